Background: an optimization exercise with open tools, aiming at small area, a short achievable clock period and few clock cycles. Do not read the settings as production practice. Only simulation tests tie the RTL to the original design; equivalence was not proved. Order is by start time. A run may have started before the one above it ended, and the first run may already hold edits. Not every run is shown, and edits may drop behaviour that the tests do not exercise.

==> flow/design.v <==
module bert_core (
    input  wire        clk,
    input  wire        rst,
    input  wire        cmd_valid,
    output wire        cmd_ready,
    input  wire [63:0] cmd_data,
    output reg         rsp_valid,
    output reg  [3:0]  rsp_status,
    output reg  [63:0] rsp_value,
    output reg         mem_req,
    output reg         mem_we,
    output reg  [31:0] mem_addr,
    output reg  [7:0]  mem_wdata,
    input  wire        mem_gnt,
    input  wire [7:0]  mem_rdata
);
    localparam [3:0] ST_OK      = 4'd0;
    localparam [3:0] ST_ILLEGAL = 4'd1;
    localparam [3:0] ST_CONFIG  = 4'd2;
    localparam [3:0] ST_NOTCONF = 4'd3;
    localparam [3:0] ST_RANGE   = 4'd4;
    localparam [7:0] OP_GEN_INIT = 8'h10;
    localparam [7:0] OP_GEN_FILL = 8'h11;
    localparam [7:0] OP_CHK_INIT = 8'h20;
    localparam [7:0] OP_CHK_CHK  = 8'h21;
    localparam [7:0] OP_RDRX     = 8'h28;
    localparam [7:0] OP_RDSYNC   = 8'h29;
    localparam [7:0] OP_RDERR    = 8'h2A;
    localparam [7:0] OP_RDST     = 8'h2B;
    localparam [7:0] OP_RDLOSS   = 8'h2C;
    localparam [3:0] S_IDLE     = 4'd0;
    localparam [3:0] S_DECODE   = 4'd1;
    localparam [3:0] S_GEN_BITS = 4'd2;
    localparam [3:0] S_GEN_WR   = 4'd3;
    localparam [3:0] S_CHK_RD   = 4'd4;
    localparam [3:0] S_CHK_DATA = 4'd5;
    localparam [3:0] S_CHK_BITS = 4'd6;
    localparam [3:0] S_DONE     = 4'd7;
    function [31:0] tap_mask(input [5:0] n);
        case (n)
            6'd2:  tap_mask = 32'h00000003;
            6'd3:  tap_mask = 32'h00000006;
            6'd4:  tap_mask = 32'h0000000C;
            6'd5:  tap_mask = 32'h00000014;
            6'd6:  tap_mask = 32'h00000030;
            6'd7:  tap_mask = 32'h00000060;
            6'd8:  tap_mask = 32'h000000E1;
            6'd9:  tap_mask = 32'h00000110;
            6'd10: tap_mask = 32'h00000240;
            6'd11: tap_mask = 32'h00000500;
            6'd12: tap_mask = 32'h00000E08;
            6'd13: tap_mask = 32'h00001C80;
            6'd14: tap_mask = 32'h00003802;
            6'd15: tap_mask = 32'h00006000;
            6'd16: tap_mask = 32'h0000D008;
            6'd17: tap_mask = 32'h00012000;
            6'd18: tap_mask = 32'h00020400;
            6'd19: tap_mask = 32'h00072000;
            6'd20: tap_mask = 32'h00090000;
            6'd21: tap_mask = 32'h00140000;
            6'd22: tap_mask = 32'h00300000;
            6'd23: tap_mask = 32'h00420000;
            6'd24: tap_mask = 32'h00E10000;
            6'd25: tap_mask = 32'h01200000;
            6'd26: tap_mask = 32'h03880000;
            6'd27: tap_mask = 32'h07200000;
            6'd28: tap_mask = 32'h09000000;
            6'd29: tap_mask = 32'h14000000;
            6'd30: tap_mask = 32'h38000040;
            6'd31: tap_mask = 32'h48000000;
            6'd32: tap_mask = 32'hE0000200;
            default: tap_mask = 32'h00000000;
        endcase
    endfunction
    function [31:0] low_mask32(input [5:0] n);
        integer i;
        begin
            for (i = 0; i < 32; i = i + 1)
                low_mask32[i] = (i < n);
        end
    endfunction
    function [63:0] low_mask64(input [6:0] k);
        integer i;
        begin
            for (i = 0; i < 64; i = i + 1)
                low_mask64[i] = (i < k);
        end
    endfunction
    function [31:0] pn_next(input [5:0] n, input [31:0] r);
        reg f;
        begin
            f       = ^(r & tap_mask(n));
            pn_next = {r[30:0], f} & low_mask32(n);
        end
    endfunction
    function [6:0] popcount64(input [63:0] v);
        integer i;
        begin
            popcount64 = 7'd0;
            for (i = 0; i < 64; i = i + 1)
                popcount64 = popcount64 + {6'd0, v[i]};
        end
    endfunction
    function [63:0] satinc(input [63:0] c);
        satinc = (&c) ? c : c + 64'd1;
    endfunction
    reg [3:0]  state;
    reg [63:0] cmd;           
    reg        gen_conf;
    reg [5:0]  gen_order;
    reg [31:0] gen_r;
    reg        chk_conf;
    reg [5:0]  chk_order;
    reg [31:0] chk_r;
    reg [63:0] chk_rx;        
    reg [63:0] chk_insync;    
    reg [63:0] chk_err;       
    reg [63:0] chk_loss;      
    reg        chk_synced;    
    reg [63:0] chk_win;       
    reg [6:0]  chk_fill;      
    reg [63:0] chk_hist;      
    reg [31:0] buf_addr;      
    reg [23:0] buf_left;      
    reg [2:0]  bit_cnt;       
    reg [7:0]  byte_reg;      
    assign cmd_ready = (state == S_IDLE);
    wire [7:0]  opc      = cmd[63:56];
    wire [5:0]  c_order  = cmd[5:0];
    wire [23:0] c_len    = cmd[55:32];
    wire [31:0] c_addr   = cmd[31:0];
    wire fmt_o_ok = (cmd[55:6] == 50'd0);
    wire fmt_q_ok = (cmd[55:0] == 56'd0);
    wire is_gen_init = (opc == OP_GEN_INIT) && fmt_o_ok;
    wire is_gen_fill = (opc == OP_GEN_FILL);
    wire is_chk_init = (opc == OP_CHK_INIT) && fmt_o_ok;
    wire is_chk_chk  = (opc == OP_CHK_CHK);
    wire is_query    = ((opc == OP_RDRX) || (opc == OP_RDSYNC) || (opc == OP_RDERR) ||
                        (opc == OP_RDST) || (opc == OP_RDLOSS)) && fmt_q_ok;
    wire order_ok  = (c_order >= 6'd2) && (c_order <= 6'd32);
    wire range_bad = ({1'b0, c_addr} + {9'd0, c_len}) > 33'h1_0000_0000;
    wire [31:0] gen_r_next = pn_next(gen_order, gen_r);
    wire        gen_bit    = gen_r_next[0];
    wire        rx_bit    = byte_reg[bit_cnt];
    wire [31:0] chk_taps  = tap_mask(chk_order);
    wire [6:0]  win_len   = {chk_order, 1'b0};           
    wire [63:0] win_mask  = low_mask64(win_len);
    wire [63:0] win_push  = {chk_win[62:0], rx_bit} & win_mask;
    wire [6:0]  fill_push = (chk_fill == win_len) ? chk_fill : chk_fill + 7'd1;
    wire        win_full  = (fill_push == win_len);
    reg         cand_nz;
    reg         conf_ok;
    integer     j;
    always @(*) begin
        cand_nz = 1'b0;
        for (j = 0; j < 64; j = j + 1)
            if ((j >= chk_order) && (j < win_len) && win_push[j])
                cand_nz = 1'b1;
        conf_ok = 1'b1;
        for (j = 0; j < 32; j = j + 1)
            if (j < chk_order)
                if (win_push[j] != ^(win_push[j+1 +: 32] & chk_taps))
                    conf_ok = 1'b0;
    end
    wire        acq_lock  = win_full && cand_nz && conf_ok;
    wire [31:0] chk_r_next = pn_next(chk_order, chk_r);
    wire        mism       = chk_r_next[0] ^ rx_bit;
    wire [63:0] hist_push  = {chk_hist[62:0], mism} & win_mask;    
    wire        sync_lost  = popcount64(hist_push) > {1'b0, chk_order};
    always @(posedge clk) begin
        if (rst) begin
            state      <= S_IDLE;
            cmd        <= 64'd0;
            rsp_valid  <= 1'b0;
            rsp_status <= 4'd0;
            rsp_value  <= 64'd0;
            mem_req    <= 1'b0;
            mem_we     <= 1'b0;
            mem_addr   <= 32'd0;
            mem_wdata  <= 8'd0;
            gen_conf   <= 1'b0;
            gen_order  <= 6'd0;
            gen_r      <= 32'd0;
            chk_conf   <= 1'b0;
            chk_order  <= 6'd0;
            chk_r      <= 32'd0;
            chk_rx     <= 64'd0;
            chk_insync <= 64'd0;
            chk_err    <= 64'd0;
            chk_loss   <= 64'd0;
            chk_synced <= 1'b0;
            chk_win    <= 64'd0;
            chk_fill   <= 7'd0;
            chk_hist   <= 64'd0;
            buf_addr   <= 32'd0;
            buf_left   <= 24'd0;
            bit_cnt    <= 3'd0;
            byte_reg   <= 8'd0;
        end else begin
            rsp_valid <= 1'b0;
            case (state)
                S_IDLE: begin
                    if (cmd_valid) begin
                        cmd   <= cmd_data;
                        state <= S_DECODE;
                    end
                end
                S_DECODE: begin
                    rsp_status <= ST_OK;
                    rsp_value  <= 64'd0;
                    state      <= S_DONE;
                    if (is_gen_init) begin
                        if (!order_ok) begin
                            rsp_status <= ST_CONFIG;
                        end else begin
                            gen_conf  <= 1'b1;
                            gen_order <= c_order;
                            gen_r     <= 32'd1;
                        end
                    end else if (is_chk_init) begin
                        if (!order_ok) begin
                            rsp_status <= ST_CONFIG;
                        end else begin
                            chk_conf   <= 1'b1;
                            chk_order  <= c_order;
                            chk_r      <= 32'd1;
                            chk_rx     <= 64'd0;
                            chk_insync <= 64'd0;
                            chk_err    <= 64'd0;
                            chk_loss   <= 64'd0;
                            chk_synced <= 1'b0;
                            chk_win    <= 64'd0;
                            chk_fill   <= 7'd0;
                            chk_hist   <= 64'd0;
                        end
                    end else if (is_gen_fill) begin
                        if (!gen_conf)
                            rsp_status <= ST_NOTCONF;
                        else if (range_bad)
                            rsp_status <= ST_RANGE;
                        else if (c_len != 24'd0) begin
                            buf_addr <= c_addr;
                            buf_left <= c_len;
                            bit_cnt  <= 3'd7;
                            state    <= S_GEN_BITS;
                        end
                    end else if (is_chk_chk) begin
                        if (!chk_conf)
                            rsp_status <= ST_NOTCONF;
                        else if (range_bad)
                            rsp_status <= ST_RANGE;
                        else if (c_len != 24'd0) begin
                            buf_addr <= c_addr;
                            buf_left <= c_len;
                            state    <= S_CHK_RD;
                        end
                    end else if (is_query) begin
                        if (!chk_conf) begin
                            rsp_status <= ST_NOTCONF;
                        end else begin
                            case (opc)
                                OP_RDRX:   rsp_value <= chk_rx;
                                OP_RDSYNC: rsp_value <= chk_insync;
                                OP_RDERR:  rsp_value <= chk_err;
                                OP_RDST:   rsp_value <= {63'd0, chk_synced};
                                default:   rsp_value <= chk_loss;
                            endcase
                        end
                    end else begin
                        rsp_status <= ST_ILLEGAL;
                    end
                end
                S_GEN_BITS: begin
                    gen_r             <= gen_r_next;
                    byte_reg[bit_cnt] <= gen_bit;
                    bit_cnt           <= bit_cnt - 3'd1;
                    if (bit_cnt == 3'd0) begin
                        mem_req   <= 1'b1;
                        mem_we    <= 1'b1;
                        mem_addr  <= buf_addr;
                        mem_wdata <= {byte_reg[7:1], gen_bit};
                        state     <= S_GEN_WR;
                    end
                end
                S_GEN_WR: begin
                    if (mem_gnt) begin
                        mem_req  <= 1'b0;
                        mem_we   <= 1'b0;
                        buf_addr <= buf_addr + 32'd1;
                        buf_left <= buf_left - 24'd1;
                        bit_cnt  <= 3'd7;
                        if (buf_left == 24'd1)
                            state <= S_DONE;
                        else
                            state <= S_GEN_BITS;
                    end
                end
                S_CHK_RD: begin
                    mem_req  <= 1'b1;
                    mem_we   <= 1'b0;
                    mem_addr <= buf_addr;
                    if (mem_req && mem_gnt) begin
                        mem_req <= 1'b0;
                        state   <= S_CHK_DATA;
                    end
                end
                S_CHK_DATA: begin
                    byte_reg <= mem_rdata;
                    bit_cnt  <= 3'd7;
                    state    <= S_CHK_BITS;
                end
                S_CHK_BITS: begin
                    chk_rx  <= satinc(chk_rx);
                    bit_cnt <= bit_cnt - 3'd1;
                    if (!chk_synced) begin
                        if (acq_lock) begin
                            chk_r      <= win_push[31:0] & low_mask32(chk_order);
                            chk_synced <= 1'b1;
                            chk_hist   <= 64'd0;
                            chk_win    <= 64'd0;
                            chk_fill   <= 7'd0;
                        end else begin
                            chk_win  <= win_push;
                            chk_fill <= fill_push;
                        end
                    end else begin
                        chk_r      <= chk_r_next;
                        chk_insync <= satinc(chk_insync);
                        if (mism)
                            chk_err <= satinc(chk_err);
                        if (sync_lost) begin
                            chk_synced <= 1'b0;
                            chk_loss   <= satinc(chk_loss);
                            chk_win    <= 64'd0;
                            chk_fill   <= 7'd0;
                            chk_hist   <= 64'd0;
                        end else begin
                            chk_hist <= hist_push;
                        end
                    end
                    if (bit_cnt == 3'd0) begin
                        buf_addr <= buf_addr + 32'd1;
                        buf_left <= buf_left - 24'd1;
                        if (buf_left == 24'd1)
                            state <= S_DONE;
                        else
                            state <= S_CHK_RD;
                    end
                end
                S_DONE: begin
                    rsp_valid <= 1'b1;
                    state     <= S_IDLE;
                end
                default: state <= S_IDLE;
            endcase
        end
    end
endmodule
==> flow/run.sh <==
#!/bin/bash
# synth_recipe.tcl (not shown) runs the flow's synth.tcl, then flattens the netlist and writes it again
# the make line also repeats each setting of config.mk as NAME=value (left out here)
make -C /OpenROAD-flow-scripts/flow DESIGN_CONFIG=/design/flow/config.mk WORK_HOME=/design/flow/orfs CLKGATE_MAP_FILE= SYNTH_SCRIPT=/design/flow/synth_recipe.tcl finish
==> flow/config.mk <==
export PLATFORM = sky130hd
export DESIGN_NAME = bert_core
export DESIGN_NICKNAME = bert_core
export VERILOG_FILES = /design/flow/design.v
export SDC_FILE = /design/flow/constraint.sdc
export NUM_CORES = 4
export LEC_CHECK = 0
export CAP_MARGIN = 20
export CORE_MARGIN = 2
export CORE_UTILIZATION = 40
export SLEW_MARGIN = 20
==> flow/constraint.sdc <==
create_clock -name core_clock -period 11.0 [get_ports {clk}]
set_input_delay 2.2000 -clock core_clock [delete_from_list [all_inputs] [get_ports {clk}]]
set_output_delay 2.2000 -clock core_clock [all_outputs]
set_load 0.01 [all_outputs]
==> results of run 1 <==
how the worst max path moves through the flow:
| stage | from | to | slack, ps | cells past startpoint |
|---|---|---|---|---|
| after floorplan | chk_taps[0] | chk_loss[61] | 390 | 40 |
| after global placement | chk_order[4] | chk_loss[59] | 710 | 32 |
| after detailed placement | chk_r[16] | chk_loss[59] | 610 | 36 |
| after CTS | chk_r[16] | chk_loss[59] | 550 | 36 |
| after global routing | chk_r[16] | chk_loss[59] | 10 | 38 |
| final | chk_order[4] | chk_loss[59] | 610 | 32 |
routing by layer:
metal  up-vias  wire length, µm
li1      24530                -
met1     26070            93140
met2      3240            95860
met3       827            26420
met4         4            12530
met5         -               31
cell families (layout without fill, tap and decap cells):
family                     Yosys count  count (layout)  share of synthesized area (%)
and+or+nand+nor                   3158            3158                          24.56
AOI/OAI and AO/OA                 1235            1235                          14.96
xor gates and xnor gates          1198            1198                          21.64
DFF                                776             776                          27.79
buffers and inverters              712             671                          5.373
adders and majority gates          129             129                          3.625
muxes                              110             110                          2.052
other                                1               2                       0.006707
cell type report:
| type | count | area (µm²) |
|---|---|---|
| timing repair buffer | 360 | 3211 |
| fill | 14060 | 76940 |
| tap | 1876 | 2347 |
| clock inverter | 33 | 422.9 |
| inverter | 147 | 551.8 |
| clock buffer | 131 | 2670 |
| sequential | 776 | 15550 |
| antenna | 1 | 2.502 |
| multi-input combinational | 5831 | 37490 |
stage by stage:
| stage | utilization (%) | hold slack, ps |
|---|---|---|
| after floorplan | - | 432.2 |
| after global placement | 42.49 | 441.3 |
| after detailed placement | 42.49 | 443.0 |
| after CTS | 44.71 | 450.5 |
| after global routing | 44.72 | 462.6 |
| final | 44.72 | 448.3 |
worst min-delay path, stage by stage, from the launching register on:
cell	delay [ps]
dfxtp_1	310
nand2_1	50
a21oi_1	50
synth_stat cells (all sizes together), types with 7 or more instances:
| cell type | number |
|---|---|
| a211oi | 16 |
| a32oi | 17 |
| xnor2 | 670 |
| a211o | 7 |
| o2111ai | 8 |
| o21a | 26 |
| xor2 | 414 |
| o22ai | 31 |
| nor2 | 515 |
| a32o | 67 |
| dfxtp | 776 |
| mux2 | 7 |
| o21ai | 149 |
| buf | 206 |
| or3 | 59 |
| a22oi | 35 |
| and3 | 73 |
| nand2b | 17 |
| a21boi | 10 |
| or2 | 28 |
| or4 | 9 |
| nand4 | 72 |
| clkbuf | 359 |
| a22o | 81 |
| nor4 | 54 |
| nand2 | 1737 |
| o31ai | 24 |
| o211ai | 198 |
| inv | 145 |
| a31o | 7 |
| nand3 | 350 |
| fa | 55 |
| a31oi | 45 |
| and2 | 77 |
| and4 | 22 |
| o2bb2ai | 8 |
| nor3 | 103 |
| mux2i | 100 |
| a21o | 38 |
| a21oi | 390 |
| ha | 74 |
| a221oi | 14 |
| xnor3 | 113 |
| nor2b | 17 |
==> results.yml, run 1 <==
floorplan:
  dieWidth_um: 377.9
  start_util_pct: 40.17
  row_count: 137
  core_region_area_mm2: 0.1392
  die_area_mm2: 0.1428
  ios: 188
  die_h_um: 377.9
drt:
  post-route-drc-count: 0
  wl_per_cell_um: 24.90
  postRouteAntennaNets: 0
  via_count: 54680
  drtIter0Drc: 7192
  drt_wl_total_um: 228000
  viasPerCell: 5.972
  dr.pass1.iters: 6
timing:
  timing.fmax_mhz: 96.23
  layout_setup_ws_ps: 608.8
  fin_crit_sh_pct: 94.47
  clock_skew_ps: 37.83
  setup_tns_ps: 0
  period_needed_ps: 10390
  rsz0062_at_grt: "no"
  relSlewSlack_pct: 23.83
  drv_slew: 0
  finalHoldViolations: 0
  setup_violations: 0
  tightest_slew_ps: 1133
setup_path:
  critical_path_class: "reg2reg"
  slowest_stage: "dfxtp_2"
  cp.required_ps: 11630
  rr_endpoint: "chk_loss[59]"
  timing.rr.start: "chk_order[4]"
  critical_path.top_delay_family: "adder cells"
  cpPeakStageDelay_ps: 920
  path_buf_inv: 5
  end_kind: "flip-flop"
  crit_top_cell: "fa_1"
  crit_arrival_ps: 11020
  r2r_cells: 32
  cp_max_fo: 38
  start_kind: "flip-flop"
  rrSetupSlack_ps: 610
global_routing:
  grt.met1_usage_pct: 41.60
  grt_max_degree: 176
  gr-max-usage-layer: "met2"
  grt_overflow: 0
  grt_pass1_vias: 51140
  use_met3_pct: 7.517
  antenna_found_initial: 4
  grt_pass1_wl_um: 335700
  grt_use_total_pct: 30.96
  grtUsageMet2_pct: 46.13
clock_tree:
  cts_buffer_depth: 3
  ctsHoldBuffers: 0
  clock-sinks: 776
  h-tree-depth: 3
  cts.reportedPaths.clkPinSlew_ps: 60
  cts-root-buf: "clkbuf_16"
  cts_setup_buffers: 0
  numCtsBuffers: 90
  cts_resized: 0
  cts_tree: "done"
  clk_latency_ps: 720
final_layout:
  fin_cells: 9155
  syn_to_final_growth_pct: 11.34
  stdcell_area_mm2: 0.06225
  drive_gt1_share_pct: 5.908
  layout.nets: 7411
  layout_commonest_cell: "nand2_1"
  mostFrequentLayoutCells: "nand2_1, dfxtp_1, xnor2_1, nor2_1, xor2_1"
yosys:
  synth_flop_cell: "dfxtp_1"
  synth.largest_area_cell: "dfxtp_1"
  synth_area_leaders: "dfxtp_1, nand2_1, xnor2_1, xor2_1, xnor3_1"
  async_flop_share_pct: 0
  netlist_area_mm2: 0.05591
  synth_edf_count: 0
  syn_avg_cell_area_um2: 7.639
  ys_seq_area_share_pct: 27.79
  ys_ff_latch: 776
  synth_warnings: 1
  yosysUniqueCellTypes: 104
  synth_cells: 7319
  synthDominantCellAreaShare_pct: 27.79
hold_path:
  hold_path_class: "reg2reg"
  hp-start: "rsp_value[15]"
  hold_depth: 2
  min_to: "rsp_value[15]"
placement:
  routabilityCongestion: 1.017
  placed_area_mm2: 0.05914
  place_inst: 8990
  dp_slack_ps: 613.7
  io_buffers: 186
  dp.final_hpwl_um: 149300
job:
  drv_cap: 0
run_status:
  status: "timing/DRC/antenna clean"
Testbench counts, summed over its fixed seeds: cycles 204,872.
Power of run 1 is not shown: the default activity estimate is doubtful for this run.
==> run 2, diff against run 1 <==
==> flow/design.v (replaced) <==
module bert_core (
    input  wire        clk,
    input  wire        rst,
    input  wire        cmd_valid,
    output wire        cmd_ready,
    input  wire [63:0] cmd_data,
    output reg         rsp_valid,
    output reg  [3:0]  rsp_status,
    output reg  [63:0] rsp_value,
    output reg         mem_req,
    output reg         mem_we,
    output reg  [31:0] mem_addr,
    output reg  [7:0]  mem_wdata,
    input  wire        mem_gnt,
    input  wire [7:0]  mem_rdata
);
    localparam [3:0] ST_OK      = 4'd0;
    localparam [3:0] ST_ILLEGAL = 4'd1;
    localparam [3:0] ST_CONFIG  = 4'd2;
    localparam [3:0] ST_NOTCONF = 4'd3;
    localparam [3:0] ST_RANGE   = 4'd4;
    localparam [1:0] S_IDLE = 2'd0;
    localparam [1:0] S_DEC  = 2'd1;
    localparam [1:0] S_GEN  = 2'd2;
    localparam [1:0] S_RD   = 2'd3;
    function [31:0] tap_mask(input [5:0] n);
        case (n)
            6'd2:  tap_mask = 32'h00000003;
            6'd3:  tap_mask = 32'h00000006;
            6'd4:  tap_mask = 32'h0000000C;
            6'd5:  tap_mask = 32'h00000014;
            6'd6:  tap_mask = 32'h00000030;
            6'd7:  tap_mask = 32'h00000060;
            6'd8:  tap_mask = 32'h000000E1;
            6'd9:  tap_mask = 32'h00000110;
            6'd10: tap_mask = 32'h00000240;
            6'd11: tap_mask = 32'h00000500;
            6'd12: tap_mask = 32'h00000E08;
            6'd13: tap_mask = 32'h00001C80;
            6'd14: tap_mask = 32'h00003802;
            6'd15: tap_mask = 32'h00006000;
            6'd16: tap_mask = 32'h0000D008;
            6'd17: tap_mask = 32'h00012000;
            6'd18: tap_mask = 32'h00020400;
            6'd19: tap_mask = 32'h00072000;
            6'd20: tap_mask = 32'h00090000;
            6'd21: tap_mask = 32'h00140000;
            6'd22: tap_mask = 32'h00300000;
            6'd23: tap_mask = 32'h00420000;
            6'd24: tap_mask = 32'h00E10000;
            6'd25: tap_mask = 32'h01200000;
            6'd26: tap_mask = 32'h03880000;
            6'd27: tap_mask = 32'h07200000;
            6'd28: tap_mask = 32'h09000000;
            6'd29: tap_mask = 32'h14000000;
            6'd30: tap_mask = 32'h38000040;
            6'd31: tap_mask = 32'h48000000;
            6'd32: tap_mask = 32'hE0000200;
            default: tap_mask = 32'h00000000;
        endcase
    endfunction
    function slow_order(input [5:0] n);
        slow_order = (n < 6'd6) || (n == 6'd8) || (n == 6'd12) ||
                     (n == 6'd14) || (n == 6'd16);
    endfunction
    reg [1:0]  st;
    reg        rdy;
    reg [7:0]  op;
    reg [23:0] len;           
    assign cmd_ready = rdy;
    wire fmt_o_ok = (len == 24'd0) && (mem_addr[31:6] == 26'd0);
    wire fmt_q_ok = (len == 24'd0) && (mem_addr == 32'd0);
    wire [5:0] c_order = mem_addr[5:0];
    wire is_gen_init = (op == 8'h10) && fmt_o_ok;
    wire is_gen_fill = (op == 8'h11);
    wire is_chk_init = (op == 8'h20) && fmt_o_ok;
    wire is_chk_chk  = (op == 8'h21);
    wire is_query    = (op >= 8'h28) && (op <= 8'h2C) && fmt_q_ok;
    wire order_ok  = (c_order >= 6'd2) && (c_order <= 6'd32);
    wire range_bad = ({1'b0, mem_addr} + {9'd0, len}) > 33'h1_0000_0000;
    reg        gen_conf;
    reg [5:0]  gen_order;
    reg [31:0] gen_h;         
    reg        chk_conf;
    reg [5:0]  chk_order;
    reg [31:0] chk_h;         
    reg        chk_sync;
    reg [63:0] hist;          
    reg [5:0]  slack;         
    reg [6:0]  rem;           
    reg [5:0]  zr;            
    reg [6:0]  qr;            
    reg [7:0]  rx_lo;  reg [52:0] rx_hi;  reg rx_cy;  reg rx_sat;     
    reg [7:0]  in_lo;  reg [55:0] in_hi;  reg in_cy;  reg in_sat;
    reg [7:0]  er_lo;  reg [55:0] er_hi;  reg er_cy;  reg er_sat;
    reg [7:0]  ls_lo;  reg [55:0] ls_hi;  reg ls_cy;  reg ls_sat;
    reg [3:0]  in_inc;
    reg [3:0]  er_inc;
    reg        ls_inc;
    wire [63:0] rx_val = rx_sat ? {64{1'b1}} : {rx_hi, rx_lo, 3'b000};
    wire [63:0] in_val = in_sat ? {64{1'b1}} : {in_hi, in_lo};
    wire [63:0] er_val = er_sat ? {64{1'b1}} : {er_hi, er_lo};
    wire [63:0] ls_val = ls_sat ? {64{1'b1}} : {ls_hi, ls_lo};
    reg [31:0] tp;            
    reg        ser;           
    reg [2:0]  o;             
    reg [7:0]  pfx;           
    reg [7:0]  ebuf;          
    reg [23:0] cnt;           
    reg [7:0]  fifo0, fifo1, fifo2, fifo3;
    reg [1:0]  wp, rp;
    reg [2:0]  fcnt;          
    reg [2:0]  occ;           
    reg        rvd;           
    wire gen_act  = (st == S_GEN);
    wire rd_grant = mem_req && mem_gnt && !mem_we;
    wire chk_busy = (occ != 3'd0) || (in_inc != 4'd0) || (er_inc != 4'd0) || ls_inc ||
                    rx_cy || in_cy || er_cy || ls_cy || rvd;
    reg [7:0] bb;
    always @(*) begin
        case (rp)
            2'd0: bb = {fifo0[0], fifo0[1], fifo0[2], fifo0[3], fifo0[4], fifo0[5], fifo0[6], fifo0[7]};
            2'd1: bb = {fifo1[0], fifo1[1], fifo1[2], fifo1[3], fifo1[4], fifo1[5], fifo1[6], fifo1[7]};
            2'd2: bb = {fifo2[0], fifo2[1], fifo2[2], fifo2[3], fifo2[4], fifo2[5], fifo2[6], fifo2[7]};
            default: bb = {fifo3[0], fifo3[1], fifo3[2], fifo3[3], fifo3[4], fifo3[5], fifo3[6], fifo3[7]};
        endcase
    end
    wire [31:0] hs = gen_act ? gen_h : chk_h;
    wire        pm = gen_act || chk_sync;           
    reg [7:0]  lt;            
    reg [7:0]  m;             
    reg [7:0]  nbnc;          
    reg [7:0]  t;             
    reg [7:0]  nbv;           
    reg [31:0] terms;
    integer    k, i;
    always @(*) begin
        for (k = 0; k < 8; k = k + 1) begin
            lt[k]   = (k < o);
            m[k]    = ser ? (k == o) : !lt[k];
            nbnc[k] = lt[k] ? pfx[k] : bb[k];
        end
        for (k = 0; k < 8; k = k + 1) begin
            for (i = 0; i < 32; i = i + 1) begin
                if (i >= k)
                    terms[i] = tp[i] & hs[i - k];
                else if (i >= 4)
                    terms[i] = tp[i] & nbv[k - 1 - i];
                else
                    terms[i] = tp[i] & nbnc[k - 1 - i];
            end
            t[k]   = ^terms;
            nbv[k] = lt[k] ? pfx[k] : (pm ? t[k] : bb[k]);
        end
    end
    wire [7:0] x = bb ^ t;    
    wire [71:0] uvec;
    genvar gi;
    generate
        for (gi = 0; gi < 64; gi = gi + 1) begin : g_u
            assign uvec[gi] = hist[63 - gi];
        end
        for (gi = 0; gi < 8; gi = gi + 1) begin : g_ue
            assign uvec[64 + gi] = ebuf[gi];
        end
    endgenerate
    wire [5:0]  xsh = 6'd0 - {chk_order[4:0], 1'b0};      
    wire [71:0] xw  = uvec >> xsh;
    wire [7:0]  xb  = xw[7:0];
    wire [6:0] n2 = {chk_order, 1'b0};
    reg [4:0]        dk   [0:7];    
    reg [3:0]        ak   [0:7];
    reg [3:0]        rk   [0:7];
    reg              azk  [0:7];
    reg [7:0]        ev;
    reg [4:0]        d;
    reg [3:0]        a, r, rq;
    reg              az, aq, full, zok, qz, lossk, lockk;
    always @(*) begin
        d = 5'd8; a = 4'd0; r = 4'd0; rq = 4'd0; az = 1'b1; aq = 1'b1;
        for (k = 0; k < 8; k = k + 1) begin
            if (m[k]) begin
                a = a + 4'd1;
                d = d + {4'd0, x[k]} - {4'd0, xb[k]};
                if (x[k]) begin r = 4'd0; az = 1'b0; end else r = r + 4'd1;
                if (bb[k]) begin rq = 4'd0; aq = 1'b0; end else rq = rq + 4'd1;
            end
            dk[k] = d; ak[k] = a; rk[k] = r; azk[k] = az;
            lossk = ({2'd0, d} > ({1'b0, slack} + 7'd8));
            full  = ({3'd0, a} >= rem);
            zok   = az ? ({2'd0, a} >= zr) : ({2'd0, r} >= chk_order);
            qz    = aq ? ({3'd0, a} >= qr) : ({3'd0, rq} >= n2);
            lockk = full && zok && !qz;
            ev[k] = m[k] && !gen_act && (chk_sync ? lossk : lockk);
        end
    end
    reg [7:0] cm;             
    reg [7:0] endsel;         
    reg       anyev;
    always @(*) begin
        anyev = 1'b0;
        for (k = 0; k < 8; k = k + 1) begin
            cm[k]     = m[k] && !anyev;
            endsel[k] = cm[k] && (ev[k] || (ser ? 1'b1 : (k == 7)));
            anyev     = anyev || ev[k];
        end
    end
    reg [4:0]        d_end;
    reg [3:0]        a_end, r_end, rq_end;
    reg              az_end, aq_end;
    reg [2:0]        k_end;
    reg [3:0]        n_cm, n_err;
    reg              rq_az;
    always @(*) begin
        d_end = 5'd8; a_end = 4'd0; r_end = 4'd0; az_end = 1'b0; k_end = 3'd0;
        for (k = 0; k < 8; k = k + 1)
            if (endsel[k]) begin
                d_end = dk[k]; a_end = ak[k]; r_end = rk[k]; az_end = azk[k]; k_end = k;
            end
        n_cm = 4'd0; n_err = 4'd0;
        for (k = 0; k < 8; k = k + 1) begin
            n_cm  = n_cm + {3'd0, cm[k]};
            n_err = n_err + {3'd0, cm[k] & x[k]};
        end
        rq_end = 4'd0; aq_end = 1'b1;
        for (k = 0; k < 8; k = k + 1)
            if (cm[k]) begin
                if (bb[k]) begin rq_end = 4'd0; aq_end = 1'b0; end
                else rq_end = rq_end + 4'd1;
            end
    end
    wire       byte_done = endsel[7];
    wire [7:0] nbf = (cm & nbv) | (~cm & pfx);
    wire [7:0] ebf = (cm & (x & {8{chk_sync}})) | (~cm & ebuf);
    wire [7:0] nbf_r = {nbf[0], nbf[1], nbf[2], nbf[3], nbf[4], nbf[5], nbf[6], nbf[7]};
    wire [7:0] ebf_r = {ebf[0], ebf[1], ebf[2], ebf[3], ebf[4], ebf[5], ebf[6], ebf[7]};
    function [6:0] subsat(input [6:0] v, input [3:0] s);
        subsat = (v > {3'd0, s}) ? v - {3'd0, s} : 7'd0;
    endfunction
    wire gen_step = (cnt != 24'd0) && ((ser && (o != 3'd7)) || !mem_req || mem_gnt);
    wire chk_step = !gen_act && (fcnt != 3'd0);
    wire step     = gen_act ? gen_step : chk_step;
    wire pop      = chk_step && byte_done;
    always @(posedge clk) begin
        if (rdy) begin
            op  <= cmd_data[63:56];
            len <= cmd_data[55:32];
        end
        if (rvd) begin
            case (wp)
                2'd0: fifo0 <= mem_rdata;
                2'd1: fifo1 <= mem_rdata;
                2'd2: fifo2 <= mem_rdata;
                default: fifo3 <= mem_rdata;
            endcase
        end
        {rx_cy, rx_lo} <= {1'b0, rx_lo} + {8'd0, rvd};
        rx_hi  <= rx_hi + {52'd0, rx_cy};
        rx_sat <= rx_sat || (rx_cy && (&rx_hi));
        {in_cy, in_lo} <= {1'b0, in_lo} + {5'd0, in_inc};
        in_hi  <= in_hi + {55'd0, in_cy};
        in_sat <= in_sat || (in_cy && (&in_hi));
        {er_cy, er_lo} <= {1'b0, er_lo} + {5'd0, er_inc};
        er_hi  <= er_hi + {55'd0, er_cy};
        er_sat <= er_sat || (er_cy && (&er_hi));
        {ls_cy, ls_lo} <= {1'b0, ls_lo} + {8'd0, ls_inc};
        ls_hi  <= ls_hi + {55'd0, ls_cy};
        ls_sat <= ls_sat || (ls_cy && (&ls_hi));
        in_inc <= 4'd0;
        er_inc <= 4'd0;
        ls_inc <= 1'b0;
        if (step) begin
            pfx <= nbf;
            if (byte_done) o <= 3'd0;
            else           o <= k_end + 3'd1;
            if (gen_act) begin
                if (byte_done) gen_h <= {gen_h[23:0], nbf_r};
            end else begin
                ebuf <= ebf;
                if (byte_done) chk_h <= {chk_h[23:0], nbf_r};
                if (chk_sync) begin
                    in_inc <= n_cm;
                    er_inc <= n_err;
                    if (anyev) begin
                        chk_sync <= 1'b0;
                        ls_inc   <= 1'b1;
                        rem      <= n2;
                        zr       <= chk_order;
                        qr       <= n2;
                    end else begin
                        slack <= slack + 6'd8 - {1'b0, d_end};
                    end
                    if (byte_done) hist <= {hist[55:0], ebf_r};
                end else begin
                    if (anyev) begin
                        chk_sync <= 1'b1;
                        slack    <= chk_order;
                        hist     <= 64'd0;
                        ebuf     <= 8'd0;
                    end else begin
                        rem <= subsat(rem, a_end);
                        zr  <= az_end ? subsat({1'b0, zr}, a_end) : subsat({1'b0, chk_order}, r_end);
                        qr  <= aq_end ? subsat(qr, a_end) : subsat(n2, rq_end);
                        if (byte_done) hist <= {hist[55:0], ebf_r};
                    end
                end
            end
        end
        if (rvd) wp <= wp + 2'd1;
        if (pop) rp <= rp + 2'd1;
        fcnt <= fcnt + {2'd0, rvd} - {2'd0, pop};
        occ  <= occ + {2'd0, rd_grant} - {2'd0, pop};
        rvd  <= rd_grant;
        rsp_valid <= 1'b0;
        case (st)
            S_IDLE: begin
                if (cmd_valid) begin
                    rdy <= 1'b0;
                    st  <= S_DEC;
                end
            end
            S_DEC: begin
                if (!chk_busy) begin
                    rsp_status <= ST_OK;
                    rsp_value  <= 64'd0;
                    rsp_valid  <= 1'b1;
                    rdy        <= 1'b1;
                    st         <= S_IDLE;
                    o          <= 3'd0;
                    if (is_gen_init) begin
                        if (!order_ok) rsp_status <= ST_CONFIG;
                        else begin
                            gen_conf  <= 1'b1;
                            gen_order <= c_order;
                            gen_h     <= 32'd1;
                        end
                    end else if (is_chk_init) begin
                        if (!order_ok) rsp_status <= ST_CONFIG;
                        else begin
                            chk_conf  <= 1'b1;
                            chk_order <= c_order;
                            chk_h     <= 32'd1;
                            chk_sync  <= 1'b0;
                            rem       <= {c_order, 1'b0};
                            zr        <= c_order;
                            qr        <= {c_order, 1'b0};
                            slack     <= c_order;
                            hist      <= 64'd0;
                            rx_lo <= 8'd0; rx_hi <= 53'd0; rx_sat <= 1'b0;
                            in_lo <= 8'd0; in_hi <= 56'd0; in_sat <= 1'b0;
                            er_lo <= 8'd0; er_hi <= 56'd0; er_sat <= 1'b0;
                            ls_lo <= 8'd0; ls_hi <= 56'd0; ls_sat <= 1'b0;
                        end
                    end else if (is_gen_fill) begin
                        if (!gen_conf) rsp_status <= ST_NOTCONF;
                        else if (range_bad) rsp_status <= ST_RANGE;
                        else if (len != 24'd0) begin
                            rsp_valid <= 1'b0;
                            rdy       <= 1'b0;
                            st        <= S_GEN;
                            cnt       <= len;
                            tp        <= tap_mask(gen_order);
                            ser       <= slow_order(gen_order);
                        end
                    end else if (is_chk_chk) begin
                        if (!chk_conf) rsp_status <= ST_NOTCONF;
                        else if (range_bad) rsp_status <= ST_RANGE;
                        else if (len != 24'd0) begin
                            rsp_valid <= 1'b0;
                            rdy       <= 1'b0;
                            st        <= S_RD;
                            cnt       <= len - 24'd1;
                            mem_req   <= 1'b1;
                            mem_we    <= 1'b0;
                            tp        <= tap_mask(chk_order);
                            ser       <= slow_order(chk_order);
                        end
                    end else if (is_query) begin
                        if (!chk_conf) rsp_status <= ST_NOTCONF;
                        else begin
                            case (op[2:0])
                                3'd0:    rsp_value <= rx_val;
                                3'd1:    rsp_value <= in_val;
                                3'd2:    rsp_value <= er_val;
                                3'd3:    rsp_value <= {63'd0, chk_sync};
                                default: rsp_value <= ls_val;
                            endcase
                        end
                    end else begin
                        rsp_status <= ST_ILLEGAL;
                    end
                end
            end
            S_GEN: begin
                if (gen_step && byte_done) begin
                    mem_req   <= 1'b1;
                    mem_we    <= 1'b1;
                    mem_wdata <= nbf_r;
                    cnt       <= cnt - 24'd1;
                end else if (mem_req && mem_gnt) begin
                    mem_req <= 1'b0;
                    if (cnt == 24'd0) begin
                        rsp_status <= ST_OK;
                        rsp_value  <= 64'd0;
                        rsp_valid  <= 1'b1;
                        rdy        <= 1'b1;
                        st         <= S_IDLE;
                    end
                end
            end
            default: begin  
                if (mem_req && !mem_gnt) begin
                end else if (cnt != 24'd0 && ({1'b0, occ} + {3'd0, rd_grant}) <= 4'd3) begin
                    mem_req <= 1'b1;
                    cnt     <= cnt - 24'd1;
                end else begin
                    mem_req <= 1'b0;
                    if (rd_grant && cnt == 24'd0) begin
                        rsp_status <= ST_OK;
                        rsp_value  <= 64'd0;
                        rsp_valid  <= 1'b1;
                        rdy        <= 1'b1;
                        st         <= S_IDLE;
                    end
                end
            end
        endcase
        if (rdy) mem_addr <= cmd_data[31:0];
        else if (mem_req && mem_gnt) mem_addr <= mem_addr + 32'd1;
        if (rst) begin
            st        <= S_IDLE;
            rdy       <= 1'b1;
            rsp_valid <= 1'b0;
            mem_req   <= 1'b0;
            mem_we    <= 1'b0;
            gen_conf  <= 1'b0;
            chk_conf  <= 1'b0;
            o         <= 3'd0;
            wp        <= 2'd0;
            rp        <= 2'd0;
            fcnt      <= 3'd0;
            occ       <= 3'd0;
            rvd       <= 1'b0;
            in_inc    <= 4'd0;
            er_inc    <= 4'd0;
            ls_inc    <= 1'b0;
            rx_cy     <= 1'b0;
            in_cy     <= 1'b0;
            er_cy     <= 1'b0;
            ls_cy     <= 1'b0;
            rx_lo     <= 8'd0;
            in_lo     <= 8'd0;
            er_lo     <= 8'd0;
            ls_lo     <= 8'd0;
        end
    end
endmodule
==> run 2 against run 1 <==
Compared with the run above:
- now fails the layout checks on setup timing
- worst setup slack got worse by 1600 ps
- worst hold slack improved by 26 ps
- routed wire length fell by 21%
- critical endpoint is now rem[4]
- first-iteration DRC count shrank 41%
- design area rose by 3.3%
- clock-buffer cell count shrank 17
- register-to-register slack got worse by 1600 ps
- critical path type unchanged
==> results.yml, run 2 <==
clock_tree:
  cts_buffer_depth: 3
  h-tree-depth: 3
  numCtsBuffers: 87
  cts-root-buf: "clkbuf_16"
  cts_tree: "done"
  cts.reportedPaths.clkPinSlew_ps: 70
  clock-sinks: 766
  clk_latency_ps: 710
setup_path:
  crit_top_cell: "ha_4"
  critical_path.top_delay_family: "compound AO/OA/AOI/OAI gates"
  slowest_stage: "fa_1"
  end_kind: "flip-flop"
  critical_path_class: "reg2reg"
  cp.required_ps: 11590
  path_buf_inv: 9
  start_kind: "flip-flop"
  crit_arrival_ps: 12580
  cp_max_fo: 7
  cpPeakStageDelay_ps: 480
final_layout:
  layout_commonest_cell: "nor2_1"
  mostFrequentLayoutCells: "nor2_1, nand2_1, buf_4, dfxtp_1, xnor2_1"
  top_regs: "hist (64), rsp_value (64)"
  num_antenna_cells: 0
  syn_to_final_growth_pct: 25.62
  layout.nets: 7110
  drive_gt1_share_pct: 19.07
  fill_cells: 11840
  fin_cells: 8412
floorplan:
  die_area_mm2: 0.1309
  dieWidth_um: 361.8
  core_region_area_mm2: 0.1274
  die_h_um: 361.8
  row_count: 131
  ios: 188
  start_util_pct: 40.21
timing:
  rsz0062_at_grt: "yes"
  layout_setup_ws_ps: -989.0
  drv_slew: 0
  fin_crit_sh_pct: 109.0
  period_needed_ps: 11990
  tightest_slew_ps: 1230
  timing.fmax_mhz: 83.41
  clock_skew_ps: 46.28
  relSlewSlack_pct: 17.71
  finalHoldViolations: 0
  setup_violations: 110
drt:
  via_count: 47450
  drt_wl_total_um: 180700
  dr.pass1.iters: 8
  wl_per_cell_um: 21.48
  drtIter0Drc: 4273
  viasPerCell: 5.640
  post-route-drc-count: 0
  postRouteAntennaNets: 0
yosys:
  synthDominantCellAreaShare_pct: 19.98
  synth_warnings: 5
  netlist_area_mm2: 0.05121
  syn_avg_cell_area_um2: 8.564
  synth_common_cells: "nor2_1, nand2_1, dfxtp_1, xnor2_1, ha_1"
  ys_ff_latch: 766
  ys_seq_area_share_pct: 34.93
  synth.largest_area_cell: "dfxtp_1"
  synth_area_leaders: "dfxtp_1, edfxtp_1, ha_1, xnor2_1, nor2_1"
  synth_flop_cell: "dfxtp_1"
  yosysMostFrequentCell: "nor2_1"
  synth_cells: 5980
  synth_edf_count: 255
  async_flop_share_pct: 0
  yosysUniqueCellTypes: 107
hold_path:
  hold_path_class: "reg2reg"
placement:
  io_buffers: 186
  place_inst: 8146
  routabilityCongestion: 0.9957
  dp.final_hpwl_um: 135600
global_routing:
  antenna_found_initial: 0
  grt_use_total_pct: 26.89
  grt_pass1_vias: 45450
  grt_pass1_wl_um: 275400
  grt_overflow: 0
  grt_max_degree: 111
run_status:
  so_faults: "setup timing"
  status: "failed layout checks"
job:
  drv_cap: 0
## run 2: cell count changes in the layout (fill, tap and decap cells not counted), moves of 213 or more
| cell | previous run | this run |
|---|---|---|
| xnor2_1 | 669 | 354 |
| buf_4 | 171 | 634 |
| dfxtp_1 | 767 | 507 |
| ha_1 | 74 | 287 |
| edfxtp_1 | 0 | 255 |
| nand3_1 | 348 | 127 |
| nor2_1 | 508 | 835 |
| nand2_1 | 1732 | 682 |
## run 2: layout make-up
| class | count | area (µm²) | share of cell area [%] |
|---|---|---|---|
| Tap cell | 1662 | 2079 | 3.232 |
| Inverter | 239 | 934.6 | 1.453 |
| Timing Repair Buffer | 880 | 7468 | 11.61 |
| Clock buffer | 114 | 2402 | 3.734 |
| Multi-Input combinational cell | 4703 | 33110 | 51.46 |
| Sequential cell | 766 | 17890 | 27.82 |
| Clock inverter | 48 | 445.4 | 0.6924 |
## run 2: final timing paths
path	startpoint	to	slack, ps	depth (start not counted)
worst max-delay path	st[0]	rem[4]	-990	60
worst max register to register	st[0]	rem[4]	-990	60
worst min-delay path	gen_h[29]	gen_h[29]	470	2
worst min register to register	gen_h[29]	gen_h[29]	470	2
## run 2: logic make-up after synthesis
group                      count (synthesis)  synth area share (%)
xor gates and xnor gates                 593                 10.50
other                                      1              0.007323
AOI/OAI and AO/OA                       1263                 15.64
muxes                                    215                 5.993
and+or+nand+nor                         2266                 19.84
adders and majority gates                357                 9.089
DFF                                      766                 34.93
buffers and inverters                    519                 4.004
## run 2: per-stage QoR
step           utilization [%]  worst slack, ps  instance area (µm²)  TNS [ps]  hold slack, ps
3_3_place_gp             46.33            -1259                59010    -83260           446.8
3_5_place_dp             46.33            -1617                59010   -130360           461.8
2_1_floorplan                -            -1427                51780    -21600           432.9
6_report                 50.51           -989.0                64330    -53370           474.0
4_1_cts                  49.64           -882.1                63220    -48570           467.0
5_1_grt                  50.51            -1544                64330   -130740           502.4
## run 2: worst min-delay path: cells and delay by family (launching register included)
| family | cells | cell delay, ps |
|---|---|---|
| AO/OA/AOI/OAI | 1 | 50 |
| AND/OR/NAND/NOR | 1 | 50 |
| flip-flops | 1 | 320 |
## run 2: repair_timing
action,in CTS,in global routing
cloned,1,0
setup buffers,67,47
endpoints found under the setup margin,216,218
hold buffers,0,0
pin swaps,139,132
gates resized for setup,189,163
## run 2: per-layer routing
layer	share of wire [%]	GRT usage, %	vias to the layer above	routed length [µm]
li1	-	-	22570	-
met5	0	0	-	0
met1	46	37.86	23000	82270
met3	6.3	3.858	294	11450
met4	3.0	7.819	0	5487
met2	45	42.71	1582	81450
Testbench counts for the RTL of run 2, summed over its fixed seeds: cycles 22,527.
Power of run 2 is not shown: default switching activity piles up to over one toggle a cycle in this logic, so the estimate is an artifact.
==> run 3, diff against run 2 <==
--- a/flow/design.v
+++ b/flow/design.v
@@ -64,4 +64,14 @@
                      (n == 6'd14) || (n == 6'd16);
     endfunction
+    function [6:0] subsat(input [6:0] v, input [3:0] s);
+        subsat = (v > {3'd0, s}) ? v - {3'd0, s} : 7'd0;
+    endfunction
+    function [3:0] pop8(input [7:0] v);
+        pop8 = {3'd0, v[0]} + {3'd0, v[1]} + {3'd0, v[2]} + {3'd0, v[3]} +
+               {3'd0, v[4]} + {3'd0, v[5]} + {3'd0, v[6]} + {3'd0, v[7]};
+    endfunction
+    function [7:0] rev8(input [7:0] v);
+        rev8 = {v[0], v[1], v[2], v[3], v[4], v[5], v[6], v[7]};
+    endfunction
     reg [1:0]  st;
     reg        rdy;
@@ -84,7 +94,6 @@
     reg        chk_conf;
     reg [5:0]  chk_order;
+    reg        chk_sync;      
     reg [31:0] chk_h;         
-    reg        chk_sync;
-    reg [63:0] hist;          
     reg [5:0]  slack;         
     reg [6:0]  rem;           
@@ -95,7 +104,4 @@
     reg [7:0]  er_lo;  reg [55:0] er_hi;  reg er_cy;  reg er_sat;
     reg [7:0]  ls_lo;  reg [55:0] ls_hi;  reg ls_cy;  reg ls_sat;
-    reg [3:0]  in_inc;
-    reg [3:0]  er_inc;
-    reg        ls_inc;
     wire [63:0] rx_val = rx_sat ? {64{1'b1}} : {rx_hi, rx_lo, 3'b000};
     wire [63:0] in_val = in_sat ? {64{1'b1}} : {in_hi, in_lo};
@@ -104,28 +110,38 @@
     reg [31:0] tp;            
     reg        ser;           
-    reg [2:0]  o;             
-    reg [7:0]  pfx;           
-    reg [7:0]  ebuf;          
     reg [23:0] cnt;           
-    reg [7:0]  fifo0, fifo1, fifo2, fifo3;
-    reg [1:0]  wp, rp;
-    reg [2:0]  fcnt;          
+    reg [7:0]  fifo [0:5];
+    reg [2:0]  wp;            
+    reg [2:0]  rp_s;          
+    reg [2:0]  rp_c;          
     reg [2:0]  occ;           
     reg        rvd;           
+    function [2:0] inc6(input [2:0] p);
+        inc6 = (p == 3'd5) ? 3'd0 : p + 3'd1;
+    endfunction
+    reg [31:0] hw;            
+    reg [7:0]  pfx_s;         
+    reg [2:0]  o_s;           
+    reg [63:0] hist;          
+    reg [7:0]  ebuf;          
+    reg        va;
+    reg [7:0]  xa;            
+    reg [7:0]  ba;            
+    reg [7:0]  nba;           
+    reg [7:0]  xba;           
+    reg [2:0]  oa;
+    reg [7:0]  pfx_c;
+    reg [2:0]  o_c;
+    reg        fl;            
+    reg [7:0]  c_ins;
+    reg [7:0]  c_err;
+    reg        c_loss;
     wire gen_act  = (st == S_GEN);
     wire rd_grant = mem_req && mem_gnt && !mem_we;
-    wire chk_busy = (occ != 3'd0) || (in_inc != 4'd0) || (er_inc != 4'd0) || ls_inc ||
+    wire chk_busy = (occ != 3'd0) || va || fl || (c_ins != 8'd0) || c_loss ||
                     rx_cy || in_cy || er_cy || ls_cy || rvd;
-    reg [7:0] bb;
-    always @(*) begin
-        case (rp)
-            2'd0: bb = {fifo0[0], fifo0[1], fifo0[2], fifo0[3], fifo0[4], fifo0[5], fifo0[6], fifo0[7]};
-            2'd1: bb = {fifo1[0], fifo1[1], fifo1[2], fifo1[3], fifo1[4], fifo1[5], fifo1[6], fifo1[7]};
-            2'd2: bb = {fifo2[0], fifo2[1], fifo2[2], fifo2[3], fifo2[4], fifo2[5], fifo2[6], fifo2[7]};
-            default: bb = {fifo3[0], fifo3[1], fifo3[2], fifo3[3], fifo3[4], fifo3[5], fifo3[6], fifo3[7]};
-        endcase
-    end
-    wire [31:0] hs = gen_act ? gen_h : chk_h;
-    wire        pm = gen_act || chk_sync;           
+    wire [7:0] fb = fifo[rp_s];
+    wire [7:0] bb = rev8(fb);
+    wire       pm = gen_act || chk_sync;       
     reg [7:0]  lt;            
     reg [7:0]  m;             
@@ -137,12 +153,12 @@
     always @(*) begin
         for (k = 0; k < 8; k = k + 1) begin
-            lt[k]   = (k < o);
-            m[k]    = ser ? (k == o) : !lt[k];
-            nbnc[k] = lt[k] ? pfx[k] : bb[k];
+            lt[k]   = (k < o_s);
+            m[k]    = ser ? (k == o_s) : !lt[k];
+            nbnc[k] = lt[k] ? pfx_s[k] : bb[k];
         end
         for (k = 0; k < 8; k = k + 1) begin
             for (i = 0; i < 32; i = i + 1) begin
                 if (i >= k)
-                    terms[i] = tp[i] & hs[i - k];
+                    terms[i] = tp[i] & hw[i - k];
                 else if (i >= 4)
                     terms[i] = tp[i] & nbv[k - 1 - i];
@@ -151,8 +167,10 @@
             end
             t[k]   = ^terms;
-            nbv[k] = lt[k] ? pfx[k] : (pm ? t[k] : bb[k]);
+            nbv[k] = lt[k] ? pfx_s[k] : (pm ? t[k] : bb[k]);
         end
     end
-    wire [7:0] x = bb ^ t;    
+    wire [7:0] x  = bb ^ t;
+    wire [7:0] ea = m & x & {8{chk_sync}};
+    wire [7:0] ebuf_n = ea | (~m & ebuf);
     wire [71:0] uvec;
     genvar gi;
@@ -167,79 +185,66 @@
     wire [5:0]  xsh = 6'd0 - {chk_order[4:0], 1'b0};      
     wire [71:0] xw  = uvec >> xsh;
-    wire [7:0]  xb  = xw[7:0];
+    wire a_done   = !ser || (o_s == 3'd7);
+    wire gen_step = (cnt != 24'd0) && ((ser && (o_s != 3'd7)) || !mem_req || mem_gnt);
+    wire a_chk    = !gen_act && !fl && (rp_s != wp);
+    wire a_go     = gen_act ? gen_step : a_chk;
+    wire [5:0] n  = chk_order;
     wire [6:0] n2 = {chk_order, 1'b0};
-    reg [4:0]        dk   [0:7];    
-    reg [3:0]        ak   [0:7];
-    reg [3:0]        rk   [0:7];
-    reg              azk  [0:7];
-    reg [7:0]        ev;
-    reg [4:0]        d;
-    reg [3:0]        a, r, rq;
-    reg              az, aq, full, zok, qz, lossk, lockk;
+    reg [7:0] mb, le;                  
+    reg [3:0] ak;                      
+    reg [3:0] uk, xk;
+    reg [7:0] mz;
+    reg       full, zok, qz, cnd;
+    reg [7:0] ev;
     always @(*) begin
-        d = 5'd8; a = 4'd0; r = 4'd0; rq = 4'd0; az = 1'b1; aq = 1'b1;
+        for (k = 0; k < 8; k = k + 1)
+            mb[k] = ser ? (k == oa) : (k >= oa);
         for (k = 0; k < 8; k = k + 1) begin
-            if (m[k]) begin
-                a = a + 4'd1;
-                d = d + {4'd0, x[k]} - {4'd0, xb[k]};
-                if (x[k]) begin r = 4'd0; az = 1'b0; end else r = r + 4'd1;
-                if (bb[k]) begin rq = 4'd0; aq = 1'b0; end else rq = rq + 4'd1;
-            end
-            dk[k] = d; ak[k] = a; rk[k] = r; azk[k] = az;
-            lossk = ({2'd0, d} > ({1'b0, slack} + 7'd8));
-            full  = ({3'd0, a} >= rem);
-            zok   = az ? ({2'd0, a} >= zr) : ({2'd0, r} >= chk_order);
-            qz    = aq ? ({3'd0, a} >= qr) : ({3'd0, rq} >= n2);
-            lockk = full && zok && !qz;
-            ev[k] = m[k] && !gen_act && (chk_sync ? lossk : lockk);
+            for (i = 0; i < 8; i = i + 1) begin
+                le[i] = mb[i] && (i <= k);
+                mz[i] = le[i] && ((i + n) > k);
+            end
+            ak   = pop8(le);
+            uk   = pop8(le & xa);
+            xk   = pop8(le & xba);
+            full = ({3'd0, ak} >= rem);
+            cnd  = ((k + 1) >= (oa + n)) || ({2'd0, ak} >= zr);
+            zok  = !(|(xa & mz)) && cnd;
+            qz   = !(|(ba & le)) && ({3'd0, ak} >= qr);
+            ev[k] = mb[k] && (chk_sync ? ({3'd0, uk} > ({1'b0, slack} + {3'd0, xk}))
+                                       : (full && zok && !qz));
         end
     end
-    reg [7:0] cm;             
-    reg [7:0] endsel;         
+    reg [7:0] cm;                      
     reg       anyev;
+    reg [2:0] kend;                    
     always @(*) begin
         anyev = 1'b0;
+        kend  = 3'd7;
         for (k = 0; k < 8; k = k + 1) begin
-            cm[k]     = m[k] && !anyev;
-            endsel[k] = cm[k] && (ev[k] || (ser ? 1'b1 : (k == 7)));
-            anyev     = anyev || ev[k];
+            cm[k] = mb[k] && !anyev;
+            if (ev[k] && !anyev) kend = k;
+            anyev = anyev || ev[k];
         end
+        if (!anyev && ser) kend = oa;
     end
-    reg [4:0]        d_end;
-    reg [3:0]        a_end, r_end, rq_end;
-    reg              az_end, aq_end;
-    reg [2:0]        k_end;
-    reg [3:0]        n_cm, n_err;
-    reg              rq_az;
+    wire [3:0] a7  = pop8(mb);
+    wire [3:0] u7  = pop8(mb & xa);
+    wire [3:0] x7  = pop8(mb & xba);
+    wire       zx7 = !(|(mb & xa));
+    wire       zb7 = !(|(mb & ba));
+    reg  [3:0] r7, rq7;                
     always @(*) begin
-        d_end = 5'd8; a_end = 4'd0; r_end = 4'd0; az_end = 1'b0; k_end = 3'd0;
-        for (k = 0; k < 8; k = k + 1)
-            if (endsel[k]) begin
-                d_end = dk[k]; a_end = ak[k]; r_end = rk[k]; az_end = azk[k]; k_end = k;
-            end
-        n_cm = 4'd0; n_err = 4'd0;
+        r7 = 4'd0; rq7 = 4'd0;
         for (k = 0; k < 8; k = k + 1) begin
-            n_cm  = n_cm + {3'd0, cm[k]};
-            n_err = n_err + {3'd0, cm[k] & x[k]};
-        end
-        rq_end = 4'd0; aq_end = 1'b1;
-        for (k = 0; k < 8; k = k + 1)
-            if (cm[k]) begin
-                if (bb[k]) begin rq_end = 4'd0; aq_end = 1'b0; end
-                else rq_end = rq_end + 4'd1;
+            if (mb[k]) begin
+                if (xa[k]) r7 = 4'd0; else r7 = r7 + 4'd1;
+                if (ba[k]) rq7 = 4'd0; else rq7 = rq7 + 4'd1;
             end
+        end
     end
-    wire       byte_done = endsel[7];
-    wire [7:0] nbf = (cm & nbv) | (~cm & pfx);
-    wire [7:0] ebf = (cm & (x & {8{chk_sync}})) | (~cm & ebuf);
-    wire [7:0] nbf_r = {nbf[0], nbf[1], nbf[2], nbf[3], nbf[4], nbf[5], nbf[6], nbf[7]};
-    wire [7:0] ebf_r = {ebf[0], ebf[1], ebf[2], ebf[3], ebf[4], ebf[5], ebf[6], ebf[7]};
-    function [6:0] subsat(input [6:0] v, input [3:0] s);
-        subsat = (v > {3'd0, s}) ? v - {3'd0, s} : 7'd0;
-    endfunction
-    wire gen_step = (cnt != 24'd0) && ((ser && (o != 3'd7)) || !mem_req || mem_gnt);
-    wire chk_step = !gen_act && (fcnt != 3'd0);
-    wire step     = gen_act ? gen_step : chk_step;
-    wire pop      = chk_step && byte_done;
+    wire       b_go   = va && !fl;
+    wire       b_done = (kend == 3'd7);
+    wire [7:0] nbf    = (cm & nba) | (~cm & pfx_c);
     always @(posedge clk) begin
         if (rdy) begin
@@ -248,68 +253,83 @@
         end
         if (rvd) begin
-            case (wp)
-                2'd0: fifo0 <= mem_rdata;
-                2'd1: fifo1 <= mem_rdata;
-                2'd2: fifo2 <= mem_rdata;
-                default: fifo3 <= mem_rdata;
-            endcase
+            fifo[wp] <= mem_rdata;
+            wp       <= inc6(wp);
         end
+        rvd <= rd_grant;
+        occ <= occ + {2'd0, rd_grant} - {2'd0, b_go && b_done};
         {rx_cy, rx_lo} <= {1'b0, rx_lo} + {8'd0, rvd};
         rx_hi  <= rx_hi + {52'd0, rx_cy};
         rx_sat <= rx_sat || (rx_cy && (&rx_hi));
-        {in_cy, in_lo} <= {1'b0, in_lo} + {5'd0, in_inc};
+        {in_cy, in_lo} <= {1'b0, in_lo} + {5'd0, pop8(c_ins)};
         in_hi  <= in_hi + {55'd0, in_cy};
         in_sat <= in_sat || (in_cy && (&in_hi));
-        {er_cy, er_lo} <= {1'b0, er_lo} + {5'd0, er_inc};
+        {er_cy, er_lo} <= {1'b0, er_lo} + {5'd0, pop8(c_err)};
         er_hi  <= er_hi + {55'd0, er_cy};
         er_sat <= er_sat || (er_cy && (&er_hi));
-        {ls_cy, ls_lo} <= {1'b0, ls_lo} + {8'd0, ls_inc};
+        {ls_cy, ls_lo} <= {1'b0, ls_lo} + {8'd0, c_loss};
         ls_hi  <= ls_hi + {55'd0, ls_cy};
         ls_sat <= ls_sat || (ls_cy && (&ls_hi));
-        in_inc <= 4'd0;
-        er_inc <= 4'd0;
-        ls_inc <= 1'b0;
-        if (step) begin
-            pfx <= nbf;
-            if (byte_done) o <= 3'd0;
-            else           o <= k_end + 3'd1;
-            if (gen_act) begin
-                if (byte_done) gen_h <= {gen_h[23:0], nbf_r};
+        va <= 1'b0;
+        if (fl) begin
+            hw    <= chk_h;
+            pfx_s <= pfx_c;
+            o_s   <= o_c;
+            rp_s  <= rp_c;
+            hist  <= 64'd0;
+            ebuf  <= 8'd0;
+        end else if (a_go) begin
+            pfx_s <= nbv;
+            if (a_done) begin
+                o_s <= 3'd0;
+                hw  <= {hw[23:0], rev8(nbv)};
             end else begin
-                ebuf <= ebf;
-                if (byte_done) chk_h <= {chk_h[23:0], nbf_r};
-                if (chk_sync) begin
-                    in_inc <= n_cm;
-                    er_inc <= n_err;
-                    if (anyev) begin
-                        chk_sync <= 1'b0;
-                        ls_inc   <= 1'b1;
-                        rem      <= n2;
-                        zr       <= chk_order;
-                        qr       <= n2;
-                    end else begin
-                        slack <= slack + 6'd8 - {1'b0, d_end};
-                    end
-                    if (byte_done) hist <= {hist[55:0], ebf_r};
-                end else begin
-                    if (anyev) begin
-                        chk_sync <= 1'b1;
-                        slack    <= chk_order;
-                        hist     <= 64'd0;
-                        ebuf     <= 8'd0;
-                    end else begin
-                        rem <= subsat(rem, a_end);
-                        zr  <= az_end ? subsat({1'b0, zr}, a_end) : subsat({1'b0, chk_order}, r_end);
-                        qr  <= aq_end ? subsat(qr, a_end) : subsat(n2, rq_end);
-                        if (byte_done) hist <= {hist[55:0], ebf_r};
-                    end
+                o_s <= o_s + 3'd1;
+            end
+            if (!gen_act) begin
+                va    <= 1'b1;
+                ebuf  <= ebuf_n;
+                if (a_done) begin
+                    rp_s <= inc6(rp_s);
+                    hist <= {hist[55:0], rev8(ebuf_n)};
                 end
             end
         end
-        if (rvd) wp <= wp + 2'd1;
-        if (pop) rp <= rp + 2'd1;
-        fcnt <= fcnt + {2'd0, rvd} - {2'd0, pop};
-        occ  <= occ + {2'd0, rd_grant} - {2'd0, pop};
-        rvd  <= rd_grant;
+        xa  <= x;
+        ba  <= bb;
+        nba <= nbv;
+        xba <= xw[7:0];
+        oa  <= o_s;
+        fl     <= 1'b0;
+        c_ins  <= 8'd0;
+        c_err  <= 8'd0;
+        c_loss <= 1'b0;
+        if (b_go) begin
+            pfx_c <= nbf;
+            if (b_done) begin
+                o_c   <= 3'd0;
+                chk_h <= {chk_h[23:0], rev8(nbf)};
+                rp_c  <= inc6(rp_c);
+            end else begin
+                o_c <= kend + 3'd1;
+            end
+            if (chk_sync) begin
+                c_ins  <= cm;
+                c_err  <= cm & xa;
+                c_loss <= anyev;
+            end
+            if (anyev) begin
+                fl       <= 1'b1;
+                chk_sync <= !chk_sync;
+                slack    <= n;
+                rem      <= n2;
+                zr       <= n;
+                qr       <= n2;
+            end else begin
+                slack <= slack + {2'd0, x7} - {2'd0, u7};
+                rem   <= subsat(rem, a7);
+                zr    <= zx7 ? subsat({1'b0, zr}, a7) : subsat({1'b0, n}, r7);
+                qr    <= zb7 ? subsat(qr, a7) : subsat(n2, rq7);
+            end
+        end
         rsp_valid <= 1'b0;
         case (st)
@@ -327,5 +347,5 @@
                     rdy        <= 1'b1;
                     st         <= S_IDLE;
-                    o          <= 3'd0;
+                    o_s        <= 3'd0;
                     if (is_gen_init) begin
                         if (!order_ok) rsp_status <= ST_CONFIG;
@@ -346,5 +366,4 @@
                             qr        <= {c_order, 1'b0};
                             slack     <= c_order;
-                            hist      <= 64'd0;
                             rx_lo <= 8'd0; rx_hi <= 53'd0; rx_sat <= 1'b0;
                             in_lo <= 8'd0; in_hi <= 56'd0; in_sat <= 1'b0;
@@ -360,4 +379,5 @@
                             st        <= S_GEN;
                             cnt       <= len;
+                            hw        <= gen_h;
                             tp        <= tap_mask(gen_order);
                             ser       <= slow_order(gen_order);
@@ -373,4 +393,5 @@
                             mem_req   <= 1'b1;
                             mem_we    <= 1'b0;
+                            hw        <= chk_h;
                             tp        <= tap_mask(chk_order);
                             ser       <= slow_order(chk_order);
@@ -393,8 +414,8 @@
             end
             S_GEN: begin
-                if (gen_step && byte_done) begin
+                if (gen_step && a_done) begin
                     mem_req   <= 1'b1;
                     mem_we    <= 1'b1;
-                    mem_wdata <= nbf_r;
+                    mem_wdata <= rev8(nbv);
                     cnt       <= cnt - 24'd1;
                 end else if (mem_req && mem_gnt) begin
@@ -406,4 +427,5 @@
                         rdy        <= 1'b1;
                         st         <= S_IDLE;
+                        gen_h      <= hw;
                     end
                 end
@@ -411,5 +433,5 @@
             default: begin  
                 if (mem_req && !mem_gnt) begin
-                end else if (cnt != 24'd0 && ({1'b0, occ} + {3'd0, rd_grant}) <= 4'd3) begin
+                end else if (cnt != 24'd0 && ({1'b0, occ} + {3'd0, rd_grant}) <= 4'd4) begin
                     mem_req <= 1'b1;
                     cnt     <= cnt - 24'd1;
@@ -436,13 +458,15 @@
             gen_conf  <= 1'b0;
             chk_conf  <= 1'b0;
-            o         <= 3'd0;
-            wp        <= 2'd0;
-            rp        <= 2'd0;
-            fcnt      <= 3'd0;
+            o_s       <= 3'd0;
+            wp        <= 3'd0;
+            rp_s      <= 3'd0;
+            rp_c      <= 3'd0;
             occ       <= 3'd0;
             rvd       <= 1'b0;
-            in_inc    <= 4'd0;
-            er_inc    <= 4'd0;
-            ls_inc    <= 1'b0;
+            va        <= 1'b0;
+            fl        <= 1'b0;
+            c_ins     <= 8'd0;
+            c_err     <= 8'd0;
+            c_loss    <= 1'b0;
             rx_cy     <= 1'b0;
             in_cy     <= 1'b0;
==> run 3 against run 2 <==
Compared with the run above:
- now clean on timing, DRC and antenna
- synthesized cell count up 4.8%
- via count down 4.7%
- critical path depth down 24
- utilization down 5.1 points
- routed wire length down 6.1%
- clock skew up 34 ps
- maximum frequency up 22%
- sequential cell count up 108
- highest routed layer is now met5
==> results.yml, run 3 <==
final_layout:
  stdcell_area_mm2: 0.06041
  mostFrequentLayoutCells: "nand2_1, nor2_1, dfxtp_1, a21oi_1, xnor2_1"
  top_regs: "hist (64), rsp_value (64)"
  syn_to_final_growth_pct: 13.14
  drive_gt1_share_pct: 6.128
  layout_commonest_cell: "nand2_1"
  multiInputGateArea_mm2: 0.03077
  fill_cells: 12950
  regArea_mm2: 0.02057
  layout.nets: 6673
  final_util_pct: 45.44
drt:
  drtIter0Drc: 3844
  via_count: 45220
  post-route-drc-count: 0
  drt_wl_total_um: 169600
  wl_per_cell_um: 20.85
  postRouteAntennaNets: 0
  dr.pass1.iters: 6
  viasPerCell: 5.560
floorplan:
  start_util_pct: 40.16
  core_region_area_mm2: 0.1330
  row_count: 134
  ios: 188
  die_h_um: 369.4
  die_area_mm2: 0.1364
  dieWidth_um: 369.4
yosys:
  synth.largest_area_cell: "dfxtp_1"
  synth_area_leaders: "dfxtp_1, edfxtp_1, nand2_1, ha_1, nor2_1"
  synth_common_cells: "nand2_1, nor2_1, dfxtp_1, a21oi_1, clkbuf_1"
  yosysUniqueCellTypes: 88
  syn_avg_cell_area_um2: 8.518
  yosysMostFrequentCell: "nand2_1"
  synth_edf_count: 306
  async_flop_share_pct: 0
  synthDominantCellAreaShare_pct: 21.29
  synth_flop_cell: "dfxtp_1"
  synth_warnings: 1
  ys_ff_latch: 874
  ys_seq_area_share_pct: 38.50
  synth_cells: 6269
  netlist_area_mm2: 0.05340
timing:
  rsz0062_at_grt: "no"
  finalHoldViolations: 0
  relSlewSlack_pct: 12.84
  setup_tns_ps: 0
  period_needed_ps: 9808
  drv_slew: 0
  timing.fmax_mhz: 102.0
  fin_crit_sh_pct: 89.17
  tightest_slew_ps: 1275
  setup_violations: 0
  clock_skew_ps: 80.71
clock_tree:
  numCtsBuffers: 99
  cts_buffer_depth: 3
  ctsHoldBuffers: 0
  cts_setup_buffers: 0
  h-tree-depth: 3
  clk_latency_ps: 740
  cts-root-buf: "clkbuf_16"
  cts.reportedPaths.clkPinSlew_ps: 60
  cts_tree: "done"
  clock-sinks: 874
  cts_resized: 0
job:
  drv_cap: 0
setup_path:
  cpPeakStageDelay_ps: 730
  end_kind: "flip-flop"
  rrSetupSlack_ps: 1190
  crit_top_cell: "ha_1"
  crit_arrival_ps: 10340
  startpoint: "oa[1]"
  start_kind: "flip-flop"
  timing.rr.start: "oa[1]"
  cp.required_ps: 11530
  critical_path_class: "reg2reg"
  path_buf_inv: 6
  slowest_stage: "dfxtp_1"
  cp_max_fo: 33
  critical_path.top_delay_family: "adder cells"
placement:
  io_buffers: 186
  dp.final_hpwl_um: 122900
  placed_area_mm2: 0.05684
  routabilityCongestion: 0.9644
hold_path:
  hp-start: "in_lo[7]"
  hold_path_class: "reg2reg"
global_routing:
  grt_max_degree: 93
  grt_overflow: 0
  antenna_found_initial: 6
  grt_use_total_pct: 24.40
  grt_pass1_wl_um: 261600
  grt_pass1_vias: 43260
run_status:
  status: "timing/DRC/antenna clean"
==> run 3: cells by family after synthesis <==
logic type / after synthesis / share of synthesized area (%)
other: 1 / 0.007023
AOI/OAI and AO/OA: 1171 / 13.35
buffers and inverters: 580 / 4.138
adders and majority gates: 320 / 8.229
xor gates and xnor gates: 594 / 9.874
DFF: 874 / 38.50
muxes: 184 / 4.527
and+or+nand+nor: 2545 / 21.37
==> run 3: tightest hold or removal path, stage by stage, from the launching register on <==
cell	delay, ps
dfxtp_1	340
nand2_1	80
nor3_1	50
==> run 3: per-stage QoR <==
| step | worst slack (ps) | instances | hold WS, ps |
|---|---|---|---|
| 3_5_place_dp | 1258 | 7943 | 447.3 |
| 2_1_floorplan | 2287 | 6269 | 354.0 |
| 5_1_grt | 630.9 | 8133 | 465.1 |
| 6_report | 1192 | 8134 | 435.9 |
| 3_3_place_gp | 1443 | 7943 | 441.6 |
| 4_1_cts | 1275 | 8131 | 431.0 |
==> run 3: final timing paths <==
kind,end,depth (start not counted)
worst max-delay path,occ[2],36
worst min-delay path,in_cy,2
worst max register to register,occ[2],36
worst min register to register,in_cy,2
==> run 3: layout make-up <==
type / instances / area share, %
diodes: 2 / 0.008284
clock buffers: 129 / 4.649
clock inverters: 59 / 1.207
inverters: 220 / 1.379
multi-input cells: 4815 / 50.94
flip-flops and latches: 874 / 34.05
well taps: 1768 / 3.662
repair buffers: 267 / 4.113
==> run 3: metal layers <==
layer	part of all wire (%)	vias to the layer above	global-route usage, %
met3	7.3	296	4.719
li1	-	21760	-
met2	45	1573	39.11
met1	44	21600	32.68
met5	0.011	-	0
met4	3.5	2	8.619
Testbench counts for the RTL of run 3, summed over its fixed seeds: cycles 22,771.
Power of run 3 is not shown: the default activity estimate is doubtful for this run.
==> run 4, diff against run 3 <==
--- a/flow/design.v
+++ b/flow/design.v
@@ -68,6 +68,15 @@
     endfunction
     function [3:0] pop8(input [7:0] v);
-        pop8 = {3'd0, v[0]} + {3'd0, v[1]} + {3'd0, v[2]} + {3'd0, v[3]} +
-               {3'd0, v[4]} + {3'd0, v[5]} + {3'd0, v[6]} + {3'd0, v[7]};
+        reg [1:0] p0, p1, p2, p3;
+        reg [2:0] q0, q1;
+        begin
+            p0 = {1'b0, v[0]} + {1'b0, v[1]};
+            p1 = {1'b0, v[2]} + {1'b0, v[3]};
+            p2 = {1'b0, v[4]} + {1'b0, v[5]};
+            p3 = {1'b0, v[6]} + {1'b0, v[7]};
+            q0 = {1'b0, p0} + {1'b0, p1};
+            q1 = {1'b0, p2} + {1'b0, p3};
+            pop8 = {1'b0, q0} + {1'b0, q1};
+        end
     endfunction
     function [7:0] rev8(input [7:0] v);
@@ -86,7 +95,8 @@
     wire is_chk_init = (op == 8'h20) && fmt_o_ok;
     wire is_chk_chk  = (op == 8'h21);
-    wire is_query    = (op >= 8'h28) && (op <= 8'h2C) && fmt_q_ok;
+    wire is_query    = (op[7:3] == 5'b00101) && (op[2:0] <= 3'd4) && fmt_q_ok;
     wire order_ok  = (c_order >= 6'd2) && (c_order <= 6'd32);
-    wire range_bad = ({1'b0, mem_addr} + {9'd0, len}) > 33'h1_0000_0000;
+    wire [24:0] rsum      = {1'b0, mem_addr[23:0]} + {1'b0, len};
+    wire        range_bad = (&mem_addr[31:24]) && rsum[24] && (rsum[23:0] != 24'd0);
     reg        gen_conf;
     reg [5:0]  gen_order;
@@ -100,16 +110,18 @@
     reg [5:0]  zr;            
     reg [6:0]  qr;            
-    reg [7:0]  rx_lo;  reg [52:0] rx_hi;  reg rx_cy;  reg rx_sat;     
-    reg [7:0]  in_lo;  reg [55:0] in_hi;  reg in_cy;  reg in_sat;
-    reg [7:0]  er_lo;  reg [55:0] er_hi;  reg er_cy;  reg er_sat;
-    reg [7:0]  ls_lo;  reg [55:0] ls_hi;  reg ls_cy;  reg ls_sat;
-    wire [63:0] rx_val = rx_sat ? {64{1'b1}} : {rx_hi, rx_lo, 3'b000};
-    wire [63:0] in_val = in_sat ? {64{1'b1}} : {in_hi, in_lo};
-    wire [63:0] er_val = er_sat ? {64{1'b1}} : {er_hi, er_lo};
-    wire [63:0] ls_val = ls_sat ? {64{1'b1}} : {ls_hi, ls_lo};
+    reg        clr;           
+    reg [63:0] rx_v;  reg [7:1] rx_c;  reg rx_s;    
+    reg [63:0] in_v;  reg [7:1] in_c;  reg in_s;
+    reg [63:0] er_v;  reg [7:1] er_c;  reg er_s;
+    reg [63:0] ls_v;  reg [7:1] ls_c;  reg ls_s;
+    wire [63:0] rx_val = rx_s ? {64{1'b1}} : rx_v;
+    wire [63:0] in_val = in_s ? {64{1'b1}} : in_v;
+    wire [63:0] er_val = er_s ? {64{1'b1}} : er_v;
+    wire [63:0] ls_val = ls_s ? {64{1'b1}} : ls_v;
     reg [31:0] tp;            
     reg        ser;           
     reg [23:0] cnt;           
-    reg [7:0]  fifo [0:5];
+    reg        cnt0, cnt1;    
+    reg [7:0]  fifo [0:7];
     reg [2:0]  wp;            
     reg [2:0]  rp_s;          
@@ -117,7 +129,4 @@
     reg [2:0]  occ;           
     reg        rvd;           
-    function [2:0] inc6(input [2:0] p);
-        inc6 = (p == 3'd5) ? 3'd0 : p + 3'd1;
-    endfunction
     reg [31:0] hw;            
     reg [7:0]  pfx_s;         
@@ -131,4 +140,8 @@
     reg [7:0]  xba;           
     reg [2:0]  oa;
+    reg        vb;
+    reg [7:0]  xb2, bb2, nb2;
+    reg [2:0]  ob2;
+    reg [4:0]  sk [0:7];      
     reg [7:0]  pfx_c;
     reg [2:0]  o_c;
@@ -137,8 +150,12 @@
     reg [7:0]  c_err;
     reg        c_loss;
-    wire gen_act  = (st == S_GEN);
-    wire rd_grant = mem_req && mem_gnt && !mem_we;
-    wire chk_busy = (occ != 3'd0) || va || fl || (c_ins != 8'd0) || c_loss ||
-                    rx_cy || in_cy || er_cy || ls_cy || rvd;
+    reg [3:0]  c_ins_n, c_err_n;
+    wire gen_act   = (st == S_GEN);
+    wire rd_grant  = mem_req && mem_gnt && !mem_we;
+    wire pipe_busy = (occ != 3'd0) || va || vb || fl || rvd;
+    wire rx_busy   = pipe_busy || (rx_c != 7'd0);
+    wire chk_busy  = pipe_busy || (c_ins != 8'd0) || c_loss || (c_ins_n != 4'd0) ||
+                     (in_c != 7'd0) || (er_c != 7'd0) || (ls_c != 7'd0) || clr;
+    wire dec_wait  = (op == 8'h28) ? rx_busy : chk_busy;
     wire [7:0] fb = fifo[rp_s];
     wire [7:0] bb = rev8(fb);
@@ -147,7 +164,9 @@
     reg [7:0]  m;             
     reg [7:0]  nbnc;          
+    reg [7:0]  th;            
     reg [7:0]  t;             
     reg [7:0]  nbv;           
-    reg [31:0] terms;
+    reg [31:0] hterms;
+    reg [7:0]  bterms;
     integer    k, i;
     always @(*) begin
@@ -158,13 +177,16 @@
         end
         for (k = 0; k < 8; k = k + 1) begin
-            for (i = 0; i < 32; i = i + 1) begin
+            for (i = 0; i < 32; i = i + 1)
+                hterms[i] = (i >= k) ? (tp[i] & hw[i - k]) : 1'b0;
+            th[k] = ^hterms;
+            for (i = 0; i < 8; i = i + 1) begin
                 if (i >= k)
-                    terms[i] = tp[i] & hw[i - k];
+                    bterms[i] = 1'b0;
                 else if (i >= 4)
-                    terms[i] = tp[i] & nbv[k - 1 - i];
+                    bterms[i] = tp[i] & nbv[k - 1 - i];
                 else
-                    terms[i] = tp[i] & nbnc[k - 1 - i];
+                    bterms[i] = tp[i] & nbnc[k - 1 - i];
             end
-            t[k]   = ^terms;
+            t[k]   = th[k] ^ (^bterms);
             nbv[k] = lt[k] ? pfx_s[k] : (pm ? t[k] : bb[k]);
         end
@@ -183,21 +205,43 @@
         end
     endgenerate
-    wire [5:0]  xsh = 6'd0 - {chk_order[4:0], 1'b0};      
+    wire [5:0]  xsh = ~{chk_order[4:0], 1'b0} + 6'd1;    
     wire [71:0] xw  = uvec >> xsh;
     wire a_done   = !ser || (o_s == 3'd7);
-    wire gen_step = (cnt != 24'd0) && ((ser && (o_s != 3'd7)) || !mem_req || mem_gnt);
+    wire gen_step = !cnt0 && ((ser && (o_s != 3'd7)) || !mem_req || mem_gnt);
     wire a_chk    = !gen_act && !fl && (rp_s != wp);
     wire a_go     = gen_act ? gen_step : a_chk;
+    reg [7:0] m1;
+    reg [1:0] w [0:7];
+    reg [2:0] p01, p23, p45, p67;
+    reg [3:0] p03, p47;
+    always @(*) begin
+        for (k = 0; k < 8; k = k + 1) begin
+            m1[k] = ser ? (k == oa) : (k >= oa);
+            w[k]  = !m1[k] ? 2'd1 : {xa[k] & !xba[k], !(xa[k] ^ xba[k])};
+        end
+        p01 = {1'b0, w[0]} + {1'b0, w[1]};
+        p23 = {1'b0, w[2]} + {1'b0, w[3]};
+        p45 = {1'b0, w[4]} + {1'b0, w[5]};
+        p67 = {1'b0, w[6]} + {1'b0, w[7]};
+        p03 = {1'b0, p01} + {1'b0, p23};
+        p47 = {1'b0, p45} + {1'b0, p67};
+    end
+    wire [4:0] s0 = {3'd0, w[0]};
+    wire [4:0] s1 = {2'd0, p01};
+    wire [4:0] s2 = {2'd0, p01} + {3'd0, w[2]};
+    wire [4:0] s3 = {1'b0, p03};
+    wire [4:0] s4 = {1'b0, p03} + {3'd0, w[4]};
+    wire [4:0] s5 = {1'b0, p03} + {2'd0, p45};
+    wire [4:0] s6 = {1'b0, p03} + ({2'd0, p45} + {3'd0, w[6]});
+    wire [4:0] s7 = {1'b0, p03} + {1'b0, p47};
     wire [5:0] n  = chk_order;
     wire [6:0] n2 = {chk_order, 1'b0};
-    reg [7:0] mb, le;                  
+    reg [7:0] mb, le, mz;
     reg [3:0] ak;                      
-    reg [3:0] uk, xk;
-    reg [7:0] mz;
-    reg       full, zok, qz, cnd;
+    reg       full, zok, qz, cnd, lossk;
     reg [7:0] ev;
     always @(*) begin
         for (k = 0; k < 8; k = k + 1)
-            mb[k] = ser ? (k == oa) : (k >= oa);
+            mb[k] = ser ? (k == ob2) : (k >= ob2);
         for (k = 0; k < 8; k = k + 1) begin
             for (i = 0; i < 8; i = i + 1) begin
@@ -205,13 +249,12 @@
                 mz[i] = le[i] && ((i + n) > k);
             end
-            ak   = pop8(le);
-            uk   = pop8(le & xa);
-            xk   = pop8(le & xba);
-            full = ({3'd0, ak} >= rem);
-            cnd  = ((k + 1) >= (oa + n)) || ({2'd0, ak} >= zr);
-            zok  = !(|(xa & mz)) && cnd;
-            qz   = !(|(ba & le)) && ({3'd0, ak} >= qr);
-            ev[k] = mb[k] && (chk_sync ? ({3'd0, uk} > ({1'b0, slack} + {3'd0, xk}))
-                                       : (full && zok && !qz));
+            if (ser) ak = (k >= ob2) ? 4'd1 : 4'd0;
+            else     ak = (k >= ob2) ? (k + 1 - ob2) : 4'd0;
+            full  = ({3'd0, ak} >= rem);
+            cnd   = ((k + 1) >= (ob2 + n)) || ({2'd0, ak} >= zr);
+            zok   = !(|(xb2 & mz)) && cnd;
+            qz    = !(|(bb2 & le)) && ({3'd0, ak} >= qr);
+            lossk = ({2'd0, sk[k]} > ({1'b0, slack} + k + 1));
+            ev[k] = mb[k] && (chk_sync ? lossk : (full && zok && !qz));
         end
     end
@@ -227,11 +270,9 @@
             anyev = anyev || ev[k];
         end
-        if (!anyev && ser) kend = oa;
+        if (!anyev && ser) kend = ob2;
     end
-    wire [3:0] a7  = pop8(mb);
-    wire [3:0] u7  = pop8(mb & xa);
-    wire [3:0] x7  = pop8(mb & xba);
-    wire       zx7 = !(|(mb & xa));
-    wire       zb7 = !(|(mb & ba));
+    wire [3:0] a7  = ser ? 4'd1 : 4'd8 - {1'b0, ob2};
+    wire       zx7 = !(|(mb & xb2));
+    wire       zb7 = !(|(mb & bb2));
     reg  [3:0] r7, rq7;                
     always @(*) begin
@@ -239,12 +280,29 @@
         for (k = 0; k < 8; k = k + 1) begin
             if (mb[k]) begin
-                if (xa[k]) r7 = 4'd0; else r7 = r7 + 4'd1;
-                if (ba[k]) rq7 = 4'd0; else rq7 = rq7 + 4'd1;
+                if (xb2[k]) r7 = 4'd0; else r7 = r7 + 4'd1;
+                if (bb2[k]) rq7 = 4'd0; else rq7 = rq7 + 4'd1;
             end
         end
     end
-    wire       b_go   = va && !fl;
+    wire       b_go   = vb && !fl;
     wire       b_done = (kend == 3'd7);
-    wire [7:0] nbf    = (cm & nba) | (~cm & pfx_c);
+    wire [7:0] nbf    = (cm & nb2) | (~cm & pfx_c);
+    function [71:0] cnt_step(input [63:0] v, input [7:1] c, input [3:0] inc);
+        reg [8:0] s;
+        integer j;
+        begin
+            s = {1'b0, v[7:0]} + {5'd0, inc};
+            cnt_step[7:0] = s[7:0];
+            cnt_step[64]  = s[8];
+            for (j = 1; j < 8; j = j + 1) begin
+                cnt_step[8*j +: 8] = v[8*j +: 8] + {7'd0, c[j]};
+                cnt_step[64 + j]   = c[j] & (&v[8*j +: 8]);
+            end
+        end
+    endfunction
+    wire [71:0] rx_n = cnt_step(rx_v, rx_c, {rvd, 3'b000});
+    wire [71:0] in_n = cnt_step(in_v, in_c, c_ins_n);
+    wire [71:0] er_n = cnt_step(er_v, er_c, c_err_n);
+    wire [71:0] ls_n = cnt_step(ls_v, ls_c, {3'd0, c_loss});
     always @(posedge clk) begin
         if (rdy) begin
@@ -254,20 +312,20 @@
         if (rvd) begin
             fifo[wp] <= mem_rdata;
-            wp       <= inc6(wp);
+            wp       <= wp + 3'd1;
         end
         rvd <= rd_grant;
         occ <= occ + {2'd0, rd_grant} - {2'd0, b_go && b_done};
-        {rx_cy, rx_lo} <= {1'b0, rx_lo} + {8'd0, rvd};
-        rx_hi  <= rx_hi + {52'd0, rx_cy};
-        rx_sat <= rx_sat || (rx_cy && (&rx_hi));
-        {in_cy, in_lo} <= {1'b0, in_lo} + {5'd0, pop8(c_ins)};
-        in_hi  <= in_hi + {55'd0, in_cy};
-        in_sat <= in_sat || (in_cy && (&in_hi));
-        {er_cy, er_lo} <= {1'b0, er_lo} + {5'd0, pop8(c_err)};
-        er_hi  <= er_hi + {55'd0, er_cy};
-        er_sat <= er_sat || (er_cy && (&er_hi));
-        {ls_cy, ls_lo} <= {1'b0, ls_lo} + {8'd0, c_loss};
-        ls_hi  <= ls_hi + {55'd0, ls_cy};
-        ls_sat <= ls_sat || (ls_cy && (&ls_hi));
+        if (clr) begin
+            rx_v <= 64'd0; rx_c <= 7'd0; rx_s <= 1'b0;
+            in_v <= 64'd0; in_c <= 7'd0; in_s <= 1'b0;
+            er_v <= 64'd0; er_c <= 7'd0; er_s <= 1'b0;
+            ls_v <= 64'd0; ls_c <= 7'd0; ls_s <= 1'b0;
+        end else begin
+            rx_v <= rx_n[63:0]; rx_c <= rx_n[70:64]; rx_s <= rx_s || rx_n[71];
+            in_v <= in_n[63:0]; in_c <= in_n[70:64]; in_s <= in_s || in_n[71];
+            er_v <= er_n[63:0]; er_c <= er_n[70:64]; er_s <= er_s || er_n[71];
+            ls_v <= ls_n[63:0]; ls_c <= ls_n[70:64]; ls_s <= ls_s || ls_n[71];
+        end
+        clr <= 1'b0;
         va <= 1'b0;
         if (fl) begin
@@ -290,5 +348,5 @@
                 ebuf  <= ebuf_n;
                 if (a_done) begin
-                    rp_s <= inc6(rp_s);
+                    rp_s <= rp_s + 3'd1;
                     hist <= {hist[55:0], rev8(ebuf_n)};
                 end
@@ -300,4 +358,11 @@
         xba <= xw[7:0];
         oa  <= o_s;
+        vb    <= va && !fl;
+        xb2   <= xa;
+        bb2   <= ba;
+        nb2   <= nba;
+        ob2   <= oa;
+        sk[0] <= s0; sk[1] <= s1; sk[2] <= s2; sk[3] <= s3;
+        sk[4] <= s4; sk[5] <= s5; sk[6] <= s6; sk[7] <= s7;
         fl     <= 1'b0;
         c_ins  <= 8'd0;
@@ -309,5 +374,5 @@
                 o_c   <= 3'd0;
                 chk_h <= {chk_h[23:0], rev8(nbf)};
-                rp_c  <= inc6(rp_c);
+                rp_c  <= rp_c + 3'd1;
             end else begin
                 o_c <= kend + 3'd1;
@@ -315,5 +380,5 @@
             if (chk_sync) begin
                 c_ins  <= cm;
-                c_err  <= cm & xa;
+                c_err  <= cm & xb2;
                 c_loss <= anyev;
             end
@@ -326,5 +391,5 @@
                 qr       <= n2;
             end else begin
-                slack <= slack + {2'd0, x7} - {2'd0, u7};
+                slack <= slack + 6'd8 - {1'b0, sk[7]};
                 rem   <= subsat(rem, a7);
                 zr    <= zx7 ? subsat({1'b0, zr}, a7) : subsat({1'b0, n}, r7);
@@ -332,4 +397,6 @@
             end
         end
+        c_ins_n <= pop8(c_ins);
+        c_err_n <= pop8(c_err);
         rsp_valid <= 1'b0;
         case (st)
@@ -341,5 +408,18 @@
             end
             S_DEC: begin
-                if (!chk_busy) begin
+                cnt  <= len;
+                cnt0 <= (len == 24'd0);
+                cnt1 <= (len == 24'd1);
+                if (!dec_wait && is_gen_fill) begin
+                    hw  <= gen_h;
+                    tp  <= tap_mask(gen_order);
+                    ser <= slow_order(gen_order);
+                end
+                if (!dec_wait && is_chk_chk) begin
+                    hw  <= chk_h;
+                    tp  <= tap_mask(chk_order);
+                    ser <= slow_order(chk_order);
+                end
+                if (!dec_wait) begin
                     rsp_status <= ST_OK;
                     rsp_value  <= 64'd0;
@@ -366,8 +446,5 @@
                             qr        <= {c_order, 1'b0};
                             slack     <= c_order;
-                            rx_lo <= 8'd0; rx_hi <= 53'd0; rx_sat <= 1'b0;
-                            in_lo <= 8'd0; in_hi <= 56'd0; in_sat <= 1'b0;
-                            er_lo <= 8'd0; er_hi <= 56'd0; er_sat <= 1'b0;
-                            ls_lo <= 8'd0; ls_hi <= 56'd0; ls_sat <= 1'b0;
+                            clr       <= 1'b1;
                         end
                     end else if (is_gen_fill) begin
@@ -378,8 +455,4 @@
                             rdy       <= 1'b0;
                             st        <= S_GEN;
-                            cnt       <= len;
-                            hw        <= gen_h;
-                            tp        <= tap_mask(gen_order);
-                            ser       <= slow_order(gen_order);
                         end
                     end else if (is_chk_chk) begin
@@ -390,10 +463,6 @@
                             rdy       <= 1'b0;
                             st        <= S_RD;
-                            cnt       <= len - 24'd1;
                             mem_req   <= 1'b1;
                             mem_we    <= 1'b0;
-                            hw        <= chk_h;
-                            tp        <= tap_mask(chk_order);
-                            ser       <= slow_order(chk_order);
                         end
                     end else if (is_query) begin
@@ -419,7 +488,9 @@
                     mem_wdata <= rev8(nbv);
                     cnt       <= cnt - 24'd1;
+                    cnt0      <= cnt1;
+                    cnt1      <= (cnt == 24'd2);
                 end else if (mem_req && mem_gnt) begin
                     mem_req <= 1'b0;
-                    if (cnt == 24'd0) begin
+                    if (cnt0) begin
                         rsp_status <= ST_OK;
                         rsp_value  <= 64'd0;
@@ -433,10 +504,11 @@
             default: begin  
                 if (mem_req && !mem_gnt) begin
-                end else if (cnt != 24'd0 && ({1'b0, occ} + {3'd0, rd_grant}) <= 4'd4) begin
+                end else if (!cnt1 && ({1'b0, occ} + {3'd0, rd_grant}) <= 4'd5) begin
                     mem_req <= 1'b1;
                     cnt     <= cnt - 24'd1;
+                    cnt1    <= (cnt == 24'd2);
                 end else begin
                     mem_req <= 1'b0;
-                    if (rd_grant && cnt == 24'd0) begin
+                    if (rd_grant && cnt1) begin
                         rsp_status <= ST_OK;
                         rsp_value  <= 64'd0;
@@ -465,16 +537,20 @@
             rvd       <= 1'b0;
             va        <= 1'b0;
+            vb        <= 1'b0;
             fl        <= 1'b0;
+            clr       <= 1'b0;
             c_ins     <= 8'd0;
             c_err     <= 8'd0;
             c_loss    <= 1'b0;
-            rx_cy     <= 1'b0;
-            in_cy     <= 1'b0;
-            er_cy     <= 1'b0;
-            ls_cy     <= 1'b0;
-            rx_lo     <= 8'd0;
-            in_lo     <= 8'd0;
-            er_lo     <= 8'd0;
-            ls_lo     <= 8'd0;
+            c_ins_n   <= 4'd0;
+            c_err_n   <= 4'd0;
+            rx_c      <= 7'd0;
+            in_c      <= 7'd0;
+            er_c      <= 7'd0;
+            ls_c      <= 7'd0;
+            rx_v[7:0] <= 8'd0;
+            in_v[7:0] <= 8'd0;
+            er_v[7:0] <= 8'd0;
+            ls_v[7:0] <= 8'd0;
         end
     end
==> run 4 against run 3 <==
Compared with the run above:
- still clean
- design area increased by 5.9%
- clock-buffer cell count increased by 7
- critical path depth fell by 2
- clock skew up 1.8 ps
- synthesized cell count is 0.93% higher
- routed wire length grew 2.7%
- critical endpoint is now qr[1]
- largest cell class unchanged
- highest routed layer is now met4
==> results.yml, run 4 <==
run_status:
  status: "timing/DRC/antenna clean"
yosys:
  yosysMostFrequentCell: "nand2_1"
  synth_flop_cell: "dfxtp_1"
  synthDominantCellAreaShare_pct: 23.49
  synth.largest_area_cell: "dfxtp_1"
  async_flop_share_pct: 0
  netlist_area_mm2: 0.05641
  ys_ff_latch: 986
  synth_warnings: 3
  synth_cells: 6327
  synth_edf_count: 324
  ys_seq_area_share_pct: 40.74
  yosysUniqueCellTypes: 101
  syn_avg_cell_area_um2: 8.916
  synth_area_leaders: "dfxtp_1, edfxtp_1, ha_1, nand2_1, xnor2_1"
  synth_common_cells: "nand2_1, dfxtp_1, nor2_1, ha_1, a21oi_1"
setup_path:
  startpoint: "ob2[0]"
  rr_endpoint: "qr[1]"
  cpPeakStageDelay_ps: 760
  rrSetupSlack_ps: 2930
  crit_top_cell: "ha_1"
  slowest_stage: "dfxtp_1"
  crit_end: "qr[1]"
  critical_path_class: "reg2reg"
  end_kind: "flip-flop"
  cp.required_ps: 11670
  r2r_cells: 34
  crit_arrival_ps: 8740
  start_kind: "flip-flop"
  timing.rr.start: "ob2[0]"
  cp_max_fo: 15
drt:
  dr.pass1.iters: 6
  postRouteAntennaNets: 0
  drt_wl_total_um: 174200
  wl_per_cell_um: 20.87
  drtIter0Drc: 3573
  post-route-drc-count: 0
  via_count: 46350
  viasPerCell: 5.553
timing:
  setup_violations: 0
  period_needed_ps: 8070
  clock_skew_ps: 82.48
  fin_crit_sh_pct: 73.36
  timing.fmax_mhz: 123.9
  relSlewSlack_pct: 23.81
  rsz0062_at_grt: "no"
  setup_tns_ps: 0
  finalHoldViolations: 0
  drv_slew: 0
  tightest_slew_ps: 1132
global_routing:
  grt_use_total_pct: 23.52
  grt_overflow: 0
  grt_max_degree: 101
  antenna_found_initial: 4
  grt_pass1_vias: 44630
  grt_pass1_wl_um: 268600
placement:
  io_buffers: 186
  dp.final_hpwl_um: 124600
  routabilityCongestion: 0.9495
floorplan:
  die_h_um: 379.5
  start_util_pct: 40.38
  ios: 188
  row_count: 137
  die_area_mm2: 0.1441
  dieWidth_um: 379.5
  core_region_area_mm2: 0.1397
job:
  drv_cap: 0
final_layout:
  drive_gt1_share_pct: 6.801
  mostFrequentLayoutCells: "nand2_1, dfxtp_1, nor2_1, ha_1, a21oi_1"
  layout_commonest_cell: "nand2_1"
  syn_to_final_growth_pct: 13.41
  layout.nets: 6852
clock_tree:
  h-tree-depth: 3
  cts_setup_buffers: 0
  numCtsBuffers: 109
  cts.reportedPaths.clkPinSlew_ps: 70
  cts-root-buf: "clkbuf_16"
  clk_latency_ps: 780
  cts_resized: 0
  cts_buffer_depth: 3
  ctsHoldBuffers: 0
  clock-sinks: 986
  cts_tree: "done"
hold_path:
  hold_path_class: "reg2reg"
## run 4: changes by cell type after synthesis, sizes merged, moves of 41 or more
cell    before  now
nand2      964  906
ha         268  370
nand4       65   24
nand3      182  229
o22ai      162   95
nand3b      10   75
xor2       278  208
nor2       739  660
clkbuf     314  267
dfxtp      568  662
nor2b       53  121
## run 4: routing by layer
| metal | share of wire [%] | wire length, µm | global-route usage (%) |
|---|---|---|---|
| met2 | 45 | 78260 | 37.37 |
| met5 | 0 | 0 | 0 |
| met1 | 45 | 78080 | 32.50 |
| met4 | 3.5 | 6159 | 8.344 |
| met3 | 6.7 | 11730 | 3.446 |
## run 4: how the worst min path moves through the flow
stage / from / endpoint / slack (ps) / depth (start not counted)
2_1_floorplan: ba[0] / bb2[0] / 310 / 0
3_3_place_gp: nba[5] / nb2[5] / 310 / 0
3_5_place_dp: nba[3] / nb2[3] / 310 / 0
4_1_cts: nba[1] / nb2[1] / 300 / 0
5_1_grt: nba[1] / nb2[1] / 310 / 0
6_report: nba[1] / nb2[1] / 320 / 0
## run 4: logic make-up after synthesis
kind of cell,count (synthesis),share of synthesized area (%)
other,1,0.006647
AND/OR/NAND/NOR,2565,21.02
adder cells (fa/ha/maj),403,9.377
flip-flops,986,40.74
buffers and inverters,531,3.762
AO/OA/AOI/OAI,1133,12.25
XOR/XNOR,504,7.996
multiplexers,204,4.851
## run 4: final cells by class
class                      instances  area, µm²
fill                           13520      75720
multi-input combinational       4822      31460
inverter                         195      732.0
antenna                            1      2.502
clock inverter                    72       1044
timing repair buffer             259       2405
tap                             1876       2347
clock buffer                     136       2993
sequential                       986      22990
## run 4: per-stage QoR
| stage | std cells | utilization, % | area, µm² | hold slack [ps] | setup WS [ps] |
|---|---|---|---|---|---|
| 2_1_floorplan | 6339 | - | 56460 | 309.6 | 4292 |
| 3_3_place_gp | 8138 | 42.90 | 59940 | 310.5 | 3273 |
| 3_5_place_dp | 8138 | 42.90 | 59940 | 312.1 | 3156 |
| 4_1_cts | 8346 | 45.79 | 63970 | 304.4 | 3181 |
| 5_1_grt | 8346 | 45.80 | 63980 | 311.8 | 2399 |
| 6_report | 8347 | 45.80 | 63980 | 315.2 | 2930 |
## run 4: critical path: cells and delay by family, from the launching register on
kind                       cells  cell delay (ps)
buffers and inverters          3              330
and+or+nand+nor               10             1210
AOI/OAI and AO/OA             11             2630
muxes                          1              400
DFF                            1              760
adders and majority gates      9             2670
Testbench counts for the RTL of run 4, summed over its fixed seeds: cycles 22,852.
Power of run 4 is not shown: the default activity estimate is doubtful for this run.
==> run 5, diff against run 4 <==
--- a/flow/design.v
+++ b/flow/design.v
@@ -20,8 +20,9 @@
     localparam [3:0] ST_NOTCONF = 4'd3;
     localparam [3:0] ST_RANGE   = 4'd4;
-    localparam [1:0] S_IDLE = 2'd0;
-    localparam [1:0] S_DEC  = 2'd1;
-    localparam [1:0] S_GEN  = 2'd2;
-    localparam [1:0] S_RD   = 2'd3;
+    localparam [2:0] S_IDLE = 3'd0;
+    localparam [2:0] S_DEC  = 3'd1;
+    localparam [2:0] S_GEN  = 3'd2;
+    localparam [2:0] S_RD   = 3'd3;
+    localparam [2:0] S_DEC2 = 3'd4;    
     function [31:0] tap_mask(input [5:0] n);
         case (n)
@@ -83,5 +84,6 @@
         rev8 = {v[0], v[1], v[2], v[3], v[4], v[5], v[6], v[7]};
     endfunction
-    reg [1:0]  st;
+    reg [2:0]  st;
+    reg        rb;            
     reg        rdy;
     reg [7:0]  op;
@@ -99,4 +101,6 @@
     wire [24:0] rsum      = {1'b0, mem_addr[23:0]} + {1'b0, len};
     wire        range_bad = (&mem_addr[31:24]) && rsum[24] && (rsum[23:0] != 24'd0);
+    wire        hi_addr   = (&mem_addr[31:24]) && (st == S_DEC);
+    wire        rbad      = (st == S_DEC2) && rb;
     reg        gen_conf;
     reg [5:0]  gen_order;
@@ -129,4 +133,5 @@
     reg [2:0]  occ;           
     reg        rvd;           
+    reg [7:0]  head;          
     reg [31:0] hw;            
     reg [7:0]  pfx_s;         
@@ -141,7 +146,7 @@
     reg [2:0]  oa;
     reg        vb;
-    reg [7:0]  xb2, bb2, nb2;
+    reg [7:0]  evb;           
+    reg [7:0]  xb2, nb2, mb2;
     reg [2:0]  ob2;
-    reg [4:0]  sk [0:7];      
     reg [7:0]  pfx_c;
     reg [2:0]  o_c;
@@ -158,6 +163,5 @@
                      (in_c != 7'd0) || (er_c != 7'd0) || (ls_c != 7'd0) || clr;
     wire dec_wait  = (op == 8'h28) ? rx_busy : chk_busy;
-    wire [7:0] fb = fifo[rp_s];
-    wire [7:0] bb = rev8(fb);
+    wire [7:0] bb = rev8(head);
     wire       pm = gen_act || chk_sync;       
     reg [7:0]  lt;            
@@ -211,8 +215,12 @@
     wire a_chk    = !gen_act && !fl && (rp_s != wp);
     wire a_go     = gen_act ? gen_step : a_chk;
+    wire [2:0] rp_s_n = fl ? rp_c : ((a_chk && a_done) ? rp_s + 3'd1 : rp_s);
+    wire [5:0] n  = chk_order;
+    wire [6:0] n2 = {chk_order, 1'b0};
     reg [7:0] m1;
     reg [1:0] w [0:7];
     reg [2:0] p01, p23, p45, p67;
     reg [3:0] p03, p47;
+    reg [4:0] sk [0:7];       
     always @(*) begin
         for (k = 0; k < 8; k = k + 1) begin
@@ -226,61 +234,59 @@
         p03 = {1'b0, p01} + {1'b0, p23};
         p47 = {1'b0, p45} + {1'b0, p67};
+        sk[0] = {3'd0, w[0]};
+        sk[1] = {2'd0, p01};
+        sk[2] = {2'd0, p01} + {3'd0, w[2]};
+        sk[3] = {1'b0, p03};
+        sk[4] = {1'b0, p03} + {3'd0, w[4]};
+        sk[5] = {1'b0, p03} + {2'd0, p45};
+        sk[6] = {1'b0, p03} + ({2'd0, p45} + {3'd0, w[6]});
+        sk[7] = {1'b0, p03} + {1'b0, p47};
     end
-    wire [4:0] s0 = {3'd0, w[0]};
-    wire [4:0] s1 = {2'd0, p01};
-    wire [4:0] s2 = {2'd0, p01} + {3'd0, w[2]};
-    wire [4:0] s3 = {1'b0, p03};
-    wire [4:0] s4 = {1'b0, p03} + {3'd0, w[4]};
-    wire [4:0] s5 = {1'b0, p03} + {2'd0, p45};
-    wire [4:0] s6 = {1'b0, p03} + ({2'd0, p45} + {3'd0, w[6]});
-    wire [4:0] s7 = {1'b0, p03} + {1'b0, p47};
-    wire [5:0] n  = chk_order;
-    wire [6:0] n2 = {chk_order, 1'b0};
-    reg [7:0] mb, le, mz;
-    reg [3:0] ak;                      
+    function [3:0] act_upto(input [2:0] o, input s, input integer kk);
+        act_upto = (kk < o) ? 4'd0 : (s ? 4'd1 : kk + 1 - o);
+    endfunction
+    reg [7:0] le, mz;
+    reg [3:0] ak;
     reg       full, zok, qz, cnd, lossk;
     reg [7:0] ev;
     always @(*) begin
-        for (k = 0; k < 8; k = k + 1)
-            mb[k] = ser ? (k == ob2) : (k >= ob2);
         for (k = 0; k < 8; k = k + 1) begin
             for (i = 0; i < 8; i = i + 1) begin
-                le[i] = mb[i] && (i <= k);
+                le[i] = m1[i] && (i <= k);
                 mz[i] = le[i] && ((i + n) > k);
             end
-            if (ser) ak = (k >= ob2) ? 4'd1 : 4'd0;
-            else     ak = (k >= ob2) ? (k + 1 - ob2) : 4'd0;
+            ak    = act_upto(oa, ser, k);
             full  = ({3'd0, ak} >= rem);
-            cnd   = ((k + 1) >= (ob2 + n)) || ({2'd0, ak} >= zr);
-            zok   = !(|(xb2 & mz)) && cnd;
-            qz    = !(|(bb2 & le)) && ({3'd0, ak} >= qr);
+            cnd   = ((k + 1) >= (oa + n)) || ({2'd0, ak} >= zr);
+            zok   = !(|(xa & mz)) && cnd;
+            qz    = !(|(ba & le)) && ({3'd0, ak} >= qr);
             lossk = ({2'd0, sk[k]} > ({1'b0, slack} + k + 1));
-            ev[k] = mb[k] && (chk_sync ? lossk : (full && zok && !qz));
+            ev[k] = m1[k] && (chk_sync ? lossk : (full && zok && !qz));
         end
     end
-    reg [7:0] cm;                      
-    reg       anyev;
-    reg [2:0] kend;                    
+    wire [3:0] a7  = ser ? 4'd1 : 4'd8 - {1'b0, oa};
+    wire [7:0] xm  = m1 & xa;
+    wire [7:0] bm  = m1 & ba;
+    wire       zx7 = !(|xm);
+    wire       zb7 = !(|bm);
+    reg  [3:0] r7, rq7;
     always @(*) begin
-        anyev = 1'b0;
-        kend  = 3'd7;
+        r7 = 4'd0; rq7 = 4'd0;
         for (k = 0; k < 8; k = k + 1) begin
-            cm[k] = mb[k] && !anyev;
-            if (ev[k] && !anyev) kend = k;
-            anyev = anyev || ev[k];
+            if (xm[k]) r7  = 4'd7 - k;
+            if (bm[k]) rq7 = 4'd7 - k;
         end
-        if (!anyev && ser) kend = ob2;
+        if (ser) begin r7 = 4'd0; rq7 = 4'd0; end
     end
-    wire [3:0] a7  = ser ? 4'd1 : 4'd8 - {1'b0, ob2};
-    wire       zx7 = !(|(mb & xb2));
-    wire       zb7 = !(|(mb & bb2));
-    reg  [3:0] r7, rq7;                
+    reg [7:0] cm;                      
+    reg       anyev;
+    reg [2:0] kend;                    
     always @(*) begin
-        r7 = 4'd0; rq7 = 4'd0;
+        anyev = 1'b0;
+        kend  = ser ? ob2 : 3'd7;
         for (k = 0; k < 8; k = k + 1) begin
-            if (mb[k]) begin
-                if (xb2[k]) r7 = 4'd0; else r7 = r7 + 4'd1;
-                if (bb2[k]) rq7 = 4'd0; else rq7 = rq7 + 4'd1;
-            end
+            cm[k] = mb2[k] && !anyev;
+            if (evb[k] && !anyev) kend = k;
+            anyev = anyev || evb[k];
         end
     end
@@ -314,4 +320,5 @@
             wp       <= wp + 3'd1;
         end
+        head <= (rvd && (wp == rp_s_n)) ? mem_rdata : fifo[rp_s_n];
         rvd <= rd_grant;
         occ <= occ + {2'd0, rd_grant} - {2'd0, b_go && b_done};
@@ -358,11 +365,21 @@
         xba <= xw[7:0];
         oa  <= o_s;
-        vb    <= va && !fl;
-        xb2   <= xa;
-        bb2   <= ba;
-        nb2   <= nba;
-        ob2   <= oa;
-        sk[0] <= s0; sk[1] <= s1; sk[2] <= s2; sk[3] <= s3;
-        sk[4] <= s4; sk[5] <= s5; sk[6] <= s6; sk[7] <= s7;
+        vb  <= va && !fl;
+        evb <= ev;
+        xb2 <= xa;
+        nb2 <= nba;
+        mb2 <= m1;
+        ob2 <= oa;
+        if (fl) begin
+            slack <= n;
+            rem   <= n2;
+            zr    <= n;
+            qr    <= n2;
+        end else if (va) begin
+            slack <= slack + 6'd8 - {1'b0, sk[7]};
+            rem   <= subsat(rem, a7);
+            zr    <= zx7 ? subsat({1'b0, zr}, a7) : subsat({1'b0, n}, r7);
+            qr    <= zb7 ? subsat(qr, a7) : subsat(n2, rq7);
+        end
         fl     <= 1'b0;
         c_ins  <= 8'd0;
@@ -386,13 +403,4 @@
                 fl       <= 1'b1;
                 chk_sync <= !chk_sync;
-                slack    <= n;
-                rem      <= n2;
-                zr       <= n;
-                qr       <= n2;
-            end else begin
-                slack <= slack + 6'd8 - {1'b0, sk[7]};
-                rem   <= subsat(rem, a7);
-                zr    <= zx7 ? subsat({1'b0, zr}, a7) : subsat({1'b0, n}, r7);
-                qr    <= zb7 ? subsat(qr, a7) : subsat(n2, rq7);
             end
         end
@@ -407,5 +415,5 @@
                 end
             end
-            S_DEC: begin
+            S_DEC, S_DEC2: begin
                 cnt  <= len;
                 cnt0 <= (len == 24'd0);
@@ -450,5 +458,10 @@
                     end else if (is_gen_fill) begin
                         if (!gen_conf) rsp_status <= ST_NOTCONF;
-                        else if (range_bad) rsp_status <= ST_RANGE;
+                        else if (hi_addr) begin
+                            rsp_valid <= 1'b0;
+                            rdy       <= 1'b0;
+                            st        <= S_DEC2;
+                            rb        <= range_bad;
+                        end else if (rbad) rsp_status <= ST_RANGE;
                         else if (len != 24'd0) begin
                             rsp_valid <= 1'b0;
@@ -458,5 +471,10 @@
                     end else if (is_chk_chk) begin
                         if (!chk_conf) rsp_status <= ST_NOTCONF;
-                        else if (range_bad) rsp_status <= ST_RANGE;
+                        else if (hi_addr) begin
+                            rsp_valid <= 1'b0;
+                            rdy       <= 1'b0;
+                            st        <= S_DEC2;
+                            rb        <= range_bad;
+                        end else if (rbad) rsp_status <= ST_RANGE;
                         else if (len != 24'd0) begin
                             rsp_valid <= 1'b0;
==> run 5 against run 4 <==
Compared with the run above:
- still clean
- die area shrank 3.7%
- via count is 5.3% lower
- clock-buffer cell count is 16 higher
- routed wire length down 4.3%
- sequential share of layout area grew 0.73 points
- utilization fell by 0.30 points
- highest routed layer is now met5
==> results.yml, run 5 <==
run_status:
  status: "timing/DRC/antenna clean"
setup_path:
  end_kind: "flip-flop"
  crit_arrival_ps: 8100
  rrSetupSlack_ps: 3510
  critical_path_class: "reg2reg"
  startpoint: "oa[2]"
  timing.rr.start: "oa[2]"
  crit_top_cell: "inv_1"
  cp_max_fo: 13
  rr_endpoint: "slack[5]"
  r2r_cells: 30
  cp.required_ps: 11600
  cpPeakStageDelay_ps: 650
  slowest_stage: "dfxtp_1"
  start_kind: "flip-flop"
yosys:
  synth_edf_count: 325
  synth_common_cells: "nand2_1, dfxtp_1, nor2_1, o21ai_0, ha_1"
  synthDominantCellAreaShare_pct: 23.52
  synth_area_leaders: "dfxtp_1, edfxtp_1, ha_1, nand2_1, xnor2_1"
  synth.largest_area_cell: "dfxtp_1"
  netlist_area_mm2: 0.05431
  ys_seq_area_share_pct: 41.49
  synth_flop_cell: "dfxtp_1"
  yosysMostFrequentCell: "nand2_1"
  synth_cells: 5997
  syn_avg_cell_area_um2: 9.056
  synth_warnings: 3
  yosysUniqueCellTypes: 94
  ys_ff_latch: 963
  async_flop_share_pct: 0
global_routing:
  grt_pass1_vias: 42490
  antenna_found_initial: 6
  grt_use_total_pct: 23.73
  grt_max_degree: 119
  grt_pass1_wl_um: 255600
  grt_overflow: 0
clock_tree:
  cts_resized: 0
  cts-root-buf: "clkbuf_16"
  cts_buffer_depth: 3
  clk_latency_ps: 750
  h-tree-depth: 3
  ctsHoldBuffers: 0
  cts_tree: "done"
  clock-sinks: 963
  cts_setup_buffers: 0
  numCtsBuffers: 106
  cts.reportedPaths.clkPinSlew_ps: 70
timing:
  drv_slew: 0
  period_needed_ps: 7493
  clock_skew_ps: 36.71
  finalHoldViolations: 0
  fin_crit_sh_pct: 68.11
  tightest_slew_ps: 1120
  rsz0062_at_grt: "no"
  relSlewSlack_pct: 24.51
  timing.fmax_mhz: 133.5
  setup_violations: 0
  setup_tns_ps: 0
drt:
  drtIter0Drc: 3819
  drt_wl_total_um: 166700
  viasPerCell: 5.541
  postRouteAntennaNets: 0
  via_count: 43910
  dr.pass1.iters: 7
  wl_per_cell_um: 21.04
  post-route-drc-count: 0
final_layout:
  layout.nets: 6515
  fill_cells: 13070
  syn_to_final_growth_pct: 13.20
  mostFrequentLayoutCells: "nand2_1, dfxtp_1, o21ai_0, nor2_1, ha_1"
  multiInputGateArea_mm2: 0.03006
  layout_commonest_cell: "nand2_1"
  num_antenna_cells: 0
  regArea_mm2: 0.02254
  drive_gt1_share_pct: 6.560
floorplan:
  die_area_mm2: 0.1387
  core_region_area_mm2: 0.1351
  dieWidth_um: 372.5
  ios: 188
  die_h_um: 372.5
  start_util_pct: 40.19
  row_count: 135
hold_path:
  hp-start: "nba[1]"
  hold_depth: 0
  min_to: "nb2[1]"
  hold_path_class: "reg2reg"
placement:
  dp.final_hpwl_um: 118700
  io_buffers: 186
  routabilityCongestion: 0.9587
job:
  drv_cap: 0
==> run 5: cell types whose count changed after synthesis, sizes merged, moves of 30 or more <==
cell	before	now
nand3b	75	4
mux4	47	78
o21ai	315	488
mux2	69	35
nor2	660	479
nand3	229	259
nand2	906	856
==> run 5: through the flow <==
stage / hold slack, ps / area, µm² / util (%) / setup WS (ps) / cells
floorplan: 309.6 / 54360 / - / 303.2 / 6009
global placement: 310.4 / 57880 / 42.83 / 3569 / 7722
detailed placement: 312.1 / 57900 / 42.85 / 3606 / 7723
CTS: 326.2 / 61440 / 45.47 / 3541 / 7923
global route: 330.4 / 61480 / 45.50 / 2939 / 7924
finish: 327.4 / 61480 / 45.50 / 3507 / 7924
==> run 5: logic make-up (layout without fill, tap and decap cells) <==
logic type | Yosys count | count (layout) | synth area share, %
AO/OA/AOI/OAI | 1206 | 1206 | 12.84
XOR/XNOR | 515 | 515 | 8.535
adder cells (fa/ha/maj) | 389 | 389 | 9.386
buffers and inverters | 503 | 637 | 3.562
flip-flops | 963 | 963 | 41.49
multiplexers | 179 | 179 | 5.236
other | 1 | 13 | 0.006905
AND/OR/NAND/NOR | 2241 | 2241 | 18.95
==> run 5: layout make-up <==
| cell class | count | share of cell area [%] |
|---|---|---|
| Clock buffer | 152 | 4.992 |
| Clock inverter | 48 | 0.7754 |
| Inverter | 180 | 1.103 |
| Multi-Input combinational cell | 4543 | 48.89 |
| Sequential cell | 963 | 36.67 |
| Tap cell | 1781 | 3.625 |
| Timing Repair Buffer | 257 | 3.946 |
==> run 5: how the worst max path moves through the flow <==
stage / end / slack [ps] / cells after the start
6_report: slack[5] / 3510 / 30
5_1_grt: slack[5] / 2940 / 30
4_1_cts: slack[5] / 3540 / 30
3_5_place_dp: slack[5] / 3610 / 30
3_3_place_gp: slack[5] / 3570 / 30
2_1_floorplan: st[0] / 300 / 5
==> run 5: per-layer routing <==
layer / GRT usage, % / part of all wire [%] / up-vias / wire [µm]
met2: 38.86 / 46 / 1397 / 77070
li1: - / - / 21080 / -
met4: 9.955 / 4.4 / 2 / 7393
met3: 4.255 / 6.2 / 329 / 10390
met1: 30.74 / 43 / 21100 / 71860
met5: 0 / 0.0078 / - / 13
==> run 5: worst max-delay path, delay by kind of cell (launching register included) <==
family,cells,cell delay [ps]
AOI/OAI and AO/OA,4,720
xor gates and xnor gates,3,570
buffers and inverters,8,930
DFF,1,650
and+or+nand+nor,5,720
adders and majority gates,10,3770
Testbench counts for the RTL of run 5, summed over its fixed seeds: cycles 22,852.
Power of run 5 is not shown: the default activity estimate is doubtful for this run.
==> run 6, diff against run 5 <==
--- a/flow/config.mk
+++ b/flow/config.mk
@@ -9,3 +9,4 @@
 export CORE_MARGIN = 2
 export CORE_UTILIZATION = 40
+export SETUP_SLACK_MARGIN = 5
 export SLEW_MARGIN = 20
==> run 6 against run 5 <==
Compared with the run above:
- sequential cell count unchanged
- sequential share of layout area down 0.33 points
- maximum frequency up 26%
- synthesized cell count unchanged
- routed wire length up 0.54%
- still clean
- clock-buffer cell count down 14
- utilization up 0.44 points
- register-to-register slack better by 1500 ps
- critical endpoint unchanged
- clock skew about the same
==> results.yml, run 6 <==
clock_tree:
  clk_latency_ps: 740
  ctsHoldBuffers: 0
  cts-root-buf: "clkbuf_16"
  h-tree-depth: 3
  numCtsBuffers: 105
  cts_buffer_depth: 3
  cts.reportedPaths.clkPinSlew_ps: 70
  cts_tree: "done"
  clock-sinks: 963
yosys:
  synth_flop_cell: "dfxtp_1"
  yosysUniqueCellTypes: 94
  syn_avg_cell_area_um2: 9.056
  synth_cells: 5997
  synth_area_leaders: "dfxtp_1, edfxtp_1, ha_1, nand2_1, xnor2_1"
  ys_seq_area_share_pct: 41.49
  synth_common_cells: "nand2_1, dfxtp_1, nor2_1, o21ai_0, ha_1"
  synth.largest_area_cell: "dfxtp_1"
  async_flop_share_pct: 0
  ys_ff_latch: 963
  synthDominantCellAreaShare_pct: 23.52
  synth_warnings: 3
  yosysMostFrequentCell: "nand2_1"
  synth_edf_count: 325
  netlist_area_mm2: 0.05431
final_layout:
  mostFrequentLayoutCells: "nand2_1, dfxtp_1, o21ai_0, nor2_1, ha_1"
  layout_commonest_cell: "nand2_1"
  layout.nets: 6543
  fill_cells: 13040
  drive_gt1_share_pct: 8.021
  syn_to_final_growth_pct: 14.30
setup_path:
  startpoint: "oa[1]"
  cp_max_fo: 5
  start_kind: "flip-flop"
  critical_path_class: "reg2reg"
  end_kind: "flip-flop"
  timing.rr.start: "oa[1]"
  crit_arrival_ps: 6570
  cp.required_ps: 11620
floorplan:
  die_h_um: 372.5
  ios: 188
  die_area_mm2: 0.1387
  dieWidth_um: 372.5
  core_region_area_mm2: 0.1351
  start_util_pct: 40.19
  row_count: 135
drt:
  viasPerCell: 5.545
  post-route-drc-count: 0
  postRouteAntennaNets: 0
  drtIter0Drc: 3973
  drt_wl_total_um: 167600
  via_count: 44120
  dr.pass1.iters: 6
  wl_per_cell_um: 21.07
timing:
  setup_violations: 0
  setup_tns_ps: 0
  drv_slew: 0
  relSlewSlack_pct: 21.95
  tightest_slew_ps: 1156
  rsz0062_at_grt: "yes"
  finalHoldViolations: 0
  timing.fmax_mhz: 168.1
  period_needed_ps: 5950
  layout_setup_ws_ps: 5050
  fin_crit_sh_pct: 54.09
  clock_skew_ps: 36.58
global_routing:
  antenna_found_initial: 12
  grt_pass1_wl_um: 256900
  grt_max_degree: 104
  grt_overflow: 0
  grt_use_total_pct: 23.83
  grt_pass1_vias: 42570
hold_path:
  hold_path_class: "reg2reg"
  hp-start: "nba[4]"
placement:
  dp_slack_ps: 4328
  io_buffers: 186
  dp.final_hpwl_um: 118500
  routabilityCongestion: 0.9608
run_status:
  status: "timing/DRC/antenna clean"
job:
  drv_cap: 0
## run 6: cell counts after synthesis
No cell type changed its count.
## run 6: kinds of logic (layout without fill, tap and decap cells)
kind of cell / Yosys count / count (layout) / share of synthesized area [%]
XOR/XNOR: 515 / 515 / 8.535
other: 1 / 17 / 0.006905
AND/OR/NAND/NOR: 2241 / 2241 / 18.95
AO/OA/AOI/OAI: 1206 / 1206 / 12.84
multiplexers: 179 / 179 / 5.236
adder cells (fa/ha/maj): 389 / 389 / 9.386
flip-flops: 963 / 963 / 41.49
buffers and inverters: 503 / 665 / 3.562
## run 6: routing by layer
| layer | vias up | global-route usage (%) | share of wire [%] |
|---|---|---|---|
| met5 | - | 0 | 0.029 |
| met4 | 8 | 8.032 | 3.3 |
| li1 | 21130 | - | - |
| met3 | 290 | 4.236 | 7.4 |
| met2 | 1503 | 38.77 | 46 |
| met1 | 21190 | 31.90 | 43 |
## run 6: final cells by class
class,instances,area [µm²],share of cell area (%)
flip-flops and latches,963,22560,36.34
diodes,4,10.01,0.01612
well taps,1781,2228,3.590
repair buffers,286,2670,4.301
clock buffers,138,2947,4.747
multi-input cells,4543,30340,48.87
clock inverters,61,636.9,1.026
inverters,180,690.7,1.113
## run 6: repair_timing
action | CTS | global route
setup endpoints to repair | 4 | 2
pin swaps | 20 | 25
setup buffers | 16 | 12
endpoints found under the hold margin | 0 | 0
cloned | 2 | 0
gates resized for setup | 39 | 14
## run 6: critical path, cell delays in order, from the launching register on
cell,delay [ps]
dfxtp_4,370
inv_6,50
ha_4,170
ha_4,170
nor2_4,160
nor2_2,70
inv_1,60
ha_2,160
inv_2,40
fa_2,550
inv_2,50
fa_1,480
ha_4,310
inv_4,40
fa_2,520
inv_2,50
fa_2,480
ha_4,200
xor2_2,180
ha_1,370
fa_2,430
a21o_1,200
a21oi_2,120
xor2_1,160
nand2_1,90
xnor2_1,160
o21ai_1,140
nand2_1,60
## run 6: final timing paths
kind	endpoint	slack, ps	cells past startpoint
setup reg to reg	slack[5]	5050	27
hold / removal	nb2[4]	320	0
setup / recovery	slack[5]	5050	27
hold reg to reg	nb2[4]	320	0
## run 6: stage by stage
step	hold slack, ps	cells	util [%]	instance area, µm²
2_1_floorplan	309.6	6009	-	54420
3_3_place_gp	310.5	7723	42.88	57940
3_5_place_dp	312.8	7723	42.88	57950
4_1_cts	319.5	7940	45.82	61920
5_1_grt	323.5	7953	45.93	62070
6_report	324.2	7956	45.94	62080
Power of run 6 is not shown: the default activity estimate is doubtful for this run.
==> run 7, diff against run 6 <==
--- a/flow/design.v
+++ b/flow/design.v
@@ -145,8 +145,13 @@
     reg [7:0]  xba;           
     reg [2:0]  oa;
+    reg        sa;            
     reg        vb;
     reg [7:0]  evb;           
     reg [7:0]  xb2, nb2, mb2;
     reg [2:0]  ob2;
+    reg        sb;
+    reg [7:0]  xe2;           
+    reg        it;            
+    reg [2:0]  itp;           
     reg [7:0]  pfx_c;
     reg [2:0]  o_c;
@@ -158,5 +163,5 @@
     wire gen_act   = (st == S_GEN);
     wire rd_grant  = mem_req && mem_gnt && !mem_we;
-    wire pipe_busy = (occ != 3'd0) || va || vb || fl || rvd;
+    wire pipe_busy = (occ != 3'd0) || va || vb || fl || rvd || it;
     wire rx_busy   = pipe_busy || (rx_c != 7'd0);
     wire chk_busy  = pipe_busy || (c_ins != 8'd0) || c_loss || (c_ins_n != 4'd0) ||
@@ -213,34 +218,40 @@
     wire a_done   = !ser || (o_s == 3'd7);
     wire gen_step = !cnt0 && ((ser && (o_s != 3'd7)) || !mem_req || mem_gnt);
-    wire a_chk    = !gen_act && !fl && (rp_s != wp);
+    wire a_chk    = !gen_act && !fl && !it && (rp_s != wp);
     wire a_go     = gen_act ? gen_step : a_chk;
     wire [2:0] rp_s_n = fl ? rp_c : ((a_chk && a_done) ? rp_s + 3'd1 : rp_s);
     wire [5:0] n  = chk_order;
     wire [6:0] n2 = {chk_order, 1'b0};
+    function [7:0] sort8(input [7:0] v);
+        reg [7:0] a;
+        reg       h;
+        begin
+            a = v;
+            begin h = a[0] | a[1]; a[1] = a[0] & a[1]; a[0] = h; end begin h = a[2] | a[3]; a[3] = a[2] & a[3]; a[2] = h; end begin h = a[4] | a[5]; a[5] = a[4] & a[5]; a[4] = h; end begin h = a[6] | a[7]; a[7] = a[6] & a[7]; a[6] = h; end
+            begin h = a[0] | a[2]; a[2] = a[0] & a[2]; a[0] = h; end begin h = a[1] | a[3]; a[3] = a[1] & a[3]; a[1] = h; end begin h = a[4] | a[6]; a[6] = a[4] & a[6]; a[4] = h; end begin h = a[5] | a[7]; a[7] = a[5] & a[7]; a[5] = h; end
+            begin h = a[1] | a[2]; a[2] = a[1] & a[2]; a[1] = h; end begin h = a[5] | a[6]; a[6] = a[5] & a[6]; a[5] = h; end
+            begin h = a[0] | a[4]; a[4] = a[0] & a[4]; a[0] = h; end begin h = a[1] | a[5]; a[5] = a[1] & a[5]; a[1] = h; end begin h = a[2] | a[6]; a[6] = a[2] & a[6]; a[2] = h; end begin h = a[3] | a[7]; a[7] = a[3] & a[7]; a[3] = h; end
+            begin h = a[2] | a[4]; a[4] = a[2] & a[4]; a[2] = h; end begin h = a[3] | a[5]; a[5] = a[3] & a[5]; a[3] = h; end
+            begin h = a[1] | a[2]; a[2] = a[1] & a[2]; a[1] = h; end begin h = a[3] | a[4]; a[4] = a[3] & a[4]; a[3] = h; end begin h = a[5] | a[6]; a[6] = a[5] & a[6]; a[5] = h; end
+            sort8 = a;
+        end
+    endfunction
     reg [7:0] m1;
-    reg [1:0] w [0:7];
-    reg [2:0] p01, p23, p45, p67;
-    reg [3:0] p03, p47;
-    reg [4:0] sk [0:7];       
     always @(*) begin
-        for (k = 0; k < 8; k = k + 1) begin
-            m1[k] = ser ? (k == oa) : (k >= oa);
-            w[k]  = !m1[k] ? 2'd1 : {xa[k] & !xba[k], !(xa[k] ^ xba[k])};
-        end
-        p01 = {1'b0, w[0]} + {1'b0, w[1]};
-        p23 = {1'b0, w[2]} + {1'b0, w[3]};
-        p45 = {1'b0, w[4]} + {1'b0, w[5]};
-        p67 = {1'b0, w[6]} + {1'b0, w[7]};
-        p03 = {1'b0, p01} + {1'b0, p23};
-        p47 = {1'b0, p45} + {1'b0, p67};
-        sk[0] = {3'd0, w[0]};
-        sk[1] = {2'd0, p01};
-        sk[2] = {2'd0, p01} + {3'd0, w[2]};
-        sk[3] = {1'b0, p03};
-        sk[4] = {1'b0, p03} + {3'd0, w[4]};
-        sk[5] = {1'b0, p03} + {2'd0, p45};
-        sk[6] = {1'b0, p03} + ({2'd0, p45} + {3'd0, w[6]});
-        sk[7] = {1'b0, p03} + {1'b0, p47};
+        for (k = 0; k < 8; k = k + 1)
+            m1[k] = sa ? (k == oa) : (k >= oa);
     end
+    wire [7:0] um = sort8(m1 & xa);        
+    wire [3:0] u7 = pop8(m1 & xa);
+    wire [3:0] x7 = pop8(m1 & xba);
+    reg        sus;
+    always @(*) begin
+        sus = 1'b0;
+        for (k = 0; k < 8; k = k + 1)
+            if (slack == k) sus = um[k];
+    end
+    wire ite  = xb2[itp];
+    wire itx  = xe2[itp];
+    wire itlo = ite && !itx && (slack == 6'd0);
     function [3:0] act_upto(input [2:0] o, input s, input integer kk);
         act_upto = (kk < o) ? 4'd0 : (s ? 4'd1 : kk + 1 - o);
@@ -256,14 +267,14 @@
                 mz[i] = le[i] && ((i + n) > k);
             end
-            ak    = act_upto(oa, ser, k);
+            ak    = act_upto(oa, sa, k);
             full  = ({3'd0, ak} >= rem);
             cnd   = ((k + 1) >= (oa + n)) || ({2'd0, ak} >= zr);
             zok   = !(|(xa & mz)) && cnd;
             qz    = !(|(ba & le)) && ({3'd0, ak} >= qr);
-            lossk = ({2'd0, sk[k]} > ({1'b0, slack} + k + 1));
+            lossk = sa && xa[k] && !xba[k] && (slack == 6'd0);
             ev[k] = m1[k] && (chk_sync ? lossk : (full && zok && !qz));
         end
     end
-    wire [3:0] a7  = ser ? 4'd1 : 4'd8 - {1'b0, oa};
+    wire [3:0] a7  = sa ? 4'd1 : 4'd8 - {1'b0, oa};
     wire [7:0] xm  = m1 & xa;
     wire [7:0] bm  = m1 & ba;
@@ -277,5 +288,5 @@
             if (bm[k]) rq7 = 4'd7 - k;
         end
-        if (ser) begin r7 = 4'd0; rq7 = 4'd0; end
+        if (sa) begin r7 = 4'd0; rq7 = 4'd0; end
     end
     reg [7:0] cm;                      
@@ -284,5 +295,5 @@
     always @(*) begin
         anyev = 1'b0;
-        kend  = ser ? ob2 : 3'd7;
+        kend  = sb ? ob2 : 3'd7;
         for (k = 0; k < 8; k = k + 1) begin
             cm[k] = mb2[k] && !anyev;
@@ -360,22 +371,47 @@
             end
         end
-        xa  <= x;
-        ba  <= bb;
-        nba <= nbv;
-        xba <= xw[7:0];
-        oa  <= o_s;
-        vb  <= va && !fl;
-        evb <= ev;
-        xb2 <= xa;
-        nb2 <= nba;
-        mb2 <= m1;
-        ob2 <= oa;
+        if (!it) begin
+            xa  <= x;
+            ba  <= bb;
+            nba <= nbv;
+            xba <= xw[7:0];
+            oa  <= o_s;
+            sa  <= ser;
+        end else begin
+            va  <= va && !fl;
+        end
+        vb <= 1'b0;
+        if (!it) begin
+            evb <= ev;
+            xb2 <= xa;
+            xe2 <= xba;
+            nb2 <= nba;
+            mb2 <= m1;
+            ob2 <= oa;
+            sb  <= sa;
+            itp <= oa;
+        end
         if (fl) begin
+            it    <= 1'b0;
             slack <= n;
             rem   <= n2;
             zr    <= n;
             qr    <= n2;
+        end else if (it) begin
+            itp <= itp + 3'd1;
+            evb <= 8'd1 << itp;
+            if (itlo || itp == 3'd7) begin
+                it <= 1'b0;
+                vb <= 1'b1;
+            end
+            if (!itlo) begin
+                evb   <= 8'd0;
+                slack <= slack + {5'd0, itx} - {5'd0, ite};
+            end
+        end else if (va && chk_sync && !sa && sus) begin
+            it <= 1'b1;
         end else if (va) begin
-            slack <= slack + 6'd8 - {1'b0, sk[7]};
+            vb    <= 1'b1;
+            slack <= slack + {2'd0, x7} - {2'd0, u7};
             rem   <= subsat(rem, a7);
             zr    <= zx7 ? subsat({1'b0, zr}, a7) : subsat({1'b0, n}, r7);
@@ -556,4 +592,5 @@
             va        <= 1'b0;
             vb        <= 1'b0;
+            it        <= 1'b0;
             fl        <= 1'b0;
             clr       <= 1'b0;
==> flow/flow/run.sh (new file) <==
#!/bin/bash
# Standard layout, with timing repair aiming below the clock period (a larger
# setup margin) on all violating endpoints.
set -euo pipefail
bash standard.sh SETUP_SLACK_MARGIN=8 TNS_END_PERCENT=100 finish > standard.log 2>&1
==> flow/standard.sh (new file) <==
#!/bin/bash
# synth_recipe.tcl (not shown) runs the flow's synth.tcl, then flattens the netlist and writes it again
# the make line also repeats each setting of config.mk as NAME=value (left out here)
make -C /OpenROAD-flow-scripts/flow DESIGN_CONFIG=/design/flow/config.mk WORK_HOME=/design/flow/orfs CLKGATE_MAP_FILE= SYNTH_SCRIPT=/design/flow/synth_recipe.tcl "${@:-finish}"
--- a/flow/config.mk
+++ b/flow/config.mk
@@ -9,4 +9,3 @@
 export CORE_MARGIN = 2
 export CORE_UTILIZATION = 40
-export SETUP_SLACK_MARGIN = 5
 export SLEW_MARGIN = 20
removed: flow/run.sh
==> run 7 against run 6 <==
Compared with the run above:
- critical path type unchanged
- largest cell class unchanged
- critical endpoint unchanged
- highest routed layer unchanged
- still clean
- non-clock buffer count grew 397
- routed wire length grew 19%
- critical path depth shrank 3
==> results.yml, run 7 <==
run_status:
  status: "timing/DRC/antenna clean"
yosys:
  netlist_area_mm2: 0.05481
  synth.largest_area_cell: "edfxtp_1"
  ys_seq_area_share_pct: 42.95
  synth_flop_cell: "dfxtp_1"
  synth_cells: 6033
  synth_common_cells: "nand2_1, nor2_1, dfxtp_1, edfxtp_1, a21oi_1"
  synthDominantCellAreaShare_pct: 21.81
  synth_area_leaders: "edfxtp_1, dfxtp_1, ha_1, nand2_1, nor2_1"
  yosysUniqueCellTypes: 79
  syn_avg_cell_area_um2: 9.085
  async_flop_share_pct: 0
  yosysMostFrequentCell: "nand2_1"
  ys_ff_latch: 977
  synth_edf_count: 398
  synth_warnings: 1
floorplan:
  ios: 188
  row_count: 135
  start_util_pct: 40.36
  die_area_mm2: 0.1400
  die_h_um: 374.2
  core_region_area_mm2: 0.1358
  dieWidth_um: 374.2
final_layout:
  mostFrequentLayoutCells: "nand2_1, nor2_1, dfxtp_1, edfxtp_1, a21oi_1"
  fill_cells: 12030
  layout.nets: 6917
  layout_commonest_cell: "nand2_1"
  syn_to_final_growth_pct: 28.95
  drive_gt1_share_pct: 23.53
timing:
  period_needed_ps: 5313
  tightest_slew_ps: 1122
  setup_violations: 0
  timing.fmax_mhz: 188.2
  drv_slew: 0
  clock_skew_ps: 43.11
  setup_tns_ps: 0
  relSlewSlack_pct: 24.86
  rsz0062_at_grt: "yes"
  finalHoldViolations: 0
  fin_crit_sh_pct: 48.30
drt:
  drtIter0Drc: 4799
  dr.pass1.iters: 6
  drt_wl_total_um: 199700
  viasPerCell: 5.769
  postRouteAntennaNets: 0
  wl_per_cell_um: 23.80
  post-route-drc-count: 0
  via_count: 48390
setup_path:
  cp_max_fo: 6
  rrSetupSlack_ps: 5690
  end_kind: "flip-flop"
  cp.required_ps: 11600
  crit_arrival_ps: 5910
  critical_path_class: "reg2reg"
  start_kind: "flip-flop"
global_routing:
  grt_max_degree: 83
  grt.met1_usage_pct: 33.64
  grt_use_total_pct: 26.50
  grt_pass1_wl_um: 286700
  grt_pass1_vias: 45890
  antenna_found_initial: 7
  gr-max-usage-layer: "met2"
  grt_overflow: 0
  use_met3_pct: 5.075
  grtUsageMet2_pct: 43.08
clock_tree:
  ctsHoldBuffers: 0
  cts-root-buf: "clkbuf_16"
  numCtsBuffers: 106
  cts_buffer_depth: 3
  h-tree-depth: 3
  clk_latency_ps: 760
  cts.reportedPaths.clkPinSlew_ps: 60
  clock-sinks: 977
  cts_tree: "done"
job:
  drv_cap: 0
placement:
  routabilityCongestion: 0.9425
  io_buffers: 186
  dp.final_hpwl_um: 125300
hold_path:
  hold_path_class: "reg2reg"
[run 7: changes by cell type after synthesis, sizes merged, moves of 35 or more]
cell / change
o21ai: -202
nor2: +185
edfxtp: +73
dfxtp: -59
ha: -59
o32ai: +52
a21oi: +42
and3: +40
and2: -35
[run 7: per-stage QoR]
| stage | instance area [µm²] | utilization (%) | hold WS [ps] | setup slack [ps] | cells |
|---|---|---|---|---|---|
| floorplan | 55830 | - | 400.3 | 5818 | 6045 |
| global placement | 58950 | 43.41 | 401.3 | 5273 | 7746 |
| detailed placement | 58950 | 43.41 | 404.5 | 5292 | 7746 |
| CTS | 67300 | 49.56 | 387.7 | 5839 | 8245 |
| global route | 70670 | 52.04 | 407.2 | 5565 | 8386 |
| finish | 70670 | 52.04 | 404.4 | 5687 | 8388 |
[run 7: final cells by class]
| class | instances | area [µm²] | share of cell area (%) |
|---|---|---|---|
| repair buffers | 683 | 7116 | 10.07 |
| clock inverters | 57 | 802.0 | 1.135 |
| multi-input cells | 4564 | 33180 | 46.94 |
| inverters | 178 | 758.2 | 1.073 |
| well taps | 1781 | 2228 | 3.153 |
| clock buffers | 145 | 2909 | 4.116 |
| flip-flops and latches | 977 | 23670 | 33.49 |
| diodes | 2 | 5.005 | 0.007082 |
| repair inverters | 1 | 8.758 | 0.01239 |
[run 7: cells by family (layout without fill, tap and decap cells)]
family	count (synthesis)	count (layout)	share of synthesized area [%]
AOI/OAI and AO/OA	1102	1102	12.15
xor gates and xnor gates	485	485	7.951
adders and majority gates	333	333	8.027
buffers and inverters	508	1064	3.529
DFF	977	977	42.95
muxes	167	167	5.109
other	1	15	0.006842
and+or+nand+nor	2460	2464	20.27
[run 7: final timing paths]
kind	end	start	cells after the start
worst max-delay path	slack[5]	oa[1]	24
worst min-delay path	nb2[6]	nba[6]	0
worst max register to register	slack[5]	oa[1]	24
worst min register to register	nb2[6]	nba[6]	0
[run 7: timing repair]
| action | 4_1_cts | 5_1_grt |
|---|---|---|
| pin swaps | 112 | 222 |
| gates resized for setup | 1001 | 462 |
| cloned | 25 | 18 |
| endpoints found under the hold margin | 0 | 0 |
| endpoints found under the setup margin | 731 | 588 |
| setup buffers | 272 | 123 |
[run 7: critical path: stages, from the launching register on]
cell	delay, ps
edfxtp_1	500
inv_2	120
ha_4	190
ha_4	170
or2_4	240
and2_4	140
fa_1	490
inv_1	50
fa_1	480
inv_1	50
fa_1	470
inv_1	50
fa_1	490
inv_2	40
fa_2	350
ha_4	180
inv_2	50
fa_2	190
inv_1	40
a21o_1	180
a21oi_2	130
xnor2_1	150
mux2i_1	120
a21oi_1	200
a21oi_1	60
[run 7: metal layers]
metal | vias to the layer above | share of wire (%)
met5 | - | 0.027
met4 | 8 | 5.9
met3 | 625 | 8.4
met2 | 2212 | 46
met1 | 23370 | 40
li1 | 22180 | -
Testbench counts for the RTL of run 7, summed over its fixed seeds: cycles 23,216.
Power of run 7 is not shown: the default activity estimate is doubtful for this run.
==> run 8, diff against run 7 <==
==> flow/run.sh (new file) <==
#!/bin/bash
# synth_recipe.tcl (not shown) runs the flow's synth.tcl, then flattens the netlist and writes it again
# the make line also repeats each setting of config.mk as NAME=value (left out here)
make -C /OpenROAD-flow-scripts/flow DESIGN_CONFIG=/design/flow/config.mk WORK_HOME=/design/flow/orfs CLKGATE_MAP_FILE= SYNTH_SCRIPT=/design/flow/synth_recipe.tcl finish
--- a/flow/config.mk
+++ b/flow/config.mk
@@ -9,3 +9,4 @@
 export CORE_MARGIN = 2
 export CORE_UTILIZATION = 40
+export SETUP_SLACK_MARGIN = 5
 export SLEW_MARGIN = 20
removed: flow/flow/run.sh
removed: flow/standard.sh
==> run 8 against run 7 <==
Compared with the run above:
- design area decreased by 12%
- register-to-register slack worse by 360 ps
- global-route usage fell by 2.2 points
- critical path depth is the same
- sequential share of layout area grew 4.3 points
- die area stayed put
- critical endpoint unchanged
==> results.yml, run 8 <==
run_status:
  status: "timing/DRC/antenna clean"
timing:
  drv_slew: 0
  clock_skew_ps: 37.75
  tightest_slew_ps: 1029
  fin_crit_sh_pct: 51.58
  finalHoldViolations: 0
  rsz0062_at_grt: "no"
  timing.fmax_mhz: 176.2
  relSlewSlack_pct: 29.45
  setup_violations: 0
  setup_tns_ps: 0
  period_needed_ps: 5674
setup_path:
  critical_path.top_delay_family: "adder cells"
  worst-path-stages: 24
  start_kind: "flip-flop"
  rr_endpoint: "slack[5]"
  startpoint: "oa[1]"
  slowest_stage: "fa_1"
  crit_end: "slack[5]"
  cp.required_ps: 11570
  path_cells: "inv_2, ha_1, ha_2, or2_2, and2_1, fa_1, inv_1, fa_1, inv_1, fa_1, inv_1, fa_1, inv_1, fa_1, ha_1, inv_1, fa_1, inv_1, a21o_1, a21oi_1, xnor2_1, mux2i_1, a21oi_1, a21oi_1"
  end_kind: "flip-flop"
  path_buf_inv: 7
  r2r_cells: 24
  cpPeakStageDelay_ps: 540
  timing.rr.start: "oa[1]"
  rrSetupSlack_ps: 5330
  critical_path_class: "reg2reg"
  cp_max_fo: 6
  crit_arrival_ps: 6240
yosys:
  muxShareOfSynthArea_pct: 5.109
  netlist_area_mm2: 0.05481
  synth_compound_area_share_pct: 12.15
  synthDominantCellAreaShare_pct: 21.81
  yosysMostFrequentCell: "nand2_1"
  ys_ff_latch: 977
  synthAdderAreaFrac_pct: 8.027
  synth.largest_area_cell: "edfxtp_1"
  syn_avg_cell_area_um2: 9.085
  synth_edf_count: 398
  async_flop_share_pct: 0
  ys_seq_area_share_pct: 42.95
  synth_flop_cell: "dfxtp_1"
  yosysUniqueCellTypes: 79
  synth-xor-area-share_pct: 7.951
  yosys.area_share.simple_pct: 20.27
  synth_cells: 6033
  synth_warnings: 1
  synth_area_leaders: "edfxtp_1, dfxtp_1, ha_1, nand2_1, nor2_1"
  synth_comb_area_leader: "simple AND/OR/NAND/NOR gates"
  synth_common_cells: "nand2_1, nor2_1, dfxtp_1, edfxtp_1, a21oi_1"
placement:
  dp.final_hpwl_um: 124200
  io_buffers: 186
  routabilityCongestion: 0.9747
  placed_area_mm2: 0.05843
clock_tree:
  clk_latency_ps: 740
  numCtsBuffers: 109
  h-tree-depth: 3
  cts_buffer_depth: 3
  clock-sinks: 977
  ctsHoldBuffers: 0
  cts-root-buf: "clkbuf_16"
  cts.reportedPaths.clkPinSlew_ps: 60
  cts_tree: "done"
floorplan:
  dieWidth_um: 374.2
  die_area_mm2: 0.1400
  core_region_area_mm2: 0.1358
  row_count: 135
  start_util_pct: 40.36
  die_h_um: 374.2
  ios: 188
final_layout:
  stdcell_area_mm2: 0.06232
  drive_gt1_share_pct: 6.955
  regArea_mm2: 0.02355
  syn_to_final_growth_pct: 13.71
  layout.nets: 6506
  multiInputGateArea_mm2: 0.02958
  fill_cells: 13120
  mostFrequentLayoutCells: "nand2_1, nor2_1, dfxtp_1, edfxtp_1, a21oi_1"
  layout_commonest_cell: "nand2_1"
drt:
  drtIter0Drc: 4427
  wl_per_cell_um: 21.83
  via_count: 45280
  drt_wl_total_um: 174200
  postRouteAntennaNets: 0
  post-route-drc-count: 0
  dr.pass1.iters: 7
  viasPerCell: 5.674
global_routing:
  grt_pass1_wl_um: 265500
  use_met3_pct: 4.482
  grtUsageMet2_pct: 39.72
  gr-max-usage-layer: "met2"
  grt_pass1_vias: 43730
  grt_overflow: 0
  antenna_found_initial: 7
  grt_use_total_pct: 24.25
  grt.met1_usage_pct: 31.82
  grt_max_degree: 87
hold_path:
  hold_path_class: "reg2reg"
job:
  drv_cap: 0
==> run 8: changes by cell type in the layout (fill, tap and decap cells not counted), moves of 55 or more <==
cell             before  now
a21oi_1             302  371
clkdlybuf4s50_1      73  185
nand2_1             796  861
buf_2                87    2
nor2_1              555  660
buf_12               55    0
buf_6               112    0
nor2_4               92    4
buf_4               300   87
a21oi_2              57    0
==> run 8: how the worst min path moves through the flow <==
stage,start,cells after the start,endpoint
detailed placement,nba[1],0,nb2[1]
global route,nba[3],0,nb2[3]
floorplan,nba[0],0,nb2[0]
finish,nba[3],0,nb2[3]
CTS,nba[3],0,nb2[3]
global placement,nba[3],0,nb2[3]
==> run 8: kinds of logic (layout without fill, tap and decap cells) <==
| family | count (synthesis) | after routing |
|---|---|---|
| fa+ha+maj | 333 | 333 |
| flops | 977 | 977 |
| simple gates | 2460 | 2460 |
| xor+xnor | 485 | 485 |
| other cells | 1 | 14 |
| mux | 167 | 167 |
| compound gates | 1102 | 1102 |
| buf+inv | 508 | 660 |
==> run 8: area by class of cell <==
cell class	instances	area share (%)
multi-input cells	4560	47.46
flip-flops and latches	977	37.79
clock buffers	135	4.634
repair buffers	274	4.035
well taps	1781	3.576
clock inverters	73	1.421
inverters	178	1.076
diodes	1	0.004015
==> run 8: layer usage <==
metal | wire length [µm] | vias to the layer above
met5 | 47 | -
met4 | 6675 | 8
met3 | 13450 | 360
met2 | 80580 | 1747
met1 | 73410 | 21880
li1 | - | 21290
==> run 8: stage by stage <==
stage	utilization, %	cells	setup slack, ps	hold slack (ps)
2_1_floorplan	-	6045	5142	400.3
3_3_place_gp	43.01	7760	4676	401.4
3_5_place_dp	43.02	7761	4593	406.2
4_1_cts	45.86	7977	5128	426.2
5_1_grt	45.89	7978	5021	434.9
6_report	45.89	7979	5326	426.8
==> run 8: repair_timing <==
item                                    in CTS  in global routing
endpoints found under the setup margin       4                  2
hold endpoints to repair                     0                  0
gates resized for setup                      3                  9
setup buffers                                8                  1
Power of run 8 is not shown: the default activity estimate is doubtful for this run.
==> run 9, diff against run 8 <==
--- a/flow/design.v
+++ b/flow/design.v
@@ -127,5 +127,13 @@
     reg [23:0] cnt;           
     reg        cnt0, cnt1;    
-    reg [7:0]  fifo [0:7];
+    reg [7:0]  f0, f1, f2, f3, f4, f5, f6, f7;
+    function [7:0] fsel(input [2:0] p, input [7:0] a0, input [7:0] a1, input [7:0] a2,
+                        input [7:0] a3, input [7:0] a4, input [7:0] a5, input [7:0] a6,
+                        input [7:0] a7);
+        case (p)
+            3'd0: fsel = a0; 3'd1: fsel = a1; 3'd2: fsel = a2; 3'd3: fsel = a3;
+            3'd4: fsel = a4; 3'd5: fsel = a5; 3'd6: fsel = a6; default: fsel = a7;
+        endcase
+    endfunction
     reg [2:0]  wp;            
     reg [2:0]  rp_s;          
@@ -146,4 +154,5 @@
     reg [2:0]  oa;
     reg        sa;            
+    reg [3:0]  x7a;           
     reg        vb;
     reg [7:0]  evb;           
@@ -220,5 +229,8 @@
     wire a_chk    = !gen_act && !fl && !it && (rp_s != wp);
     wire a_go     = gen_act ? gen_step : a_chk;
-    wire [2:0] rp_s_n = fl ? rp_c : ((a_chk && a_done) ? rp_s + 3'd1 : rp_s);
+    wire [2:0] rp_s1 = rp_s + 3'd1;
+    wire [7:0] h_c   = fsel(rp_c,  f0, f1, f2, f3, f4, f5, f6, f7);
+    wire [7:0] h_s1  = fsel(rp_s1, f0, f1, f2, f3, f4, f5, f6, f7);
+    wire [7:0] h_s0  = fsel(rp_s,  f0, f1, f2, f3, f4, f5, f6, f7);
     wire [5:0] n  = chk_order;
     wire [6:0] n2 = {chk_order, 1'b0};
@@ -243,6 +255,6 @@
     end
     wire [7:0] um = sort8(m1 & xa);        
-    wire [3:0] u7 = pop8(m1 & xa);
-    wire [3:0] x7 = pop8(m1 & xba);
+    wire [3:0] u7 = {um[7], um[3] & !um[7], (um[1] & !um[3]) | (um[5] & !um[7]),
+                     (um[0] & !um[1]) | (um[2] & !um[3]) | (um[4] & !um[5]) | (um[6] & !um[7])};
     reg        sus;
     always @(*) begin
@@ -328,8 +340,18 @@
         end
         if (rvd) begin
-            fifo[wp] <= mem_rdata;
-            wp       <= wp + 3'd1;
-        end
-        head <= (rvd && (wp == rp_s_n)) ? mem_rdata : fifo[rp_s_n];
+            case (wp)
+                3'd0: f0 <= mem_rdata; 3'd1: f1 <= mem_rdata;
+                3'd2: f2 <= mem_rdata; 3'd3: f3 <= mem_rdata;
+                3'd4: f4 <= mem_rdata; 3'd5: f5 <= mem_rdata;
+                3'd6: f6 <= mem_rdata; default: f7 <= mem_rdata;
+            endcase
+            wp <= wp + 3'd1;
+        end
+        if (fl)
+            head <= (rvd && (wp == rp_c)) ? mem_rdata : h_c;
+        else if (a_chk && a_done)
+            head <= (rvd && (wp == rp_s1)) ? mem_rdata : h_s1;
+        else
+            head <= (rvd && (wp == rp_s)) ? mem_rdata : h_s0;
         rvd <= rd_grant;
         occ <= occ + {2'd0, rd_grant} - {2'd0, b_go && b_done};
@@ -366,5 +388,5 @@
                 ebuf  <= ebuf_n;
                 if (a_done) begin
-                    rp_s <= rp_s + 3'd1;
+                    rp_s <= rp_s1;
                     hist <= {hist[55:0], rev8(ebuf_n)};
                 end
@@ -376,4 +398,5 @@
             nba <= nbv;
             xba <= xw[7:0];
+            x7a <= pop8(m & xw[7:0]);
             oa  <= o_s;
             sa  <= ser;
@@ -413,5 +436,5 @@
         end else if (va) begin
             vb    <= 1'b1;
-            slack <= slack + {2'd0, x7} - {2'd0, u7};
+            slack <= (slack + {2'd0, x7a}) - {2'd0, u7};
             rem   <= subsat(rem, a7);
             zr    <= zx7 ? subsat({1'b0, zr}, a7) : subsat({1'b0, n}, r7);
==> run 9 against run 8 <==
Compared with the run above:
- still clean on timing, DRC and antenna
- cell count rose by 4.0%
- design area increased by 2.1%
- sequential cell count is 9 higher
- maximum frequency decreased by 0.45%
- die area increased by 2.5%
- clock skew increased by 42 ps
- utilization down 0.27 points
- global-route usage increased by 0.57 points
- first-iteration DRC count up 2.7%
- register-to-register slack worse by 30 ps
- non-clock buffer count shrank 10
- largest cell class unchanged
- highest routed layer is now met4
==> results.yml, run 9 <==
timing:
  rsz0062_at_grt: "no"
  clock_skew_ps: 79.49
  relSlewSlack_pct: 8.421
  tightest_slew_ps: 1374
  setup_tns_ps: 0
  period_needed_ps: 5699
  timing.fmax_mhz: 175.5
  setup_violations: 0
  finalHoldViolations: 0
  drv_slew: 0
  fin_crit_sh_pct: 51.81
final_layout:
  regArea_mm2: 0.02378
  multiInputGateArea_mm2: 0.03053
  layout_commonest_cell: "nand2_1"
  fill_cells: 13620
  syn_to_final_growth_pct: 13.22
  drive_gt1_share_pct: 6.695
  layout.nets: 6745
  mostFrequentLayoutCells: "nand2_1, dfxtp_1, nor2_1, a21oi_1, edfxtp_1"
clock_tree:
  clk_latency_ps: 790
  cts-root-buf: "clkbuf_16"
  cts.reportedPaths.clkPinSlew_ps: 60
  clock-sinks: 986
  h-tree-depth: 3
  cts_tree: "done"
  cts_buffer_depth: 3
  numCtsBuffers: 111
yosys:
  synth_cells: 6304
  synth-xor-area-share_pct: 7.714
  netlist_area_mm2: 0.05622
  ys_ff_latch: 986
  ys_seq_area_share_pct: 42.27
  synth_edf_count: 402
  synth_common_cells: "nand2_1, dfxtp_1, nor2_1, a21oi_1, edfxtp_1"
  yosys.area_share.simple_pct: 19.54
  synth_area_leaders: "edfxtp_1, dfxtp_1, ha_1, nand2_1, xnor2_1"
  synth_flop_cell: "dfxtp_1"
  synthDominantCellAreaShare_pct: 21.47
  yosysUniqueCellTypes: 103
  syn_avg_cell_area_um2: 8.918
  synth.largest_area_cell: "edfxtp_1"
  synthAdderAreaFrac_pct: 8.035
  muxShareOfSynthArea_pct: 3.870
  async_flop_share_pct: 0
  synth_compound_area_share_pct: 14.80
  synth_comb_area_leader: "simple AND/OR/NAND/NOR gates"
  yosysMostFrequentCell: "nand2_1"
  synth_warnings: 1
drt:
  viasPerCell: 5.665
  via_count: 47020
  drt_wl_total_um: 181300
  drtIter0Drc: 4548
  wl_per_cell_um: 21.84
  postRouteAntennaNets: 0
  dr.pass1.iters: 9
  post-route-drc-count: 0
global_routing:
  grt_overflow: 0
  grt_pass1_vias: 45170
  grt_pass1_wl_um: 276500
  grt_max_degree: 229
  grt_use_total_pct: 24.82
  antenna_found_initial: 4
floorplan:
  ios: 188
  core_region_area_mm2: 0.1395
  start_util_pct: 40.29
  die_h_um: 378.9
  row_count: 137
  dieWidth_um: 378.9
  die_area_mm2: 0.1436
setup_path:
  cp.required_ps: 11480
  crit_arrival_ps: 6180
  critical_path.top_delay_family: "adder cells"
  critical_path_class: "reg2reg"
  path_buf_inv: 7
  end_kind: "flip-flop"
  slowest_stage: "fa_1"
  cp_max_fo: 44
  path_cells: "buf_4, inv_1, buf_6, ha_2, xor2_2, buf_4, a211oi_1, a311oi_1, a31oi_1, mux2_2, and2_1, fa_1, inv_1, fa_1, inv_1, fa_1, ha_1, inv_1, fa_1, xnor2_1"
  start_kind: "flip-flop"
  cpPeakStageDelay_ps: 560
job:
  drv_cap: 0
placement:
  dp.final_hpwl_um: 128200
  routabilityCongestion: 0.9695
  io_buffers: 186
run_status:
  status: "timing/DRC/antenna clean"
hold_path:
  hold_path_class: "reg2reg"
-- run 9: cells by family (layout without fill, tap and decap cells) --
| kind of cell | count (synthesis) | in the layout |
|---|---|---|
| xor gates and xnor gates | 487 | 487 |
| DFF | 986 | 986 |
| and+or+nand+nor | 2423 | 2423 |
| AOI/OAI and AO/OA | 1358 | 1358 |
| adders and majority gates | 345 | 345 |
| other | 1 | 14 |
| buffers and inverters | 543 | 650 |
| muxes | 161 | 161 |
-- run 9: repair_timing --
item	in CTS	in global routing
endpoints found under the setup margin	2	2
pin swaps	1	1
hold buffers	0	0
resized for setup	0	2
setup buffers	1	1
-- run 9: path summary, 6_finish.rpt --
check	slack (ps)	endpoint	startpoint	cells past startpoint
worst min register to register	420	nb2[7]	nba[7]	0
worst max-delay path	5300	x7a[2]	chk_order[0]	20
worst min-delay path	420	nb2[7]	nba[7]	0
worst max register to register	5300	x7a[2]	chk_order[0]	20
-- run 9: worst register-to-register path, cell delays in order, from the launching register on --
cell and delay, ps:
edfxtp_1 360, buf_4 240, inv_1 170, buf_6 350, ha_2 500, xor2_2 160
buf_4 310, a211oi_1 100, a311oi_1 310, a31oi_1 90, mux2_2 300, and2_1 150
fa_1 480, inv_1 50, fa_1 530, inv_1 70, fa_1 560, ha_1 170
inv_1 50, fa_1 370, xnor2_1 140
-- run 9: stage by stage --
stage	cell area [µm²]	hold slack [ps]	util (%)	worst slack (ps)	std cells
final	63650	422.8	45.62	5301	8300
after global routing	63650	426.1	45.62	5001	8299
after CTS	63620	421.3	45.59	5074	8298
after detailed placement	59740	406.6	42.82	4916	8086
after global placement	59740	402.2	42.82	4917	8086
after floorplan	56280	400.3	-	5007	6316
-- run 9: area by class of cell --
cell class	instances	share of cell area (%)
multi-input combinational	4787	47.96
sequential	986	37.36
clock buffer	149	4.885
timing repair buffer	264	3.902
tap	1876	3.688
clock inverter	62	1.170
inverter	175	1.034
antenna	1	0.003932
-- run 9: routing by layer --
| layer | wire (µm) | GRT usage (%) | vias up |
|---|---|---|---|
| met5 | 0 | 0 | - |
| met4 | 7653 | 9.883 | 0 |
| met3 | 12800 | 4.105 | 367 |
| met2 | 81100 | 39.29 | 1790 |
| met1 | 79710 | 33.72 | 22570 |
| li1 | - | - | 22290 |
Testbench counts for the RTL of run 9, summed over its fixed seeds: cycles 23,216.
Power of run 9 is not shown: the default activity estimate is doubtful for this run.
==> run 10, diff against run 9 <==
--- a/flow/design.v
+++ b/flow/design.v
@@ -7,5 +7,5 @@
     output reg         rsp_valid,
     output reg  [3:0]  rsp_status,
-    output reg  [63:0] rsp_value,
+    output wire [63:0] rsp_value,
     output reg         mem_req,
     output reg         mem_we,
@@ -66,5 +66,36 @@
     endfunction
     function [6:0] subsat(input [6:0] v, input [3:0] s);
-        subsat = (v > {3'd0, s}) ? v - {3'd0, s} : 7'd0;
+        reg [7:0] d;
+        begin
+            d = {1'b0, v} - {4'd0, s};
+            subsat = d[7] ? 7'd0 : d[6:0];
+        end
+    endfunction
+    function [7:0] ge_mask(input [2:0] o);
+        case (o)
+            3'd0: ge_mask = 8'hFF; 3'd1: ge_mask = 8'hFE; 3'd2: ge_mask = 8'hFC;
+            3'd3: ge_mask = 8'hF8; 3'd4: ge_mask = 8'hF0; 3'd5: ge_mask = 8'hE0;
+            3'd6: ge_mask = 8'hC0; default: ge_mask = 8'h80;
+        endcase
+    endfunction
+    function [7:0] oh8(input [2:0] o);
+        case (o)
+            3'd0: oh8 = 8'h01; 3'd1: oh8 = 8'h02; 3'd2: oh8 = 8'h04; 3'd3: oh8 = 8'h08;
+            3'd4: oh8 = 8'h10; 3'd5: oh8 = 8'h20; 3'd6: oh8 = 8'h40; default: oh8 = 8'h80;
+        endcase
+    endfunction
+    function sel_act(input [8:0] v, input [2:0] o, input s, input integer kk);
+        integer j;
+        begin
+            sel_act = v[0];
+            for (j = 0; j < 8; j = j + 1)
+                if (o == j && kk >= j) sel_act = v[kk + 1 - j];
+            if (s) sel_act = v[1];
+        end
+    endfunction
+    function [8:0] le9(input [6:0] r);
+        integer j;
+        for (j = 0; j < 9; j = j + 1)
+            le9[j] = (r <= j);
     endfunction
     function [3:0] pop8(input [7:0] v);
@@ -84,4 +115,22 @@
         rev8 = {v[0], v[1], v[2], v[3], v[4], v[5], v[6], v[7]};
     endfunction
+    function [7:0] sort8(input [7:0] v);
+        reg [7:0] a;
+        reg       h;
+        begin
+            a = v;
+            begin h = a[0] | a[1]; a[1] = a[0] & a[1]; a[0] = h; end begin h = a[2] | a[3]; a[3] = a[2] & a[3]; a[2] = h; end begin h = a[4] | a[5]; a[5] = a[4] & a[5]; a[4] = h; end begin h = a[6] | a[7]; a[7] = a[6] & a[7]; a[6] = h; end
+            begin h = a[0] | a[2]; a[2] = a[0] & a[2]; a[0] = h; end begin h = a[1] | a[3]; a[3] = a[1] & a[3]; a[1] = h; end begin h = a[4] | a[6]; a[6] = a[4] & a[6]; a[4] = h; end begin h = a[5] | a[7]; a[7] = a[5] & a[7]; a[5] = h; end
+            begin h = a[1] | a[2]; a[2] = a[1] & a[2]; a[1] = h; end begin h = a[5] | a[6]; a[6] = a[5] & a[6]; a[5] = h; end
+            begin h = a[0] | a[4]; a[4] = a[0] & a[4]; a[0] = h; end begin h = a[1] | a[5]; a[5] = a[1] & a[5]; a[1] = h; end begin h = a[2] | a[6]; a[6] = a[2] & a[6]; a[2] = h; end begin h = a[3] | a[7]; a[7] = a[3] & a[7]; a[3] = h; end
+            begin h = a[2] | a[4]; a[4] = a[2] & a[4]; a[2] = h; end begin h = a[3] | a[5]; a[5] = a[3] & a[5]; a[3] = h; end
+            begin h = a[1] | a[2]; a[2] = a[1] & a[2]; a[1] = h; end begin h = a[3] | a[4]; a[4] = a[3] & a[4]; a[3] = h; end begin h = a[5] | a[6]; a[6] = a[5] & a[6]; a[5] = h; end
+            sort8 = a;
+        end
+    endfunction
+    function [3:0] t2b(input [7:0] u);
+        t2b = {u[7], u[3] & !u[7], (u[1] & !u[3]) | (u[5] & !u[7]),
+               (u[0] & !u[1]) | (u[2] & !u[3]) | (u[4] & !u[5]) | (u[6] & !u[7])};
+    endfunction
     reg [2:0]  st;
     reg        rb;            
@@ -123,8 +172,11 @@
     wire [63:0] er_val = er_s ? {64{1'b1}} : er_v;
     wire [63:0] ls_val = ls_s ? {64{1'b1}} : ls_v;
+    assign rsp_value = ({64{qoh[0]}} & rx_val) | ({64{qoh[1]}} & in_val) |
+                       ({64{qoh[2]}} & er_val) | {63'd0, qoh[3] & chk_sync} |
+                       ({64{qoh[4]}} & ls_val);
     reg [31:0] tp;            
     reg        ser;           
-    reg [23:0] cnt;           
     reg        cnt0, cnt1;    
+    reg [4:0]  qoh;           
     reg [7:0]  f0, f1, f2, f3, f4, f5, f6, f7;
     function [7:0] fsel(input [2:0] p, input [7:0] a0, input [7:0] a1, input [7:0] a2,
@@ -179,4 +231,6 @@
     wire [7:0] bb = rev8(head);
     wire       pm = gen_act || chk_sync;       
+    wire [7:0] gm_s = ge_mask(o_s);
+    wire [7:0] oh_s = oh8(o_s);
     reg [7:0]  lt;            
     reg [7:0]  m;             
@@ -190,6 +244,6 @@
     always @(*) begin
         for (k = 0; k < 8; k = k + 1) begin
-            lt[k]   = (k < o_s);
-            m[k]    = ser ? (k == o_s) : !lt[k];
+            lt[k]   = !gm_s[k];
+            m[k]    = ser ? oh_s[k] : gm_s[k];
             nbnc[k] = lt[k] ? pfx_s[k] : bb[k];
         end
@@ -223,5 +277,5 @@
         end
     endgenerate
-    wire [5:0]  xsh = ~{chk_order[4:0], 1'b0} + 6'd1;    
+    reg  [5:0]  xsh;                                    
     wire [71:0] xw  = uvec >> xsh;
     wire a_done   = !ser || (o_s == 3'd7);
@@ -235,26 +289,7 @@
     wire [5:0] n  = chk_order;
     wire [6:0] n2 = {chk_order, 1'b0};
-    function [7:0] sort8(input [7:0] v);
-        reg [7:0] a;
-        reg       h;
-        begin
-            a = v;
-            begin h = a[0] | a[1]; a[1] = a[0] & a[1]; a[0] = h; end begin h = a[2] | a[3]; a[3] = a[2] & a[3]; a[2] = h; end begin h = a[4] | a[5]; a[5] = a[4] & a[5]; a[4] = h; end begin h = a[6] | a[7]; a[7] = a[6] & a[7]; a[6] = h; end
-            begin h = a[0] | a[2]; a[2] = a[0] & a[2]; a[0] = h; end begin h = a[1] | a[3]; a[3] = a[1] & a[3]; a[1] = h; end begin h = a[4] | a[6]; a[6] = a[4] & a[6]; a[4] = h; end begin h = a[5] | a[7]; a[7] = a[5] & a[7]; a[5] = h; end
-            begin h = a[1] | a[2]; a[2] = a[1] & a[2]; a[1] = h; end begin h = a[5] | a[6]; a[6] = a[5] & a[6]; a[5] = h; end
-            begin h = a[0] | a[4]; a[4] = a[0] & a[4]; a[0] = h; end begin h = a[1] | a[5]; a[5] = a[1] & a[5]; a[1] = h; end begin h = a[2] | a[6]; a[6] = a[2] & a[6]; a[2] = h; end begin h = a[3] | a[7]; a[7] = a[3] & a[7]; a[3] = h; end
-            begin h = a[2] | a[4]; a[4] = a[2] & a[4]; a[2] = h; end begin h = a[3] | a[5]; a[5] = a[3] & a[5]; a[3] = h; end
-            begin h = a[1] | a[2]; a[2] = a[1] & a[2]; a[1] = h; end begin h = a[3] | a[4]; a[4] = a[3] & a[4]; a[3] = h; end begin h = a[5] | a[6]; a[6] = a[5] & a[6]; a[5] = h; end
-            sort8 = a;
-        end
-    endfunction
-    reg [7:0] m1;
-    always @(*) begin
-        for (k = 0; k < 8; k = k + 1)
-            m1[k] = sa ? (k == oa) : (k >= oa);
-    end
+    wire [7:0] m1 = sa ? oh8(oa) : ge_mask(oa);
     wire [7:0] um = sort8(m1 & xa);        
-    wire [3:0] u7 = {um[7], um[3] & !um[7], (um[1] & !um[3]) | (um[5] & !um[7]),
-                     (um[0] & !um[1]) | (um[2] & !um[3]) | (um[4] & !um[5]) | (um[6] & !um[7])};
+    wire [3:0] u7 = t2b(um);
     reg        sus;
     always @(*) begin
@@ -266,9 +301,9 @@
     wire itx  = xe2[itp];
     wire itlo = ite && !itx && (slack == 6'd0);
-    function [3:0] act_upto(input [2:0] o, input s, input integer kk);
-        act_upto = (kk < o) ? 4'd0 : (s ? 4'd1 : kk + 1 - o);
-    endfunction
+    wire [8:0] rem_le = le9(rem);
+    wire [8:0] zr_le  = le9({1'b0, zr});
+    wire [8:0] qr_le  = le9(qr);
+    wire [8:0] n_le   = le9({1'b0, n});
     reg [7:0] le, mz;
-    reg [3:0] ak;
     reg       full, zok, qz, cnd, lossk;
     reg [7:0] ev;
@@ -277,16 +312,22 @@
             for (i = 0; i < 8; i = i + 1) begin
                 le[i] = m1[i] && (i <= k);
-                mz[i] = le[i] && ((i + n) > k);
+                mz[i] = le[i] && ((i > k) || !n_le[(k - i) & 7]);
             end
-            ak    = act_upto(oa, sa, k);
-            full  = ({3'd0, ak} >= rem);
-            cnd   = ((k + 1) >= (oa + n)) || ({2'd0, ak} >= zr);
+            full  = sel_act(rem_le, oa, sa, k);
+            cnd   = sel_act(n_le, oa, sa, k) || sel_act(zr_le, oa, sa, k);
             zok   = !(|(xa & mz)) && cnd;
-            qz    = !(|(ba & le)) && ({3'd0, ak} >= qr);
+            qz    = !(|(ba & le)) && sel_act(qr_le, oa, sa, k);
             lossk = sa && xa[k] && !xba[k] && (slack == 6'd0);
             ev[k] = m1[k] && (chk_sync ? lossk : (full && zok && !qz));
         end
     end
-    wire [3:0] a7  = sa ? 4'd1 : 4'd8 - {1'b0, oa};
+    reg  [3:0] a7;
+    always @(*) begin
+        case (oa)
+            3'd0: a7 = 4'd8; 3'd1: a7 = 4'd7; 3'd2: a7 = 4'd6; 3'd3: a7 = 4'd5;
+            3'd4: a7 = 4'd4; 3'd5: a7 = 4'd3; 3'd6: a7 = 4'd2; default: a7 = 4'd1;
+        endcase
+        if (sa) a7 = 4'd1;
+    end
     wire [7:0] xm  = m1 & xa;
     wire [7:0] bm  = m1 & ba;
@@ -398,5 +439,5 @@
             nba <= nbv;
             xba <= xw[7:0];
-            x7a <= pop8(m & xw[7:0]);
+            x7a <= t2b(sort8(m & xw[7:0]));
             oa  <= o_s;
             sa  <= ser;
@@ -475,5 +516,4 @@
             end
             S_DEC, S_DEC2: begin
-                cnt  <= len;
                 cnt0 <= (len == 24'd0);
                 cnt1 <= (len == 24'd1);
@@ -490,5 +530,5 @@
                 if (!dec_wait) begin
                     rsp_status <= ST_OK;
-                    rsp_value  <= 64'd0;
+                    qoh        <= 5'd0;
                     rsp_valid  <= 1'b1;
                     rdy        <= 1'b1;
@@ -507,4 +547,5 @@
                             chk_conf  <= 1'b1;
                             chk_order <= c_order;
+                            xsh       <= 6'd0 - {c_order[4:0], 1'b0};
                             chk_h     <= 32'd1;
                             chk_sync  <= 1'b0;
@@ -547,9 +588,9 @@
                         else begin
                             case (op[2:0])
-                                3'd0:    rsp_value <= rx_val;
-                                3'd1:    rsp_value <= in_val;
-                                3'd2:    rsp_value <= er_val;
-                                3'd3:    rsp_value <= {63'd0, chk_sync};
-                                default: rsp_value <= ls_val;
+                                3'd0:    qoh <= 5'b00001;
+                                3'd1:    qoh <= 5'b00010;
+                                3'd2:    qoh <= 5'b00100;
+                                3'd3:    qoh <= 5'b01000;
+                                default: qoh <= 5'b10000;
                             endcase
                         end
@@ -564,12 +605,12 @@
                     mem_we    <= 1'b1;
                     mem_wdata <= rev8(nbv);
-                    cnt       <= cnt - 24'd1;
+                    len       <= len - 24'd1;
                     cnt0      <= cnt1;
-                    cnt1      <= (cnt == 24'd2);
+                    cnt1      <= (len == 24'd2);
                 end else if (mem_req && mem_gnt) begin
                     mem_req <= 1'b0;
                     if (cnt0) begin
                         rsp_status <= ST_OK;
-                        rsp_value  <= 64'd0;
+                        qoh        <= 5'd0;
                         rsp_valid  <= 1'b1;
                         rdy        <= 1'b1;
@@ -583,11 +624,11 @@
                 end else if (!cnt1 && ({1'b0, occ} + {3'd0, rd_grant}) <= 4'd5) begin
                     mem_req <= 1'b1;
-                    cnt     <= cnt - 24'd1;
-                    cnt1    <= (cnt == 24'd2);
+                    len     <= len - 24'd1;
+                    cnt1    <= (len == 24'd2);
                 end else begin
                     mem_req <= 1'b0;
                     if (rd_grant && cnt1) begin
                         rsp_status <= ST_OK;
-                        rsp_value  <= 64'd0;
+                        qoh        <= 5'd0;
                         rsp_valid  <= 1'b1;
                         rdy        <= 1'b1;
==> run 10 against run 9 <==
Compared with the run above:
- still clean
- highest routed layer is now met5
- synthesized cell count fell by 6.8%
- routed wire length shrank 7.1%
- synthesized area decreased by 7.5%
- worst hold slack worse by 1.2 ps
- largest cell class unchanged
- critical path type unchanged
- critical path depth is 5 higher
- sequential share of layout area shrank 1.2 points
- maximum frequency hardly changed
- critical endpoint is now slack[4]
==> results.yml, run 10 <==
run_status:
  status: "timing/DRC/antenna clean"
yosys:
  async_flop_share_pct: 0
  synth_edf_count: 299
  synth_cells: 5878
  synth_flop_cell: "dfxtp_1"
  netlist_area_mm2: 0.05197
  yosysUniqueCellTypes: 103
  ys_ff_latch: 908
  synthDominantCellAreaShare_pct: 23.46
  synth_warnings: 85
  yosysMostFrequentCell: "nand2_1"
  ys_seq_area_share_pct: 40.73
  synth.largest_area_cell: "dfxtp_1"
  syn_avg_cell_area_um2: 8.842
  synth_area_leaders: "dfxtp_1, edfxtp_1, nand2_1, o21ai_0, ha_1"
  synth_common_cells: "nand2_1, dfxtp_1, o21ai_0, nor2_1, a21oi_1"
clock_tree:
  ctsHoldBuffers: 0
  clock-sinks: 908
  cts_tree: "done"
  cts-root-buf: "clkbuf_16"
  cts_buffer_depth: 3
  cts.reportedPaths.clkPinSlew_ps: 60
  h-tree-depth: 3
  numCtsBuffers: 101
  clk_latency_ps: 760
final_layout:
  fin_cells: 7690
  layout_commonest_cell: "nand2_1"
  layout.nets: 6154
  syn_to_final_growth_pct: 12.72
  drive_gt1_share_pct: 8.221
  num_antenna_cells: 0
  mostFrequentLayoutCells: "nand2_1, dfxtp_1, o21ai_0, nor2_1, a21oi_1"
floorplan:
  die_h_um: 364.5
  start_util_pct: 40.24
  row_count: 132
  core_region_area_mm2: 0.1292
  die_area_mm2: 0.1328
  dieWidth_um: 364.5
  ios: 188
drt:
  postRouteAntennaNets: 0
  via_count: 44840
  dr.pass1.iters: 8
  wl_per_cell_um: 21.91
  viasPerCell: 5.831
  post-route-drc-count: 0
  drt_wl_total_um: 168500
  drtIter0Drc: 4940
hold_path:
  hp-start: "nba[5]"
  hold_path_class: "reg2reg"
timing:
  clock_skew_ps: 49.65
  finalHoldViolations: 0
  rsz0062_at_grt: "no"
  setup_violations: 0
  whs_ps: 421.6
  period_needed_ps: 5701
  tightest_slew_ps: 1137
  relSlewSlack_pct: 24.05
  layout_setup_ws_ps: 5299
  timing.fmax_mhz: 175.4
  setup_tns_ps: 0
  fin_crit_sh_pct: 51.83
  drv_slew: 0
global_routing:
  grt_pass1_vias: 41860
  grt_overflow: 0
  grt_pass1_wl_um: 254900
  antenna_found_initial: 4
  grt_use_total_pct: 24.59
  grt_max_degree: 92
setup_path:
  critical_path.top_delay_family: "compound AO/OA/AOI/OAI gates"
  rrSetupSlack_ps: 5300
  path_buf_inv: 5
  cp.required_ps: 11690
  cp_max_fo: 16
  crit_top_cell: "inv_1"
  end_kind: "flip-flop"
  slowest_stage: "ha_1"
  crit_arrival_ps: 6400
  startpoint: "oa[0]"
  cpPeakStageDelay_ps: 520
  critical_path_class: "reg2reg"
  timing.rr.start: "oa[0]"
  start_kind: "flip-flop"
job:
  drv_cap: 0
placement:
  io_buffers: 186
  place_inst: 7499
  routabilityCongestion: 0.9553
  dp.final_hpwl_um: 117600
  dp_slack_ps: 5198
run 10: cell count changes in the layout (fill, tap and decap cells not counted), moves of 41 or more:
cell / change
nor2_1: -81
a21oi_1: -54
edfxtp_1: -103
nand2b_1: -45
o21ai_0: +150
o22ai_1: -109
nand4_1: +68
mux4_2: +43
nand3_1: -41
ha_1: -120
mux2_2: +46
nand2_1: -121
run 10: logic make-up (layout without fill, tap and decap cells):
group                      after synthesis  in the layout  synth area share [%]
and+or+nand+nor                       2228           2228                 19.88
AOI/OAI and AO/OA                     1327           1327                 15.28
DFF                                    908            908                 40.73
buffers and inverters                  504            574                 3.979
xor gates and xnor gates               465            465                 7.956
muxes                                  223            223                 6.521
adders and majority gates              222            222                 5.643
other                                    1              1              0.007215
run 10: timing repair:
action,in CTS,in global routing
hold endpoints to repair,0,0
resized for setup,0,2
endpoints found under the setup margin,0,1
setup buffers,0,1
run 10: final timing paths:
path	depth (start not counted)	endpoint
hold reg to reg	0	nb2[5]
setup / recovery	25	slack[4]
hold / removal	0	nb2[5]
setup reg to reg	25	slack[4]
run 10: metrics by stage:
stage / instance area (µm²) / utilization (%)
after floorplan: 51970 / -
after global placement: 54970 / 42.56
after detailed placement: 55000 / 42.59
after CTS: 58550 / 45.33
after global routing: 58590 / 45.36
final: 58590 / 45.36
run 10: area by class of cell:
type	count	area (µm²)
well taps	1742	2180
multi-input cells	4466	28830
flip-flops and latches	908	21190
clock buffers	138	2920
clock inverters	52	623.1
repair buffers	244	2322
inverters	140	526.8
fillers	12540	70570
run 10: per-layer routing:
layer,GRT usage [%],part of all wire (%),vias to the layer above
li1,-,-,20930
met2,38.66,45,1769
met4,9.293,3.7,4
met1,33.65,44,21820
met5,0,0.016,-
met3,4.343,7.7,322
Testbench counts for the RTL of run 10, summed over its fixed seeds: cycles 23,216.
Power of run 10 is not shown: the default activity estimate is doubtful for this run.
==> run 11, diff against run 10 <==
--- a/flow/design.v
+++ b/flow/design.v
@@ -85,10 +85,10 @@
         endcase
     endfunction
-    function sel_act(input [8:0] v, input [2:0] o, input s, input integer kk);
+    function sel_act(input [8:0] v, input [7:0] o, input s, input integer kk);
         integer j;
         begin
-            sel_act = v[0];
-            for (j = 0; j < 8; j = j + 1)
-                if (o == j && kk >= j) sel_act = v[kk + 1 - j];
+            sel_act = 1'b0;
+            for (j = 0; j <= kk; j = j + 1)
+                sel_act = sel_act | (o[j] & v[kk + 1 - j]);
             if (s) sel_act = v[1];
         end
@@ -206,4 +206,5 @@
     reg [2:0]  oa;
     reg        sa;            
+    reg [7:0]  gma, oha;      
     reg [3:0]  x7a;           
     reg        vb;
@@ -228,9 +229,10 @@
     wire chk_busy  = pipe_busy || (c_ins != 8'd0) || c_loss || (c_ins_n != 4'd0) ||
                      (in_c != 7'd0) || (er_c != 7'd0) || (ls_c != 7'd0) || clr;
-    wire dec_wait  = (op == 8'h28) ? rx_busy : chk_busy;
+    reg  rx_busy_r, chk_busy_r;
+    wire dec_wait  = (op == 8'h28) ? rx_busy_r : chk_busy_r;
     wire [7:0] bb = rev8(head);
     wire       pm = gen_act || chk_sync;       
-    wire [7:0] gm_s = ge_mask(o_s);
-    wire [7:0] oh_s = oh8(o_s);
+    reg  [7:0] gm_s;          
+    reg  [7:0] oh_s;          
     reg [7:0]  lt;            
     reg [7:0]  m;             
@@ -289,7 +291,14 @@
     wire [5:0] n  = chk_order;
     wire [6:0] n2 = {chk_order, 1'b0};
-    wire [7:0] m1 = sa ? oh8(oa) : ge_mask(oa);
+    wire [7:0] m1 = sa ? oha : gma;
     wire [7:0] um = sort8(m1 & xa);        
-    wire [3:0] u7 = t2b(um);
+    wire [5:0] slx = slack + {2'd0, x7a};
+    reg  [5:0] slack_n;
+    always @(*) begin
+        slack_n = um[0] ? 6'd0 : slx;
+        for (k = 1; k < 8; k = k + 1)
+            if (um[k - 1] && !um[k]) slack_n = slx - k;
+        if (um[7]) slack_n = slx - 6'd8;
+    end
     reg        sus;
     always @(*) begin
@@ -314,8 +323,8 @@
                 mz[i] = le[i] && ((i > k) || !n_le[(k - i) & 7]);
             end
-            full  = sel_act(rem_le, oa, sa, k);
-            cnd   = sel_act(n_le, oa, sa, k) || sel_act(zr_le, oa, sa, k);
+            full  = sel_act(rem_le, oha, sa, k);
+            cnd   = sel_act(n_le, oha, sa, k) || sel_act(zr_le, oha, sa, k);
             zok   = !(|(xa & mz)) && cnd;
-            qz    = !(|(ba & le)) && sel_act(qr_le, oa, sa, k);
+            qz    = !(|(ba & le)) && sel_act(qr_le, oha, sa, k);
             lossk = sa && xa[k] && !xba[k] && (slack == 6'd0);
             ev[k] = m1[k] && (chk_sync ? lossk : (full && zok && !qz));
@@ -409,4 +418,6 @@
         end
         clr <= 1'b0;
+        rx_busy_r  <= rx_busy;
+        chk_busy_r <= chk_busy;
         va <= 1'b0;
         if (fl) begin
@@ -414,4 +425,6 @@
             pfx_s <= pfx_c;
             o_s   <= o_c;
+            gm_s  <= ge_mask(o_c);
+            oh_s  <= oh8(o_c);
             rp_s  <= rp_c;
             hist  <= 64'd0;
@@ -420,8 +433,12 @@
             pfx_s <= nbv;
             if (a_done) begin
-                o_s <= 3'd0;
+                o_s  <= 3'd0;
+                gm_s <= 8'hFF;
+                oh_s <= 8'h01;
                 hw  <= {hw[23:0], rev8(nbv)};
             end else begin
-                o_s <= o_s + 3'd1;
+                o_s  <= o_s + 3'd1;
+                gm_s <= {gm_s[6:0], 1'b0};
+                oh_s <= {oh_s[6:0], 1'b0};
             end
             if (!gen_act) begin
@@ -441,4 +458,6 @@
             x7a <= t2b(sort8(m & xw[7:0]));
             oa  <= o_s;
+            gma <= gm_s;
+            oha <= oh_s;
             sa  <= ser;
         end else begin
@@ -477,5 +496,5 @@
         end else if (va) begin
             vb    <= 1'b1;
-            slack <= (slack + {2'd0, x7a}) - {2'd0, u7};
+            slack <= slack_n;
             rem   <= subsat(rem, a7);
             zr    <= zx7 ? subsat({1'b0, zr}, a7) : subsat({1'b0, n}, r7);
@@ -535,4 +554,6 @@
                     st         <= S_IDLE;
                     o_s        <= 3'd0;
+                    gm_s       <= 8'hFF;
+                    oh_s       <= 8'h01;
                     if (is_gen_init) begin
                         if (!order_ok) rsp_status <= ST_CONFIG;
@@ -622,5 +643,5 @@
             default: begin  
                 if (mem_req && !mem_gnt) begin
-                end else if (!cnt1 && ({1'b0, occ} + {3'd0, rd_grant}) <= 4'd5) begin
+                end else if (!cnt1 && (rd_grant ? (occ <= 3'd4) : (occ <= 3'd5))) begin
                     mem_req <= 1'b1;
                     len     <= len - 24'd1;
@@ -649,4 +670,6 @@
             chk_conf  <= 1'b0;
             o_s       <= 3'd0;
+            gm_s      <= 8'hFF;
+            oh_s      <= 8'h01;
             wp        <= 3'd0;
             rp_s      <= 3'd0;
==> run 11 against run 10 <==
Compared with the run above:
- still clean
- cell count grew 2.6%
- clock-buffer cell count shrank 4
- worst hold slack lost 2.6 ps
- via count grew 2.4%
- register-to-register slack gained 520 ps
- sequential cell count grew 35
- critical path type unchanged
==> results.yml, run 11 <==
final_layout:
  layout_commonest_cell: "nand2_1"
  fill_cells: 12770
  mostFrequentLayoutCells: "nand2_1, dfxtp_1, o21ai_0, nor2_1, a21oi_1"
  regArea_mm2: 0.02206
  layout.nets: 6341
  stdcell_area_mm2: 0.06001
  multiInputGateArea_mm2: 0.02925
  syn_to_final_growth_pct: 12.58
  drive_gt1_share_pct: 7.234
  fin_cells: 7893
  num_antenna_cells: 0
drt:
  viasPerCell: 5.817
  drtIter0Drc: 4793
  top_layer: "met5"
  route.met3.wl_um: 12610
  wl_met1_um: 71870
  postRouteAntennaNets: 0
  via_count: 45910
  wl_per_cell_um: 21.38
  post-route-drc-count: 0
  route.met2.wl_um: 78480
  drt_wl_total_um: 168800
  dr.pass1.iters: 12
timing:
  rsz0062_at_grt: "no"
  timing.fmax_mhz: 193.0
  setup_violations: 0
  finalHoldViolations: 0
  tightest_slew_ps: 1199
  layout_setup_ws_ps: 5818
  setup_tns_ps: 0
  period_needed_ps: 5182
  drv_slew: 0
  clock_skew_ps: 43.31
  fin_crit_sh_pct: 47.11
  relSlewSlack_pct: 19.43
hold_path:
  hold_path_class: "reg2reg"
setup_path:
  slowest_stage: "nor2_1"
  rrSetupSlack_ps: 5820
  cp.required_ps: 11650
  crit_arrival_ps: 5840
  cp_max_fo: 45
  critical_path_class: "reg2reg"
  cpPeakStageDelay_ps: 540
  end_kind: "flip-flop"
  path_cells: "buf_4, mux2_2, and2_1, nor2_1, o21ai_0, a21o_1, nor2_1, o21ai_0, inv_1, ha_1, or2_2, o211ai_1, o211ai_1, a21oi_1, o221ai_1, and2_1, nand2_1, nor2_1, a21oi_1, a21oi_1"
  start_kind: "flip-flop"
clock_tree:
  numCtsBuffers: 102
  cts_setup_buffers: 0
  cts_resized: 0
  cts.reportedPaths.clkPinSlew_ps: 60
  ctsHoldBuffers: 0
  cts_tree: "done"
  h-tree-depth: 3
  cts-root-buf: "clkbuf_16"
  cts_buffer_depth: 3
  clock-sinks: 943
  clk_latency_ps: 730
floorplan:
  core_region_area_mm2: 0.1318
  row_count: 133
  dieWidth_um: 369.0
  die_h_um: 369.0
  start_util_pct: 40.44
  die_area_mm2: 0.1362
  ios: 188
yosys:
  yosysUniqueCellTypes: 101
  muxShareOfSynthArea_pct: 5.587
  yosysMostFrequentCell: "nand2_1"
  synth_area_leaders: "dfxtp_1, edfxtp_1, nand2_1, o21ai_0, ha_1"
  ys_seq_area_share_pct: 41.35
  ys_ff_latch: 943
  synthAdderAreaFrac_pct: 5.357
  syn_avg_cell_area_um2: 8.776
  synth_compound_area_share_pct: 16.11
  synth_edf_count: 316
  synth-xor-area-share_pct: 7.849
  async_flop_share_pct: 0
  synth_flop_cell: "dfxtp_1"
  synth_comb_area_leader: "simple AND/OR/NAND/NOR gates"
  synth_common_cells: "nand2_1, dfxtp_1, o21ai_0, nor2_1, a21oi_1"
  synth_cells: 6074
  yosys.area_share.simple_pct: 19.82
  synth_warnings: 1
  synthDominantCellAreaShare_pct: 23.55
  netlist_area_mm2: 0.05330
  synth.largest_area_cell: "dfxtp_1"
placement:
  place_inst: 7700
  placed_area_mm2: 0.05639
  io_buffers: 186
  dp_slack_ps: 5459
  dp.final_hpwl_um: 117500
  routabilityCongestion: 0.9499
global_routing:
  grt_pass1_wl_um: 259300
  grt_use_total_pct: 24.09
  grt_overflow: 0
  grt_pass1_vias: 43430
  grt_max_degree: 97
  antenna_found_initial: 6
run_status:
  status: "timing/DRC/antenna clean"
job:
  drv_cap: 0
==> run 11: final cells by class <==
type | count | area share (%)
Tap cell | 1755 | 3.659
Sequential cell | 943 | 36.77
Clock buffer | 134 | 4.918
Multi-Input combinational cell | 4606 | 48.73
Clock inverter | 59 | 1.095
Timing Repair Buffer | 249 | 3.895
Inverter | 147 | 0.9320
==> run 11: through the flow <==
| stage | utilization [%] | hold WS, ps |
|---|---|---|
| after global placement | 42.77 | 401.0 |
| after detailed placement | 42.79 | 404.5 |
| after CTS | 45.52 | 418.7 |
| after floorplan | - | 400.3 |
| after global routing | 45.53 | 427.7 |
| final | 45.53 | 419.0 |
==> run 11: final timing paths <==
check	cells past startpoint	from	to
setup reg to reg	20	sa	slack[1]
setup / recovery	20	sa	slack[1]
hold reg to reg	0	nba[1]	nb2[1]
hold / removal	0	nba[1]	nb2[1]
==> run 11: layer usage <==
layer / track usage (%) / up-vias
met2: 39.57 / 1841
met5: 0 / -
met4: 8.305 / 8
met1: 31.96 / 22110
met3: 4.032 / 324
li1: - / 21630
==> run 11: cell families after synthesis <==
family | after synthesis
flops | 943
xor+xnor | 473
other cells | 1
mux | 185
compound gates | 1430
fa+ha+maj | 217
simple gates | 2300
buf+inv | 525
==> run 11: worst max-delay path, delay by kind of cell (launching register included) <==
family	cells	cell delay [ps]
simple gates	7	2040
compound gates	9	1440
buf+inv	2	500
mux	1	470
flops	1	320
fa+ha+maj	1	290
Testbench counts for the RTL of run 11, summed over its fixed seeds: cycles 23,312.
Power of run 11 is not shown: the default activity estimate is doubtful for this run.
==> run 12, diff against run 11 <==
==> flow/flow/run.sh (new file) <==
#!/bin/bash
# Standard layout, with timing repair aiming at 4.5 ns (setup margin 6.5 ns
# on the 11 ns clock) on every violating endpoint, and faster input/output
# port buffers.
set -euo pipefail
bash standard.sh SETUP_SLACK_MARGIN=6.5 TNS_END_PERCENT=100 \
    BUFFER_PORTS_ARGS="-buffer_cell sky130_fd_sc_hd__buf_4" finish > standard.log 2>&1
==> flow/standard.sh (new file) <==
#!/bin/bash
# synth_recipe.tcl (not shown) runs the flow's synth.tcl, then flattens the netlist and writes it again
# the make line also repeats each setting of config.mk as NAME=value (left out here)
make -C /OpenROAD-flow-scripts/flow DESIGN_CONFIG=/design/flow/config.mk WORK_HOME=/design/flow/orfs CLKGATE_MAP_FILE= SYNTH_SCRIPT=/design/flow/synth_recipe.tcl "${@:-finish}"
--- a/flow/config.mk
+++ b/flow/config.mk
@@ -9,4 +9,3 @@
 export CORE_MARGIN = 2
 export CORE_UTILIZATION = 40
-export SETUP_SLACK_MARGIN = 5
 export SLEW_MARGIN = 20
removed: flow/run.sh
==> run 12 against run 11 <==
Compared with the run above:
- synthesized area stayed put
- die area stayed put
- highest routed layer unchanged
- utilization shrank 0.16 points
- maximum frequency rose by 18%
- synthesized cell count stayed put
- global-route usage is essentially flat
- first-iteration DRC count rose by 1.9%
- cell count is essentially flat
- largest cell class unchanged
- worst setup slack better by 780 ps
- critical path type unchanged
==> results.yml, run 12 <==
placement:
  io_buffers: 186
  routabilityCongestion: 0.9518
  dp.final_hpwl_um: 117400
final_layout:
  regArea_mm2: 0.02207
  fill_cells: 12790
  layout_commonest_cell: "nand2_1"
  num_antenna_cells: 0
  mostFrequentLayoutCells: "nand2_1, dfxtp_1, o21ai_0, nor2_1, a21oi_1"
  drive_gt1_share_pct: 10.81
  final_util_pct: 45.37
  multiInputGateArea_mm2: 0.02941
  layout.nets: 6347
  syn_to_final_growth_pct: 12.18
global_routing:
  antenna_found_initial: 1
  grt_pass1_vias: 43470
  grt_use_total_pct: 24.05
  grt_overflow: 0
  grt_max_degree: 192
  grt_pass1_wl_um: 259300
clock_tree:
  clk_latency_ps: 730
  cts.reportedPaths.clkPinSlew_ps: 60
  cts-root-buf: "clkbuf_16"
  h-tree-depth: 3
  cts_tree: "done"
  numCtsBuffers: 103
  clock-sinks: 943
  cts_buffer_depth: 3
drt:
  drt_wl_total_um: 168900
  viasPerCell: 5.835
  post-route-drc-count: 0
  top_layer: "met5"
  route.met3.wl_um: 12940
  via_count: 46100
  dr.pass1.iters: 9
  postRouteAntennaNets: 0
  drtIter0Drc: 4886
  wl_met1_um: 72140
  wl_per_cell_um: 21.38
  route.met2.wl_um: 78260
yosys:
  synth.largest_area_cell: "dfxtp_1"
  synth_cells: 6074
  yosysUniqueCellTypes: 101
  ys_ff_latch: 943
  synth_flop_cell: "dfxtp_1"
  async_flop_share_pct: 0
  synthDominantCellAreaShare_pct: 23.55
  yosysMostFrequentCell: "nand2_1"
  netlist_area_mm2: 0.05330
  synth_edf_count: 316
  synth_warnings: 1
  synth_common_cells: "nand2_1, dfxtp_1, o21ai_0, nor2_1, a21oi_1"
  syn_avg_cell_area_um2: 8.776
  synth_area_leaders: "dfxtp_1, edfxtp_1, nand2_1, o21ai_0, ha_1"
  ys_seq_area_share_pct: 41.35
setup_path:
  cp_max_fo: 12
  crit_arrival_ps: 5040
  critical_path_class: "reg2reg"
  end_kind: "flip-flop"
  start_kind: "flip-flop"
  cpPeakStageDelay_ps: 640
  slowest_stage: "a2111oi_0"
  path_cells: "nor3_1, buf_4, nand2b_1, a21oi_1, or2_2, a22oi_1, a2111oi_0, o21ai_0, a2111oi_0, o21ai_0, a21oi_1"
  path_buf_inv: 1
  cp.required_ps: 11640
  critical_path.top_delay_family: "compound AO/OA/AOI/OAI gates"
floorplan:
  ios: 188
  die_area_mm2: 0.1362
  row_count: 133
  start_util_pct: 40.44
  dieWidth_um: 369.0
  die_h_um: 369.0
  core_region_area_mm2: 0.1318
timing:
  tightest_slew_ps: 1059
  fin_crit_sh_pct: 40.04
  drv_slew: 0
  setup_violations: 0
  timing.fmax_mhz: 227.0
  finalHoldViolations: 0
  relSlewSlack_pct: 29.37
  clock_skew_ps: 48.50
  rsz0062_at_grt: "yes"
  period_needed_ps: 4405
  setup_tns_ps: 0
hold_path:
  hold_path_class: "reg2reg"
run_status:
  status: "timing/DRC/antenna clean"
job:
  drv_cap: 0
run 12: cell type report:
type,instances,share of cell area (%)
Clock buffer,134,4.884
Sequential cell,943,36.90
Clock inverter,61,1.086
Timing Repair Buffer,254,3.329
Tap cell,1755,3.672
Multi-Input combinational cell,4606,49.19
Inverter,147,0.9354
run 12: metrics by stage:
stage | hold WS [ps] | std cells | setup slack (ps) | instance area (µm²)
6_report | 419.2 | 7900 | 6595 | 59790
2_1_floorplan | 400.3 | 6074 | 6878 | 53300
4_1_cts | 414.6 | 7889 | 6496 | 59550
3_5_place_dp | 404.5 | 7693 | 5948 | 55900
3_3_place_gp | 401.3 | 7693 | 5986 | 55900
5_1_grt | 425.7 | 7900 | 6448 | 59790
run 12: per-layer routing:
layer  vias to the layer above  GRT usage, %
li1                      21630             -
met1                     22250         32.31
met2                      1888         39.15
met3                       322         4.179
met4                         2         7.779
met5                         -             0
run 12: repair_timing:
action / 4_1_cts / 5_1_grt
endpoints found under the setup margin: 98 / 90
pin swaps: 0 / 2
setup buffers: 1 / 9
resized for setup: 19 / 32
gates cloned: 0 / 1
hold buffers: 0 / 0
run 12: worst paths after layout:
kind / slack [ps] / endpoint / cells past startpoint / from
worst max-delay path: 6600 / evb[2] / 11 / chk_order[4]
worst min-delay path: 420 / nb2[0] / 0 / nba[0]
worst max register to register: 6600 / evb[2] / 11 / chk_order[4]
worst min register to register: 420 / nb2[0] / 0 / nba[0]
run 12: kinds of logic after synthesis:
group           synth area share [%]
flops                          41.35
buf+inv                        3.927
other cells                 0.007035
fa+ha+maj                      5.357
xor+xnor                       7.849
mux                            5.587
simple gates                   19.82
compound gates                 16.11
Power of run 12 is not shown: the default activity estimate is doubtful for this run.
==> run 13, diff against run 12 <==
--- a/flow/design.v
+++ b/flow/design.v
@@ -226,9 +226,22 @@
     wire rd_grant  = mem_req && mem_gnt && !mem_we;
     wire pipe_busy = (occ != 3'd0) || va || vb || fl || rvd || it;
-    wire rx_busy   = pipe_busy || (rx_c != 7'd0);
+    wire rx_busy   = rvd || (rx_c != 7'd0) || (st == S_RD);
     wire chk_busy  = pipe_busy || (c_ins != 8'd0) || c_loss || (c_ins_n != 4'd0) ||
                      (in_c != 7'd0) || (er_c != 7'd0) || (ls_c != 7'd0) || clr;
     reg  rx_busy_r, chk_busy_r;
     wire dec_wait  = (op == 8'h28) ? rx_busy_r : chk_busy_r;
+    wire       in_q  = (cmd_data[63:59] == 5'b00101) && (cmd_data[58:56] <= 3'd4) &&
+                       (cmd_data[55:0] == 56'd0);
+    wire       in_rx = (cmd_data[58:56] == 3'd0);
+    reg  [4:0] in_qoh;
+    always @(*) begin
+        case (cmd_data[58:56])
+            3'd0:    in_qoh = 5'b00001;
+            3'd1:    in_qoh = 5'b00010;
+            3'd2:    in_qoh = 5'b00100;
+            3'd3:    in_qoh = 5'b01000;
+            default: in_qoh = 5'b10000;
+        endcase
+    end
     wire [7:0] bb = rev8(head);
     wire       pm = gen_act || chk_sync;       
@@ -529,5 +542,9 @@
         case (st)
             S_IDLE: begin
-                if (cmd_valid) begin
+                if (cmd_valid && in_q && (in_rx ? !rx_busy_r : !chk_busy_r)) begin
+                    rsp_valid  <= 1'b1;
+                    rsp_status <= chk_conf ? ST_OK : ST_NOTCONF;
+                    qoh        <= chk_conf ? in_qoh : 5'd0;
+                end else if (cmd_valid) begin
                     rdy <= 1'b0;
                     st  <= S_DEC;
@@ -553,7 +570,4 @@
                     rdy        <= 1'b1;
                     st         <= S_IDLE;
-                    o_s        <= 3'd0;
-                    gm_s       <= 8'hFF;
-                    oh_s       <= 8'h01;
                     if (is_gen_init) begin
                         if (!order_ok) rsp_status <= ST_CONFIG;
==> flow/flow/run.sh (replaced) <==
#!/bin/bash
# Standard layout, with timing repair aiming at 4.0 ns (setup margin 7.0 ns on
# the 11 ns clock) on every violating endpoint, and faster port buffers.
set -euo pipefail
bash standard.sh SETUP_SLACK_MARGIN=7.0 TNS_END_PERCENT=100 \
    BUFFER_PORTS_ARGS="-buffer_cell sky130_fd_sc_hd__buf_4" finish > standard.log 2>&1
==> run 13 against run 12 <==
Compared with the run above:
- still clean on timing, DRC and antenna
- via count grew 2.5%
- maximum frequency grew 5.7%
- synthesized area shrank 0.18%
- worst hold slack gained 2.3 ps
- synthesized cell count shrank 0.66%
- sequential share of layout area shrank 1.8 points
- utilization grew 2.4 points
- cell count grew 2.0%
- largest cell class unchanged
==> results.yml, run 13 <==
run_status:
  status: "timing/DRC/antenna clean"
yosys:
  synth.largest_area_cell: "dfxtp_1"
  synth_warnings: 1
  synth_comb_area_leader: "simple AND/OR/NAND/NOR gates"
  synthDominantCellAreaShare_pct: 23.55
  yosysMostFrequentCell: "nand2_1"
  synth_cells: 6034
  syn_avg_cell_area_um2: 8.818
  ys_ff_latch: 941
  yosysUniqueCellTypes: 97
  ys_seq_area_share_pct: 41.33
  synth_area_leaders: "dfxtp_1, edfxtp_1, nand2_1, o21ai_0, ha_1"
  synth_flop_cell: "dfxtp_1"
  synth_compound_area_share_pct: 15.43
  yosys.area_share.simple_pct: 20.19
  netlist_area_mm2: 0.05321
  async_flop_share_pct: 0
  synth-xor-area-share_pct: 7.930
  synth_common_cells: "nand2_1, dfxtp_1, o21ai_0, nor2_1"
  synthAdderAreaFrac_pct: 5.385
  muxShareOfSynthArea_pct: 5.987
  synth_edf_count: 315
drt:
  viasPerCell: 5.864
  post-route-drc-count: 0
  wl_per_cell_um: 22.15
  postRouteAntennaNets: 0
  drt_wl_total_um: 178500
  via_count: 47270
  drtIter0Drc: 4823
  dr.pass1.iters: 7
timing:
  fin_crit_sh_pct: 37.87
  setup_tns_ps: 0
  timing.fmax_mhz: 240.1
  drv_slew: 0
  setup_violations: 0
  finalHoldViolations: 0
  rsz0062_at_grt: "yes"
  relSlewSlack_pct: 29.38
  period_needed_ps: 4165
  clock_skew_ps: 31.94
  tightest_slew_ps: 1058
global_routing:
  grt_pass1_vias: 44760
  antenna_found_initial: 1
  grt_pass1_wl_um: 269200
  grt_use_total_pct: 25.17
  grt_max_degree: 100
  grt_overflow: 0
setup_path:
  rrSetupSlack_ps: 6960
  cp_max_fo: 64
  cp.required_ps: 8800
  r2r_cells: 18
  critical_path_class: "reg2out"
  timing.rr.start: "len[12]"
  end_kind: "output port"
  crit_arrival_ps: 1970
  start_kind: "flip-flop"
floorplan:
  start_util_pct: 40.37
  row_count: 133
  die_area_mm2: 0.1359
  dieWidth_um: 368.7
  core_region_area_mm2: 0.1318
  ios: 188
  die_h_um: 368.7
final_layout:
  layout.nets: 6510
  drive_gt1_share_pct: 16.25
  syn_to_final_growth_pct: 18.27
  num_antenna_cells: 0
  fill_cells: 12450
  layout_commonest_cell: "nand2_1"
  mostFrequentLayoutCells: "nand2_1, dfxtp_1, o21ai_0, nor2_1, buf_4"
clock_tree:
  numCtsBuffers: 103
  cts-root-buf: "clkbuf_16"
  cts_tree: "done"
  clk_latency_ps: 730
  cts_buffer_depth: 3
  ctsHoldBuffers: 0
  clock-sinks: 941
  h-tree-depth: 3
  cts.reportedPaths.clkPinSlew_ps: 60
hold_path:
  hold_path_class: "reg2reg"
  hold_depth: 0
  hp-start: "nba[5]"
  min_to: "nb2[5]"
placement:
  io_buffers: 186
  routabilityCongestion: 0.9520
  dp.final_hpwl_um: 118600
job:
  drv_cap: 0
[run 13: layout make-up]
class,instances,area (µm²),share of cell area (%)
well taps,1755,2196,3.489
multi-input cells,4576,30310,48.17
repair inverters,1,5.005,0.007953
inverters,141,559.3,0.8888
flip-flops and latches,941,22080,35.09
clock buffers,138,2964,4.710
repair buffers,454,4167,6.621
clock inverters,55,641.9,1.020
[run 13: cell families after synthesis]
family                   count (synthesis)
adder cells (fa/ha/maj)                218
flip-flops                             941
other                                    1
AND/OR/NAND/NOR                       2312
AO/OA/AOI/OAI                         1359
buffers and inverters                  519
multiplexers                           207
XOR/XNOR                               477
[run 13: timing repair]
action                     in CTS  in global routing
setup buffers                 141                 64
gates cloned                   10                  3
gates resized for setup       235                141
setup endpoints to repair     229                229
pin swaps                      42                 67
[run 13: through the flow]
| stage | util (%) | worst slack [ps] | instances | cell area [µm²] | hold WS (ps) |
|---|---|---|---|---|---|
| 6_report | 47.75 | 6835 | 8061 | 62930 | 421.5 |
| 5_1_grt | 47.75 | 6764 | 8061 | 62930 | 425.9 |
| 4_1_cts | 46.95 | 6782 | 7993 | 61880 | 422.8 |
| 3_5_place_dp | 42.44 | 5812 | 7649 | 55930 | 408.0 |
| 3_3_place_gp | 42.43 | 5824 | 7649 | 55930 | 400.5 |
| 2_1_floorplan | - | 6904 | 6034 | 53410 | 400.3 |
[run 13: worst max-delay path by stage]
stage	startpoint	endpoint	slack, ps	cells past startpoint
global placement	cmd_data[39]	qoh[4]	5820	6
floorplan	len[13]	flip-flop	6900	17
finish	qoh[1]	rsp_value[11]	6830	4
CTS	qoh[0]	rsp_value[14]	6780	4
detailed placement	cmd_data[54]	st[0]	5810	13
global route	mem_addr[1]	rb	6760	13
[run 13: worst max-delay path, stage by stage, from the launching register on]
cell	delay (ps)
edfxtp_1	410
buf_12	200
o21ai_0	140
nand4_1	220
buf_4	220
[run 13: per-layer routing]
| layer | global-route usage [%] | routed length [µm] |
|---|---|---|
| met3 | 4.070 | 13980 |
| met1 | 32.93 | 73290 |
| met2 | 40.96 | 82730 |
| met4 | 11.09 | 8513 |
| met5 | 0 | 0 |
Testbench counts for the RTL of run 13, summed over its fixed seeds: cycles 22,912.
Power of run 13 is not shown: the default activity estimate is doubtful for this run.
==> run 14, diff against run 13 <==
==> flow/flow/run.sh (replaced) <==
#!/bin/bash
# Standard layout, with timing repair aiming at 3.5 ns (setup margin 7.5 ns on
# the 11 ns clock) on every violating endpoint, and faster port buffers.
set -euo pipefail
bash standard.sh SETUP_SLACK_MARGIN=7.5 TNS_END_PERCENT=100 \
    BUFFER_PORTS_ARGS="-buffer_cell sky130_fd_sc_hd__buf_4" finish > standard.log 2>&1
==> run 14 against run 13 <==
Compared with the run above:
- maximum frequency shrank 1.5%
- worst setup slack lost 65 ps
- design area grew 7.1%
- sequential share of layout area shrank 2.3 points
- die area is the same
- clock skew grew 13 ps
- critical path depth is the same
- cell count grew 3.1%
- clock-buffer cell count grew 8
- sequential cell count is the same
- via count grew 3.4%
- register-to-register slack gained 20 ps
- critical endpoint is now rsp_value[9]
- highest routed layer unchanged
==> results.yml, run 14 <==
hold_path:
  hp-start: "nba[4]"
  min_to: "nb2[4]"
  hold_depth: 0
  hold_path_class: "reg2reg"
yosys:
  synth_edf_count: 315
  yosysMostFrequentCell: "nand2_1"
  syn_avg_cell_area_um2: 8.818
  yosysUniqueCellTypes: 97
  synth_area_leaders: "dfxtp_1, edfxtp_1, nand2_1, o21ai_0, ha_1"
  async_flop_share_pct: 0
  synth_common_cells: "nand2_1, dfxtp_1, o21ai_0, nor2_1"
  synth.largest_area_cell: "dfxtp_1"
  netlist_area_mm2: 0.05321
  ys_ff_latch: 941
  ys_seq_area_share_pct: 41.33
  synth_warnings: 1
  synthDominantCellAreaShare_pct: 23.55
  synth_cells: 6034
  synth_flop_cell: "dfxtp_1"
setup_path:
  start_kind: "flip-flop"
  timing.rr.start: "len[13]"
  cp_max_fo: 64
  cp.required_ps: 8800
  startpoint: "qoh[1]"
  r2r_cells: 16
  critical_path_class: "reg2out"
  rrSetupSlack_ps: 6980
  end_kind: "output port"
  crit_arrival_ps: 2030
final_layout:
  layout.nets: 6754
  multiInputGateArea_mm2: 0.03207
  fill_cells: 11950
  mostFrequentLayoutCells: "nand2_1, dfxtp_1, buf_4, nor2_1, o21ai_0"
  syn_to_final_growth_pct: 26.72
  drive_gt1_share_pct: 23.14
  regArea_mm2: 0.02211
  layout_commonest_cell: "nand2_1"
clock_tree:
  cts_tree: "done"
  numCtsBuffers: 103
  clock-sinks: 941
  h-tree-depth: 3
  cts_buffer_depth: 3
  cts-root-buf: "clkbuf_16"
  cts.reportedPaths.clkPinSlew_ps: 60
  clk_latency_ps: 720
global_routing:
  grt_overflow: 0
  antenna_found_initial: 1
  grt_pass1_wl_um: 279000
  grt_use_total_pct: 26.11
  grt_max_degree: 98
  grt_pass1_vias: 46130
floorplan:
  dieWidth_um: 368.7
  start_util_pct: 40.37
  die_h_um: 368.7
  die_area_mm2: 0.1359
  ios: 188
  core_region_area_mm2: 0.1318
  row_count: 133
drt:
  via_count: 48890
  viasPerCell: 5.886
  postRouteAntennaNets: 0
  wl_per_cell_um: 22.58
  post-route-drc-count: 0
  drtIter0Drc: 5266
  dr.pass1.iters: 7
  drt_wl_total_um: 187600
timing:
  relSlewSlack_pct: 20.80
  rsz0062_at_grt: "yes"
  clock_skew_ps: 44.80
  timing.fmax_mhz: 236.4
  drv_slew: 0
  setup_violations: 0
  setup_tns_ps: 0
  fin_crit_sh_pct: 38.46
  tightest_slew_ps: 1172
  period_needed_ps: 4231
  finalHoldViolations: 0
placement:
  dp.final_hpwl_um: 116900
  io_buffers: 186
  routabilityCongestion: 0.9054
run_status:
  status: "timing/DRC/antenna clean"
job:
  drv_cap: 0
## run 14: cell counts after synthesis
No cell type changed its count.
## run 14: kinds of logic after synthesis
logic type | Yosys count | share of synthesized area, %
flip-flops | 941 | 41.33
XOR/XNOR | 477 | 7.930
other | 1 | 0.007048
multiplexers | 207 | 5.987
AND/OR/NAND/NOR | 2312 | 20.19
AO/OA/AOI/OAI | 1359 | 15.43
buffers and inverters | 519 | 3.739
adder cells (fa/ha/maj) | 218 | 5.385
## run 14: timing repair
| item | in CTS | in global routing |
|---|---|---|
| setup endpoints to repair | 504 | 373 |
| gates resized for setup | 625 | 315 |
| setup buffers | 337 | 98 |
| gates cloned | 21 | 13 |
| pin swaps | 161 | 160 |
| hold buffers | 0 | 0 |
## run 14: per-layer routing
layer	vias up	share of wire, %	GRT usage, %
li1	22510	-	-
met1	23690	41	34.09
met2	2193	47	43.10
met3	503	7.5	3.932
met4	0	4.9	10.82
met5	-	0	0
## run 14: layout make-up
class / instances / share of cell area (%)
Timing Repair Buffer: 691 / 10.47
Clock buffer: 146 / 4.361
Antenna cell: 1 / 0.003711
Timing Repair inverter: 2 / 0.01856
Tap cell: 1755 / 3.257
Clock inverter: 48 / 0.6514
Inverter: 141 / 0.8889
Multi-Input combinational cell: 4582 / 47.57
Sequential cell: 941 / 32.79
## run 14: worst max path at each step
stage	end	slack (ps)	cells after the start
after CTS	rsp_value[8]	6800	4
after global routing	rsp_value[8]	6770	4
after detailed placement	flip-flop	5640	14
after global placement	flip-flop	5810	14
after floorplan	gen_h[0]	6900	12
final	rsp_value[9]	6770	4
## run 14: critical path, stage by stage, from the launching register on
cell and delay, ps:
edfxtp_1 420, buf_12 210, o21ai_1 180, nand4_1 230, buf_4 220
## run 14: through the flow
step / cell area [µm²] / hold WS (ps) / std cells / utilization [%] / worst slack, ps
2_1_floorplan: 54090 / 400.3 / 6034 / - / 6905
3_3_place_gp: 56290 / 400.3 / 7643 / 42.71 / 5807
3_5_place_dp: 56290 / 404.5 / 7643 / 42.71 / 5637
4_1_cts: 65250 / 415.4 / 8195 / 49.51 / 6797
5_1_grt: 67420 / 421.8 / 8306 / 51.16 / 6766
6_report: 67420 / 414.3 / 8307 / 51.16 / 6769
Power of run 14 is not shown: the default activity estimate is doubtful for this run.
==> run 15, diff against run 14 <==
==> flow/flow/run.sh (replaced) <==
#!/bin/bash
# Standard layout, with timing repair aiming at 4.0 ns (setup margin 7.0 ns on
# the 11 ns clock) on every violating endpoint, and faster port buffers.
set -euo pipefail
bash standard.sh SETUP_SLACK_MARGIN=7.0 TNS_END_PERCENT=100 \
    BUFFER_PORTS_ARGS="-buffer_cell sky130_fd_sc_hd__buf_4" finish > standard.log 2>&1
--- a/flow/config.mk
+++ b/flow/config.mk
@@ -6,4 +6,5 @@
 export NUM_CORES = 4
 export LEC_CHECK = 0
+export ABC_AREA = 1
 export CAP_MARGIN = 20
 export CORE_MARGIN = 2
==> run 15 against run 14 <==
Compared with the run above:
- still clean
- clock-buffer cell count decreased by 3
- via count rose by 5.9%
- global-route usage fell by 0.18 points
- sequential cell count unchanged
- sequential share of layout area rose by 1.8 points
- worst setup slack got worse by 150 ps
- clock skew is 5.5 ps lower
- non-clock buffer count down 387
- design area shrank 5.7%
- routed wire length fell by 0.21%
- critical path type unchanged
- largest cell class unchanged
==> results.yml, run 15 <==
setup_path:
  r2r_cells: 15
  rr_endpoint: "rb"
  timing.rr.start: "mem_addr[1]"
  end_kind: "output port"
  start_kind: "flip-flop"
  critical_path_class: "reg2out"
  crit_arrival_ps: 2180
  cp_max_fo: 8
  crit_end: "rsp_value[9]"
  startpoint: "qoh[2]"
  cp.required_ps: 8800
  rrSetupSlack_ps: 7230
yosys:
  synth_cells: 7404
  synthAdderAreaFrac_pct: 5.159
  synthDominantCellAreaShare_pct: 22.72
  synth_common_cells: "nand2_1, inv_1, o21ai_0, nor2_1, dfxtp_1"
  syn_avg_cell_area_um2: 7.449
  synth_comb_area_leader: "simple AND/OR/NAND/NOR gates"
  yosys.area_share.simple_pct: 23.57
  synth-xor-area-share_pct: 4.812
  ys_seq_area_share_pct: 39.87
  synth_compound_area_share_pct: 16.86
  synth_flop_cell: "dfxtp_1"
  yosysUniqueCellTypes: 80
  synth_edf_count: 315
  async_flop_share_pct: 0
  netlist_area_mm2: 0.05515
  synth_warnings: 1
  muxShareOfSynthArea_pct: 0.9120
  yosysMostFrequentCell: "nand2_1"
  synth.largest_area_cell: "dfxtp_1"
  synth_area_leaders: "dfxtp_1, edfxtp_1, nand2_1, o21ai_0, inv_1"
  ys_ff_latch: 941
placement:
  routabilityCongestion: 0.9319
  io_buffers: 186
  placed_area_mm2: 0.05788
  dp_slack_ps: 5984
  place_inst: 9118
  dp.final_hpwl_um: 129700
floorplan:
  die_h_um: 375.3
  start_util_pct: 40.21
  ios: 188
  die_area_mm2: 0.1409
  row_count: 136
  core_region_area_mm2: 0.1372
  dieWidth_um: 375.3
timing:
  timing.fmax_mhz: 228.5
  period_needed_ps: 4377
  finalHoldViolations: 0
  drv_slew: 0
  setup_tns_ps: 0
  setup_violations: 0
  tightest_slew_ps: 1129
  rsz0062_at_grt: "yes"
  fin_crit_sh_pct: 39.79
  layout_setup_ws_ps: 6623
  relSlewSlack_pct: 24.70
  clock_skew_ps: 39.26
final_layout:
  syn_to_final_growth_pct: 15.30
  mostFrequentLayoutCells: "nand2_1, inv_1, nor2_1, dfxtp_1, o21ai_0"
  layout.nets: 7797
  num_antenna_cells: 0
  layout_commonest_cell: "nand2_1"
  multiInputGateArea_mm2: 0.02911
  fill_cells: 13580
  drive_gt1_share_pct: 10.56
  regArea_mm2: 0.02201
  stdcell_area_mm2: 0.06359
  fin_cells: 9389
job:
  drv_cap: 0
hold_path:
  hp-start: "nba[6]"
  hold_path_class: "reg2reg"
drt:
  wl_per_cell_um: 19.94
  drtIter0Drc: 4577
  viasPerCell: 5.516
  postRouteAntennaNets: 0
  drt_wl_total_um: 187200
  dr.pass1.iters: 8
  via_count: 51790
  post-route-drc-count: 0
clock_tree:
  cts_buffer_depth: 3
  clk_latency_ps: 750
  numCtsBuffers: 102
  cts.reportedPaths.clkPinSlew_ps: 70
  h-tree-depth: 3
  cts-root-buf: "clkbuf_16"
  clock-sinks: 941
  ctsHoldBuffers: 0
  cts_tree: "done"
global_routing:
  grt_pass1_wl_um: 287800
  grt_pass1_vias: 49100
  antenna_found_initial: 3
  grt_use_total_pct: 25.93
  grt_overflow: 0
  grt_max_degree: 92
run_status:
  status: "timing/DRC/antenna clean"
[run 15: repair_timing]
action / CTS / global route
cloned: 27 / 0
resized for setup: 345 / 84
setup buffers: 30 / 20
pin swaps: 57 / 45
endpoints found under the setup margin: 202 / 177
[run 15: metrics by stage]
| stage | utilization (%) | hold slack (ps) |
|---|---|---|
| floorplan | - | 400.3 |
| global route | 46.37 | 423.4 |
| detailed placement | 42.20 | 404.5 |
| global placement | 42.20 | 400.8 |
| finish | 46.37 | 412.1 |
| CTS | 46.09 | 414.4 |
[run 15: worst min-delay path by stage]
| stage | cells after the start | slack (ps) | end |
|---|---|---|---|
| 3_5_place_dp | 0 | 400 | nb2[4] |
| 3_3_place_gp | 0 | 400 | nb2[1] |
| 4_1_cts | 0 | 410 | nb2[6] |
| 5_1_grt | 0 | 420 | nb2[1] |
| 6_report | 0 | 410 | nb2[6] |
| 2_1_floorplan | 0 | 400 | nb2[0] |
[run 15: cells by family (layout without fill, tap and decap cells)]
kind of cell    count (synthesis)  after routing
flops                         941            941
mux                            46             46
fa+ha+maj                     216            216
buf+inv                      1254           1443
xor+xnor                      303            303
simple gates                 3050           3052
other cells                     1              1
compound gates               1593           1593
[run 15: metal layers]
layer	share of wire, %	GRT usage, %	routed length (µm)
met2	46	42.58	86420
met4	4.0	10.17	7550
met1	43	34.52	81110
met5	0.0069	0	13
met3	6.5	3.477	12100
[run 15: final cells by class]
| cell class | instances | area share, % |
|---|---|---|
| Inverter | 943 | 5.657 |
| Tap cell | 1794 | 3.530 |
| Sequential cell | 941 | 34.61 |
| Clock inverter | 51 | 1.057 |
| Timing Repair inverter | 2 | 0.01574 |
| Multi-Input combinational cell | 5211 | 45.78 |
| Timing Repair Buffer | 304 | 4.830 |
| Clock buffer | 143 | 4.523 |
[run 15: worst max-delay path, stage by stage (launching register included)]
cell      delay (ps)
edfxtp_1         460
buf_12           200
buf_12           150
buf_4            140
o21ai_2           40
nand4_1          210
buf_4            220
Power of run 15 is not shown: the default activity estimate is doubtful for this run.
==> run 16, diff against run 15 <==
--- a/flow/design.v
+++ b/flow/design.v
@@ -215,5 +215,5 @@
     reg [7:0]  xe2;           
     reg        it;            
-    reg [2:0]  itp;           
+    reg [7:0]  itm;           
     reg [7:0]  pfx_c;
     reg [2:0]  o_c;
@@ -222,10 +222,9 @@
     reg [7:0]  c_err;
     reg        c_loss;
-    reg [3:0]  c_ins_n, c_err_n;
     wire gen_act   = (st == S_GEN);
     wire rd_grant  = mem_req && mem_gnt && !mem_we;
     wire pipe_busy = (occ != 3'd0) || va || vb || fl || rvd || it;
     wire rx_busy   = rvd || (rx_c != 7'd0) || (st == S_RD);
-    wire chk_busy  = pipe_busy || (c_ins != 8'd0) || c_loss || (c_ins_n != 4'd0) ||
+    wire chk_busy  = pipe_busy || (c_ins != 8'd0) || c_loss ||
                      (in_c != 7'd0) || (er_c != 7'd0) || (ls_c != 7'd0) || clr;
     reg  rx_busy_r, chk_busy_r;
@@ -320,7 +319,11 @@
             if (slack == k) sus = um[k];
     end
-    wire ite  = xb2[itp];
-    wire itx  = xe2[itp];
-    wire itlo = ite && !itx && (slack == 6'd0);
+    reg  [7:0] itoh;          
+    always @(*) begin
+        for (k = 0; k < 8; k = k + 1)
+            itoh[k] = itm[k] && ((itm & ((8'd1 << k) - 8'd1)) == 8'd0);
+    end
+    wire ite  = |(itoh & xb2);    
+    wire itlo = ite && (slack == 6'd0);
     wire [8:0] rem_le = le9(rem);
     wire [8:0] zr_le  = le9({1'b0, zr});
@@ -394,6 +397,6 @@
     endfunction
     wire [71:0] rx_n = cnt_step(rx_v, rx_c, {rvd, 3'b000});
-    wire [71:0] in_n = cnt_step(in_v, in_c, c_ins_n);
-    wire [71:0] er_n = cnt_step(er_v, er_c, c_err_n);
+    wire [71:0] in_n = cnt_step(in_v, in_c, t2b(sort8(c_ins)));
+    wire [71:0] er_n = cnt_step(er_v, er_c, t2b(sort8(c_err)));
     wire [71:0] ls_n = cnt_step(ls_v, ls_c, {3'd0, c_loss});
     always @(posedge clk) begin
@@ -486,5 +489,5 @@
             ob2 <= oa;
             sb  <= sa;
-            itp <= oa;
+            itm <= (xa ^ xba) & m1;
         end
         if (fl) begin
@@ -495,14 +498,12 @@
             qr    <= n2;
         end else if (it) begin
-            itp <= itp + 3'd1;
-            evb <= 8'd1 << itp;
-            if (itlo || itp == 3'd7) begin
+            itm <= itm & ~itoh;
+            evb <= itlo ? itoh : 8'd0;
+            if (itlo || itm == 8'd0) begin
                 it <= 1'b0;
                 vb <= 1'b1;
             end
-            if (!itlo) begin
-                evb   <= 8'd0;
-                slack <= slack + {5'd0, itx} - {5'd0, ite};
-            end
+            if (!itlo && itm != 8'd0)
+                slack <= ite ? slack - 6'd1 : slack + 6'd1;
         end else if (va && chk_sync && !sa && sus) begin
             it <= 1'b1;
@@ -537,6 +538,4 @@
             end
         end
-        c_ins_n <= pop8(c_ins);
-        c_err_n <= pop8(c_err);
         rsp_valid <= 1'b0;
         case (st)
@@ -699,6 +698,4 @@
             c_err     <= 8'd0;
             c_loss    <= 1'b0;
-            c_ins_n   <= 4'd0;
-            c_err_n   <= 4'd0;
             rx_c      <= 7'd0;
             in_c      <= 7'd0;
--- a/flow/config.mk
+++ b/flow/config.mk
@@ -6,5 +6,4 @@
 export NUM_CORES = 4
 export LEC_CHECK = 0
-export ABC_AREA = 1
 export CAP_MARGIN = 20
 export CORE_MARGIN = 2
==> run 16 against run 15 <==
Compared with the run above:
- worst hold slack improved by 6.6 ps
- worst setup slack worse by 14 ps
- die area is 4.1% lower
- utilization grew 1.1 points
- still clean on timing, DRC and antenna
- non-clock buffer count increased by 97
- clock skew increased by 16 ps
- register-to-register slack lost 240 ps
- synthesized cell count down 19%
==> results.yml, run 16 <==
global_routing:
  grt_use_total_pct: 24.67
  grt_max_degree: 77
  grt_pass1_vias: 43720
  antenna_found_initial: 1
  grt_overflow: 0
  grt_pass1_wl_um: 263900
setup_path:
  critical_path_class: "reg2out"
  cpPeakStageDelay_ps: 520
  start_kind: "flip-flop"
  path_cells: "clkbuf_16, buf_12, o21ai_2, nand4_1, buf_4"
  end_kind: "output port"
  critical_path.top_delay_family: "buffers and inverters"
  path_buf_inv: 3
  slowest_stage: "edfxtp_1"
  cp.required_ps: 8800
  crit_arrival_ps: 2190
  cp_max_fo: 8
final_layout:
  num_antenna_cells: 0
  final_util_pct: 47.45
  multiInputGateArea_mm2: 0.03047
  layout.nets: 6370
  syn_to_final_growth_pct: 17.83
  drive_gt1_share_pct: 16.61
  fill_cells: 12360
  mostFrequentLayoutCells: "nand2_1, dfxtp_1, nor2_1, o21ai_0, buf_4"
  regArea_mm2: 0.02173
  layout_commonest_cell: "nand2_1"
yosys:
  yosysMostFrequentCell: "nand2_1"
  synth_common_cells: "nand2_1, dfxtp_1, o21ai_0, nor2_1, clkbuf_1"
  ys_seq_area_share_pct: 41.01
  synth_cells: 5981
  netlist_area_mm2: 0.05287
  synth_warnings: 1
  ys_ff_latch: 930
  async_flop_share_pct: 0
  yosysUniqueCellTypes: 99
  synth_edf_count: 306
  synth_flop_cell: "dfxtp_1"
  synth_area_leaders: "dfxtp_1, edfxtp_1, nand2_1, o21ai_0, ha_1"
  synth.largest_area_cell: "dfxtp_1"
  synthDominantCellAreaShare_pct: 23.63
  syn_avg_cell_area_um2: 8.840
job:
  drv_cap: 0
drt:
  drt_wl_total_um: 179800
  viasPerCell: 5.930
  postRouteAntennaNets: 0
  post-route-drc-count: 0
  via_count: 47110
  dr.pass1.iters: 10
  wl_per_cell_um: 22.63
  drtIter0Drc: 4869
timing:
  period_needed_ps: 4391
  relSlewSlack_pct: 26.47
  whs_ps: 418.7
  setup_tns_ps: 0
  rsz0062_at_grt: "yes"
  fin_crit_sh_pct: 39.92
  clock_skew_ps: 55.20
  tightest_slew_ps: 1094
  finalHoldViolations: 0
  setup_violations: 0
  drv_slew: 0
  timing.fmax_mhz: 227.7
floorplan:
  ios: 188
  start_util_pct: 40.27
  die_area_mm2: 0.1351
  core_region_area_mm2: 0.1313
  die_h_um: 367.6
  row_count: 133
  dieWidth_um: 367.6
clock_tree:
  cts_buffer_depth: 3
  cts.reportedPaths.clkPinSlew_ps: 60
  h-tree-depth: 3
  ctsHoldBuffers: 0
  cts_tree: "done"
  numCtsBuffers: 100
  cts-root-buf: "clkbuf_16"
  clock-sinks: 930
  clk_latency_ps: 750
placement:
  dp.final_hpwl_um: 117200
  routabilityCongestion: 0.9232
  io_buffers: 186
run_status:
  status: "timing/DRC/antenna clean"
hold_path:
  hold_path_class: "reg2reg"
[run 16: final timing paths]
kind | slack, ps | endpoint | depth (start not counted) | start
worst max-delay path | 6610 | rsp_value[1] | 5 | qoh[4]
worst min register to register | 420 | nb2[1] | 0 | nba[1]
worst min-delay path | 420 | nb2[1] | 0 | nba[1]
worst max register to register | 6990 | slack[3] | 19 | sa
[run 16: per-stage QoR]
| step | instances | worst slack (ps) | area [µm²] |
|---|---|---|---|
| 2_1_floorplan | 5981 | 6900 | 52910 |
| 3_3_place_gp | 7599 | 5985 | 55490 |
| 3_5_place_dp | 7599 | 5859 | 55490 |
| 4_1_cts | 7859 | 6625 | 60500 |
| 5_1_grt | 7945 | 6583 | 62300 |
| 6_report | 7945 | 6609 | 62300 |
[run 16: cell families (layout without fill, tap and decap cells)]
kind of cell,count (synthesis),count (layout),share of synthesized area (%)
multiplexers,231,231,6.525
other,1,1,0.007093
XOR/XNOR,494,494,8.366
adder cells (fa/ha/maj),195,195,4.733
AND/OR/NAND/NOR,2280,2284,20.18
buffers and inverters,499,704,3.671
AO/OA/AOI/OAI,1351,1351,15.52
flip-flops,930,930,41.01
[run 16: per-layer routing]
metal  track usage (%)  part of all wire (%)  up-vias
met2             39.98                    46     2149
met1             33.17                    42    22800
met5                 0                     0        -
li1                  -                     -    21780
met3             3.951                   8.6      379
met4             8.827                   3.8        0
[run 16: worst register-to-register path: cells and delay by family, from the launching register on]
kind / cells / cell delay [ps]
simple gates: 5 / 600
compound gates: 7 / 1420
mux: 1 / 340
fa+ha+maj: 1 / 150
buf+inv: 5 / 850
flops: 1 / 500
[run 16: cell type report]
cell class | count | share of cell area, %
repair buffers | 401 | 6.286
well taps | 1755 | 3.525
flip-flops and latches | 930 | 34.88
clock inverters | 58 | 1.191
inverters | 115 | 0.7552
clock buffers | 130 | 4.457
multi-input cells | 4556 | 48.91
[run 16: repair_timing]
item / CTS / global route
setup buffers: 63 / 59
gates cloned: 9 / 25
pin swaps: 47 / 65
resized for setup: 241 / 256
endpoints found under the setup margin: 209 / 171
Testbench counts for the RTL of run 16, summed over its fixed seeds: cycles 22,684.
Power of run 16 is not shown: the default activity estimate is doubtful for this run.
==> run 17, diff against run 16 <==
--- a/flow/config.mk
+++ b/flow/config.mk
@@ -8,4 +8,4 @@
 export CAP_MARGIN = 20
 export CORE_MARGIN = 2
-export CORE_UTILIZATION = 40
+export CORE_UTILIZATION = 60
 export SLEW_MARGIN = 20
==> run 17 against run 16 <==
Compared with the run above:
- utilization rose by 23 points
- first-iteration DRC count increased by 19%
- die area is 33% lower
- design area is 1.5% lower
- synthesized area unchanged
- critical path depth increased by 1
- clock-buffer cell count up 18
==> results.yml, run 17 <==
setup_path:
  crit_arrival_ps: 2050
  cp_max_fo: 8
  start_kind: "flip-flop"
  cp.required_ps: 8800
  end_kind: "output port"
  critical_path_class: "reg2out"
yosys:
  synth_comb_area_leader: "simple AND/OR/NAND/NOR gates"
  synth_compound_area_share_pct: 15.52
  ys_seq_area_share_pct: 41.01
  ys_ff_latch: 930
  syn_avg_cell_area_um2: 8.840
  synth_edf_count: 306
  muxShareOfSynthArea_pct: 6.525
  async_flop_share_pct: 0
  synth_cells: 5981
  synth-xor-area-share_pct: 8.366
  synth_area_leaders: "dfxtp_1, edfxtp_1, nand2_1, o21ai_0, ha_1"
  synth_common_cells: "nand2_1, dfxtp_1, o21ai_0, nor2_1, clkbuf_1"
  yosysMostFrequentCell: "nand2_1"
  synth_flop_cell: "dfxtp_1"
  yosysUniqueCellTypes: 99
  netlist_area_mm2: 0.05287
  yosys.area_share.simple_pct: 20.18
  synthDominantCellAreaShare_pct: 23.63
  synth.largest_area_cell: "dfxtp_1"
  synthAdderAreaFrac_pct: 4.733
  synth_warnings: 1
final_layout:
  num_antenna_cells: 0
  mostFrequentLayoutCells: "nand2_1, dfxtp_1, nor2_1, o21ai_0, buf_4"
  layout_commonest_cell: "nand2_1"
  layout.nets: 6356
  syn_to_final_growth_pct: 16.08
  fill_cells: 6797
  final_util_pct: 70.52
  drive_gt1_share_pct: 16.74
floorplan:
  die_area_mm2: 0.09050
  ios: 188
  row_count: 108
  die_h_um: 300.8
  dieWidth_um: 300.8
  start_util_pct: 60.75
  core_region_area_mm2: 0.08702
timing:
  fin_crit_sh_pct: 38.64
  rsz0062_at_grt: "yes"
  setup_violations: 0
  period_needed_ps: 4250
  finalHoldViolations: 0
  drv_slew: 0
  clock_skew_ps: 40.70
  relSlewSlack_pct: 22.70
  timing.fmax_mhz: 235.3
  setup_tns_ps: 0
  tightest_slew_ps: 1159
drt:
  postRouteAntennaNets: 0
  dr.pass1.iters: 10
  viasPerCell: 6.502
  post-route-drc-count: 0
  drt_wl_total_um: 173000
  drtIter0Drc: 5780
  via_count: 47640
  wl_per_cell_um: 23.62
global_routing:
  grt_overflow: 0
  antenna_found_initial: 2
  grt_pass1_vias: 44020
  grt_pass1_wl_um: 260600
  grt_max_degree: 90
  grt_use_total_pct: 36.87
clock_tree:
  numCtsBuffers: 98
  ctsHoldBuffers: 0
  cts_buffer_depth: 3
  cts.reportedPaths.clkPinSlew_ps: 60
  clk_latency_ps: 710
  cts_tree: "done"
  h-tree-depth: 3
  clock-sinks: 930
  cts-root-buf: "clkbuf_16"
placement:
  dp.final_hpwl_um: 112500
  routabilityCongestion: 0.9970
  io_buffers: 186
run_status:
  status: "timing/DRC/antenna clean"
job:
  drv_cap: 0
hold_path:
  hold_path_class: "reg2reg"
run 17: timing repair:
item                                    4_1_cts  5_1_grt
setup buffers                                89       40
hold endpoints to repair                      0        0
resized for setup                           340      177
gates cloned                                 16        6
pin swaps                                    72       73
endpoints found under the setup margin      210      196
run 17: cells by family (layout without fill, tap and decap cells):
| logic type | after synthesis | in the layout |
|---|---|---|
| and+or+nand+nor | 2280 | 2283 |
| AOI/OAI and AO/OA | 1351 | 1351 |
| DFF | 930 | 930 |
| buffers and inverters | 499 | 686 |
| xor gates and xnor gates | 494 | 494 |
| muxes | 231 | 231 |
| adders and majority gates | 195 | 195 |
| other | 1 | 1 |
run 17: worst paths after layout:
check	start	to	slack [ps]	cells after the start
max	qoh[4]	rsp_value[54]	6750	6
min reg2reg	nba[6]	nb2[6]	410	0
min	nba[6]	nb2[6]	410	0
max reg2reg	sa	rem[6]	6960	21
run 17: per-layer routing:
| layer | track usage (%) | share of wire, % | up-vias |
|---|---|---|---|
| met5 | 0 | 0.016 | - |
| met4 | 17.24 | 5.2 | 4 |
| met3 | 5.873 | 9.3 | 517 |
| met2 | 57.50 | 45 | 2561 |
| met1 | 50.37 | 41 | 22790 |
| li1 | - | - | 21770 |
run 17: per-stage QoR:
step                area [µm²]  hold slack, ps  worst slack [ps]  instances
CTS                      60200           414.3              6745       7279
floorplan                52910           400.3              6900       5981
global placement         54710           400.6              6030       6993
detailed placement       54710           404.5              5910       6993
finish                   61370           414.9              6750       7326
global route             61370           424.8              6742       7326
run 17: cell type report:
class	instances	area [µm²]	area share, %
clock buffers	148	2955	4.815
clock inverters	33	354.1	0.5770
repair buffers	390	3715	6.053
multi-input cells	4555	30680	49.99
flip-flops and latches	930	21750	35.44
well taps	1155	1445	2.355
inverters	115	470.5	0.7665
run 17: worst max-delay path, cell delays in order (launching register included):
cell	delay (ps)
edfxtp_1	410
buf_12	170
buf_12	140
buf_12	150
o21ai_2	70
nand4_1	210
buf_4	220
Power of run 17 is not shown: the default activity estimate is doubtful for this run.
==> run 18, diff against run 17 <==
--- a/flow/design.v
+++ b/flow/design.v
@@ -7,5 +7,5 @@
     output reg         rsp_valid,
     output reg  [3:0]  rsp_status,
-    output wire [63:0] rsp_value,
+    output reg  [63:0] rsp_value,
     output reg         mem_req,
     output reg         mem_we,
@@ -139,6 +139,9 @@
     reg [23:0] len;           
     assign cmd_ready = rdy;
-    wire fmt_o_ok = (len == 24'd0) && (mem_addr[31:6] == 26'd0);
-    wire fmt_q_ok = (len == 24'd0) && (mem_addr == 32'd0);
+    reg  fo;                  
+    reg  fq;                  
+    reg  lz, l1;              
+    wire fmt_o_ok = fo;
+    wire fmt_q_ok = fq;
     wire [5:0] c_order = mem_addr[5:0];
     wire is_gen_init = (op == 8'h10) && fmt_o_ok;
@@ -172,11 +175,7 @@
     wire [63:0] er_val = er_s ? {64{1'b1}} : er_v;
     wire [63:0] ls_val = ls_s ? {64{1'b1}} : ls_v;
-    assign rsp_value = ({64{qoh[0]}} & rx_val) | ({64{qoh[1]}} & in_val) |
-                       ({64{qoh[2]}} & er_val) | {63'd0, qoh[3] & chk_sync} |
-                       ({64{qoh[4]}} & ls_val);
     reg [31:0] tp;            
     reg        ser;           
     reg        cnt0, cnt1;    
-    reg [4:0]  qoh;           
     reg [7:0]  f0, f1, f2, f3, f4, f5, f6, f7;
     function [7:0] fsel(input [2:0] p, input [7:0] a0, input [7:0] a1, input [7:0] a2,
@@ -206,9 +205,10 @@
     reg [2:0]  oa;
     reg        sa;            
-    reg [7:0]  gma, oha;      
+    reg [7:0]  m1a;           
+    wire [7:0] oha = m1a & ~{m1a[6:0], 1'b0};    
     reg [3:0]  x7a;           
     reg        vb;
     reg [7:0]  evb;           
-    reg [7:0]  xb2, nb2, mb2;
+    reg [7:0]  xb2, nb2;
     reg [2:0]  ob2;
     reg        sb;
@@ -216,4 +216,6 @@
     reg        it;            
     reg [7:0]  itm;           
+    reg        it1;           
+    reg [5:0]  slack_p;       
     reg [7:0]  pfx_c;
     reg [2:0]  o_c;
@@ -228,10 +230,15 @@
     wire chk_busy  = pipe_busy || (c_ins != 8'd0) || c_loss ||
                      (in_c != 7'd0) || (er_c != 7'd0) || (ls_c != 7'd0) || clr;
-    reg  rx_busy_r, chk_busy_r;
-    wire dec_wait  = (op == 8'h28) ? rx_busy_r : chk_busy_r;
+    wire dec_wait  = (op == 8'h28) ? rx_busy : chk_busy;
     wire       in_q  = (cmd_data[63:59] == 5'b00101) && (cmd_data[58:56] <= 3'd4) &&
                        (cmd_data[55:0] == 56'd0);
     wire       in_rx = (cmd_data[58:56] == 3'd0);
-    reg  [4:0] in_qoh;
+    wire       in_len0 = (cmd_data[55:32] == 24'd0);
+    wire       in_len1 = (cmd_data[55:32] == 24'd1);
+    wire       in_ok   = !in_len0 && !(&cmd_data[31:24]) && !chk_busy;
+    wire       in_chk  = (cmd_data[63:56] == 8'h21) && chk_conf && in_ok;
+    reg        ldc;       
+    reg  [4:0] in_qoh;        
+    reg  [4:0] dec_qoh;       
     always @(*) begin
         case (cmd_data[58:56])
@@ -242,9 +249,23 @@
             default: in_qoh = 5'b10000;
         endcase
+        case (op[2:0])
+            3'd0:    dec_qoh = 5'b00001;
+            3'd1:    dec_qoh = 5'b00010;
+            3'd2:    dec_qoh = 5'b00100;
+            3'd3:    dec_qoh = 5'b01000;
+            default: dec_qoh = 5'b10000;
+        endcase
+        if (!is_query) dec_qoh = 5'd0;
+    end
+    wire [4:0] qsel = chk_conf ? ((st == S_IDLE) ? in_qoh : dec_qoh) : 5'd0;
+    always @(posedge clk) begin
+        rsp_value <= ({64{qsel[0]}} & rx_val) | ({64{qsel[1]}} & in_val) |
+                     ({64{qsel[2]}} & er_val) | {63'd0, qsel[3] & chk_sync} |
+                     ({64{qsel[4]}} & ls_val);
     end
     wire [7:0] bb = rev8(head);
     wire       pm = gen_act || chk_sync;       
     reg  [7:0] gm_s;          
-    reg  [7:0] oh_s;          
+    wire [7:0] oh_s = gm_s & ~{gm_s[6:0], 1'b0};    
     reg [7:0]  lt;            
     reg [7:0]  m;             
@@ -300,8 +321,7 @@
     wire [7:0] h_c   = fsel(rp_c,  f0, f1, f2, f3, f4, f5, f6, f7);
     wire [7:0] h_s1  = fsel(rp_s1, f0, f1, f2, f3, f4, f5, f6, f7);
-    wire [7:0] h_s0  = fsel(rp_s,  f0, f1, f2, f3, f4, f5, f6, f7);
     wire [5:0] n  = chk_order;
     wire [6:0] n2 = {chk_order, 1'b0};
-    wire [7:0] m1 = sa ? oha : gma;
+    wire [7:0] m1 = m1a;
     wire [7:0] um = sort8(m1 & xa);        
     wire [5:0] slx = slack + {2'd0, x7a};
@@ -324,6 +344,23 @@
             itoh[k] = itm[k] && ((itm & ((8'd1 << k) - 8'd1)) == 8'd0);
     end
-    wire ite  = |(itoh & xb2);    
-    wire itlo = ite && (slack == 6'd0);
+    wire [7:0] itm2 = itm & ~itoh;    
+    reg  [7:0] itoh2;
+    always @(*) begin
+        for (k = 0; k < 8; k = k + 1)
+            itoh2[k] = itm2[k] && ((itm2 & ((8'd1 << k) - 8'd1)) == 8'd0);
+    end
+    wire [7:0] itm3 = itm2 & ~itoh2;   
+    wire       ite  = |(itoh & xb2);    
+    wire       ite2 = |(itoh2 & xb2);   
+    wire       ith2 = (itm2 != 8'd0);
+    wire [5:0] slb  = it1 ? slack_p : slack;
+    wire       itlo = ite && (slb == 6'd0);                  
+    wire       itl2 = ite && ite2 && ith2 && (slb == 6'd1);  
+    reg  [5:0] sl2;                                          
+    always @(*) begin
+        sl2 = ite ? slb - 6'd1 : slb + 6'd1;
+        if (ith2) sl2 = ite2 ? sl2 - 6'd1 : sl2 + 6'd1;
+        if (itm == 8'd0) sl2 = slb;
+    end
     wire [8:0] rem_le = le9(rem);
     wire [8:0] zr_le  = le9({1'b0, zr});
@@ -368,4 +405,5 @@
         if (sa) begin r7 = 4'd0; rq7 = 4'd0; end
     end
+    wire [7:0] mb2 = sb ? oh8(ob2) : ge_mask(ob2);
     reg [7:0] cm;                      
     reg       anyev;
@@ -404,4 +442,8 @@
             op  <= cmd_data[63:56];
             len <= cmd_data[55:32];
+            fo  <= (cmd_data[55:6] == 50'd0);
+            fq  <= (cmd_data[55:0] == 56'd0);
+            lz  <= (cmd_data[55:32] == 24'd0);
+            l1  <= (cmd_data[55:32] == 24'd1);
         end
         if (rvd) begin
@@ -418,6 +460,6 @@
         else if (a_chk && a_done)
             head <= (rvd && (wp == rp_s1)) ? mem_rdata : h_s1;
-        else
-            head <= (rvd && (wp == rp_s)) ? mem_rdata : h_s0;
+        else if (rvd && (wp == rp_s))
+            head <= mem_rdata;
         rvd <= rd_grant;
         occ <= occ + {2'd0, rd_grant} - {2'd0, b_go && b_done};
@@ -434,6 +476,4 @@
         end
         clr <= 1'b0;
-        rx_busy_r  <= rx_busy;
-        chk_busy_r <= chk_busy;
         va <= 1'b0;
         if (fl) begin
@@ -442,5 +482,4 @@
             o_s   <= o_c;
             gm_s  <= ge_mask(o_c);
-            oh_s  <= oh8(o_c);
             rp_s  <= rp_c;
             hist  <= 64'd0;
@@ -451,10 +490,8 @@
                 o_s  <= 3'd0;
                 gm_s <= 8'hFF;
-                oh_s <= 8'h01;
                 hw  <= {hw[23:0], rev8(nbv)};
             end else begin
                 o_s  <= o_s + 3'd1;
                 gm_s <= {gm_s[6:0], 1'b0};
-                oh_s <= {oh_s[6:0], 1'b0};
             end
             if (!gen_act) begin
@@ -474,6 +511,5 @@
             x7a <= t2b(sort8(m & xw[7:0]));
             oa  <= o_s;
-            gma <= gm_s;
-            oha <= oh_s;
+            m1a <= m;
             sa  <= ser;
         end else begin
@@ -486,5 +522,4 @@
             xe2 <= xba;
             nb2 <= nba;
-            mb2 <= m1;
             ob2 <= oa;
             sb  <= sa;
@@ -498,20 +533,24 @@
             qr    <= n2;
         end else if (it) begin
-            itm <= itm & ~itoh;
-            evb <= itlo ? itoh : 8'd0;
-            if (itlo || itm == 8'd0) begin
+            it1   <= 1'b0;
+            itm   <= itm3;
+            evb   <= itlo ? itoh : (itl2 ? itoh2 : 8'd0);
+            slack <= sl2;
+            if (itlo || itl2 || itm3 == 8'd0) begin
                 it <= 1'b0;
                 vb <= 1'b1;
             end
-            if (!itlo && itm != 8'd0)
-                slack <= ite ? slack - 6'd1 : slack + 6'd1;
-        end else if (va && chk_sync && !sa && sus) begin
-            it <= 1'b1;
         end else if (va) begin
-            vb    <= 1'b1;
-            slack <= slack_n;
-            rem   <= subsat(rem, a7);
-            zr    <= zx7 ? subsat({1'b0, zr}, a7) : subsat({1'b0, n}, r7);
-            qr    <= zb7 ? subsat(qr, a7) : subsat(n2, rq7);
+            slack_p <= slack;
+            slack   <= slack_n;
+            rem     <= subsat(rem, a7);
+            zr      <= zx7 ? subsat({1'b0, zr}, a7) : subsat({1'b0, n}, r7);
+            qr      <= zb7 ? subsat(qr, a7) : subsat(n2, rq7);
+            if (chk_sync && !sa && sus) begin
+                it  <= 1'b1;
+                it1 <= 1'b1;
+            end else begin
+                vb  <= 1'b1;
+            end
         end
         fl     <= 1'b0;
@@ -539,10 +578,22 @@
         end
         rsp_valid <= 1'b0;
+        ldc       <= 1'b0;
+        if (ldc) begin
+            hw  <= chk_h;
+            tp  <= tap_mask(chk_order);
+            ser <= slow_order(chk_order);
+        end
         case (st)
             S_IDLE: begin
-                if (cmd_valid && in_q && (in_rx ? !rx_busy_r : !chk_busy_r)) begin
+                if (cmd_valid && in_q && (in_rx ? !rx_busy : !chk_busy)) begin
                     rsp_valid  <= 1'b1;
                     rsp_status <= chk_conf ? ST_OK : ST_NOTCONF;
-                    qoh        <= chk_conf ? in_qoh : 5'd0;
+                end else if (cmd_valid && in_chk) begin
+                    rdy     <= 1'b0;
+                    st      <= S_RD;
+                    mem_req <= 1'b1;
+                    mem_we  <= 1'b0;
+                    cnt1    <= in_len1;
+                    ldc     <= 1'b1;
                 end else if (cmd_valid) begin
                     rdy <= 1'b0;
@@ -551,6 +602,6 @@
             end
             S_DEC, S_DEC2: begin
-                cnt0 <= (len == 24'd0);
-                cnt1 <= (len == 24'd1);
+                cnt0 <= lz;
+                cnt1 <= l1;
                 if (!dec_wait && is_gen_fill) begin
                     hw  <= gen_h;
@@ -565,5 +616,4 @@
                 if (!dec_wait) begin
                     rsp_status <= ST_OK;
-                    qoh        <= 5'd0;
                     rsp_valid  <= 1'b1;
                     rdy        <= 1'b1;
@@ -598,5 +648,5 @@
                             rb        <= range_bad;
                         end else if (rbad) rsp_status <= ST_RANGE;
-                        else if (len != 24'd0) begin
+                        else if (!lz) begin
                             rsp_valid <= 1'b0;
                             rdy       <= 1'b0;
@@ -611,5 +661,5 @@
                             rb        <= range_bad;
                         end else if (rbad) rsp_status <= ST_RANGE;
-                        else if (len != 24'd0) begin
+                        else if (!lz) begin
                             rsp_valid <= 1'b0;
                             rdy       <= 1'b0;
@@ -621,11 +671,4 @@
                         if (!chk_conf) rsp_status <= ST_NOTCONF;
                         else begin
-                            case (op[2:0])
-                                3'd0:    qoh <= 5'b00001;
-                                3'd1:    qoh <= 5'b00010;
-                                3'd2:    qoh <= 5'b00100;
-                                3'd3:    qoh <= 5'b01000;
-                                default: qoh <= 5'b10000;
-                            endcase
                         end
                     end else begin
@@ -646,6 +689,5 @@
                     if (cnt0) begin
                         rsp_status <= ST_OK;
-                        qoh        <= 5'd0;
-                        rsp_valid  <= 1'b1;
+                            rsp_valid  <= 1'b1;
                         rdy        <= 1'b1;
                         st         <= S_IDLE;
@@ -664,6 +706,5 @@
                     if (rd_grant && cnt1) begin
                         rsp_status <= ST_OK;
-                        qoh        <= 5'd0;
-                        rsp_valid  <= 1'b1;
+                            rsp_valid  <= 1'b1;
                         rdy        <= 1'b1;
                         st         <= S_IDLE;
@@ -684,5 +725,4 @@
             o_s       <= 3'd0;
             gm_s      <= 8'hFF;
-            oh_s      <= 8'h01;
             wp        <= 3'd0;
             rp_s      <= 3'd0;
@@ -693,4 +733,5 @@
             vb        <= 1'b0;
             it        <= 1'b0;
+            ldc       <= 1'b0;
             fl        <= 1'b0;
             clr       <= 1'b0;
==> flow/flow/run.sh (replaced) <==
#!/bin/bash
# Standard layout, with timing repair aiming at 3.4 ns (setup margin 7.6 ns on
# the 11 ns clock) on every violating endpoint, and faster port buffers.
set -euo pipefail
bash standard.sh SETUP_SLACK_MARGIN=7.6 TNS_END_PERCENT=100 \
    BUFFER_PORTS_ARGS="-buffer_cell sky130_fd_sc_hd__buf_4" finish > standard.log 2>&1
==> run 18 against run 17 <==
Compared with the run above:
- the layout now fails its checks (capacitance limit, slew limit)
- worst setup slack gained 430 ps
- utilization is 2.0 points higher
- synthesized area grew 2.7%
- clock skew rose by 26 ps
- cell count is 5.5% higher
- first-iteration DRC count grew 9.1%
- maximum frequency up 11%
- sequential share of layout area decreased by 0.85 points
- design area up 6.2%
- non-clock buffer count up 137
- highest routed layer is now met4
==> results.yml, run 18 <==
drt:
  dr.pass1.iters: 6
  postRouteAntennaNets: 0
  drt_wl_total_um: 180300
  via_count: 50220
  viasPerCell: 6.499
  post-route-drc-count: 0
  wl_per_cell_um: 23.34
  drtIter0Drc: 6307
setup_path:
  cp.required_ps: 11610
  critical_path_class: "reg2reg"
  crit_arrival_ps: 4440
  cp_max_fo: 4
  r2r_cells: 15
  end_kind: "flip-flop"
  start_kind: "flip-flop"
  rrSetupSlack_ps: 7170
clock_tree:
  numCtsBuffers: 106
  clock-sinks: 977
  cts.reportedPaths.clkPinSlew_ps: 60
  cts_tree: "done"
  ctsHoldBuffers: 0
  clk_latency_ps: 740
  h-tree-depth: 3
  cts-root-buf: "clkbuf_16"
  cts_buffer_depth: 3
yosys:
  synth_cells: 6219
  synth_warnings: 1
  synth_area_leaders: "dfxtp_1, edfxtp_1, nand2_1, o21ai_0, xnor2_1"
  ys_seq_area_share_pct: 41.05
  ys_ff_latch: 977
  synthDominantCellAreaShare_pct: 26.00
  syn_avg_cell_area_um2: 8.728
  synth_edf_count: 272
  synth_common_cells: "nand2_1, dfxtp_1, o21ai_0, nor2_1, a21oi_1"
  synth.largest_area_cell: "dfxtp_1"
  netlist_area_mm2: 0.05428
  async_flop_share_pct: 0
  yosysMostFrequentCell: "nand2_1"
  synth_flop_cell: "dfxtp_1"
  yosysUniqueCellTypes: 93
final_layout:
  mostFrequentLayoutCells: "nand2_1, dfxtp_1, o21ai_0, nor2_1, buf_4"
  drive_gt1_share_pct: 19.74
  syn_to_final_growth_pct: 20.08
  stdcell_area_mm2: 0.06518
  layout_commonest_cell: "nand2_1"
  layout.nets: 6728
global_routing:
  grt_use_total_pct: 36.78
  grt_max_degree: 94
  grt_overflow: 0
  grt_pass1_wl_um: 270500
  grt_pass1_vias: 45740
  antenna_found_initial: 3
hold_path:
  hold_path_class: "reg2reg"
  hold_depth: 0
timing:
  tightest_slew_ps: 1560
  period_needed_ps: 3825
  clock_skew_ps: 66.21
  finalHoldViolations: 0
  timing.fmax_mhz: 261.4
  setup_tns_ps: 0
  setup_violations: 0
  rsz0062_at_grt: "yes"
  relSlewSlack_pct: -4.417
  fin_crit_sh_pct: 34.77
  drv_slew: 12
floorplan:
  row_count: 110
  dieWidth_um: 304.8
  die_area_mm2: 0.09288
  die_h_um: 304.8
  ios: 188
  core_region_area_mm2: 0.08987
  start_util_pct: 60.39
placement:
  placed_area_mm2: 0.05631
  dp.final_hpwl_um: 117000
  routabilityCongestion: 0.9953
  io_buffers: 186
job:
  drv_cap: 1
run_status:
  status: "failed layout checks"
  so_faults: "capacitance limit, slew limit"
==> run 18: cell count changes after synthesis, sizes merged, moves of 29 or more <==
cell,previous run,this run
and3,93,60
nand3,257,228
a21oi,329,374
mux2,83,45
and2,59,92
o22ai,59,101
edfxtp,306,272
o21ai,546,583
dfxtp,624,705
==> run 18: worst paths after layout <==
path          start        to
max          itm[0]  slack[5]
min          nba[0]    nb2[0]
max reg2reg  itm[0]  slack[5]
min reg2reg  nba[0]    nb2[0]
==> run 18: per-layer routing <==
layer	wire (µm)	share of wire, %	global-route usage, %
met5	0	0	0
met4	8085	4.5	13.84
met3	17050	9.5	6.731
met2	81830	45	57.81
met1	73360	41	50.65
==> run 18: cell type report <==
cell class                      count  area, µm²
Inverter                          111      481.7
Timing Repair inverter              1      8.758
Clock buffer                      153       3062
Antenna cell                        2      5.005
Clock inverter                     44      526.8
Fill cell                        6771      24690
Timing Repair Buffer              527       4932
Sequential cell                   977      22540
Tap cell                         1176       1471
Multi-Input combinational cell   4736      32150
==> run 18: cell families (layout without fill, tap and decap cells) <==
group / after synthesis / after routing / synth area share, %
AND/OR/NAND/NOR: 2299 / 2302 / 19.65
buffers and inverters: 512 / 836 / 3.684
multiplexers: 196 / 196 / 5.493
XOR/XNOR: 490 / 490 / 8.084
adder cells (fa/ha/maj): 195 / 195 / 4.633
other: 1 / 3 / 0.006909
AO/OA/AOI/OAI: 1549 / 1552 / 17.40
flip-flops: 977 / 977 / 41.05
==> run 18: what timing repair did <==
| item | 4_1_cts | 5_1_grt |
|---|---|---|
| gates resized for setup | 418 | 326 |
| hold endpoints to repair | 0 | 0 |
| endpoints found under the setup margin | 386 | 254 |
| setup buffers | 149 | 129 |
| pin swaps | 64 | 129 |
| gates cloned | 14 | 6 |
==> run 18: per-stage QoR <==
step / instances / worst slack (ps) / utilization, % / hold slack [ps]
floorplan: 6219 / 7118 / - / 400.3
global placement: 7229 / 5857 / 62.66 / 401.3
detailed placement: 7229 / 5753 / 62.66 / 404.5
CTS: 7589 / 7063 / 69.87 / 397.3
global route: 7727 / 7033 / 72.52 / 398.9
finish: 7727 / 7175 / 72.52 / 391.3
==> run 18: worst max-delay path, cell delays in order (launching register included) <==
cell and delay, ps:
dfxtp_4 350, or4_4 540, or3_4 380, xnor2_2 120, o21ai_1 80, a221o_2 430
buf_6 150, ha_4 250, a21oi_4 170, o21bai_1 90, a21oi_1 160, xnor2_1 180
a21oi_1 120, nor3_2 250, xnor2_2 160, a211o_1 280
Testbench counts for the RTL of run 18, summed over its fixed seeds: cycles 22,387.
Power of run 18 is not shown: the default activity estimate is doubtful for this run.

## separate check: timing with driven ports
No port has a modelled driver above. Below, the same layouts with a new extraction and two added sets of constraints.
Step 1, drivers: a clkbuf_16 drives clk and a buf_2 each remaining input, both assumed.
Step 2 times the ports against the registers' clock, not the clock port: input delays grow and output delays shrink by t, the midpoint of the rising clock arrivals with the driver on.
Three values: ideal, step 1, step 2; two values: the first two.
run	t, ns	setup slack, ns	hold WS [ns]	worst register clock-pin slew, ns
run 1	0.775	0.609 / 0.609 / 0.609	0.448 / 0.448 / 0.448	0.07 / 0.07
run 2	0.763	-0.989 / -0.989 / -0.989	0.474 / 0.474 / 0.474	0.07 / 0.07
run 3	0.779	1.192 / 1.192 / 1.192	0.436 / 0.436 / 0.436	0.07 / 0.07
run 4	0.826	2.930 / 2.930 / 2.930	0.315 / 0.315 / 0.315	0.07 / 0.07
run 5	0.805	3.507 / 3.507 / 3.507	0.327 / 0.327 / 0.327	0.07 / 0.07
run 6	0.803	5.050 / 5.050 / 5.050	0.324 / 0.324 / 0.324	0.07 / 0.07
run 7	0.827	5.687 / 5.687 / 5.687	0.404 / 0.404 / 0.404	0.07 / 0.07
run 8	0.806	5.326 / 5.326 / 5.326	0.427 / 0.427 / 0.427	0.07 / 0.07
run 9	0.823	5.301 / 5.301 / 5.301	0.423 / 0.423 / 0.423	0.07 / 0.07
run 10	0.818	5.299 / 5.299 / 5.106	0.422 / 0.422 / 0.422	0.07 / 0.07
run 11	0.788	5.818 / 5.818 / 5.337	0.419 / 0.419 / 0.419	0.07 / 0.07
run 12	0.790	6.595 / 6.542 / 6.111	0.419 / 0.419 / 0.419	0.07 / 0.07
run 13	0.789	6.835 / 6.755 / 6.269	0.421 / 0.421 / 0.421	0.07 / 0.07
run 14	0.785	6.769 / 6.690 / 6.537	0.414 / 0.414 / 0.414	0.07 / 0.07
run 15	0.808	6.623 / 6.545 / 6.442	0.412 / 0.412 / 0.412	0.07 / 0.07
run 16	0.797	6.609 / 6.532 / 6.326	0.419 / 0.419 / 0.419	0.07 / 0.07
run 17	0.754	6.750 / 6.682 / 6.300	0.415 / 0.415 / 0.415	0.07 / 0.07
run 18	0.787	7.175 / 7.120 / 6.566	0.391 / 0.391 / 0.391	0.07 / 0.07
For run 18, which loses most, drivers alone change the setup slack by -0.055 ns; drivers and shift together by -0.609 ns.
